Context: an optimization exercise on an open-source flow, tuned for small area. The choices shown serve that exercise and are no tape-out recipe. Where RTL was checked, it was by simulation tests only, not by an equivalence proof against the original. Runs are listed by start time; runs that overlapped did not see each other's results, and the first one shown may already differ from the original design. Not every run is shown, and edits may drop behaviour that the tests do not exercise. The RTL of runs 6 to 8 was laid out without a check of its function. Power and IR drop assume default switching activity.

==> flow/design.v <==
module topo_discovery (
    input  wire          clk,
    input  wire          rst,
    input  wire [15:0]   now,
    input  wire          hw_valid,
    input  wire [7:0]    hw_len,
    input  wire [23:0]   hw_data,
    input  wire          hr_valid,
    output reg  [7:0]    hr_data,
    output reg           sel_n,
    output reg           xf_valid,
    output reg  [4:0]    xf_len,
    output reg  [71:0]   xf_tx,
    input  wire [71:0]   xf_rx,
    output reg           irq_n
);
    localparam integer MAX_NODES    = 8;
    localparam integer QCAP         = 16;
    localparam [7:0]   DEFAULT_MASK = 8'h03;
    localparam [15:0]  T_PRE        = 16'd10;
    localparam [15:0]  T_POST       = 16'd20;
    localparam [15:0]  T_PACE       = 16'd50;
    localparam [15:0]  T_DEADLINE   = 16'd50;
    localparam [15:0]  T_FAULT      = 16'd1000;
    localparam [7:0]   SENTINEL     = 8'h00;
    localparam [15:0]  TICK_ENG     = 16'd1;
    localparam [15:0]  TICK_BRG     = 16'd1;
    localparam [7:0] CMD_REQ_COUNT   = 8'h03;
    localparam [7:0] CMD_SET_MASK    = 8'h05;
    localparam [7:0] CMD_REQ_SENSORS = 8'h06;
    localparam [7:0] CMD_ACTIVE_ON   = 8'h09;
    localparam [7:0] CMD_ACTIVE_OFF  = 8'h0A;
    localparam [3:0] E_ENUM_READY  = 4'd0;
    localparam [3:0] E_ENUM_PRE    = 4'd1;
    localparam [3:0] E_ENUM_POST   = 4'd2;
    localparam [3:0] E_ENUM_UPDATE = 4'd3;
    localparam [3:0] E_PACE        = 4'd4;
    localparam [3:0] E_READY       = 4'd5;
    localparam [3:0] E_PRE         = 4'd6;
    localparam [3:0] E_POST        = 4'd7;
    localparam [3:0] E_UPDATE      = 4'd8;
    localparam [3:0] E_FAULT       = 4'd9;
    localparam [2:0] B_IDLE        = 3'd0;
    localparam [2:0] B_ACTIVE      = 3'd1;
    localparam [2:0] B_AWAIT       = 3'd2;
    localparam [2:0] B_AVAIL       = 3'd3;
    localparam integer NEV = 8 * MAX_NODES;    
    reg [3:0]   eng_state;
    reg [4:0]   k;
    reg [4:0]   n_nodes;
    reg [63:0]  mask;           
    reg [63:0]  status;         
    reg [71:0]  rx;             
    reg [15:0]  eng_dl;
    reg [15:0]  pace_dl;
    reg [15:0]  eng_gate_last;
    reg [127:0] q_mem;          
    reg [3:0]   q_head;
    reg [3:0]   q_tail;
    reg [4:0]   q_count;
    reg [2:0]   br_state;
    reg         active;
    reg         armed;
    reg [7:0]   reply;
    reg [15:0]  br_dl;
    reg [15:0]  br_gate_last;
    function expired;
        input [15:0] t_now;
        input [15:0] dl;
        reg   [15:0] diff;
        begin
            diff    = t_now - dl;
            expired = ~diff[15];
        end
    endfunction
    wire [15:0] eng_gate_diff = now - eng_gate_last;
    wire [15:0] br_gate_diff  = now - br_gate_last;
    wire        eng_open      = (eng_gate_diff >= TICK_ENG);
    wire        br_open       = (br_gate_diff  >= TICK_BRG);
    reg [NEV-1:0] ev_hit;        
    reg [7:0]     ev_byte [0:NEV-1];
    reg [7:0]     ev_pos  [0:NEV-1];    
    reg [7:0]     ev_total;
    reg [4:0]     q_free;
    reg [4:0]     n_push;
    reg [127:0]   push_mem;      
    reg [3:0]     push_tail;
    reg [4:0]     push_count;
    integer c, e, ni, ch;
    reg [3:0] off;
    reg [7:0] wdata;
    reg       wen;
    always @* begin
        for (ni = 0; ni < MAX_NODES; ni = ni + 1) begin
            for (ch = 0; ch < 8; ch = ch + 1) begin
                ev_hit[8*ni+ch]  = (ni < n_nodes) &&
                                   (status[8*ni+ch] != rx[8*ni+ch]);
                ev_byte[8*ni+ch] = {rx[8*ni+ch], ni[3:0], ch[2:0]};
            end
        end
        ev_total = 8'd0;
        for (c = 0; c < NEV; c = c + 1) begin
            ev_pos[c] = ev_total;
            if (ev_hit[c])
                ev_total = ev_total + 8'd1;
        end
        q_free = QCAP[4:0] - q_count;
        if (ev_total > {3'b000, q_free})
            n_push = q_free;
        else
            n_push = ev_total[4:0];
        push_mem = q_mem;
        for (e = 0; e < QCAP; e = e + 1) begin
            off   = e[3:0] - q_tail;
            wen   = ({1'b0, off} < n_push);
            wdata = 8'h00;
            for (c = 0; c < NEV; c = c + 1)
                if (ev_hit[c] && ev_pos[c] == {4'b0000, off})
                    wdata = wdata | ev_byte[c];
            if (wen)
                push_mem[8*e +: 8] = wdata;
        end
        push_tail  = q_tail + n_push[3:0];
        push_count = q_count + n_push;
    end
    reg [3:0]   eng_state_n;
    reg [4:0]   k_n;
    reg [4:0]   n_nodes_n;
    reg [63:0]  mask_n;
    reg [63:0]  status_n;
    reg [71:0]  rx_n;
    reg [15:0]  eng_dl_n;
    reg [15:0]  pace_dl_n;
    reg [15:0]  eng_gate_last_n;
    reg         sel_n_n;
    reg         xf_valid_n;
    reg [4:0]   xf_len_n;
    reg [71:0]  xf_tx_n;
    reg [127:0] q_mem_n;
    reg [3:0]   q_head_n;
    reg [3:0]   q_tail_n;
    reg [4:0]   q_count_n;
    reg [2:0]   br_state_n;
    reg         active_n;
    reg         armed_n;
    reg [7:0]   reply_n;
    reg [15:0]  br_dl_n;
    reg [15:0]  br_gate_last_n;
    reg         irq_n_n;
    reg [7:0]   hr_data_n;
    reg [7:0]   cmd;
    reg [7:0]   node_arg;
    reg [7:0]   last_rx;
    reg         q_empty;
    integer     i;
    always @* begin
        eng_state_n     = eng_state;
        k_n             = k;
        n_nodes_n       = n_nodes;
        mask_n          = mask;
        status_n        = status;
        rx_n            = rx;
        eng_dl_n        = eng_dl;
        pace_dl_n       = pace_dl;
        eng_gate_last_n = eng_gate_last;
        sel_n_n         = sel_n;
        xf_valid_n      = 1'b0;
        xf_len_n        = xf_len;
        xf_tx_n         = xf_tx;
        q_mem_n         = q_mem;
        q_head_n        = q_head;
        q_tail_n        = q_tail;
        q_count_n       = q_count;
        br_state_n      = br_state;
        active_n        = active;
        armed_n         = armed;
        reply_n         = reply;
        br_dl_n         = br_dl;
        br_gate_last_n  = br_gate_last;
        irq_n_n         = irq_n;
        hr_data_n       = hr_data;
        last_rx  = 8'h00;
        cmd      = hw_data[7:0];
        node_arg = hw_data[15:8];
        if (hw_valid) begin
            if (cmd == CMD_REQ_COUNT && hw_len >= 8'd1) begin
                if (!active_n) begin
                    reply_n = {3'b000, n_nodes};
                    armed_n = 1'b1;
                end
            end else if (cmd == CMD_SET_MASK && hw_len >= 8'd3) begin
                if (node_arg < MAX_NODES)
                    mask_n[8*node_arg[2:0] +: 8] = hw_data[23:16];
            end else if (cmd == CMD_REQ_SENSORS && hw_len >= 8'd2) begin
                if (!active_n && node_arg < MAX_NODES) begin
                    reply_n = status[8*node_arg[2:0] +: 8];
                    armed_n = 1'b1;
                end
            end else if (cmd == CMD_ACTIVE_ON && hw_len >= 8'd1) begin
                active_n = 1'b1;
            end else if (cmd == CMD_ACTIVE_OFF && hw_len >= 8'd1) begin
                active_n = 1'b0;
            end
        end
        if (hr_valid) begin
            hr_data_n = reply_n;
            armed_n   = 1'b0;
            br_dl_n   = now + T_DEADLINE;
            if (q_count == 5'd0)
                irq_n_n = 1'b1;
        end
        if (eng_open) begin
            eng_gate_last_n = now;
            case (eng_state)
                E_ENUM_READY: begin
                    sel_n_n     = 1'b0;
                    eng_dl_n    = now + T_PRE;
                    eng_state_n = E_ENUM_PRE;
                end
                E_ENUM_PRE: begin
                    if (expired(now, eng_dl)) begin
                        rx_n        = xf_rx;
                        xf_valid_n  = 1'b1;
                        xf_len_n    = k;
                        xf_tx_n     = 72'd0;
                        sel_n_n     = 1'b1;
                        eng_dl_n    = now + T_POST;
                        eng_state_n = E_ENUM_POST;
                    end
                end
                E_ENUM_POST: begin
                    if (expired(now, eng_dl))
                        eng_state_n = E_ENUM_UPDATE;
                end
                E_ENUM_UPDATE: begin
                    last_rx = rx[8*(k-5'd1) +: 8];
                    if (last_rx == 8'h00) begin
                        if (k == 5'd1) begin
                            sel_n_n     = 1'b1;
                            eng_dl_n    = now + T_FAULT;
                            eng_state_n = E_FAULT;
                        end else begin
                            n_nodes_n = k - 5'd1;
                            for (i = 0; i < MAX_NODES; i = i + 1) begin
                                if (i < k - 5'd1) begin
                                    mask_n[8*i +: 8]   = DEFAULT_MASK;
                                    status_n[8*i +: 8] = rx[8*i +: 8];
                                end
                            end
                            pace_dl_n   = now + T_PACE;
                            eng_state_n = E_PACE;
                        end
                    end else if (k <= MAX_NODES) begin
                        k_n         = k + 5'd1;
                        eng_state_n = E_ENUM_READY;
                    end else begin
                        sel_n_n     = 1'b1;
                        eng_dl_n    = now + T_FAULT;
                        eng_state_n = E_FAULT;
                    end
                end
                E_PACE: begin
                    if (expired(now, pace_dl)) begin
                        pace_dl_n   = now + T_PACE;
                        eng_state_n = E_READY;
                    end
                end
                E_READY: begin
                    sel_n_n     = 1'b0;
                    eng_dl_n    = now + T_PRE;
                    eng_state_n = E_PRE;
                end
                E_PRE: begin
                    if (expired(now, eng_dl)) begin
                        rx_n        = xf_rx;
                        xf_valid_n  = 1'b1;
                        xf_len_n    = n_nodes;
                        xf_tx_n     = {8'h00, mask_n};
                        sel_n_n     = 1'b1;
                        eng_dl_n    = now + T_POST;
                        eng_state_n = E_POST;
                    end
                end
                E_POST: begin
                    if (expired(now, eng_dl))
                        eng_state_n = E_UPDATE;
                end
                E_UPDATE: begin
                    for (i = 0; i < MAX_NODES; i = i + 1)
                        if (i < n_nodes)
                            status_n[8*i +: 8] = rx[8*i +: 8];
                    q_mem_n     = push_mem;
                    q_tail_n    = push_tail;
                    q_count_n   = push_count;
                    eng_state_n = E_PACE;
                end
                E_FAULT: begin
                    if (expired(now, eng_dl))
                        eng_dl_n = now + T_FAULT;
                end
                default: begin
                    sel_n_n     = 1'b1;
                    eng_dl_n    = now + T_FAULT;
                    eng_state_n = E_FAULT;
                end
            endcase
        end
        q_empty = (q_count_n == 5'd0);
        if (br_open) begin
            br_gate_last_n = now;
            case (br_state)
                B_IDLE: begin
                    if (active_n) begin
                        br_state_n = B_ACTIVE;
                    end else if (armed_n) begin
                        br_dl_n    = now + T_DEADLINE;
                        br_state_n = B_AWAIT;
                    end
                end
                B_ACTIVE: begin
                    if (!active_n) begin
                        br_state_n = B_IDLE;
                    end else if (!q_empty) begin
                        reply_n    = q_mem_n[8*q_head_n +: 8];
                        q_head_n   = q_head_n + 4'd1;
                        q_count_n  = q_count_n - 5'd1;
                        armed_n    = 1'b1;
                        irq_n_n    = 1'b0;
                        br_dl_n    = now + T_DEADLINE;
                        br_state_n = B_AVAIL;
                    end
                end
                B_AWAIT: begin
                    if (expired(now, br_dl_n)) begin
                        armed_n    = 1'b0;
                        reply_n    = SENTINEL;
                        br_state_n = active_n ? B_ACTIVE : B_IDLE;
                    end
                end
                B_AVAIL: begin
                    if (expired(now, br_dl_n)) begin
                        armed_n    = 1'b0;
                        reply_n    = SENTINEL;
                        br_state_n = B_ACTIVE;
                    end else if (!armed_n && !q_empty) begin
                        reply_n    = q_mem_n[8*q_head_n +: 8];
                        q_head_n   = q_head_n + 4'd1;
                        q_count_n  = q_count_n - 5'd1;
                        armed_n    = 1'b1;
                        irq_n_n    = 1'b0;
                        br_dl_n    = now + T_DEADLINE;
                    end
                end
                default: ;   
            endcase
        end
    end
    always @(posedge clk) begin
        if (rst) begin
            eng_state     <= E_ENUM_READY;
            k             <= 5'd1;
            n_nodes       <= 5'd0;
            mask          <= {MAX_NODES{8'h00}};
            status        <= {MAX_NODES{8'hFF}};
            eng_dl        <= 16'd0;
            pace_dl       <= 16'd0;
            eng_gate_last <= now;
            sel_n         <= 1'b1;
            xf_valid      <= 1'b0;
            q_head        <= 4'd0;
            q_tail        <= 4'd0;
            q_count       <= 5'd0;
            br_state      <= B_IDLE;
            active        <= 1'b0;
            armed         <= 1'b0;
            reply         <= SENTINEL;
            br_dl         <= 16'd0;
            br_gate_last  <= now;
            irq_n         <= 1'b1;
        end else begin
            eng_state     <= eng_state_n;
            k             <= k_n;
            n_nodes       <= n_nodes_n;
            mask          <= mask_n;
            status        <= status_n;
            eng_dl        <= eng_dl_n;
            pace_dl       <= pace_dl_n;
            eng_gate_last <= eng_gate_last_n;
            sel_n         <= sel_n_n;
            xf_valid      <= xf_valid_n;
            q_head        <= q_head_n;
            q_tail        <= q_tail_n;
            q_count       <= q_count_n;
            br_state      <= br_state_n;
            active        <= active_n;
            armed         <= armed_n;
            reply         <= reply_n;
            br_dl         <= br_dl_n;
            br_gate_last  <= br_gate_last_n;
            irq_n         <= irq_n_n;
        end
    end
    always @(posedge clk) begin
        if (!rst) begin
            rx      <= rx_n;
            q_mem   <= q_mem_n;
            xf_len  <= xf_len_n;
            xf_tx   <= xf_tx_n;
            hr_data <= hr_data_n;
        end
    end
endmodule
==> flow/run.sh <==
#!/bin/bash
# synth_recipe.tcl (not shown) runs the flow's synth.tcl, then flattens the netlist and writes it again
# the make line also repeats each setting of config.mk as NAME=value (left out here)
make -C /OpenROAD-flow-scripts/flow DESIGN_CONFIG=/design/flow/config.mk WORK_HOME=/design/flow/orfs CLKGATE_MAP_FILE= SYNTH_SCRIPT=/design/flow/synth_recipe.tcl finish
==> flow/config.mk <==
export PLATFORM = sky130hd
export DESIGN_NAME = topo_discovery
export DESIGN_NICKNAME = topo_discovery
export VERILOG_FILES = /design/flow/design.v
export SDC_FILE = /design/flow/constraint.sdc
export NUM_CORES = 4
export LEC_CHECK = 0
export CAP_MARGIN = 40
export CORE_MARGIN = 2
export CORE_UTILIZATION = 30
export PLACE_DENSITY = 0.5
export SLEW_MARGIN = 40
==> flow/constraint.sdc <==
create_clock -name core_clock -period 100.0 [get_ports {clk}]
set_input_delay 20.0000 -clock core_clock [delete_from_list [all_inputs] [get_ports {clk}]]
set_output_delay 20.0000 -clock core_clock [all_outputs]
set_load 0.01 [all_outputs]
==> results of run 1 <==
==> placed cells by master (no fill, tap or decap), types with 68 or more instances in the layout <==
| master | instances |
|---|---|
| o211ai_1 | 71 |
| a22oi_1 | 98 |
| nand2_1 | 1061 |
| nor4_2 | 100 |
| nand2b_1 | 135 |
| xor2_1 | 186 |
| xnor2_1 | 1241 |
| clkbuf_16 | 70 |
| nor4_1 | 155 |
| o21ai_0 | 263 |
| mux2i_1 | 157 |
| diode_2 | 84 |
| or4_1 | 85 |
| xnor2_2 | 80 |
| a221oi_1 | 91 |
| or3_1 | 120 |
| a21oi_1 | 353 |
| ha_1 | 202 |
| nor3b_1 | 68 |
| nand3_1 | 372 |
| inv_1 | 384 |
| dfxtp_1 | 213 |
| nor2b_1 | 161 |
| a211oi_1 | 79 |
| nor3_1 | 299 |
| edfxtp_1 | 309 |
| buf_4 | 559 |
| nor2_1 | 967 |
| nand4_1 | 170 |
| and3_1 | 157 |
| and2_1 | 116 |
| clkdlybuf4s50_1 | 201 |
==> power by group through the flow <==
stage          Clock, mW  Sequential (mW)  Combinational, mW
2_1_floorplan          0            0.274              0.274
3_3_place_gp           0            0.282              0.496
3_5_place_dp           0            0.282              0.505
4_1_cts            0.281            0.278              0.507
5_1_grt            0.288            0.280              0.541
6_report           0.279            0.279              0.537
==> metrics by stage <==
| stage | instances | worst slack (ns) |
|---|---|---|
| CTS | 13650 | 38.87 |
| global route | 13670 | 34.09 |
| floorplan | 9895 | 46.38 |
| global placement | 13510 | 40.68 |
| detailed placement | 13520 | 39.09 |
| finish | 13740 | 37.94 |
==> final cells by class <==
cell class | instances | area [sq um] | area share [%]
antenna | 84 | 210.2 | 0.2334
clock buffer | 97 | 1933 | 2.147
clock inverter | 32 | 478.0 | 0.5308
inverter | 406 | 1538 | 1.708
multi-input combinational | 8474 | 61710 | 68.52
sequential | 527 | 13650 | 15.16
tap | 3348 | 4189 | 4.652
timing repair buffer | 774 | 6345 | 7.046
==> synth_stat cells, types with 159 or more instances <==
| cell type | n | area share, % |
|---|---|---|
| xnor2_1 | 1285 | 15 |
| nand2_1 | 1061 | 5.3 |
| nor2_1 | 1000 | 5.0 |
| inv_1 | 387 | 1.9 |
| nand3_1 | 375 | 2.5 |
| a21oi_1 | 361 | 2.4 |
| nor3_1 | 347 | 2.3 |
| clkbuf_1 | 337 | 1.7 |
| edfxtp_1 | 309 | 12 |
| o21ai_0 | 277 | 1.8 |
| nor4_1 | 272 | 2.2 |
| dfxtp_1 | 218 | 5.8 |
| ha_1 | 205 | 3.4 |
| xor2_1 | 195 | 2.3 |
| nor2b_1 | 172 | 1.4 |
| nand4_1 | 170 | 1.4 |
| and3_1 | 159 | 1.3 |
==> worst min-delay path, stage by stage, from the launching register on <==
cell and delay, ns:
dfxtp_1 0.29, inv_1 0.06, a211oi_1 0.06
==> routing by layer <==
layer	wire length (um)	vias up	track usage (%)
li1	-	36990	-
met1	258300	47120	61.34
met2	273800	7800	72.23
met3	79080	2172	17.35
met4	71450	52	43.62
met5	543	-	0.2407
==> path summary, 6_finish.rpt <==
check / slack (ns) / endpoint
setup / recovery: 37.94 / reply[7]$_SDFF_PP0_
hold / removal: 0.46 / pace_dl[5]$_SDFFE_PP0P_
setup reg to reg: 37.94 / reply[7]$_SDFF_PP0_
hold reg to reg: 0.46 / pace_dl[5]$_SDFFE_PP0P_
==> cells by family after synthesis <==
kind of cell / Yosys count / synth area share [%]
simple gates: 4505 / 30.74
compound gates: 1838 / 17.28
xor+xnor: 1639 / 21.45
buf+inv: 894 / 4.716
flops: 527 / 18.02
mux: 269 / 4.212
fa+ha+maj: 215 / 3.579
other cells: 1 / 0.004952
==> sequential cells by signal (all words and copies together) (netlist names), 2 cells and up <==
signal and count:
q_mem 128, rx 72, mask 64, status 64
xf_tx 64, br_dl 16, br_gate_last 16, eng_dl 16
eng_gate_last 16, pace_dl 16, hr_data 8, reply 8
k 5, n_nodes 5, q_count 5, xf_len 5
eng_state 4, q_head 4, q_tail 4, br_state 2
==> impl_metrics.env, run 1 <==
export IMPL_critical_path_top_delay_family="adder cells"
export IMPL_status="no timing/DRC/antenna violations"
export IMPL_drv_cap=0
export IMPL_cp_slowest_cell="ha_1"
export IMPL_ys_ff_latch=527
export IMPL_critPathMostFrequentCell="ha_1"
export IMPL_grt_pass1_wl_um=866500
export IMPL_cts_made_buffers=70
export IMPL_clk_path_buf_depth=3
export IMPL_antenna_found_initial=141
export IMPL_cp_depth=258
export IMPL_path_class="flip-flop to flip-flop"
export IMPL_yosysWarningCount=3
export IMPL_critPathBufInv=43
export IMPL_synth_edf_count=309
export IMPL_holdCritStartpoint="pace_dl[5]$_SDFFE_PP0P_"
export IMPL_rows=184
export IMPL_comb_power_share_pct=49.0
export IMPL_critPathLaunchType="flip-flop"
export IMPL_die_area_sq_mm=0.2564
export IMPL_min_period_ns=62.06
export IMPL_hold_viol=0
export IMPL_via_per_inst=6.851
export IMPL_wl_um=683200
export IMPL_grt_setup_unrepaired="false"
export IMPL_finalSetupViolations=0
export IMPL_seq_power_share_pct=25.5
export IMPL_timing_slew_headroom_pct=20.13
export IMPL_numClockSinks=527
export IMPL_rr_startpoint="n_nodes[4]$_SDFFE_PP0P_"
export IMPL_vias=94140
export IMPL_grt_start_max_net_pins=80
export IMPL_switching_share_pct=48.83
export IMPL_die_h_um=506.4
export IMPL_cts_setup_buffers=0
export IMPL_async_flop_share_pct=0
export IMPL_gp_congestion=1.215
export IMPL_netlist_instances=9888
export IMPL_cp_required_ns=100.67
export IMPL_synthFlopType="edfxtp_1"
export IMPL_clkPwrFrac_pct=25.5
export IMPL_crit_path_start="n_nodes[4]$_SDFFE_PP0P_"
export IMPL_antenna_left=0
export IMPL_clk_pin_slew_ns=0.06
export IMPL_min_path_cells=2
export IMPL_slew_violations=0
export IMPL_wl_per_cell_um=49.71
export IMPL_track_usage_pct=50.96
export IMPL_timing_fmax_mhz=16.11
export IMPL_drive_gt1_share_pct=14.51
export IMPL_fp_coreArea_sq_mm=0.2512
export IMPL_port_buffers=203
export IMPL_cts_tree="done"
export IMPL_drtIter0Drc=15340
export IMPL_clk_latency_ns=0.78
export IMPL_final_core_util_pct=35.85
export IMPL_tns_ns=0
export IMPL_drtPass1Iterations=7
export IMPL_fillers=26340
export IMPL_postCtsHoldBufs=0
export IMPL_tightestPinTransition_ns=1.188
export IMPL_end_kind="flip-flop"
export IMPL_whs_ns=0.4644
export IMPL_syn_avg_cell_area_sq_um=7.658
export IMPL_reg2reg_depth=258
export IMPL_grt_pass1_vias=84730
export IMPL_fp_dieW_um=506.4
export IMPL_io_pins=212
export IMPL_root_buffer="clkbuf_16"
export IMPL_post_cts_resize_count=0
export IMPL_syn_area_sq_mm=0.07572
export IMPL_power_internal_mw=0.5607
export IMPL_arrival_ns=62.73
export IMPL_syn2layout_area_growth_pct=18.92
export IMPL_start_util_pct=30.15
export IMPL_drc_errors=0
export IMPL_dp_hpwl_um=575400
export IMPL_power_switching_mw=0.5350
export IMPL_path_max_fanout=31
export IMPL_postLayoutCellArea_sq_mm=0.09005
export IMPL_finalPower_mw=1.096
export IMPL_synth_cell_types=149
export IMPL_hold_path_class="flip-flop to flip-flop"
export IMPL_fin_crit_sh_pct=62.06
export IMPL_htreeDepth=3
export IMPL_final_net_count=10590
export IMPL_place_area_sq_mm=0.08709
export IMPL_skew_ns=0.07349
export IMPL_ys_seq_area_share_pct=18.02
export IMPL_critPathMaxStageDelay_ns=0.77
export IMPL_ir_drop_mv=0.01454
export IMPL_gr_total_overflow=0
export IMPL_pwr_density_cell_mw_per_mm2=12.17
export IMPL_power_leakage_nw=33.68
==> inputs of run 2 (changes only) <==
==> flow/design.v (replaced) <==
module topo_discovery (
    input  wire          clk,
    input  wire          rst,
    input  wire [15:0]   now,
    input  wire          hw_valid,
    input  wire [7:0]    hw_len,
    input  wire [23:0]   hw_data,
    input  wire          hr_valid,
    output reg  [7:0]    hr_data,
    output wire          sel_n,
    output reg           xf_valid,
    output wire [4:0]    xf_len,
    output wire [71:0]   xf_tx,
    input  wire [71:0]   xf_rx,
    output reg           irq_n
);
    localparam [2:0] S_READY  = 3'd0;
    localparam [2:0] S_PRE    = 3'd1;
    localparam [2:0] S_POST   = 3'd2;
    localparam [2:0] S_UPDATE = 3'd3;
    localparam [2:0] S_PACE   = 3'd4;
    localparam [2:0] S_FAULT  = 3'd5;
    localparam [1:0] B_IDLE   = 2'd0;
    localparam [1:0] B_ACTIVE = 2'd1;
    localparam [1:0] B_AWAIT  = 2'd2;
    localparam [1:0] B_AVAIL  = 2'd3;
    reg [13:0]  prev_now;
    reg [2:0]   st;
    reg         sf;             
    reg [3:0]   cnt;            
    reg         lz;             
    reg [4:0]   e_eng;          
    reg [15:0]  pace_dl;
    reg [63:0]  mask;
    reg [63:0]  bank_a;
    reg [63:0]  bank_b;
    reg         cur;            
    reg [111:0] qm;             
    reg [4:0]   wptr;
    reg [4:0]   rptr;
    reg         pend;           
    reg         first;
    reg [5:0]   ptr;
    reg [4:0]   bud;
    reg [1:0]   br_state;
    reg         active;
    reg         armed;
    reg [7:0]   reply;
    reg [5:0]   e_br;           
    wire [13:0] delta = now[13:0] - prev_now;
    wire        open  = (delta != 14'd0);
    wire        dbig5 = |delta[13:5];
    wire        dbig6 = |delta[13:6];
    wire [5:0]  e_eng_sum = {1'b0, e_eng} + {1'b0, delta[4:0]};
    wire [4:0]  e_eng_cur = (dbig5 | e_eng_sum[5]) ? 5'd31 : e_eng_sum[4:0];
    wire [6:0]  e_br_sum  = {1'b0, e_br} + {1'b0, delta[5:0]};
    wire [5:0]  e_br_now  = (dbig6 | e_br_sum[6]) ? 6'd63 : e_br_sum[5:0];
    wire [15:0] pace_diff = now - pace_dl;
    wire        pace_exp  = ~pace_diff[15];
    wire [3:0] n_nodes = sf ? cnt : 4'd0;
    reg  [7:0] nvalid;              
    integer i;
    always @* begin
        for (i = 0; i < 8; i = i + 1)
            nvalid[i] = (i < n_nodes);
    end
    wire st_old = (st == S_POST) || (st == S_UPDATE);
    wire sbank  = cur ^ st_old;
    wire        upd_step = open && sf && (st == S_UPDATE);
    wire [4:0]  qcount   = wptr - rptr;
    wire        ex_act   = pend || upd_step;
    wire        ex_first = upd_step ? 1'b1 : first;
    wire [4:0]  ex_bud   = upd_step ? (5'd16 - qcount) : bud;
    reg  [63:0] v;
    reg  [63:0] sel0, sel1, sel2, sel3;
    reg  [4:0]  t;
    integer c;
    always @* begin
        for (c = 0; c < 64; c = c + 1)
            v[c] = ex_act && nvalid[c/8] && (bank_a[c] ^ bank_b[c]) &&
                   (ex_first || (c > ptr));
        t = 5'b00001;
        for (c = 0; c < 64; c = c + 1) begin
            sel0[c] = v[c] & ~t[1];
            sel1[c] = v[c] &  t[1] & ~t[2];
            sel2[c] = v[c] &  t[2] & ~t[3];
            sel3[c] = v[c] &  t[3] & ~t[4];
            t[4] = t[4] | (v[c] & t[3]);
            t[3] = t[3] | (v[c] & t[2]);
            t[2] = t[2] | (v[c] & t[1]);
            t[1] = t[1] | v[c];
        end
    end
    reg [5:0] idx0, idx1, idx2, idx3;
    reg       nb0, nb1, nb2, nb3;
    always @* begin
        idx0 = 6'd0; idx1 = 6'd0; idx2 = 6'd0; idx3 = 6'd0;
        nb0 = 1'b0; nb1 = 1'b0; nb2 = 1'b0; nb3 = 1'b0;
        for (c = 0; c < 64; c = c + 1) begin
            if (sel0[c]) idx0 = idx0 | c[5:0];
            if (sel1[c]) idx1 = idx1 | c[5:0];
            if (sel2[c]) idx2 = idx2 | c[5:0];
            if (sel3[c]) idx3 = idx3 | c[5:0];
            nb0 = nb0 | (sel0[c] & bank_a[c]);
            nb1 = nb1 | (sel1[c] & bank_a[c]);
            nb2 = nb2 | (sel2[c] & bank_a[c]);
            nb3 = nb3 | (sel3[c] & bank_a[c]);
        end
    end
    wire [3:0] lv;                  
    assign lv[0] = t[1] && (ex_bud != 5'd0);
    assign lv[1] = t[2] && (ex_bud >  5'd1);
    assign lv[2] = t[3] && (ex_bud >  5'd2);
    assign lv[3] = t[4] && (ex_bud >  5'd3);
    wire [2:0] nlv = lv[3] ? 3'd4 : lv[2] ? 3'd3 : lv[1] ? 3'd2 : lv[0] ? 3'd1 : 3'd0;
    wire [6:0] ev0 = {nb0 ^ cur, idx0};
    wire [6:0] ev1 = {nb1 ^ cur, idx1};
    wire [6:0] ev2 = {nb2 ^ cur, idx2};
    wire [6:0] ev3 = {nb3 ^ cur, idx3};
    wire       q_was_empty = (wptr == rptr);
    wire [6:0] q_head = q_was_empty ? ev0 : qm[7*rptr[3:0] +: 7];
    wire [7:0] cmd      = hw_data[7:0];
    wire [7:0] node_arg = hw_data[15:8];
    wire w_count   = hw_valid && cmd == 8'h03 && hw_len >= 8'd1;
    wire w_mask    = hw_valid && cmd == 8'h05 && hw_len >= 8'd3 && node_arg < 8'd8;
    wire w_sensors = hw_valid && cmd == 8'h06 && hw_len >= 8'd2 && node_arg < 8'd8;
    wire w_on      = hw_valid && cmd == 8'h09 && hw_len >= 8'd1;
    wire w_off     = hw_valid && cmd == 8'h0A && hw_len >= 8'd1;
    wire [63:0] sbits = sbank ? bank_b : bank_a;
    wire [7:0]  sbyte = nvalid[node_arg[2:0]] ? sbits[8*node_arg[2:0] +: 8] : 8'hFF;
    reg [2:0]  st_n;
    reg        sf_n;
    reg [3:0]  cnt_n;
    reg        lz_n;
    reg [4:0]  e_eng_n;
    reg [15:0] pace_dl_n;
    reg [7:0]  mask_we;
    reg        mask_def;
    reg        exch;
    reg        pend_n, first_n;
    reg [5:0]  ptr_n;
    reg [4:0]  bud_n;
    reg [4:0]  wptr_n, rptr_n;
    reg [1:0]  br_state_n;
    reg        active_n, armed_n;
    reg [7:0]  reply_n;
    reg [5:0]  e_br_n;
    reg        irq_n_n;
    reg [7:0]  hr_data_n;
    reg        q_empty, pop;
    reg [7:0]  last_byte;
    always @* begin
        st_n = st; sf_n = sf; cnt_n = cnt; lz_n = lz; e_eng_n = e_eng_cur;
        pace_dl_n = pace_dl; mask_we = 8'd0; mask_def = 1'b0; exch = 1'b0;
        pend_n = pend; first_n = first; ptr_n = ptr; bud_n = bud;
        wptr_n = wptr; rptr_n = rptr;
        br_state_n = br_state; active_n = active; armed_n = armed;
        reply_n = reply; e_br_n = e_br_now; irq_n_n = irq_n; hr_data_n = hr_data;
        pop = 1'b0;
        last_byte = xf_rx[8*(cnt-4'd1) +: 8];
        if (w_count && !active) begin
            reply_n = {4'd0, n_nodes};
            armed_n = 1'b1;
        end
        if (w_mask)
            mask_we[node_arg[2:0]] = 1'b1;
        if (w_sensors && !active) begin
            reply_n = sbyte;
            armed_n = 1'b1;
        end
        if (w_on)  active_n = 1'b1;
        if (w_off) active_n = 1'b0;
        if (hr_valid) begin
            hr_data_n = reply_n;
            armed_n   = 1'b0;
            e_br_n    = 6'd0;
            if (q_was_empty)
                irq_n_n = 1'b1;
        end
        if (open) begin
            case (st)
                S_READY: begin
                    e_eng_n = 5'd0;
                    st_n    = S_PRE;
                end
                S_PRE: begin
                    if (e_eng_cur >= 5'd10) begin
                        exch    = 1'b1;
                        lz_n    = (last_byte == 8'h00);
                        e_eng_n = 5'd0;
                        st_n    = S_POST;
                    end
                end
                S_POST: begin
                    if (e_eng_cur >= 5'd20)
                        st_n = S_UPDATE;
                end
                S_UPDATE: begin
                    if (sf) begin
                        st_n = S_PACE;
                    end else if (lz) begin
                        if (cnt == 4'd1) begin
                            st_n = S_FAULT;
                        end else begin
                            cnt_n     = cnt - 4'd1;
                            sf_n      = 1'b1;
                            mask_def  = 1'b1;
                            pace_dl_n = now + 16'd50;
                            st_n      = S_PACE;
                        end
                    end else if (cnt <= 4'd8) begin
                        cnt_n = cnt + 4'd1;
                        st_n  = S_READY;
                    end else begin
                        st_n = S_FAULT;
                    end
                end
                S_PACE: begin
                    if (pace_exp) begin
                        pace_dl_n = now + 16'd50;
                        st_n      = S_READY;
                    end
                end
                default: ;
            endcase
        end
        if (ex_act) begin
            wptr_n = wptr + {2'b00, nlv};
            bud_n  = ex_bud - {2'b00, nlv};
            if (lv[3] && ex_bud > 5'd4) begin
                pend_n  = 1'b1;
                first_n = 1'b0;
                ptr_n   = idx3;
            end else begin
                pend_n  = 1'b0;
            end
        end
        q_empty = q_was_empty && !lv[0];
        if (open) begin
            case (br_state)
                B_IDLE: begin
                    if (active_n) begin
                        br_state_n = B_ACTIVE;
                    end else if (armed_n) begin
                        e_br_n     = 6'd0;
                        br_state_n = B_AWAIT;
                    end
                end
                B_ACTIVE: begin
                    if (!active_n) begin
                        br_state_n = B_IDLE;
                    end else if (!q_empty) begin
                        pop        = 1'b1;
                        br_state_n = B_AVAIL;
                    end
                end
                B_AWAIT: begin
                    if (e_br_n >= 6'd50) begin
                        armed_n    = 1'b0;
                        reply_n    = 8'h00;
                        br_state_n = active_n ? B_ACTIVE : B_IDLE;
                    end
                end
                B_AVAIL: begin
                    if (e_br_n >= 6'd50) begin
                        armed_n    = 1'b0;
                        reply_n    = 8'h00;
                        br_state_n = B_ACTIVE;
                    end else if (!armed_n && !q_empty) begin
                        pop = 1'b1;
                    end
                end
            endcase
        end
        if (pop) begin
            reply_n = {q_head[6], 1'b0, q_head[5:0]};
            rptr_n  = rptr + 5'd1;
            armed_n = 1'b1;
            irq_n_n = 1'b0;
            e_br_n  = 6'd0;
        end
    end
    assign sel_n  = (st != S_PRE);
    assign xf_len = {1'b0, cnt};
    assign xf_tx  = {8'h00, mask & {64{sf}}};
    always @(posedge clk) begin
        prev_now <= now[13:0];
        if (rst) begin
            st       <= S_READY;
            sf       <= 1'b0;
            cnt      <= 4'd1;
            xf_valid <= 1'b0;
            wptr     <= 5'd0;
            rptr     <= 5'd0;
            pend     <= 1'b0;
            cur      <= 1'b0;
            br_state <= B_IDLE;
            active   <= 1'b0;
            armed    <= 1'b0;
            reply    <= 8'h00;
            irq_n    <= 1'b1;
        end else begin
            st       <= st_n;
            sf       <= sf_n;
            cnt      <= cnt_n;
            xf_valid <= exch;
            wptr     <= wptr_n;
            rptr     <= rptr_n;
            pend     <= pend_n;
            cur      <= cur ^ exch;
            br_state <= br_state_n;
            active   <= active_n;
            armed    <= armed_n;
            reply    <= reply_n;
            irq_n    <= irq_n_n;
        end
    end
    integer b, k;
    always @(posedge clk) begin
        if (!rst) begin
            lz      <= lz_n;
            e_eng   <= e_eng_n;
            pace_dl <= pace_dl_n;
            e_br    <= e_br_n;
            first   <= first_n;
            ptr     <= ptr_n;
            bud     <= bud_n;
            hr_data <= hr_data_n;
            if (exch) begin
                if (cur) bank_a <= xf_rx[63:0];
                else     bank_b <= xf_rx[63:0];
            end
            for (b = 0; b < 8; b = b + 1) begin
                if (mask_def && (b + 1 < cnt))
                    mask[8*b +: 8] <= 8'h03;
                else if (mask_we[b])
                    mask[8*b +: 8] <= hw_data[23:16];
            end
            for (k = 0; k < 16; k = k + 1) begin
                if (lv[0] && k[3:0] == wptr[3:0])         qm[7*k +: 7] <= ev0;
                if (lv[1] && k[3:0] == wptr[3:0] + 4'd1)  qm[7*k +: 7] <= ev1;
                if (lv[2] && k[3:0] == wptr[3:0] + 4'd2)  qm[7*k +: 7] <= ev2;
                if (lv[3] && k[3:0] == wptr[3:0] + 4'd3)  qm[7*k +: 7] <= ev3;
            end
        end
    end
endmodule
==> run 2 against run 1 <==
Effect of this change:
- fmax is 96% higher
- largest power group is now the clock network
- highest routed layer unchanged
- combinational power fell by 89%
- utilization is 0.46 points lower
- worst hold slack better by 0.043 ns
- power decreased by 60%
- still clean
- first-iteration DRC count down 67%
- cell count down 57%
- die area fell by 52%
- wire length shrank 70%
- worst setup slack gained 30 ns
==> impl_metrics.env, run 2 <==
export IMPL_io_pins=212
export IMPL_timing_fmax_mhz=31.62
export IMPL_die_h_um=349.2
export IMPL_critPathBufInv=6
export IMPL_postCtsHoldBufs=0
export IMPL_power_switching_mw=0.1194
export IMPL_r2r_end="wptr[4]$_SDFFE_PP0P_"
export IMPL_syn2layout_area_growth_pct=16.88
export IMPL_synth_largest_area_cell="edfxtp_1"
export IMPL_synth_common_cells="464 x nand2_1, 455 x nor2_1, 357 x a21oi_1"
export IMPL_async_flop_share_pct=0
export IMPL_vias=37810
export IMPL_seq_power_share_pct=42.8
export IMPL_switching_share_pct=27.28
export IMPL_synthFlopType="edfxtp_1"
export IMPL_fin_crit_sh_pct=31.63
export IMPL_antenna_left=0
export IMPL_reg2reg_depth=33
export IMPL_htreeDepth=2
export IMPL_critPathMostFrequentCell="inv_1"
export IMPL_finalPower_mw=0.4378
export IMPL_timing_critical_path_to="wptr[4]$_SDFFE_PP0P_"
export IMPL_path_max_fanout=25
export IMPL_grt_setup_unrepaired="false"
export IMPL_numClockSinks=399
export IMPL_drv_cap=0
export IMPL_postLayoutCellArea_sq_mm=0.04179
export IMPL_crit_path_start="now[0]"
export IMPL_via_per_inst=6.343
export IMPL_netlist_instances=4262
export IMPL_power_leakage_nw=14.75
export IMPL_tns_ns=0
export IMPL_cts_setup_buffers=0
export IMPL_start_util_pct=30.28
export IMPL_status="no timing/DRC/antenna violations"
export IMPL_gp_congestion=1.046
export IMPL_ys_top_cells_by_area="edfxtp_1 29%, a21oi_1 5.0%, nand2_1 4.9%"
export IMPL_cp_depth=35
export IMPL_fp_coreArea_sq_mm=0.1181
export IMPL_die_area_sq_mm=0.1220
export IMPL_tightestPinTransition_ns=0.9723
export IMPL_end_kind="flip-flop"
export IMPL_min_period_ns=31.63
export IMPL_critPathMaxStageDelay_ns=0.90
export IMPL_syn_avg_cell_area_sq_um=8.389
export IMPL_yosysWarningCount=1
export IMPL_synth_edf_count=351
export IMPL_clk_path_buf_depth=3
export IMPL_slew_violations=0
export IMPL_power_internal_mw=0.3184
export IMPL_critical_path_top_delay_family="simple AND/OR/NAND/NOR gates"
export IMPL_cts_tree="done"
export IMPL_clkPwrFrac_pct=43.7
export IMPL_holdCritStartpoint="wptr[4]$_SDFFE_PP0P_"
export IMPL_cp_required_ns=100.60
export IMPL_hold_viol=0
export IMPL_rr_startpoint="prev_now[0]$_DFF_P_"
export IMPL_comb_power_share_pct=13.4
export IMPL_whs_ns=0.5072
export IMPL_wl_per_cell_um=33.83
export IMPL_final_cell_mix="463 x nand2_1, 429 x nor2_1, 351 x a21oi_1, 351 x edfxtp_1"
export IMPL_port_buffers=202
export IMPL_cts_made_buffers=50
export IMPL_ys_seq_area_share_pct=32.17
export IMPL_synth_cell_types=114
export IMPL_final_common_cell="nand2_1"
export IMPL_drc_errors=0
export IMPL_pwr_density_cell_mw_per_mm2=10.48
export IMPL_drive_gt1_share_pct=11.30
export IMPL_critPathLaunchType="input port"
export IMPL_clk_latency_ns=0.69
export IMPL_drtPass1Iterations=6
export IMPL_clk_pin_slew_ns=0.06
export IMPL_top_register="qm"
export IMPL_track_usage_pct=32.06
export IMPL_gr_total_overflow=0
export IMPL_place_area_sq_mm=0.03999
export IMPL_arrival_ns=32.23
export IMPL_finalSetupViolations=0
export IMPL_dp_hpwl_um=160700
export IMPL_grt_start_max_net_pins=65
export IMPL_cp_slowest_cell="or4_1"
export IMPL_grt_pass1_vias=35070
export IMPL_final_core_util_pct=35.39
export IMPL_rows=126
export IMPL_post_cts_resize_count=0
export IMPL_timing_slew_headroom_pct=34.94
export IMPL_skew_ns=0.03903
export IMPL_root_buffer="clkbuf_16"
export IMPL_syn_area_sq_mm=0.03576
export IMPL_ys_ff_latch=399
export IMPL_fp_dieW_um=349.2
export IMPL_path_class="input port to flip-flop"
export IMPL_grt_pass1_wl_um=280200
export IMPL_r2r_slack_ns=88.03
export IMPL_ir_drop_mv=0.01215
export IMPL_hold_path_class="flip-flop to flip-flop"
export IMPL_synth_most_common_cell="nand2_1"
export IMPL_final_net_count=4577
export IMPL_antenna_found_initial=10
export IMPL_wl_um=201700
export IMPL_synth_top_cell_area_share_pct=29.48
export IMPL_drtIter0Drc=5036
export IMPL_largest_reg_flops=112
==> run 2: changes by cell type in the layout (fill, tap and decap cells not counted), sizes merged, moves of 172 or more <==
cell / change
nor3: -209
inv: -288
nor2: -552
xor2: -172
nor4: -205
nand3: -244
buf: -438
nand2: -598
xnor2: -1256
==> run 2: cell families (layout without fill, tap and decap cells) <==
logic type,count (synthesis),after routing,synth area share (%)
and+or+nand+nor,1744,1744,24.20
AOI/OAI and AO/OA,1290,1290,24.08
DFF,399,399,32.17
buffers and inverters,391,545,4.427
muxes,232,232,9.231
xor gates and xnor gates,131,131,3.209
adders and majority gates,74,74,2.673
other,1,10,0.01049
==> run 2: area by class of cell <==
type / count / area (sq um)
fill: 12440 / 76290
multi-input combinational: 3480 / 23180
sequential: 399 / 11510
timing repair buffer: 335 / 3034
tap: 1536 / 1922
clock buffer: 68 / 1401
inverter: 119 / 446.7
clock inverter: 23 / 294.0
antenna: 1 / 2.502
==> run 2: stage by stage <==
stage,worst slack (ns),std cells
after floorplan,71.62,4270
after global placement,68.15,5859
after detailed placement,67.89,5868
after CTS,68.53,5959
after global routing,67.82,5960
final,68.37,5961
==> run 2: worst min-delay path: cells and delay by family (launching register included) <==
family          cells  cell delay (ns)
compound gates      2             0.13
flops               1             0.33
==> run 2: power groups by stage <==
stage	sequential (mW)	combinational, mW	clock (mW)
floorplan	0.190	0.0316	0
global placement	0.191	0.0577	0
detailed placement	0.191	0.0580	0
CTS	0.187	0.0581	0.195
global route	0.188	0.0623	0.201
finish	0.187	0.0589	0.191
==> run 2: how the worst min path moves through the flow <==
stage / to / depth (start not counted)
CTS: wptr[4]$_SDFFE_PP0P_ / 2
floorplan: wptr[4]$_SDFFE_PP0P_ / 2
global route: wptr[4]$_SDFFE_PP0P_ / 2
finish: wptr[4]$_SDFFE_PP0P_ / 2
global placement: br_state[0]$_SDFFE_PP0P_ / 2
detailed placement: wptr[4]$_SDFFE_PP0P_ / 2
==> run 2: per-layer routing <==
layer	routed length [um]	vias to the layer above	track usage, %
met5	50	-	0
met4	11870	8	15.63
met3	16330	383	5.195
met2	87990	2102	49.53
met1	85440	18850	43.37
li1	-	16470	-
==> inputs of run 3 (changes only) <==
--- a/flow/design.v
+++ b/flow/design.v
@@ -36,12 +36,15 @@
     reg [63:0]  bank_b;
     reg         cur;            
     reg [111:0] qm;             
-    reg [4:0]   wptr;
+    reg [4:0]   wptr;           
+    reg [4:0]   cptr;           
     reg [4:0]   rptr;
     reg         pend;           
+    reg         upd;            
+    reg         win;            
     reg         first;
-    reg [5:0]   ptr;
-    reg [4:0]   bud;
+    reg [4:0]   ptr;            
+    reg [4:0]   lim;            
     reg [1:0]   br_state;
     reg         active;
     reg         armed;
@@ -67,58 +70,69 @@
     wire st_old = (st == S_POST) || (st == S_UPDATE);
     wire sbank  = cur ^ st_old;
     wire        upd_step = open && sf && (st == S_UPDATE);
-    wire [4:0]  qcount   = wptr - rptr;
-    wire        ex_act   = pend || upd_step;
-    wire        ex_first = upd_step ? 1'b1 : first;
-    wire [4:0]  ex_bud   = upd_step ? (5'd16 - qcount) : bud;
-    reg  [63:0] v;
-    reg  [63:0] sel0, sel1, sel2, sel3;
+    wire        commit   = upd || upd_step;
+    wire [4:0]  lim_eff  = upd ? lim : {~rptr[4], rptr[3:0]};
+    wire [4:0]  room     = lim_eff - wptr;
+    wire [31:0] wa = win ? bank_a[63:32] : bank_a[31:0];
+    wire [31:0] wb = win ? bank_b[63:32] : bank_b[31:0];
+    wire [3:0]  wv = win ? nvalid[7:4] : nvalid[3:0];
+    reg  [31:0] v;
+    reg  [31:0] m1, m2, m3, m4;     
     reg  [4:0]  t;
-    integer c;
+    integer c, bt;
     always @* begin
-        for (c = 0; c < 64; c = c + 1)
-            v[c] = ex_act && nvalid[c/8] && (bank_a[c] ^ bank_b[c]) &&
-                   (ex_first || (c > ptr));
+        for (c = 0; c < 32; c = c + 1)
+            v[c] = pend && wv[c/8] && (wa[c] ^ wb[c]) && (first || (c > ptr));
         t = 5'b00001;
-        for (c = 0; c < 64; c = c + 1) begin
-            sel0[c] = v[c] & ~t[1];
-            sel1[c] = v[c] &  t[1] & ~t[2];
-            sel2[c] = v[c] &  t[2] & ~t[3];
-            sel3[c] = v[c] &  t[3] & ~t[4];
+        for (c = 0; c < 32; c = c + 1) begin
             t[4] = t[4] | (v[c] & t[3]);
             t[3] = t[3] | (v[c] & t[2]);
             t[2] = t[2] | (v[c] & t[1]);
             t[1] = t[1] | v[c];
+            m1[c] = t[1]; m2[c] = t[2]; m3[c] = t[3]; m4[c] = t[4];
         end
     end
-    reg [5:0] idx0, idx1, idx2, idx3;
-    reg       nb0, nb1, nb2, nb3;
+    reg [4:0] idx0, idx1, idx2, idx3;
     always @* begin
-        idx0 = 6'd0; idx1 = 6'd0; idx2 = 6'd0; idx3 = 6'd0;
-        nb0 = 1'b0; nb1 = 1'b0; nb2 = 1'b0; nb3 = 1'b0;
-        for (c = 0; c < 64; c = c + 1) begin
-            if (sel0[c]) idx0 = idx0 | c[5:0];
-            if (sel1[c]) idx1 = idx1 | c[5:0];
-            if (sel2[c]) idx2 = idx2 | c[5:0];
-            if (sel3[c]) idx3 = idx3 | c[5:0];
-            nb0 = nb0 | (sel0[c] & bank_a[c]);
-            nb1 = nb1 | (sel1[c] & bank_a[c]);
-            nb2 = nb2 | (sel2[c] & bank_a[c]);
-            nb3 = nb3 | (sel3[c] & bank_a[c]);
+        idx0 = 5'd0; idx1 = 5'd0; idx2 = 5'd0; idx3 = 5'd0;
+        for (bt = 4; bt >= 0; bt = bt - 1) begin
+            idx0[bt] = ~m1[(idx0 >> (bt+1) << (bt+1)) | ((1 << bt) - 1)];
+            idx1[bt] = ~m2[(idx1 >> (bt+1) << (bt+1)) | ((1 << bt) - 1)];
+            idx2[bt] = ~m3[(idx2 >> (bt+1) << (bt+1)) | ((1 << bt) - 1)];
+            idx3[bt] = ~m4[(idx3 >> (bt+1) << (bt+1)) | ((1 << bt) - 1)];
         end
     end
+    wire nb0 = wa[idx0];
+    wire nb1 = wa[idx1];
+    wire nb2 = wa[idx2];
+    wire nb3 = wa[idx3];
     wire [3:0] lv;                  
-    assign lv[0] = t[1] && (ex_bud != 5'd0);
-    assign lv[1] = t[2] && (ex_bud >  5'd1);
-    assign lv[2] = t[3] && (ex_bud >  5'd2);
-    assign lv[3] = t[4] && (ex_bud >  5'd3);
+    assign lv[0] = t[1] && (room != 5'd0);
+    assign lv[1] = t[2] && (room >  5'd1);
+    assign lv[2] = t[3] && (room >  5'd2);
+    assign lv[3] = t[4] && (room >  5'd3);
     wire [2:0] nlv = lv[3] ? 3'd4 : lv[2] ? 3'd3 : lv[1] ? 3'd2 : lv[0] ? 3'd1 : 3'd0;
-    wire [6:0] ev0 = {nb0 ^ cur, idx0};
-    wire [6:0] ev1 = {nb1 ^ cur, idx1};
-    wire [6:0] ev2 = {nb2 ^ cur, idx2};
-    wire [6:0] ev3 = {nb3 ^ cur, idx3};
-    wire       q_was_empty = (wptr == rptr);
-    wire [6:0] q_head = q_was_empty ? ev0 : qm[7*rptr[3:0] +: 7];
+    wire [4:0] ptr_take = lv[3] ? idx3 : lv[2] ? idx2 : lv[1] ? idx1 : idx0;
+    wire       win_done = !t[4] && (lv == t[4:1]);
+    wire       pend_k   = pend && !(win_done && win) &&
+                          !(commit && room == {2'b00, nlv});
+    wire [6:0] ev0 = {nb0 ^ cur, win, idx0};
+    wire [6:0] ev1 = {nb1 ^ cur, win, idx1};
+    wire [6:0] ev2 = {nb2 ^ cur, win, idx2};
+    wire [6:0] ev3 = {nb3 ^ cur, win, idx3};
+    reg [27:0] rot;
+    integer j;
+    always @* begin
+        for (j = 0; j < 4; j = j + 1)
+            case ((j - wptr[1:0]) & 2'd3)
+                2'd0: rot[7*j +: 7] = ev0;
+                2'd1: rot[7*j +: 7] = ev1;
+                2'd2: rot[7*j +: 7] = ev2;
+                default: rot[7*j +: 7] = ev3;
+            endcase
+    end
+    wire       q_was_empty = (cptr == rptr);
+    wire [6:0] q_head = (wptr == rptr) ? ev0 : qm[7*rptr[3:0] +: 7];
     wire [7:0] cmd      = hw_data[7:0];
     wire [7:0] node_arg = hw_data[15:8];
     wire w_count   = hw_valid && cmd == 8'h03 && hw_len >= 8'd1;
@@ -137,10 +151,9 @@
     reg [7:0]  mask_we;
     reg        mask_def;
     reg        exch;
-    reg        pend_n, first_n;
-    reg [5:0]  ptr_n;
-    reg [4:0]  bud_n;
-    reg [4:0]  wptr_n, rptr_n;
+    reg        pend_n, upd_n, win_n, first_n;
+    reg [4:0]  ptr_n;
+    reg [4:0]  wptr_n, cptr_n, rptr_n;
     reg [1:0]  br_state_n;
     reg        active_n, armed_n;
     reg [7:0]  reply_n;
@@ -152,8 +165,8 @@
     always @* begin
         st_n = st; sf_n = sf; cnt_n = cnt; lz_n = lz; e_eng_n = e_eng_cur;
         pace_dl_n = pace_dl; mask_we = 8'd0; mask_def = 1'b0; exch = 1'b0;
-        pend_n = pend; first_n = first; ptr_n = ptr; bud_n = bud;
-        wptr_n = wptr; rptr_n = rptr;
+        pend_n = pend_k; upd_n = commit; win_n = win; first_n = first;
+        ptr_n = ptr; wptr_n = wptr; cptr_n = cptr; rptr_n = rptr;
         br_state_n = br_state; active_n = active; armed_n = armed;
         reply_n = reply; e_br_n = e_br_now; irq_n_n = irq_n; hr_data_n = hr_data;
         pop = 1'b0;
@@ -224,18 +237,24 @@
                 default: ;
             endcase
         end
-        if (ex_act) begin
-            wptr_n = wptr + {2'b00, nlv};
-            bud_n  = ex_bud - {2'b00, nlv};
-            if (lv[3] && ex_bud > 5'd4) begin
-                pend_n  = 1'b1;
-                first_n = 1'b0;
-                ptr_n   = idx3;
-            end else begin
-                pend_n  = 1'b0;
-            end
+        wptr_n = wptr + {2'b00, nlv};
+        if (nlv != 3'd0) begin
+            first_n = 1'b0;
+            ptr_n   = ptr_take;
+        end
+        if (win_done && !win) begin
+            win_n   = 1'b1;
+            first_n = 1'b1;
+        end
+        if (commit)
+            cptr_n = wptr_n;
+        if (exch && sf) begin         
+            pend_n  = 1'b1;
+            upd_n   = 1'b0;
+            win_n   = 1'b0;
+            first_n = 1'b1;
         end
-        q_empty = q_was_empty && !lv[0];
+        q_empty = (cptr_n == rptr);
         if (open) begin
             case (br_state)
                 B_IDLE: begin
@@ -291,8 +310,10 @@
             cnt      <= 4'd1;
             xf_valid <= 1'b0;
             wptr     <= 5'd0;
+            cptr     <= 5'd0;
             rptr     <= 5'd0;
             pend     <= 1'b0;
+            upd      <= 1'b1;
             cur      <= 1'b0;
             br_state <= B_IDLE;
             active   <= 1'b0;
@@ -305,8 +326,10 @@
             cnt      <= cnt_n;
             xf_valid <= exch;
             wptr     <= wptr_n;
+            cptr     <= cptr_n;
             rptr     <= rptr_n;
             pend     <= pend_n;
+            upd      <= upd_n;
             cur      <= cur ^ exch;
             br_state <= br_state_n;
             active   <= active_n;
@@ -323,8 +346,9 @@
             pace_dl <= pace_dl_n;
             e_br    <= e_br_n;
             first   <= first_n;
+            win     <= win_n;
             ptr     <= ptr_n;
-            bud     <= bud_n;
+            lim     <= lim_eff;
             hr_data <= hr_data_n;
             if (exch) begin
                 if (cur) bank_a <= xf_rx[63:0];
@@ -336,12 +360,9 @@
                 else if (mask_we[b])
                     mask[8*b +: 8] <= hw_data[23:16];
             end
-            for (k = 0; k < 16; k = k + 1) begin
-                if (lv[0] && k[3:0] == wptr[3:0])         qm[7*k +: 7] <= ev0;
-                if (lv[1] && k[3:0] == wptr[3:0] + 4'd1)  qm[7*k +: 7] <= ev1;
-                if (lv[2] && k[3:0] == wptr[3:0] + 4'd2)  qm[7*k +: 7] <= ev2;
-                if (lv[3] && k[3:0] == wptr[3:0] + 4'd3)  qm[7*k +: 7] <= ev3;
-            end
+            for (k = 0; k < 16; k = k + 1)
+                if ((k[3:0] - wptr[3:0]) < {1'b0, nlv})
+                    qm[7*k +: 7] <= rot[7*(k%4) +: 7];
         end
     end
 endmodule
==> run 3 against run 2 <==
Effect of this change:
- register-to-register slack better by 0.62 ns
- synthesized cell count down 42%
- fmax up 23%
- wire length down 51%
- combinational power down 26%
- non-clock buffer count down 92
- power down 9.6%
- utilization up 0.58 points
- cell count down 36%
- first-iteration DRC count down 54%
- sequential share of layout area up 9.7 points
==> impl_metrics.env, run 3 <==
export IMPL_whs_ns=0.5066
export IMPL_fillers=8574
export IMPL_ir_drop_mv=0.01029
export IMPL_drv_cap=0
export IMPL_rows=108
export IMPL_ys_top_cells_by_area="edfxtp_1 40%, mux4_2 7.1%, dfxtp_1 4.1%"
export IMPL_start_util_pct=30.39
export IMPL_status="no timing/DRC/antenna violations"
export IMPL_finalWorstSetupSlack_ns=74.27
export IMPL_fp_coreArea_sq_mm=0.08702
export IMPL_synth_edf_count=352
export IMPL_final_cell_mix="352 x edfxtp_1, 199 x clkdlybuf4s50_1, 191 x a21oi_1, 177 x nand2_1, 171 x nor2_1"
export IMPL_grt_setup_unrepaired="false"
export IMPL_cts_tree="done"
export IMPL_root_buffer="clkbuf_16"
export IMPL_clk_latency_ns=0.61
export IMPL_cts_made_buffers=46
export IMPL_gp_congestion=1.009
export IMPL_syn_area_sq_mm=0.02645
export IMPL_finalNonFillerCells=3841
export IMPL_multi_input_area_sq_mm=0.01406
export IMPL_top_register="qm"
export IMPL_tightestPinTransition_ns=0.9138
export IMPL_drtIter0Drc=2329
export IMPL_gr_total_overflow=0
export IMPL_hold_viol=0
export IMPL_power_leakage_nw=11.04
export IMPL_grt_pass1_vias=21600
export IMPL_fin_crit_sh_pct=25.73
export IMPL_numClockSinks=406
export IMPL_finalSetupViolations=0
export IMPL_path_max_fanout=22
export IMPL_wl_per_cell_um=25.81
export IMPL_ys_ff_latch=406
export IMPL_tns_ns=0
export IMPL_post_cts_resize_count=0
export IMPL_clk_path_buf_depth=3
export IMPL_die_h_um=300.9
export IMPL_clk_pin_slew_ns=0.06
export IMPL_async_flop_share_pct=0
export IMPL_place_area_sq_mm=0.02982
export IMPL_regArea_sq_mm=0.01166
export IMPL_syn_avg_cell_area_sq_um=10.65
export IMPL_dp_hpwl_um=75500
export IMPL_drtPass1Iterations=8
export IMPL_synthFlopType="edfxtp_1"
export IMPL_synth_most_common_cell="edfxtp_1"
export IMPL_final_common_cell="edfxtp_1"
export IMPL_netlist_instances=2484
export IMPL_synth_top_cell_area_share_pct=39.97
export IMPL_grt_pass1_wl_um=145400
export IMPL_die_area_sq_mm=0.09054
export IMPL_drive_gt1_share_pct=12.71
export IMPL_pwr_density_cell_mw_per_mm2=12.64
export IMPL_timing_fmax_mhz=38.87
export IMPL_dp_cells=3751
export IMPL_cp_required_ns=100.24
export IMPL_synth_cell_types=122
export IMPL_final_core_util_pct=35.97
export IMPL_io_pins=212
export IMPL_synth_common_cells="352 x edfxtp_1, 192 x a21oi_1, 178 x nor2_1"
export IMPL_postLayoutCellArea_sq_mm=0.03130
export IMPL_min_period_ns=25.73
export IMPL_grt_start_max_net_pins=65
export IMPL_critPathLaunchType="input port"
export IMPL_skew_ns=0.02603
export IMPL_place_ws_ns=73.84
export IMPL_drc_errors=0
export IMPL_vias=21820
export IMPL_syn2layout_area_growth_pct=18.37
export IMPL_slew_violations=0
export IMPL_yosysWarningCount=1
export IMPL_largest_reg_flops=112
export IMPL_synth_largest_area_cell="edfxtp_1"
export IMPL_wl_um=99130
export IMPL_antenna_found_initial=7
export IMPL_finalPower_mw=0.3956
export IMPL_hold_path_class="flip-flop to flip-flop"
export IMPL_path_class="input port to flip-flop"
export IMPL_cts_setup_buffers=0
export IMPL_htreeDepth=2
export IMPL_via_per_inst=5.682
export IMPL_antenna_left=0
export IMPL_arrival_ns=25.96
export IMPL_fp_dieW_um=300.9
export IMPL_port_buffers=202
export IMPL_timing_slew_headroom_pct=38.67
export IMPL_final_net_count=2852
export IMPL_postCtsHoldBufs=0
export IMPL_track_usage_pct=21.45
export IMPL_end_kind="flip-flop"
export IMPL_ys_seq_area_share_pct=44.06
run 3: worst paths after layout:
kind | start | end | slack, ns | cells past startpoint
worst max-delay path | now[1] | mask[60]$_SDFFCE_PP0P_ | 74.27 | 24
worst min-delay path | pend$_SDFF_PP0_ | pend$_SDFF_PP0_ | 0.51 | 2
worst max register to register | win$_SDFFCE_PP0P_ | e_br[2]$_SDFFCE_PN0N_ | 88.65 | 30
worst min register to register | pend$_SDFF_PP0_ | pend$_SDFF_PP0_ | 0.51 | 2
run 3: power breakdown:
| group | switching [mW] | total [mW] | leakage (nW) | internal [mW] |
|---|---|---|---|---|
| sequential | 0.00249 | 0.190 | 3.59 | 0.187 |
| clock | 0.0745 | 0.162 | 0.681 | 0.0878 |
| combinational | 0.0251 | 0.0437 | 6.78 | 0.0186 |
| total | 0.102 | 0.396 | 11.0 | 0.294 |
run 3: routing by layer:
metal	global-route usage (%)	up-vias	part of all wire, %
met2	35.36	904	47
met5	0	-	0.012
li1	-	9828	-
met1	28.27	10910	42
met4	7.557	2	3.7
met3	3.773	181	6.9
run 3: kinds of logic (layout without fill, tap and decap cells):
family / count (synthesis) / after routing / synth area share [%]
buffers and inverters: 239 / 430 / 3.785
xor gates and xnor gates: 129 / 129 / 4.272
AOI/OAI and AO/OA: 685 / 685 / 18.53
adders and majority gates: 90 / 90 / 4.348
and+or+nand+nor: 778 / 778 / 14.96
other: 1 / 12 / 0.01418
DFF: 406 / 406 / 44.06
muxes: 156 / 156 / 10.03
run 3: worst max-delay path: stages:
cell	delay [ns]
clkdlybuf4s50_1	0.65
ha_1	0.29
nor2b_1	0.13
o21ai_0	0.21
a21boi_0	0.16
o21ai_0	0.22
a21boi_0	0.11
o21ai_0	0.20
a21boi_0	0.15
o21ai_0	0.23
a21boi_0	0.12
o21ai_0	0.20
a21boi_0	0.14
o21ai_0	0.26
a21oi_1	0.17
o211a_1	0.29
nand2_1	0.17
nand2_1	0.13
nor3_1	0.21
buf_4	0.21
nand2_1	0.42
a21oi_1	0.66
a21oi_1	0.09
nor2_1	0.53
run 3: cell type report:
class,instances,area share [%]
Multi-Input combinational cell,1847,44.91
Sequential cell,406,37.24
Timing Repair Buffer,243,7.486
Tap cell,1155,4.617
Clock buffer,52,3.749
Inverter,103,1.235
Clock inverter,32,0.7394
Antenna cell,3,0.02398
==> inputs of run 4 (changes only) <==
==> flow/flow/run.sh (new file) <==
#!/bin/bash
# Standard layout, with the smallest buffer on the ports.
set -euo pipefail
bash standard.sh "BUFFER_PORTS_ARGS=-buffer_cell sky130_fd_sc_hd__buf_1" finish > make_finish.log 2>&1
==> flow/standard.sh (new file) <==
#!/bin/bash
# synth_recipe.tcl (not shown) runs the flow's synth.tcl, then flattens the netlist and writes it again
# the make line also repeats each setting of config.mk as NAME=value (left out here)
make -C /OpenROAD-flow-scripts/flow DESIGN_CONFIG=/design/flow/config.mk WORK_HOME=/design/flow/orfs CLKGATE_MAP_FILE= SYNTH_SCRIPT=/design/flow/synth_recipe.tcl "${@:-finish}"
--- a/flow/config.mk
+++ b/flow/config.mk
@@ -5,8 +5,9 @@
 export SDC_FILE = /design/flow/constraint.sdc
 export NUM_CORES = 4
 export LEC_CHECK = 0
-export CAP_MARGIN = 40
+export CAP_MARGIN = 20
 export CORE_MARGIN = 2
 export CORE_UTILIZATION = 30
+export CTS_BUF_LIST = sky130_fd_sc_hd__clkbuf_4
 export PLACE_DENSITY = 0.5
-export SLEW_MARGIN = 40
+export SLEW_MARGIN = 20
removed: flow/run.sh
==> run 4 against run 3 <==
Effect of this change:
- sequential power barely moved
- die area did not move
- largest cell class unchanged
- highest routed layer unchanged
- critical path type unchanged
- largest power group unchanged
- via count rose by 1.5%
==> impl_metrics.env, run 4 <==
export IMPL_yosysWarningCount=1
export IMPL_postCtsHoldBufs=0
export IMPL_critPathBufInv=1
export IMPL_hold_viol=0
export IMPL_syn2layout_area_growth_pct=13.13
export IMPL_fin_crit_sh_pct=25.12
export IMPL_final_cell_mix="352 x edfxtp_1, 200 x buf_1, 192 x a21oi_1, 178 x nor2_1, 177 x nand2_1"
export IMPL_grt_pass1_vias=21790
export IMPL_postLayoutCellArea_sq_mm=0.02992
export IMPL_path_class="input port to flip-flop"
export IMPL_pwr_density_cell_mw_per_mm2=12.75
export IMPL_ys_ff_latch=406
export IMPL_gr_total_overflow=0
export IMPL_path_cells="buf_1 > ha_1 > nor2b_1 > o21ai_0 > a21boi_0 > o21ai_0 > a21boi_0 > o21ai_0 > a21boi_0 > o21ai_0 > a21boi_0 > o21ai_0 > nor3b_1 > nor2_1 > nor4_1 > o211a_1 > a21oi_1 > o311ai_0 > xor2_1 > or3_1 > o31ai_4 > nand2_1 > a21oi_1"
export IMPL_ir_drop_mv=0.008468
export IMPL_htreeDepth=3
export IMPL_final_net_count=2918
export IMPL_path_max_fanout=25
export IMPL_synth_common_cells="352 x edfxtp_1, 192 x a21oi_1, 178 x nor2_1"
export IMPL_min_period_ns=25.12
export IMPL_vias=22150
export IMPL_hold_path_class="flip-flop to flip-flop"
export IMPL_netlist_instances=2484
export IMPL_holdCritStartpoint="irq_n$_SDFFE_PP1P_"
export IMPL_numClockSinks=406
export IMPL_synth_edf_count=352
export IMPL_timing_slew_headroom_pct=21.03
export IMPL_post_cts_resize_count=0
export IMPL_antenna_found_initial=7
export IMPL_synth_largest_area_cell="edfxtp_1"
export IMPL_rows=108
export IMPL_drtIter0Drc=2163
export IMPL_r2r_slack_ns=88.09
export IMPL_drive_gt1_share_pct=14.90
export IMPL_die_area_sq_mm=0.09054
export IMPL_place_area_sq_mm=0.02846
export IMPL_min_path_cells=2
export IMPL_place_ws_ns=74.05
export IMPL_top_register="qm"
export IMPL_end_kind="flip-flop"
export IMPL_via_per_inst=5.597
export IMPL_grt_pass1_wl_um=142900
export IMPL_skew_ns=0.08748
export IMPL_clk_pin_slew_ns=0.06
export IMPL_syn_avg_cell_area_sq_um=10.65
export IMPL_dp_cells=3756
export IMPL_syn_area_sq_mm=0.02645
export IMPL_io_pins=212
export IMPL_cp_required_ns=100.72
export IMPL_arrival_ns=25.84
export IMPL_cts_tree="done"
export IMPL_drtPass1Iterations=5
export IMPL_finalSetupViolations=0
export IMPL_slew_violations=0
export IMPL_wl_um=98140
export IMPL_synth_cell_types=122
export IMPL_drv_cap=0
export IMPL_tns_ns=0
export IMPL_ys_top_cells_by_area="edfxtp_1 40%, mux4_2 7.1%, dfxtp_1 4.1%"
export IMPL_cts_setup_buffers=0
export IMPL_cp_slowest_cell="o31ai_4"
export IMPL_antenna_left=0
export IMPL_port_buffers=202
export IMPL_r2r_end="e_br[2]$_SDFFCE_PN0N_"
export IMPL_grt_setup_unrepaired="false"
export IMPL_grt_start_max_net_pins=65
export IMPL_finalWorstSetupSlack_ns=74.88
export IMPL_fp_coreArea_sq_mm=0.08702
export IMPL_hold_end="irq_n$_SDFFE_PP1P_"
export IMPL_clk_latency_ns=0.93
export IMPL_final_common_cell="edfxtp_1"
export IMPL_critPathMaxStageDelay_ns=0.87
export IMPL_dp_hpwl_um=74380
export IMPL_start_util_pct=30.39
export IMPL_timing_fmax_mhz=39.80
export IMPL_whs_ns=0.4978
export IMPL_largest_reg_flops=112
export IMPL_finalNonFillerCells=3958
export IMPL_track_usage_pct=21.19
export IMPL_synth_top_cell_area_share_pct=39.97
export IMPL_critical_path_top_delay_family="compound AO/OA/AOI/OAI gates"
export IMPL_fp_dieW_um=300.9
export IMPL_status="no timing/DRC/antenna violations"
export IMPL_cts_made_buffers=110
export IMPL_root_buffer="clkbuf_4"
export IMPL_die_h_um=300.9
export IMPL_synthFlopType="edfxtp_1"
export IMPL_tightestPinTransition_ns=1.172
export IMPL_async_flop_share_pct=0
export IMPL_ys_seq_area_share_pct=44.06
export IMPL_clk_path_buf_depth=3
export IMPL_rr_startpoint="win$_SDFFCE_PP0P_"
export IMPL_power_leakage_nw=10.70
export IMPL_wl_per_cell_um=24.79
export IMPL_drc_errors=0
export IMPL_reg2reg_depth=31
export IMPL_critPathMostFrequentCell="o21ai_0"
export IMPL_critPathLaunchType="input port"
export IMPL_gp_congestion=0.9876
export IMPL_synth_most_common_cell="edfxtp_1"
run 4: through the flow:
stage | util (%) | power (mW)
CTS | 34.36 | 0.3870
detailed placement | 32.71 | 0.2325
finish | 34.38 | 0.3815
floorplan | - | 0.2178
global placement | 32.70 | 0.2320
global route | 34.38 | 0.3999
run 4: final cells by class:
cell class | instances | area (sq um)
clock buffer | 160 | 1201
fill | 8938 | 57110
timing repair buffer | 245 | 1084
antenna | 4 | 10.01
multi-input combinational | 1847 | 13900
inverter | 103 | 386.6
sequential | 406 | 11650
tap | 1155 | 1445
clock inverter | 38 | 236.5
run 4: per-layer routing:
metal / wire [um] / share of wire [%] / global-route usage, % / vias up
met1: 41660 / 42 / 27.74 / 10990
met3: 6705 / 6.8 / 4.199 / 217
met5: 44 / 0.045 / 0 / -
li1: - / - / - / 10020
met2: 45780 / 47 / 34.35 / 917
met4: 3940 / 4.0 / 8.505 / 8
run 4: worst max path at each step:
stage                     cells after the start  slack, ns   start                     to
after floorplan                              23      71.98  now[0]    bank_b[0]$_DFFE_PP_
after global placement                       23      74.15  now[1]  e_br[0]$_SDFFCE_PN0N_
after detailed placement                     26      74.05  now[0]  e_br[1]$_SDFFCE_PN0N_
after CTS                                    23      75.01  now[1]  e_br[1]$_SDFFCE_PN0N_
after global routing                         23      74.20  now[1]  e_br[2]$_SDFFCE_PN0N_
final                                        23      74.88  now[1]  e_br[2]$_SDFFCE_PN0N_
run 4: where the power goes:
| group | internal (mW) | leakage, nW | switching [mW] |
|---|---|---|---|
| Sequential | 0.187 | 3.59 | 0.00242 |
| Clock | 0.0791 | 0.851 | 0.0735 |
| Combinational | 0.0150 | 6.26 | 0.0243 |
run 4: logic make-up after synthesis:
kind of cell / share of synthesized area (%)
and+or+nand+nor: 14.96
AOI/OAI and AO/OA: 18.53
xor gates and xnor gates: 4.272
muxes: 10.03
adders and majority gates: 4.348
DFF: 44.06
buffers and inverters: 3.785
other: 0.01418
run 4: tightest hold or removal path: stages, from the launching register on:
cell     delay, ns
dfxtp_1       0.33
o21ai_0       0.08
nand2_1       0.06
==> inputs of run 5 (changes only) <==
--- a/flow/design.v
+++ b/flow/design.v
@@ -131,6 +131,11 @@
                 default: rot[7*j +: 7] = ev3;
             endcase
     end
+    wire [15:0] wdec = 16'd1 << wptr[3:0];
+    wire [15:0] qwe  = ({16{lv[0]}} & wdec) |
+                       ({16{lv[1]}} & {wdec[14:0], wdec[15]}) |
+                       ({16{lv[2]}} & {wdec[13:0], wdec[15:14]}) |
+                       ({16{lv[3]}} & {wdec[12:0], wdec[15:13]});
     wire       q_was_empty = (cptr == rptr);
     wire [6:0] q_head = (wptr == rptr) ? ev0 : qm[7*rptr[3:0] +: 7];
     wire [7:0] cmd      = hw_data[7:0];
@@ -361,7 +366,7 @@
                     mask[8*b +: 8] <= hw_data[23:16];
             end
             for (k = 0; k < 16; k = k + 1)
-                if ((k[3:0] - wptr[3:0]) < {1'b0, nlv})
+                if (qwe[k])
                     qm[7*k +: 7] <= rot[7*(k%4) +: 7];
         end
     end
==> flow/flow/run.sh (replaced) <==
#!/bin/bash
# Standard synthesis, then an area re-map of its combinational logic (same
# registers), then the standard layout with the smallest buffer on the ports.
set -euo pipefail
here=$(pwd)
res=$here/orfs/results/$FLOW_PLATFORM/topo_discovery/base

bash standard.sh synth > make_synth.log 2>&1

cp $res/1_2_yosys.v $here/1_2_yosys.standard.v
export REMAP_LIB=$FLOW_HOME/platforms/$FLOW_PLATFORM/lib/sky130_fd_sc_hd__tt_025C_1v80.lib
export REMAP_TOP=$FLOW_TOP
export REMAP_IN=$here/1_2_yosys.standard.v
export REMAP_OUT=$here/1_2_yosys.remap.v
export REMAP_SCRIPT=$here/flow/remap.abc
export REMAP_DONT_USE="$(sed -n '/DONT_USE_CELLS += /,/^#/p' $FLOW_HOME/platforms/$FLOW_PLATFORM/config.mk | grep -o 'sky130_fd_sc_hd__[a-z0-9_]*' | tr '\n' ' ')"
yosys -c flow/remap.tcl > yosys_remap.log 2>&1
cp $REMAP_OUT $res/1_2_yosys.v
rm -f $res/1_synth.odb $res/1_synth.sdc

bash standard.sh "BUFFER_PORTS_ARGS=-buffer_cell sky130_fd_sc_hd__buf_1" finish > make_finish.log 2>&1
==> flow/flow/remap.abc (new file) <==
strash; ifraig; scorr; dc2; strash; &get -n; &deepsyn -T 20; &dch -f; &nf -R 1000; &put
==> flow/flow/remap.tcl (new file) <==
# Re-map the combinational logic of the standard synthesis netlist for area.
# Flip-flops and tie cells are kept as they are (same instances, names and
# cell types); only the gates between them are re-synthesized by ABC.
yosys -import
set lib $::env(REMAP_LIB)
read_liberty -ignore_miss_func $lib
foreach m [list sky130_fd_sc_hd__*df* sky130_fd_sc_hd__*dl* sky130_fd_sc_hd__conb_1] {
    yosys blackbox $m
}
read_verilog $::env(REMAP_IN)
hierarchy -top $::env(REMAP_TOP)
flatten
opt -purge
set du {}
foreach c $::env(REMAP_DONT_USE) { lappend du -dont_use $c }
abc -liberty $lib {*}$du -script $::env(REMAP_SCRIPT)
opt_clean -purge
hilomap -singleton -hicell sky130_fd_sc_hd__conb_1 HI -locell sky130_fd_sc_hd__conb_1 LO
insbuf -buf sky130_fd_sc_hd__buf_4 A X
opt_clean -purge
stat -liberty $lib
write_verilog -noattr -noexpr -nohex -nodec $::env(REMAP_OUT)
==> run 5 against run 4 <==
Effect of this change:
- still clean
- sequential power about the same
- synthesized cell count down 13%
- via count down 11%
- sequential share of layout area up 6.0 points
- utilization up 1.1 points
- critical path depth up 4
- global-route usage up 2.6 points
==> impl_metrics.env, run 5 <==
export IMPL_status="no timing/DRC/antenna violations"
export IMPL_drc_errors=0
export IMPL_final_cell_mix="352 x edfxtp_1, 216 x nor2_1, 201 x buf_1, 194 x nand2_1, 189 x a21oi_1"
export IMPL_arrival_ns=26.04
export IMPL_min_period_ns=25.23
export IMPL_clk_latency_ns=0.94
export IMPL_grt_pass1_wl_um=131800
export IMPL_tns_ns=0
export IMPL_antenna_found_initial=5
export IMPL_postCtsHoldBufs=0
export IMPL_power_leakage_nw=8.672
export IMPL_vias=19760
export IMPL_final_net_count=2653
export IMPL_cts_setup_buffers=0
export IMPL_grt_start_max_net_pins=66
export IMPL_cts_tree="done"
export IMPL_path_max_fanout=13
export IMPL_wl_um=91150
export IMPL_gr_total_overflow=0
export IMPL_routed_top_layer="met5"
export IMPL_path_class="input port to flip-flop"
export IMPL_port_buffers=202
export IMPL_post_cts_resize_count=0
export IMPL_netlist_instances=2160
export IMPL_gp_congestion=0.9673
export IMPL_track_usage_pct=23.75
export IMPL_syn_avg_cell_area_sq_um=10.23
export IMPL_tightestPinTransition_ns=1.413
export IMPL_clk_pin_slew_ns=0.07
export IMPL_fin_crit_sh_pct=25.23
export IMPL_finalNonFillerCells=3573
export IMPL_place_ws_ns=73.87
export IMPL_hold_path_class="flip-flop to flip-flop"
export IMPL_wl_met3_um=7200
export IMPL_route_met2_wl_um=41100
export IMPL_drtIter0Drc=1999
export IMPL_die_h_um=275.4
export IMPL_timing_fmax_mhz=39.64
export IMPL_cp_required_ns=100.81
export IMPL_htreeDepth=3
export IMPL_holdCritStartpoint="pend$_SDFF_PP0_"
export IMPL_via_per_inst=5.531
export IMPL_skew_ns=0.08505
export IMPL_root_buffer="clkbuf_4"
export IMPL_io_pins=212
export IMPL_rr_startpoint="win$_SDFFCE_PP0P_"
export IMPL_numClockSinks=406
export IMPL_fp_dieW_um=275.4
export IMPL_grt_setup_unrepaired="false"
export IMPL_grt_pass1_vias=19180
export IMPL_dp_cells=3379
export IMPL_wl_met1_um=40850
export IMPL_wl_per_cell_um=25.51
export IMPL_start_util_pct=30.28
export IMPL_hold_viol=0
export IMPL_final_common_cell="edfxtp_1"
export IMPL_drtPass1Iterations=8
export IMPL_end_kind="flip-flop"
export IMPL_final_core_util_pct=35.50
export IMPL_crit_path_start="now[1]"
export IMPL_critPathLaunchType="input port"
export IMPL_drv_cap=0
export IMPL_antenna_left=0
export IMPL_rows=99
export IMPL_cts_made_buffers=107
export IMPL_cp_slowest_cell="a21oi_1"
export IMPL_dp_hpwl_um=69330
export IMPL_clk_path_buf_depth=3
export IMPL_largest_reg_flops=112
export IMPL_syn_area_sq_mm=0.02209
export IMPL_reg2reg_depth=47
export IMPL_finalPower_mw=0.3800
export IMPL_ir_drop_mv=0.008118
export IMPL_slew_violations=0
export IMPL_drive_gt1_share_pct=9.429
export IMPL_top_register="qm"
export IMPL_timing_slew_headroom_pct=4.792
export IMPL_yosysWarningCount=1
export IMPL_fp_coreArea_sq_mm=0.07296
export IMPL_critPathMaxStageDelay_ns=0.68
export IMPL_syn2layout_area_growth_pct=17.24
export IMPL_min_path_cells=2
export IMPL_pwr_density_cell_mw_per_mm2=14.67
export IMPL_finalSetupViolations=0
export IMPL_die_area_sq_mm=0.07584
export IMPL_finalWorstSetupSlack_ns=74.77
==> run 5: layer usage <==
layer	vias to the layer above	GRT usage [%]
met1	9814	32.70
met3	127	5.281
met5	-	0
met4	4	6.273
li1	8970	-
met2	846	37.65
==> run 5: cell type report <==
class | instances | area (sq um)
Multi-Input combinational cell | 1666 | 10150
Timing Repair Buffer | 265 | 1232
Tap cell | 959 | 1200
Fill cell | 7508 | 47060
Antenna cell | 5 | 12.51
Clock inverter | 41 | 237.7
Sequential cell | 406 | 11650
Inverter | 83 | 311.5
Clock buffer | 148 | 1111
==> run 5: power breakdown <==
part	leakage (nW)	switching [mW]	internal (mW)
combinational	4.33	0.0278	0.0134
clock	0.805	0.0746	0.0721
sequential	3.54	0.00335	0.189
==> run 5: worst max-delay path: cells and delay by family <==
kind	cells	cell delay, ns
adders and majority gates	2	0.64
AOI/OAI and AO/OA	10	2.66
and+or+nand+nor	10	1.89
xor gates and xnor gates	2	0.22
buffers and inverters	3	0.63
==> run 5: worst paths after layout <==
| check | to | slack, ns |
|---|---|---|
| worst min-delay path | pend$_SDFF_PP0_ | 0.49 |
| worst min register to register | pend$_SDFF_PP0_ | 0.49 |
| worst max-delay path | reply[1]$_SDFF_PP0_ | 74.77 |
| worst max register to register | reply[1]$_SDFF_PP0_ | 86.99 |
==> run 5: stage by stage <==
step / area (sq um) / hold slack [ns]
final: 25900 / 0.4941
after global routing: 25900 / 0.5171
after CTS: 25860 / 0.4935
after detailed placement: 24510 / 0.4844
after global placement: 24500 / 0.4814
after floorplan: 22130 / 0.4434
==> inputs of run 6 (changes only) <==
--- a/flow/design.v
+++ b/flow/design.v
@@ -306,7 +306,7 @@
     end
     assign sel_n  = (st != S_PRE);
     assign xf_len = {1'b0, cnt};
-    assign xf_tx  = {8'h00, mask & {64{sf}}};
+    assign xf_tx  = {8'h00, mask};
     always @(posedge clk) begin
         prev_now <= now[13:0];
         if (rst) begin
@@ -362,6 +362,8 @@
             for (b = 0; b < 8; b = b + 1) begin
                 if (mask_def && (b + 1 < cnt))
                     mask[8*b +: 8] <= 8'h03;
+                else if (!sf)
+                    mask[8*b +: 8] <= 8'h00;
                 else if (mask_we[b])
                     mask[8*b +: 8] <= hw_data[23:16];
             end
--- a/flow/flow/run.sh
+++ b/flow/flow/run.sh
@@ -18,4 +18,6 @@
 cp $REMAP_OUT $res/1_2_yosys.v
 rm -f $res/1_synth.odb $res/1_synth.sdc
 
-bash standard.sh "BUFFER_PORTS_ARGS=-buffer_cell sky130_fd_sc_hd__buf_1" finish > make_finish.log 2>&1
+bash standard.sh "BUFFER_PORTS_ARGS=-buffer_cell sky130_fd_sc_hd__buf_1" \
+    "CTS_ARGS=-sink_clustering_enable -repair_clock_nets -dont_use_dummy_load -buf_list sky130_fd_sc_hd__clkbuf_16 -sink_clustering_size 24 -sink_clustering_max_diameter 120" \
+    finish > make_finish.log 2>&1
==> run 6 against run 5 <==
Effect of this change:
- synthesized cell count down 5.5%
- first-iteration DRC count down 0.55%
- critical path type unchanged
- worst setup slack worse by 0.86 ns
- still clean on timing, DRC and antenna
- critical endpoint is now reply[4]$_SDFF_PP0_
- highest routed layer is now met4
- critical path depth unchanged
- wire length down 8.9%
- fmax down 3.3%
- design area down 7.0%
- cell count down 9.0%
- worst hold slack worse by 0.0065 ns
==> impl_metrics.env, run 6 <==
export IMPL_status="no timing/DRC/antenna violations"
export IMPL_gp_congestion=0.9487
export IMPL_pwr_density_cell_mw_per_mm2=13.85
export IMPL_cts_made_buffers=22
export IMPL_cp_required_ns=100.50
export IMPL_start_util_pct=30.35
export IMPL_clk_latency_ns=0.60
export IMPL_final_cell_mix="352 x edfxtp_1, 212 x nand2_1, 209 x a21oi_1, 202 x buf_1, 195 x nor2_1"
export IMPL_postCtsHoldBufs=0
export IMPL_cts_setup_buffers=0
export IMPL_rows=97
export IMPL_cts_tree="done"
export IMPL_drtPass1Iterations=6
export IMPL_fillers=7172
export IMPL_antenna_cells=0
export IMPL_drc_errors=0
export IMPL_fp_dieW_um=270.2
export IMPL_die_h_um=270.2
export IMPL_tns_ns=0
export IMPL_path_max_fanout=14
export IMPL_yosysWarningCount=1
export IMPL_drtIter0Drc=1988
export IMPL_grt_start_max_net_pins=65
export IMPL_grt_pass1_vias=17780
export IMPL_dp_hpwl_um=64560
export IMPL_wl_um=82990
export IMPL_end_kind="flip-flop"
export IMPL_finalSetupViolations=0
export IMPL_final_core_util_pct=34.41
export IMPL_multi_input_area_sq_mm=0.009299
export IMPL_post_cts_resize_count=0
export IMPL_syn_area_sq_mm=0.02125
export IMPL_grt_util_met1_pct=29.78
export IMPL_final_common_cell="edfxtp_1"
export IMPL_vias=18320
export IMPL_netlist_instances=2042
export IMPL_clk_path_buf_depth=3
export IMPL_via_per_inst=5.633
export IMPL_timing_fmax_mhz=38.33
export IMPL_die_area_sq_mm=0.07298
export IMPL_power_leakage_nw=7.853
export IMPL_track_usage_pct=21.98
export IMPL_min_period_ns=26.09
export IMPL_grt_util_met3_pct=2.578
export IMPL_clk_pin_slew_ns=0.11
export IMPL_place_area_sq_mm=0.02355
export IMPL_syn2layout_area_growth_pct=13.40
export IMPL_ir_drop_mv=0.01215
export IMPL_regArea_sq_mm=0.01165
export IMPL_htreeDepth=1
export IMPL_reg2reg_depth=44
export IMPL_port_buffers=202
export IMPL_grt_setup_unrepaired="false"
export IMPL_critPathLaunchType="input port"
export IMPL_postLayoutCellArea_sq_mm=0.02410
export IMPL_wl_per_cell_um=25.51
export IMPL_use_met2_pct=36.63
export IMPL_gr_total_overflow=0
export IMPL_busiest_layer="met2"
export IMPL_skew_ns=0.1196
export IMPL_fp_coreArea_sq_mm=0.07003
export IMPL_hold_viol=0
export IMPL_antenna_left=0
export IMPL_timing_slew_headroom_pct=23.11
export IMPL_drv_cap=0
export IMPL_antenna_found_initial=0
export IMPL_final_net_count=2439
export IMPL_fin_crit_sh_pct=26.09
export IMPL_finalWorstSetupSlack_ns=73.91
export IMPL_slew_violations=0
export IMPL_root_buffer="clkbuf_16"
export IMPL_syn_avg_cell_area_sq_um=10.41
export IMPL_tightestPinTransition_ns=1.152
export IMPL_top_register="qm"
export IMPL_drive_gt1_share_pct=3.588
export IMPL_min_path_cells=2
export IMPL_io_pins=212
export IMPL_place_ws_ns=73.35
export IMPL_path_class="input port to flip-flop"
export IMPL_hold_path_class="flip-flop to flip-flop"
export IMPL_numClockSinks=406
export IMPL_grt_pass1_wl_um=120600
export IMPL_arrival_ns=26.59
export IMPL_largest_reg_flops=112
==> run 6: cell types whose count changed in the layout (fill, tap and decap cells not counted), sizes merged, moves of 19 or more <==
cell,delta
nor2,-19
clkbuf,-127
o21ai,+22
and2,-112
a21oi,+20
clkinv,-46
==> run 6: power by group <==
part           switching (mW)  internal, mW  leakage [nW]
logic                  0.0310        0.0143          3.95
clock network          0.0539        0.0393         0.271
registers             0.00450         0.191          3.64
total                  0.0894         0.244          7.85
==> run 6: cell type report <==
type / count / area share (%)
sequential: 406 / 48.35
multi-input combinational: 1558 / 38.59
tap: 940 / 4.880
timing repair buffer: 254 / 4.766
clock buffer: 22 / 2.284
inverter: 73 / 1.137
==> run 6: worst paths after layout <==
check	startpoint	end	slack, ns
setup / recovery	now[1]	reply[4]$_SDFF_PP0_	73.91
hold / removal	br_state[0]$_SDFFE_PP0P_	br_state[0]$_SDFFE_PP0P_	0.49
setup reg to reg	win$_SDFFCE_PP0P_	reply[4]$_SDFF_PP0_	86.54
hold reg to reg	br_state[0]$_SDFFE_PP0P_	br_state[0]$_SDFFE_PP0P_	0.49
==> run 6: routing by layer <==
metal  vias to the layer above  part of all wire, %
met1                      9107                   44
li1                       8375                    -
met4                         0                  3.2
met5                         -                    0
met2                       731                   47
met3                       110                  5.9
==> run 6: stage by stage <==
step                      hold slack, ns  instances  total power, mW
after global placement            0.4692       3230           0.2435
after global routing              0.5300       3253           0.3451
after CTS                         0.4871       3253           0.3354
final                             0.4877       3253           0.3338
after detailed placement          0.4732       3231           0.2439
after floorplan                   0.4497       2050           0.2246
==> run 6: worst max-delay path: stages <==
cell and delay [ns]:
buf_1 0.32, xnor2_1 0.17, nand2_1 0.10, a21boi_0 0.29
nor2_1 0.07, a21oi_1 0.20, nor2_1 0.06, a21oi_1 0.19
o21ai_0 0.16, maj3_1 0.39, xnor2_1 0.16, nor3_1 0.62
nand2_1 0.35, and3_1 0.33, a21oi_1 0.73, nor2_1 0.11
a21oi_1 0.21, o21ai_0 0.11, a21oi_1 0.12, o21ai_0 0.08
or4_1 0.49, nand3_1 0.40, nor2_1 0.13, and2_0 0.28
o211ai_1 0.15, a21oi_1 0.08, a221o_1 0.26
==> inputs of run 7 (changes only) <==
--- a/flow/flow/run.sh
+++ b/flow/flow/run.sh
@@ -19,5 +19,5 @@
 rm -f $res/1_synth.odb $res/1_synth.sdc
 
 bash standard.sh "BUFFER_PORTS_ARGS=-buffer_cell sky130_fd_sc_hd__buf_1" \
-    "CTS_ARGS=-sink_clustering_enable -repair_clock_nets -dont_use_dummy_load -buf_list sky130_fd_sc_hd__clkbuf_16 -sink_clustering_size 24 -sink_clustering_max_diameter 120" \
+    "CTS_ARGS=-sink_clustering_enable -repair_clock_nets -dont_use_dummy_load -buf_list sky130_fd_sc_hd__clkbuf_8 -sink_clustering_size 16 -sink_clustering_max_diameter 80" \
     finish > make_finish.log 2>&1
==> run 7 against run 6 <==
Effect of this change:
- die area up 0.32%
- via count up 1.4%
- clock power down 7.5%
- sequential cell count unchanged
- cell count up 1.0%
- count of clock-buffer cells in the layout up 13
- clock skew down 0.0032 ns
- synthesized area up 0.32%
- combinational power down 22%
- critical path type unchanged
- largest cell class unchanged
- largest power group unchanged
==> impl_metrics.env, run 7 <==
export IMPL_antenna_found_initial=3
export IMPL_top_register="qm"
export IMPL_port_buffers=202
export IMPL_tns_ns=0
export IMPL_syn_avg_cell_area_sq_um=10.43
export IMPL_gp_congestion=0.9825
export IMPL_gr_total_overflow=0
export IMPL_hold_viol=0
export IMPL_drive_gt1_share_pct=4.691
export IMPL_status="no timing/DRC/antenna violations"
export IMPL_clk_path_buf_depth=3
export IMPL_power_internal_mw=0.2317
export IMPL_ir_drop_mv=0.009302
export IMPL_timing_slew_headroom_pct=20.06
export IMPL_critPathBufInv=2
export IMPL_netlist_instances=2045
export IMPL_place_area_sq_mm=0.02370
export IMPL_drtIter0Drc=2068
export IMPL_arrival_ns=26.17
export IMPL_path_class="input port to flip-flop"
export IMPL_critical_path_top_delay_family="compound AO/OA/AOI/OAI gates"
export IMPL_rows=97
export IMPL_min_period_ns=25.66
export IMPL_clk_pin_slew_ns=0.08
export IMPL_wl_per_cell_um=26.44
export IMPL_critPathMaxStageDelay_ns=0.63
export IMPL_final_cell_mix="352 x edfxtp_1, 214 x nor2_1, 201 x buf_1, 196 x nand2_1, 194 x a21oi_1"
export IMPL_grt_pass1_wl_um=125200
export IMPL_clkPwrFrac_pct=27.5
export IMPL_switching_share_pct=26.04
export IMPL_tightestPinTransition_ns=1.199
export IMPL_grt_pass1_vias=17980
export IMPL_track_usage_pct=23.08
export IMPL_postCtsHoldBufs=0
export IMPL_dp_hpwl_um=67270
export IMPL_die_area_sq_mm=0.07322
export IMPL_cts_setup_buffers=0
export IMPL_largest_reg_flops=112
export IMPL_cts_made_buffers=35
export IMPL_via_per_inst=5.652
export IMPL_htreeDepth=2
export IMPL_hold_path_class="flip-flop to flip-flop"
export IMPL_post_cts_resize_count=0
export IMPL_timing_fmax_mhz=38.97
export IMPL_postLayoutCellArea_sq_mm=0.02421
export IMPL_grt_setup_unrepaired="false"
export IMPL_antenna_left=0
export IMPL_die_h_um=270.6
export IMPL_path_max_fanout=10
export IMPL_final_core_util_pct=34.52
export IMPL_slew_violations=0
export IMPL_finalSetupViolations=0
export IMPL_final_common_cell="edfxtp_1"
export IMPL_cp_slowest_cell="a21oi_1"
export IMPL_finalPower_mw=0.3132
export IMPL_power_leakage_nw=7.909
export IMPL_critPathMostFrequentCell="a21oi_1"
export IMPL_drv_cap=0
export IMPL_end_kind="flip-flop"
export IMPL_fp_coreArea_sq_mm=0.07015
export IMPL_drc_errors=0
export IMPL_critPathLaunchType="input port"
export IMPL_clk_latency_ns=0.65
export IMPL_numClockSinks=406
export IMPL_pwr_density_cell_mw_per_mm2=12.94
export IMPL_comb_power_share_pct=11.3
export IMPL_drtPass1Iterations=7
export IMPL_yosysWarningCount=1
export IMPL_syn2layout_area_growth_pct=13.57
export IMPL_wl_um=86900
export IMPL_cp_required_ns=100.51
export IMPL_seq_power_share_pct=61.2
export IMPL_root_buffer="clkbuf_8"
export IMPL_cts_tree="done"
export IMPL_start_util_pct=30.39
export IMPL_fp_dieW_um=270.6
export IMPL_syn_area_sq_mm=0.02132
export IMPL_io_pins=212
export IMPL_vias=18580
export IMPL_final_net_count=2471
export IMPL_skew_ns=0.1164
export IMPL_power_switching_mw=0.08156
export IMPL_fin_crit_sh_pct=25.66
export IMPL_grt_start_max_net_pins=66
run 7: cell count changes in the layout (fill, tap and decap cells not counted), moves of 9 or more:
cell and delta:
nor2_1 +19, a222oi_1 -12, a22oi_1 +18, clkbuf_16 -22
clkbuf_8 +35, a21oi_1 -15, maj3_1 +12, mux2i_1 -9
nand2_1 -16, o211ai_1 +9, buf_4 +12
run 7: power groups by stage:
stage | Sequential [mW] | Combinational (mW) | Clock, mW
6_report | 0.192 | 0.0354 | 0.0861
5_1_grt | 0.192 | 0.0381 | 0.0947
2_1_floorplan | 0.195 | 0.0196 | 0
4_1_cts | 0.192 | 0.0350 | 0.0887
3_5_place_dp | 0.196 | 0.0348 | 0
3_3_place_gp | 0.196 | 0.0345 | 0
run 7: per-layer routing:
layer	routed length, um	global-route usage [%]	part of all wire (%)
met5	13	0	0.015
met1	36840	30.96	42
met4	3196	8.302	3.7
met2	41110	38.21	47
met3	5742	2.902	6.6
run 7: path summary, 6_finish.rpt:
path                                         from                  end  slack [ns]  depth (start not counted)
worst max-delay path                       now[1]  reply[4]$_SDFF_PP0_       74.34                         27
worst min-delay path              pend$_SDFF_PP0_      pend$_SDFF_PP0_        0.53                          2
worst max register to register  win$_SDFFCE_PP0P_  reply[4]$_SDFF_PP0_       87.09                         47
worst min register to register    pend$_SDFF_PP0_      pend$_SDFF_PP0_        0.53                          2
run 7: through the flow:
stage	worst slack (ns)	hold WS (ns)	std cells
floorplan	72.46	0.4594	2053
global placement	74.00	0.4912	3245
detailed placement	73.73	0.5085	3246
CTS	74.36	0.5253	3281
global route	73.84	0.5535	3286
finish	74.34	0.5296	3287
run 7: final cells by class:
type / count / area [sq um]
Antenna cell: 2 / 5.005
Clock buffer: 35 / 481.7
Fill cell: 7252 / 45940
Inverter: 78 / 292.8
Multi-Input combinational cell: 1556 / 9338
Sequential cell: 406 / 11650
Tap cell: 940 / 1176
Timing Repair Buffer: 270 / 1270
run 7: tightest hold or removal path, delay by kind of cell, from the launching register on:
| kind | cells | cell delay, ns |
|---|---|---|
| AOI/OAI and AO/OA | 2 | 0.16 |
| DFF | 1 | 0.33 |
==> inputs of run 8 (changes only) <==
--- a/flow/flow/run.sh
+++ b/flow/flow/run.sh
@@ -19,5 +19,5 @@
 rm -f $res/1_synth.odb $res/1_synth.sdc
 
 bash standard.sh "BUFFER_PORTS_ARGS=-buffer_cell sky130_fd_sc_hd__buf_1" \
-    "CTS_ARGS=-sink_clustering_enable -repair_clock_nets -dont_use_dummy_load -buf_list sky130_fd_sc_hd__clkbuf_8 -sink_clustering_size 16 -sink_clustering_max_diameter 80" \
+    "CTS_ARGS=-sink_clustering_enable -repair_clock_nets -dont_use_dummy_load -buf_list sky130_fd_sc_hd__clkbuf_16" \
     finish > make_finish.log 2>&1
==> run 8 against run 7 <==
Effect of this change:
- still clean
- count of clock-buffer cells in the layout is 11 higher
- sequential power hardly changed
- first-iteration DRC count is 1.1% higher
- critical path type unchanged
==> impl_metrics.env, run 8 <==
export IMPL_final_cell_mix="352 x edfxtp_1, 214 x nor2_1, 201 x buf_1, 196 x nand2_1, 194 x a21oi_1"
export IMPL_grt_pass1_wl_um=126100
export IMPL_cp_slowest_cell="a21oi_1"
export IMPL_cts_tree="done"
export IMPL_root_buffer="clkbuf_16"
export IMPL_slew_violations=0
export IMPL_timing_fmax_mhz=38.90
export IMPL_gr_total_overflow=0
export IMPL_arrival_ns=26.17
export IMPL_syn_area_sq_mm=0.02132
export IMPL_clk_pin_slew_ns=0.06
export IMPL_end_kind="flip-flop"
export IMPL_status="no timing/DRC/antenna violations"
export IMPL_grt_pass1_vias=18160
export IMPL_grt_start_max_net_pins=66
export IMPL_wl_per_cell_um=26.55
export IMPL_syn2layout_area_growth_pct=16.71
export IMPL_clk_latency_ns=0.61
export IMPL_drive_gt1_share_pct=5.136
export IMPL_drtIter0Drc=2091
export IMPL_whs_ns=0.5153
export IMPL_track_usage_pct=23.23
export IMPL_rows=97
export IMPL_post_cts_resize_count=0
export IMPL_drc_errors=0
export IMPL_path_max_fanout=10
export IMPL_hold_path_class="flip-flop to flip-flop"
export IMPL_yosysWarningCount=1
export IMPL_finalNonFillerCells=3298
export IMPL_start_util_pct=30.39
export IMPL_antenna_left=0
export IMPL_vias=18700
export IMPL_clk_path_buf_depth=3
export IMPL_ir_drop_mv=0.01090
export IMPL_tightestPinTransition_ns=1.159
export IMPL_dp_hpwl_um=67270
export IMPL_fp_coreArea_sq_mm=0.07015
export IMPL_hold_viol=0
export IMPL_largest_reg_flops=112
export IMPL_port_buffers=202
export IMPL_fin_crit_sh_pct=25.71
export IMPL_timing_slew_headroom_pct=22.74
export IMPL_wl_um=87560
export IMPL_critPathLaunchType="input port"
export IMPL_drtPass1Iterations=6
export IMPL_pwr_density_cell_mw_per_mm2=14.95
export IMPL_drv_cap=0
export IMPL_io_pins=212
export IMPL_finalSetupViolations=0
export IMPL_min_period_ns=25.71
export IMPL_netlist_instances=2045
export IMPL_antenna_found_initial=3
export IMPL_path_class="input port to flip-flop"
export IMPL_skew_ns=0.09533
export IMPL_top_register="qm"
export IMPL_postCtsHoldBufs=0
export IMPL_via_per_inst=5.671
export IMPL_gp_congestion=0.9825
export IMPL_critPathMaxStageDelay_ns=0.61
export IMPL_cp_required_ns=100.46
export IMPL_power_leakage_nw=8.224
export IMPL_htreeDepth=2
export IMPL_final_net_count=2482
export IMPL_syn_avg_cell_area_sq_um=10.43
export IMPL_dp_cells=3246
export IMPL_die_area_sq_mm=0.07322
export IMPL_cts_setup_buffers=0
export IMPL_grt_setup_unrepaired="false"
export IMPL_cts_made_buffers=46
export IMPL_fp_dieW_um=270.6
export IMPL_critPathMostFrequentCell="a21oi_1"
export IMPL_numClockSinks=406
export IMPL_die_h_um=270.6
export IMPL_tns_ns=0
export IMPL_final_common_cell="edfxtp_1"
## run 8: critical path, delay by kind of cell
family / cells / cell delay [ns]
AO/OA/AOI/OAI: 13 / 2.58
XOR/XNOR: 2 / 0.25
adder cells (fa/ha/maj): 3 / 1.05
buffers and inverters: 2 / 0.57
AND/OR/NAND/NOR: 7 / 1.69
## run 8: routing by layer
layer / global-route usage (%) / vias up / wire length, um / part of all wire (%)
li1: - / 8458 / - / -
met1: 31.01 / 9280 / 37170 / 42
met2: 38.43 / 791 / 41190 / 47
met3: 2.947 / 171 / 5799 / 6.6
met4: 8.753 / 2 / 3382 / 3.9
met5: 0 / - / 13 / 0.015
## run 8: final timing paths
check,startpoint,slack (ns),cells after the start,endpoint
hold / removal,pend$_SDFF_PP0_,0.52,2,pend$_SDFF_PP0_
setup reg to reg,win$_SDFFCE_PP0P_,87.03,48,reply[4]$_SDFF_PP0_
setup / recovery,now[1],74.29,27,reply[4]$_SDFF_PP0_
hold reg to reg,pend$_SDFF_PP0_,0.52,2,pend$_SDFF_PP0_
## run 8: layout make-up
| class | instances | area [sq um] |
|---|---|---|
| fill | 7206 | 45270 |
| sequential | 406 | 11650 |
| multi-input combinational | 1556 | 9338 |
| timing repair buffer | 270 | 1270 |
| tap | 940 | 1176 |
| clock buffer | 46 | 1151 |
| inverter | 78 | 292.8 |
| antenna | 2 | 5.005 |
## run 8: power by group
part	total [mW]	leakage (nW)	internal [mW]	switching, mW
Combinational	0.0355	4.02	0.0118	0.0237
Clock	0.144	0.567	0.0802	0.0641
Sequential	0.192	3.63	0.189	0.00324
Total	0.372	8.22	0.281	0.0911
## run 8: metrics by stage
| stage | instance area (sq um) | utilization (%) | setup slack, ns | power (mW) |
|---|---|---|---|---|
| 4_1_cts | 24850 | 35.42 | 74.28 | 0.3739 |
| 6_report | 24880 | 35.47 | 74.29 | 0.3719 |
| 3_3_place_gp | 23690 | 33.77 | 74.00 | 0.2300 |
| 3_5_place_dp | 23700 | 33.78 | 73.73 | 0.2304 |
| 5_1_grt | 24880 | 35.47 | 73.76 | 0.3833 |
| 2_1_floorplan | 21350 | - | 72.46 | 0.2151 |
==> inputs of run 9 (changes only) <==
--- a/flow/design.v
+++ b/flow/design.v
@@ -188,8 +188,8 @@
         end
         if (w_on)  active_n = 1'b1;
         if (w_off) active_n = 1'b0;
+        hr_data_n = reply_n;
         if (hr_valid) begin
-            hr_data_n = reply_n;
             armed_n   = 1'b0;
             e_br_n    = 6'd0;
             if (q_was_empty)
@@ -304,6 +304,7 @@
             e_br_n  = 6'd0;
         end
     end
+    wire [7:0] mask_d = mask_def ? 8'h03 : sf ? hw_data[23:16] : 8'h00;
     assign sel_n  = (st != S_PRE);
     assign xf_len = {1'b0, cnt};
     assign xf_tx  = {8'h00, mask};
@@ -345,31 +346,24 @@
     end
     integer b, k;
     always @(posedge clk) begin
-        if (!rst) begin
-            lz      <= lz_n;
-            e_eng   <= e_eng_n;
-            pace_dl <= pace_dl_n;
-            e_br    <= e_br_n;
-            first   <= first_n;
-            win     <= win_n;
-            ptr     <= ptr_n;
-            lim     <= lim_eff;
-            hr_data <= hr_data_n;
-            if (exch) begin
-                if (cur) bank_a <= xf_rx[63:0];
-                else     bank_b <= xf_rx[63:0];
-            end
-            for (b = 0; b < 8; b = b + 1) begin
-                if (mask_def && (b + 1 < cnt))
-                    mask[8*b +: 8] <= 8'h03;
-                else if (!sf)
-                    mask[8*b +: 8] <= 8'h00;
-                else if (mask_we[b])
-                    mask[8*b +: 8] <= hw_data[23:16];
-            end
-            for (k = 0; k < 16; k = k + 1)
-                if (qwe[k])
-                    qm[7*k +: 7] <= rot[7*(k%4) +: 7];
-        end
+        lz      <= lz_n;
+        e_eng   <= e_eng_n;
+        pace_dl <= pace_dl_n;
+        e_br    <= e_br_n;
+        first   <= first_n;
+        win     <= win_n;
+        ptr     <= ptr_n;
+        lim     <= lim_eff;
+        hr_data <= hr_data_n;
+        if (exch) begin
+            if (cur) bank_a <= xf_rx[63:0];
+            else     bank_b <= xf_rx[63:0];
+        end
+        for (b = 0; b < 8; b = b + 1)
+            if ((mask_def && (b + 1 < cnt)) || !sf || mask_we[b])
+                mask[8*b +: 8] <= mask_d;
+        for (k = 0; k < 16; k = k + 1)
+            if (qwe[k])
+                qm[7*k +: 7] <= rot[7*(k%4) +: 7];
     end
 endmodule
--- a/flow/flow/run.sh
+++ b/flow/flow/run.sh
@@ -19,5 +19,5 @@
 rm -f $res/1_synth.odb $res/1_synth.sdc
 
 bash standard.sh "BUFFER_PORTS_ARGS=-buffer_cell sky130_fd_sc_hd__buf_1" \
-    "CTS_ARGS=-sink_clustering_enable -repair_clock_nets -dont_use_dummy_load -buf_list sky130_fd_sc_hd__clkbuf_16" \
+    "CTS_ARGS=-sink_clustering_enable -repair_clock_nets -dont_use_dummy_load -buf_list sky130_fd_sc_hd__clkbuf_16 -sink_clustering_size 24 -sink_clustering_max_diameter 120" \
     finish > make_finish.log 2>&1
==> run 9 against run 8 <==
Effect of this change:
- register-to-register slack got worse by 1.5 ns
- fmax fell by 2.8%
- global-route usage fell by 1.3 points
- power fell by 12%
- synthesized area fell by 1.8%
- worst setup slack got worse by 0.73 ns
- largest cell class unchanged
- largest power group unchanged
==> impl_metrics.env, run 9 <==
export IMPL_status="no timing/DRC/antenna violations"
export IMPL_post_cts_resize_count=0
export IMPL_postLayoutCellArea_sq_mm=0.02375
export IMPL_pwr_density_cell_mw_per_mm2=13.71
export IMPL_rows=96
export IMPL_path_class="input port to flip-flop"
export IMPL_fp_coreArea_sq_mm=0.06883
export IMPL_drtPass1Iterations=6
export IMPL_hold_path_class="flip-flop to flip-flop"
export IMPL_hold_viol=0
export IMPL_final_core_util_pct=34.51
export IMPL_root_buffer="clkbuf_16"
export IMPL_clkPwrFrac_pct=26.8
export IMPL_finalSetupViolations=0
export IMPL_wl_per_cell_um=25.01
export IMPL_grt_util_met3_pct=3.390
export IMPL_place_area_sq_mm=0.02325
export IMPL_io_pins=212
export IMPL_switching_share_pct=26.34
export IMPL_syn_avg_cell_area_sq_um=10.37
export IMPL_min_period_ns=26.44
export IMPL_syn_area_sq_mm=0.02094
export IMPL_crit_path_start="now[1]"
export IMPL_numClockSinks=406
export IMPL_clk_pin_slew_ns=0.10
export IMPL_track_usage_pct=21.89
export IMPL_arrival_ns=26.60
export IMPL_postCtsHoldBufs=0
export IMPL_largest_reg_flops=112
export IMPL_tns_ns=0
export IMPL_reg2reg_depth=50
export IMPL_port_buffers=202
export IMPL_power_leakage_nw=8.016
export IMPL_grt_util_met1_pct=28.83
export IMPL_dp_hpwl_um=61370
export IMPL_final_cell_mix="326 x edfxtp_1, 203 x nand2_1, 201 x nor2_1, 201 x buf_1, 200 x a21oi_1"
export IMPL_syn2layout_area_growth_pct=13.41
export IMPL_drv_cap=0
export IMPL_cts_tree="done"
export IMPL_netlist_instances=2019
export IMPL_fin_crit_sh_pct=26.44
export IMPL_path_max_fanout=65
export IMPL_grt_pass1_wl_um=117100
export IMPL_fp_dieW_um=268.2
export IMPL_via_per_inst=5.618
export IMPL_drtIter0Drc=1650
export IMPL_busiest_layer="met2"
export IMPL_use_met2_pct=35.76
export IMPL_vias=18100
export IMPL_skew_ns=0.03506
export IMPL_drc_errors=0
export IMPL_tightestPinTransition_ns=1.071
export IMPL_critPathLaunchType="input port"
export IMPL_drive_gt1_share_pct=3.713
export IMPL_grt_start_max_net_pins=66
export IMPL_holdCritStartpoint="br_state[0]$_SDFFE_PP0P_"
export IMPL_min_path_cells=2
export IMPL_antenna_left=0
export IMPL_gr_total_overflow=0
export IMPL_cp_required_ns=100.16
export IMPL_die_area_sq_mm=0.07194
export IMPL_fillers=7024
export IMPL_die_h_um=268.2
export IMPL_ir_drop_mv=0.01361
export IMPL_slew_violations=0
export IMPL_gp_congestion=0.9623
export IMPL_grt_setup_unrepaired="false"
export IMPL_end_kind="flip-flop"
export IMPL_power_switching_mw=0.08577
export IMPL_cts_setup_buffers=0
export IMPL_seq_power_share_pct=59.7
export IMPL_comb_power_share_pct=13.4
export IMPL_antenna_found_initial=4
export IMPL_clk_path_buf_depth=3
export IMPL_power_internal_mw=0.2398
export IMPL_final_net_count=2415
export IMPL_htreeDepth=1
export IMPL_grt_pass1_vias=17380
export IMPL_timing_fmax_mhz=37.82
export IMPL_whs_ns=0.4886
export IMPL_yosysWarningCount=1
export IMPL_timing_slew_headroom_pct=28.62
export IMPL_final_common_cell="edfxtp_1"
export IMPL_cts_made_buffers=20
export IMPL_wl_um=80560
export IMPL_rr_startpoint="win$_SDFFE_PP0P_"
export IMPL_top_register="qm"
export IMPL_start_util_pct=30.43
export IMPL_clk_latency_ns=0.56
## run 9: per-layer routing
layer / vias to the layer above / wire (um)
met5: - / 34
met4: 6 / 3663
met3: 183 / 5770
met2: 859 / 37300
met1: 8845 / 33790
li1: 8203 / -
## run 9: power groups by stage
| stage | clock network, mW | registers, mW | logic (mW) |
|---|---|---|---|
| final | 0.0874 | 0.194 | 0.0438 |
| after global routing | 0.0953 | 0.195 | 0.0468 |
| after CTS | 0.0897 | 0.194 | 0.0431 |
| after detailed placement | 0 | 0.198 | 0.0430 |
| after global placement | 0 | 0.198 | 0.0426 |
| after floorplan | 0 | 0.198 | 0.0253 |
## run 9: critical path, stage by stage
cell       delay, ns
buf_1           0.28
clkinv_1        0.19
a22oi_1         0.20
a21oi_1         0.06
maj3_1          0.37
maj3_1          0.36
maj3_1          0.37
maj3_1          0.37
maj3_1          0.37
maj3_1          0.36
a21oi_1         0.14
o2bb2ai_1       0.10
maj3_1          0.36
maj3_1          0.36
maj3_1          0.36
maj3_1          0.36
maj3_1          0.37
xnor2_1         0.14
a21oi_1         0.18
and4_1          0.37
and2_2          0.18
buf_4           0.69
## run 9: cell type report
| cell class | count | area [sq um] | area share [%] |
|---|---|---|---|
| Clock buffer | 20 | 500.5 | 2.107 |
| Sequential cell | 406 | 11390 | 47.98 |
| Inverter | 66 | 247.7 | 1.043 |
| Tap cell | 931 | 1165 | 4.905 |
| Antenna cell | 1 | 2.502 | 0.01054 |
| Multi-Input combinational cell | 1542 | 9283 | 39.08 |
| Timing Repair Buffer | 255 | 1157 | 4.873 |
## run 9: worst paths after layout
path              slack, ns                        to
setup / recovery      73.56      bank_a[35]$_DFFE_PP_
hold / removal         0.49  br_state[0]$_SDFFE_PP0P_
setup reg to reg      85.58          qm[13]$_DFFE_PP_
hold reg to reg        0.49  br_state[0]$_SDFFE_PP0P_
## run 9: per-stage QoR
| step | power [mW] | worst slack [ns] | instances |
|---|---|---|---|
| after floorplan | 0.2228 | 71.70 | 2027 |
| after global placement | 0.2408 | 73.05 | 3200 |
| after detailed placement | 0.2412 | 72.98 | 3200 |
| after CTS | 0.3273 | 73.58 | 3220 |
| after global routing | 0.3373 | 73.19 | 3220 |
| final | 0.3256 | 73.56 | 3221 |
==> inputs of run 10 (changes only) <==
--- a/flow/config.mk
+++ b/flow/config.mk
@@ -5,9 +5,9 @@
 export SDC_FILE = /design/flow/constraint.sdc
 export NUM_CORES = 4
 export LEC_CHECK = 0
-export CAP_MARGIN = 20
+export CAP_MARGIN = 5
 export CORE_MARGIN = 2
 export CORE_UTILIZATION = 30
 export CTS_BUF_LIST = sky130_fd_sc_hd__clkbuf_4
 export PLACE_DENSITY = 0.5
-export SLEW_MARGIN = 20
+export SLEW_MARGIN = 5
==> run 10 against run 9 <==
Effect of this change:
- design area about the same
- fmax about the same
- first-iteration DRC count increased by 1.3%
- power increased by 0.21%
==> impl_metrics.env, run 10 <==
export IMPL_rows=96
export IMPL_path_class="input port to flip-flop"
export IMPL_start_util_pct=30.43
export IMPL_tns_ns=0
export IMPL_drc_errors=0
export IMPL_gr_total_overflow=0
export IMPL_antenna_found_initial=4
export IMPL_syn_avg_cell_area_sq_um=10.37
export IMPL_arrival_ns=26.61
export IMPL_pwr_density_cell_mw_per_mm2=13.75
export IMPL_cp_required_ns=100.17
export IMPL_postCtsHoldBufs=0
export IMPL_largest_reg_flops=112
export IMPL_timing_fmax_mhz=37.82
export IMPL_crit_path_start="now[1]"
export IMPL_drtIter0Drc=1671
export IMPL_cp_slowest_cell="buf_4"
export IMPL_status="no timing/DRC/antenna violations"
export IMPL_critPathLaunchType="input port"
export IMPL_min_period_ns=26.44
export IMPL_die_h_um=268.2
export IMPL_cts_setup_buffers=0
export IMPL_clk_latency_ns=0.57
export IMPL_fp_coreArea_sq_mm=0.06883
export IMPL_ir_drop_mv=0.01339
export IMPL_drive_gt1_share_pct=3.626
export IMPL_rr_startpoint="win$_SDFFE_PP0P_"
export IMPL_drv_cap=0
export IMPL_yosysWarningCount=1
export IMPL_dp_hpwl_um=61390
export IMPL_grt_pass1_vias=17540
export IMPL_finalWorstSetupSlack_ns=73.56
export IMPL_hold_viol=0
export IMPL_fin_crit_sh_pct=26.44
export IMPL_netlist_instances=2019
export IMPL_grt_start_max_net_pins=66
export IMPL_cts_tree="done"
export IMPL_root_buffer="clkbuf_16"
export IMPL_port_buffers=202
export IMPL_via_per_inst=5.594
export IMPL_cts_made_buffers=20
export IMPL_power_leakage_nw=8.013
export IMPL_io_pins=212
export IMPL_clk_pin_slew_ns=0.09
export IMPL_grt_pass1_wl_um=117700
export IMPL_die_area_sq_mm=0.07194
export IMPL_timing_slew_headroom_pct=14.28
export IMPL_critPathMostFrequentCell="maj3_1"
export IMPL_end_kind="flip-flop"
export IMPL_clk_path_buf_depth=3
export IMPL_finalSetupViolations=0
export IMPL_critical_path_top_delay_family="adder cells"
export IMPL_skew_ns=0.03264
export IMPL_syn_area_sq_mm=0.02094
export IMPL_fillers=6996
export IMPL_fp_dieW_um=268.2
export IMPL_critPathBufInv=3
export IMPL_wl_um=80310
export IMPL_grt_setup_unrepaired="false"
export IMPL_wl_per_cell_um=24.93
export IMPL_slew_violations=0
export IMPL_place_ws_ns=72.96
export IMPL_syn2layout_area_growth_pct=13.35
export IMPL_path_max_fanout=65
export IMPL_tightestPinTransition_ns=1.286
export IMPL_htreeDepth=1
export IMPL_gp_congestion=0.9623
export IMPL_post_cts_resize_count=0
export IMPL_numClockSinks=406
export IMPL_final_net_count=2415
export IMPL_final_cell_mix="326 x edfxtp_1, 203 x nand2_1, 201 x nor2_1, 201 x buf_1, 200 x a21oi_1"
export IMPL_vias=18020
export IMPL_holdCritStartpoint="br_state[0]$_SDFFE_PP0P_"
export IMPL_antenna_left=0
export IMPL_top_register="qm"
export IMPL_track_usage_pct=21.98
export IMPL_critPathMaxStageDelay_ns=0.70
export IMPL_drtPass1Iterations=6
export IMPL_path_cells="buf_1 > clkinv_1 > a22oi_1 > a21oi_1 > maj3_1 > maj3_1 > maj3_1 > maj3_1 > maj3_1 > maj3_1 > a21oi_1 > o2bb2ai_1 > maj3_1 > maj3_1 > maj3_1 > maj3_1 > maj3_1 > xnor2_1 > a21oi_1 > and4_1 > and2_2 > buf_4"
export IMPL_final_common_cell="edfxtp_1"
export IMPL_hold_path_class="flip-flop to flip-flop"
-- run 10: worst register-to-register path: cells and delay by family, from the launching register on --
kind / cells / cell delay (ns)
xor gates and xnor gates: 2 / 0.50
AOI/OAI and AO/OA: 28 / 8.70
DFF: 1 / 0.81
buffers and inverters: 4 / 0.89
and+or+nand+nor: 16 / 3.22
-- run 10: per-stage QoR --
stage	hold WS (ns)	total power, mW	std cells	cell area (sq um)	util (%)
4_1_cts	0.4926	0.3277	3220	23740	34.49
2_1_floorplan	0.4458	0.2228	2027	20970	-
6_report	0.4962	0.3263	3221	23740	34.49
5_1_grt	0.5141	0.3371	3220	23740	34.49
3_3_place_gp	0.4598	0.2408	3200	23230	33.76
3_5_place_dp	0.4784	0.2413	3200	23230	33.76
-- run 10: cell type report --
| class | instances | area, sq um | share of cell area, % |
|---|---|---|---|
| antenna | 1 | 2.502 | 0.01054 |
| tap | 931 | 1165 | 4.907 |
| multi-input combinational | 1542 | 9270 | 39.05 |
| clock buffer | 20 | 500.5 | 2.108 |
| timing repair buffer | 255 | 1157 | 4.876 |
| inverter | 66 | 247.7 | 1.044 |
| sequential | 406 | 11390 | 48.00 |
-- run 10: power breakdown --
| part | internal [mW] | total, mW | switching, mW |
|---|---|---|---|
| clock | 0.0360 | 0.0879 | 0.0519 |
| combinational | 0.0144 | 0.0440 | 0.0296 |
| sequential | 0.189 | 0.194 | 0.00495 |
| total | 0.240 | 0.326 | 0.0864 |
-- run 10: worst paths after layout --
check	end	depth (start not counted)	slack [ns]
max reg2reg	qm[97]$_DFFE_PP_	50	85.64
min reg2reg	br_state[0]$_SDFFE_PP0P_	2	0.50
min	br_state[0]$_SDFFE_PP0P_	2	0.50
max	bank_a[17]$_DFFE_PP_	22	73.56
-- run 10: per-layer routing --
layer	vias to the layer above	wire length (um)	GRT usage, %
li1	8217	-	-
met1	8719	33380	29.16
met2	898	37020	35.78
met3	179	6155	3.363
met4	6	3728	9.120
met5	-	35	0
==> inputs of run 11 (changes only) <==
--- a/flow/design.v
+++ b/flow/design.v
@@ -147,6 +147,13 @@
     wire w_off     = hw_valid && cmd == 8'h0A && hw_len >= 8'd1;
     wire [63:0] sbits = sbank ? bank_b : bank_a;
     wire [7:0]  sbyte = nvalid[node_arg[2:0]] ? sbits[8*node_arg[2:0] +: 8] : 8'hFF;
+    reg [15:0] rx_zero;
+    integer z;
+    always @* begin
+        rx_zero = 16'd0;
+        for (z = 1; z <= 9; z = z + 1)
+            rx_zero[z] = (xf_rx[8*(z-1) +: 8] == 8'h00);
+    end
     reg [2:0]  st_n;
     reg        sf_n;
     reg [3:0]  cnt_n;
@@ -166,7 +173,6 @@
     reg        irq_n_n;
     reg [7:0]  hr_data_n;
     reg        q_empty, pop;
-    reg [7:0]  last_byte;
     always @* begin
         st_n = st; sf_n = sf; cnt_n = cnt; lz_n = lz; e_eng_n = e_eng_cur;
         pace_dl_n = pace_dl; mask_we = 8'd0; mask_def = 1'b0; exch = 1'b0;
@@ -175,7 +181,6 @@
         br_state_n = br_state; active_n = active; armed_n = armed;
         reply_n = reply; e_br_n = e_br_now; irq_n_n = irq_n; hr_data_n = hr_data;
         pop = 1'b0;
-        last_byte = xf_rx[8*(cnt-4'd1) +: 8];
         if (w_count && !active) begin
             reply_n = {4'd0, n_nodes};
             armed_n = 1'b1;
@@ -204,7 +209,7 @@
                 S_PRE: begin
                     if (e_eng_cur >= 5'd10) begin
                         exch    = 1'b1;
-                        lz_n    = (last_byte == 8'h00);
+                        lz_n    = rx_zero[cnt];
                         e_eng_n = 5'd0;
                         st_n    = S_POST;
                     end
--- a/flow/flow/remap.tcl
+++ b/flow/flow/remap.tcl
@@ -15,6 +15,9 @@
 foreach c $::env(REMAP_DONT_USE) { lappend du -dont_use $c }
 abc -liberty $lib {*}$du -script $::env(REMAP_SCRIPT)
 opt_clean -purge
+# a second pass on the mapped gates finds a little more
+abc -liberty $lib {*}$du -script $::env(REMAP_SCRIPT)
+opt_clean -purge
 hilomap -singleton -hicell sky130_fd_sc_hd__conb_1 HI -locell sky130_fd_sc_hd__conb_1 LO
 insbuf -buf sky130_fd_sc_hd__buf_4 A X
 opt_clean -purge
==> run 11 against run 10 <==
Effect of this change:
- still clean
- worst setup slack improved by 0.99 ns
- via count rose by 0.33%
- clock power rose by 0.8%
- utilization fell by 0.43 points
- fmax rose by 3.9%
- synthesized area rose by 0.39%
- critical path depth rose by 1
- register-to-register slack improved by 0.45 ns
- power rose by 16%
- design area barely moved
- global-route usage fell by 0.25 points
- clock skew rose by 0.018 ns
- largest cell class unchanged
==> impl_metrics.env, run 11 <==
export IMPL_reg2reg_depth=46
export IMPL_syn_area_sq_mm=0.02103
export IMPL_place_area_sq_mm=0.02323
export IMPL_drv_cap=0
export IMPL_cts_made_buffers=20
export IMPL_min_path_cells=2
export IMPL_cp_required_ns=100.52
export IMPL_syn2layout_area_growth_pct=12.86
export IMPL_drtIter0Drc=2056
export IMPL_gr_total_overflow=0
export IMPL_r2r_end="reply[5]$_SDFF_PP0_"
export IMPL_status="no timing/DRC/antenna violations"
export IMPL_finalSetupViolations=0
export IMPL_grt_setup_unrepaired="false"
export IMPL_drtPass1Iterations=8
export IMPL_port_buffers=202
export IMPL_clk_path_buf_depth=3
export IMPL_cts_setup_buffers=0
export IMPL_critPathLaunchType="input port"
export IMPL_start_util_pct=30.18
export IMPL_top_register="qm"
export IMPL_hold_end="br_state[0]$_SDFFE_PP0P_"
export IMPL_numClockSinks=406
export IMPL_grt_pass1_vias=17370
export IMPL_fillers=7179
export IMPL_antenna_left=0
export IMPL_root_buffer="clkbuf_16"
export IMPL_dp_hpwl_um=61690
export IMPL_end_kind="flip-flop"
export IMPL_min_period_ns=25.44
export IMPL_clk_pin_slew_ns=0.10
export IMPL_antenna_found_initial=0
export IMPL_track_usage_pct=21.73
export IMPL_postLayoutCellArea_sq_mm=0.02373
export IMPL_die_area_sq_mm=0.07222
export IMPL_arrival_ns=25.97
export IMPL_cts_tree="done"
export IMPL_die_h_um=268.7
export IMPL_post_cts_resize_count=0
export IMPL_r2r_slack_ns=86.09
export IMPL_htreeDepth=1
export IMPL_dp_cells=3191
export IMPL_timing_slew_headroom_pct=17.50
export IMPL_final_core_util_pct=34.06
export IMPL_fp_coreArea_sq_mm=0.06966
export IMPL_grt_start_max_net_pins=70
export IMPL_grt_pass1_wl_um=116300
export IMPL_path_class="input port to flip-flop"
export IMPL_final_cell_mix="326 x edfxtp_1, 203 x nand2_1, 201 x buf_1, 200 x nor2_1, 181 x a21oi_1"
export IMPL_wl_per_cell_um=24.94
export IMPL_netlist_instances=2012
export IMPL_finalNonFillerCells=3211
export IMPL_wl_um=80070
export IMPL_rows=97
export IMPL_final_net_count=2397
export IMPL_yosysWarningCount=1
export IMPL_syn_avg_cell_area_sq_um=10.45
export IMPL_clk_latency_ns=0.57
export IMPL_tightestPinTransition_ns=1.233
export IMPL_hold_viol=0
export IMPL_vias=18080
export IMPL_power_leakage_nw=8.068
export IMPL_holdCritStartpoint="br_state[0]$_SDFFE_PP0P_"
export IMPL_pwr_density_cell_mw_per_mm2=15.97
export IMPL_drc_errors=0
export IMPL_slew_violations=0
export IMPL_gp_congestion=0.9457
export IMPL_ir_drop_mv=0.01153
export IMPL_timing_fmax_mhz=39.30
export IMPL_hold_path_class="flip-flop to flip-flop"
export IMPL_fin_crit_sh_pct=25.44
export IMPL_largest_reg_flops=112
export IMPL_io_pins=212
export IMPL_fp_dieW_um=268.7
export IMPL_via_per_inst=5.630
export IMPL_path_max_fanout=13
export IMPL_tns_ns=0
export IMPL_antenna_cells=0
export IMPL_drive_gt1_share_pct=2.994
export IMPL_rr_startpoint="win$_SDFFE_PP0P_"
export IMPL_final_common_cell="edfxtp_1"
export IMPL_skew_ns=0.05101
export IMPL_postCtsHoldBufs=0
run 11: cell type report:
type,instances,area [sq um],area share [%]
Multi-Input combinational cell,1544,9369,39.48
Timing Repair Buffer,244,1075,4.529
Tap cell,940,1176,4.957
Sequential cell,406,11390,48.02
Clock buffer,20,500.5,2.109
Inverter,57,214.0,0.9017
run 11: layer usage:
layer | up-vias | global-route usage [%] | part of all wire, %
met2 | 760 | 35.27 | 47
met1 | 8974 | 30.72 | 44
met4 | 0 | 6.471 | 3.2
met5 | - | 0 | 0
met3 | 132 | 2.064 | 6.0
li1 | 8213 | - | -
run 11: metrics by stage:
step | setup slack, ns | hold slack (ns) | total power [mW]
finish | 74.56 | 0.5096 | 0.3789
global route | 74.00 | 0.5313 | 0.3932
detailed placement | 73.96 | 0.4818 | 0.2925
floorplan | 74.06 | 0.4465 | 0.2590
CTS | 74.52 | 0.5078 | 0.3800
global placement | 74.35 | 0.4788 | 0.2920
run 11: where the power goes:
group | leakage (nW) | switching (mW) | total (mW) | internal (mW)
clock network | 0.246 | 0.0527 | 0.0886 | 0.0360
logic | 3.89 | 0.0536 | 0.0779 | 0.0242
registers | 3.93 | 0.0123 | 0.212 | 0.200
total | 8.07 | 0.119 | 0.379 | 0.260
run 11: how the worst max path moves through the flow:
stage | from | depth (start not counted) | slack [ns] | endpoint
CTS | now[1] | 23 | 74.52 | reply[5]$_SDFF_PP0_
global route | now[1] | 24 | 74.00 | reply[5]$_SDFF_PP0_
finish | now[1] | 23 | 74.56 | reply[5]$_SDFF_PP0_
global placement | now[1] | 23 | 74.35 | reply[5]$_SDFF_PP0_
floorplan | now[1] | 15 | 74.06 | bank_b[0]$_DFFE_PP_
detailed placement | now[1] | 23 | 73.96 | reply[5]$_SDFF_PP0_
run 11: worst max-delay path: stages:
cell and delay, ns:
buf_1 0.26, xor2_1 0.35, nor2_1 0.09, a21oi_1 0.18, nor3_1 0.09, or3_1 0.34
o21a_1 0.14, maj3_1 0.38, o21ai_0 0.23, o211ai_1 0.16, nor2b_1 0.21, nand2_1 0.12
or4_1 0.75, and2_0 0.29, a21o_1 0.28, mux2i_1 0.25, xnor2_1 0.16, nor4_1 0.09
nor2_1 0.50, nand2b_1 0.19, nor2b_1 0.44, a21boi_0 0.29, a221o_1 0.14
==> inputs of run 12 (changes only) <==
--- a/flow/design.v
+++ b/flow/design.v
@@ -312,7 +312,7 @@
     wire [7:0] mask_d = mask_def ? 8'h03 : sf ? hw_data[23:16] : 8'h00;
     assign sel_n  = (st != S_PRE);
     assign xf_len = {1'b0, cnt};
-    assign xf_tx  = {8'h00, mask};
+    assign xf_tx  = {mask[7:0], mask};
     always @(posedge clk) begin
         prev_now <= now[13:0];
         if (rst) begin
==> run 12 against run 11 <==
Effect of this change:
- via count fell by 0.14%
- fmax increased by 0.22%
- sequential share of layout area is 0.061 points lower
- first-iteration DRC count shrank 1.1%
- power shrank 0.18%
- combinational power barely moved
- wire length decreased by 0.81%
- critical path type unchanged
==> impl_metrics.env, run 12 <==
export IMPL_tns_ns=0
export IMPL_min_path_cells=2
export IMPL_final_core_util_pct=34.05
export IMPL_critPathMaxStageDelay_ns=0.75
export IMPL_cts_setup_buffers=0
export IMPL_timing_slew_headroom_pct=13.29
export IMPL_drc_errors=0
export IMPL_hold_viol=0
export IMPL_power_leakage_nw=8.072
export IMPL_wl_per_cell_um=24.70
export IMPL_hold_end="br_state[0]$_SDFFE_PP0P_"
export IMPL_drive_gt1_share_pct=3.165
export IMPL_track_usage_pct=21.15
export IMPL_dp_hpwl_um=61050
export IMPL_cts_made_buffers=20
export IMPL_start_util_pct=30.21
export IMPL_drtPass1Iterations=7
export IMPL_top_register="qm"
export IMPL_slew_violations=0
export IMPL_grt_pass1_wl_um=116400
export IMPL_clk_latency_ns=0.58
export IMPL_path_cells="buf_1 > xor2_1 > nor2_1 > a21oi_1 > nor3_1 > or3_1 > o21a_1 > maj3_1 > o21ai_0 > o211ai_1 > nor2b_1 > nand2_1 > or4_1 > and2_0 > a21o_1 > mux2i_1 > xnor2_1 > nor4_1 > nor2_1 > nand2b_1 > nor2b_1 > a21boi_0 > a221o_1"
export IMPL_critical_path_top_delay_family="simple AND/OR/NAND/NOR gates"
export IMPL_antenna_found_initial=1
export IMPL_grt_setup_unrepaired="false"
export IMPL_path_class="input port to flip-flop"
export IMPL_pwr_density_cell_mw_per_mm2=15.92
export IMPL_cp_slowest_cell="or4_1"
export IMPL_drtIter0Drc=2034
export IMPL_cts_tree="done"
export IMPL_final_common_cell="edfxtp_1"
export IMPL_postCtsHoldBufs=0
export IMPL_fin_crit_sh_pct=25.39
export IMPL_drv_cap=0
export IMPL_path_max_fanout=13
export IMPL_critPathLaunchType="input port"
export IMPL_htreeDepth=1
export IMPL_io_pins=212
export IMPL_die_area_sq_mm=0.07242
export IMPL_tightestPinTransition_ns=1.296
export IMPL_finalNonFillerCells=3215
export IMPL_syn_area_sq_mm=0.02109
export IMPL_reg2reg_depth=46
export IMPL_antenna_cells=0
export IMPL_fp_dieW_um=269.1
export IMPL_root_buffer="clkbuf_16"
export IMPL_skew_ns=0.05824
export IMPL_r2r_end="reply[5]$_SDFF_PP0_"
export IMPL_r2r_slack_ns=86.39
export IMPL_end_kind="flip-flop"
export IMPL_clk_path_buf_depth=3
export IMPL_syn2layout_area_growth_pct=12.68
export IMPL_dp_cells=3195
export IMPL_gr_total_overflow=0
export IMPL_holdCritStartpoint="br_state[0]$_SDFFE_PP0P_"
export IMPL_min_period_ns=25.39
export IMPL_wl_um=79420
export IMPL_timing_fmax_mhz=39.39
export IMPL_gp_congestion=0.9568
export IMPL_vias=18050
export IMPL_fp_coreArea_sq_mm=0.06979
export IMPL_rows=97
export IMPL_hold_path_class="flip-flop to flip-flop"
export IMPL_netlist_instances=2020
export IMPL_final_net_count=2401
export IMPL_antenna_left=0
export IMPL_cp_required_ns=100.52
export IMPL_rr_startpoint="win$_SDFFE_PP0P_"
export IMPL_grt_pass1_vias=17460
export IMPL_final_cell_mix="326 x edfxtp_1, 209 x buf_1, 203 x nand2_1, 200 x nor2_1, 181 x a21oi_1"
export IMPL_arrival_ns=25.91
export IMPL_via_per_inst=5.616
export IMPL_largest_reg_flops=112
export IMPL_post_cts_resize_count=0
export IMPL_die_h_um=269.1
export IMPL_clk_pin_slew_ns=0.11
export IMPL_syn_avg_cell_area_sq_um=10.44
export IMPL_port_buffers=210
export IMPL_yosysWarningCount=1
export IMPL_ir_drop_mv=0.01490
export IMPL_finalSetupViolations=0
export IMPL_numClockSinks=406
export IMPL_critPathBufInv=1
export IMPL_status="no timing/DRC/antenna violations"
export IMPL_grt_start_max_net_pins=76
run 12: worst reg2reg max path: cells and delay by family, from the launching register on:
kind	cells	cell delay (ns)
AO/OA/AOI/OAI	20	6.44
flip-flops	1	0.93
buffers and inverters	5	1.48
XOR/XNOR	2	0.27
AND/OR/NAND/NOR	19	4.41
run 12: cell type report:
cell class	count	area, sq um
flip-flops and latches	406	11390
fillers	7104	46030
inverters	57	214.0
clock buffers	20	500.5
well taps	940	1176
repair buffers	256	1135
multi-input cells	1536	9339
run 12: through the flow:
stage,worst slack [ns],hold WS (ns),instance area (sq um),total power [mW]
global placement,74.38,0.4761,23260,0.2915
detailed placement,74.08,0.4848,23260,0.2921
floorplan,74.06,0.4465,21090,0.2591
finish,74.61,0.5023,23760,0.3782
CTS,74.66,0.5066,23760,0.3792
global route,73.98,0.5263,23760,0.3929
run 12: worst max-delay path by stage:
stage	start	to	slack, ns	cells after the start
after global routing	now[1]	reply[5]$_SDFF_PP0_	73.98	23
after floorplan	now[1]	bank_b[0]$_DFFE_PP_	74.06	15
after CTS	now[1]	reply[5]$_SDFF_PP0_	74.66	23
final	now[1]	reply[5]$_SDFF_PP0_	74.61	23
after detailed placement	now[1]	reply[5]$_SDFF_PP0_	74.08	23
after global placement	now[1]	reply[5]$_SDFF_PP0_	74.38	23
run 12: per-layer routing:
layer  vias to the layer above  GRT usage, %  part of all wire, %
met5                         -             0                    0
met4                         0         7.263                  3.6
met3                       141         2.538                  7.0
met2                       795         34.19                   46
met1                      8884         29.29                   43
li1                       8234             -                    -
run 12: report_power, final:
| part | leakage (nW) | internal, mW | switching [mW] | total (mW) |
|---|---|---|---|---|
| logic | 3.89 | 0.0246 | 0.0532 | 0.0778 |
| clock network | 0.246 | 0.0360 | 0.0521 | 0.0881 |
| registers | 3.93 | 0.200 | 0.0122 | 0.212 |
| total | 8.07 | 0.261 | 0.118 | 0.378 |
==> inputs of run 13 (changes only) <==
--- a/flow/flow/run.sh
+++ b/flow/flow/run.sh
@@ -19,5 +19,5 @@
 rm -f $res/1_synth.odb $res/1_synth.sdc
 
 bash standard.sh "BUFFER_PORTS_ARGS=-buffer_cell sky130_fd_sc_hd__buf_1" \
-    "CTS_ARGS=-sink_clustering_enable -repair_clock_nets -dont_use_dummy_load -buf_list sky130_fd_sc_hd__clkbuf_16 -sink_clustering_size 24 -sink_clustering_max_diameter 120" \
+    "CTS_ARGS=-sink_clustering_enable -repair_clock_nets -dont_use_dummy_load -buf_list sky130_fd_sc_hd__clkbuf_16 -sink_clustering_size 28 -sink_clustering_max_diameter 80" \
     finish > make_finish.log 2>&1
--- a/flow/config.mk
+++ b/flow/config.mk
@@ -7,7 +7,7 @@
 export LEC_CHECK = 0
 export CAP_MARGIN = 5
 export CORE_MARGIN = 2
-export CORE_UTILIZATION = 30
+export CORE_UTILIZATION = 55
 export CTS_BUF_LIST = sky130_fd_sc_hd__clkbuf_4
-export PLACE_DENSITY = 0.5
+export PLACE_DENSITY = 0.75
 export SLEW_MARGIN = 5
==> run 13 against run 12 <==
Effect of this change:
- still clean on timing, DRC and antenna
- synthesized cell count did not move
- synthesized area is the same
- count of clock-buffer cells in the layout unchanged
- worst setup slack worse by 0.0077 ns
- first-iteration DRC count increased by 39%
- global-route usage up 14 points
- fmax barely moved
- largest power group unchanged
==> impl_metrics.env, run 13 <==
export IMPL_status="no timing/DRC/antenna violations"
export IMPL_wl_um=70190
export IMPL_netlist_instances=2020
export IMPL_whs_ns=0.4981
export IMPL_pwr_density_cell_mw_per_mm2=16.17
export IMPL_drtPass1Iterations=7
export IMPL_drtIter0Drc=2820
export IMPL_top_register="qm"
export IMPL_holdCritStartpoint="br_state[0]$_SDFFE_PP0P_"
export IMPL_end_kind="flip-flop"
export IMPL_hold_end="br_state[0]$_SDFFE_PP0P_"
export IMPL_drc_errors=0
export IMPL_clk_latency_ns=0.57
export IMPL_grt_util_met1_pct=48.41
export IMPL_clk_pin_slew_ns=0.10
export IMPL_busiest_layer="met2"
export IMPL_start_util_pct=55.98
export IMPL_cts_setup_buffers=0
export IMPL_grt_util_met3_pct=6.804
export IMPL_syn_area_sq_mm=0.02109
export IMPL_final_cell_mix="326 x edfxtp_1, 210 x buf_1, 203 x nand2_1, 200 x nor2_1, 181 x a21oi_1"
export IMPL_use_met2_pct=52.51
export IMPL_antenna_left=0
export IMPL_rr_startpoint="win$_SDFFE_PP0P_"
export IMPL_arrival_ns=25.91
export IMPL_die_h_um=199.8
export IMPL_antenna_found_initial=2
export IMPL_cp_required_ns=100.51
export IMPL_numClockSinks=406
export IMPL_grt_pass1_vias=17150
export IMPL_path_max_fanout=13
export IMPL_dp_hpwl_um=52580
export IMPL_crit_path_start="now[1]"
export IMPL_timing_fmax_mhz=39.38
export IMPL_root_buffer="clkbuf_16"
export IMPL_final_net_count=2390
export IMPL_fp_dieW_um=199.8
export IMPL_drive_gt1_share_pct=2.606
export IMPL_port_buffers=210
export IMPL_syn2layout_area_growth_pct=9.726
export IMPL_largest_reg_flops=112
export IMPL_gr_total_overflow=0
export IMPL_ir_drop_mv=0.01961
export IMPL_track_usage_pct=34.75
export IMPL_gp_congestion=1.058
export IMPL_syn_avg_cell_area_sq_um=10.44
export IMPL_r2r_end="reply[5]$_SDFF_PP0_"
export IMPL_tightestPinTransition_ns=1.333
export IMPL_skew_ns=0.03956
export IMPL_timing_slew_headroom_pct=11.11
export IMPL_vias=18670
export IMPL_grt_start_max_net_pins=66
export IMPL_die_area_sq_mm=0.03992
export IMPL_cts_made_buffers=20
export IMPL_grt_setup_unrepaired="false"
export IMPL_finalSetupViolations=0
export IMPL_io_pins=212
export IMPL_slew_violations=0
export IMPL_min_path_cells=2
export IMPL_final_common_cell="edfxtp_1"
export IMPL_reg2reg_depth=45
export IMPL_critPathLaunchType="input port"
export IMPL_clk_path_buf_depth=3
export IMPL_power_leakage_nw=8.013
export IMPL_finalPower_mw=0.3741
export IMPL_postCtsHoldBufs=0
export IMPL_min_period_ns=25.40
export IMPL_path_class="input port to flip-flop"
export IMPL_grt_pass1_wl_um=103100
export IMPL_rows=71
export IMPL_via_per_inst=6.727
export IMPL_drv_cap=0
export IMPL_hold_path_class="flip-flop to flip-flop"
export IMPL_post_cts_resize_count=0
export IMPL_htreeDepth=1
export IMPL_r2r_slack_ns=86.20
export IMPL_hold_viol=0
export IMPL_cts_tree="done"
export IMPL_yosysWarningCount=1
export IMPL_tns_ns=0
export IMPL_antenna_cells=0
export IMPL_fp_coreArea_sq_mm=0.03767
export IMPL_wl_per_cell_um=25.29
export IMPL_fin_crit_sh_pct=25.40
run 13: area by class of cell:
type / count / area, sq um
flip-flops and latches: 406 / 11390
well taps: 511 / 639.4
fillers: 3185 / 14530
repair buffers: 245 / 1051
inverters: 57 / 214.0
clock buffers: 20 / 500.5
multi-input cells: 1536 / 9336
run 13: stage by stage:
step,area (sq um),cells,util [%],setup WS [ns]
after global placement,22640,2755,60.10,74.50
after global routing,23140,2775,61.42,74.22
after CTS,23140,2775,61.42,74.68
final,23140,2775,61.42,74.60
after floorplan,21090,2020,-,74.06
after detailed placement,22640,2755,60.10,74.14
run 13: worst max-delay path, cell delays in order:
cell and delay [ns]:
buf_1 0.26, xor2_1 0.37, nor2_1 0.09, a21oi_1 0.16
nor3_1 0.09, or3_1 0.33, o21a_1 0.14, maj3_1 0.38
o21ai_0 0.21, o211ai_1 0.16, nor2b_1 0.20, nand2_1 0.12
or4_1 0.73, and2_0 0.28, a21o_1 0.28, mux2i_1 0.28
xnor2_1 0.15, nor4_1 0.08, nor2_1 0.52, nand2b_1 0.18
nor2b_1 0.45, a21boi_0 0.28, a221o_1 0.15
run 13: report_power, final:
part	leakage [nW]	switching [mW]	total [mW]	internal (mW)
clock	0.246	0.0502	0.0861	0.0359
sequential	3.93	0.0126	0.213	0.200
combinational	3.83	0.0511	0.0754	0.0243
run 13: worst max-delay path by stage:
stage	to	slack (ns)
after floorplan	bank_b[0]$_DFFE_PP_	74.06
after global placement	reply[5]$_SDFF_PP0_	74.50
after detailed placement	reply[5]$_SDFF_PP0_	74.14
after CTS	reply[5]$_SDFF_PP0_	74.68
after global routing	reply[5]$_SDFF_PP0_	74.22
final	reply[5]$_SDFF_PP0_	74.60
run 13: layer usage:
layer / part of all wire (%) / up-vias
met4: 5.3 / 4
li1: - / 8216
met2: 44 / 1307
met5: 0.038 / -
met1: 39 / 8889
met3: 12 / 251
==> inputs of run 14 (changes only) <==
--- a/flow/design.v
+++ b/flow/design.v
@@ -30,7 +30,7 @@
     reg [3:0]   cnt;            
     reg         lz;             
     reg [4:0]   e_eng;          
-    reg [15:0]  pace_dl;
+    reg [15:0]  pace_e;         
     reg [63:0]  mask;
     reg [63:0]  bank_a;
     reg [63:0]  bank_b;
@@ -58,8 +58,8 @@
     wire [4:0]  e_eng_cur = (dbig5 | e_eng_sum[5]) ? 5'd31 : e_eng_sum[4:0];
     wire [6:0]  e_br_sum  = {1'b0, e_br} + {1'b0, delta[5:0]};
     wire [5:0]  e_br_now  = (dbig6 | e_br_sum[6]) ? 6'd63 : e_br_sum[5:0];
-    wire [15:0] pace_diff = now - pace_dl;
-    wire        pace_exp  = ~pace_diff[15];
+    wire [15:0] pace_cur  = pace_e + {2'b00, delta};
+    wire        pace_exp  = ~pace_cur[15];
     wire [3:0] n_nodes = sf ? cnt : 4'd0;
     reg  [7:0] nvalid;              
     integer i;
@@ -159,7 +159,7 @@
     reg [3:0]  cnt_n;
     reg        lz_n;
     reg [4:0]  e_eng_n;
-    reg [15:0] pace_dl_n;
+    reg [15:0] pace_e_n;
     reg [7:0]  mask_we;
     reg        mask_def;
     reg        exch;
@@ -175,7 +175,7 @@
     reg        q_empty, pop;
     always @* begin
         st_n = st; sf_n = sf; cnt_n = cnt; lz_n = lz; e_eng_n = e_eng_cur;
-        pace_dl_n = pace_dl; mask_we = 8'd0; mask_def = 1'b0; exch = 1'b0;
+        pace_e_n = pace_cur; mask_we = 8'd0; mask_def = 1'b0; exch = 1'b0;
         pend_n = pend_k; upd_n = commit; win_n = win; first_n = first;
         ptr_n = ptr; wptr_n = wptr; cptr_n = cptr; rptr_n = rptr;
         br_state_n = br_state; active_n = active; armed_n = armed;
@@ -228,7 +228,7 @@
                             cnt_n     = cnt - 4'd1;
                             sf_n      = 1'b1;
                             mask_def  = 1'b1;
-                            pace_dl_n = now + 16'd50;
+                            pace_e_n  = -16'd50;
                             st_n      = S_PACE;
                         end
                     end else if (cnt <= 4'd8) begin
@@ -240,7 +240,7 @@
                 end
                 S_PACE: begin
                     if (pace_exp) begin
-                        pace_dl_n = now + 16'd50;
+                        pace_e_n  = -16'd50;
                         st_n      = S_READY;
                     end
                 end
@@ -353,7 +353,7 @@
     always @(posedge clk) begin
         lz      <= lz_n;
         e_eng   <= e_eng_n;
-        pace_dl <= pace_dl_n;
+        pace_e  <= pace_e_n;
         e_br    <= e_br_n;
         first   <= first_n;
         win     <= win_n;
==> flow/flow/remap.abc (replaced) <==
strash; ifraig; scorr; dc2; strash; &get -n; &deepsyn -T 60; &dch -f; &nf -R 1000; &put
==> run 14 against run 13 <==
Effect of this change:
- wire length shrank 0.19%
- global-route usage is 0.29 points higher
- cell count grew 1.2%
- largest power group unchanged
- sequential power decreased by 6%
- still clean on timing, DRC and antenna
==> impl_metrics.env, run 14 <==
export IMPL_status="no timing/DRC/antenna violations"
export IMPL_grt_setup_unrepaired="false"
export IMPL_final_net_count=2424
export IMPL_critical_path_top_delay_family="compound AO/OA/AOI/OAI gates"
export IMPL_port_buffers=208
export IMPL_skew_ns=0.07053
export IMPL_wl_per_cell_um=24.94
export IMPL_dp_hpwl_um=53130
export IMPL_syn_area_sq_mm=0.02088
export IMPL_grt_start_max_net_pins=66
export IMPL_whs_ns=0.4847
export IMPL_r2r_end="reply[4]$_SDFF_PP0_"
export IMPL_fp_coreArea_sq_mm=0.03749
export IMPL_largest_reg_flops=112
export IMPL_grt_pass1_vias=16730
export IMPL_netlist_instances=2053
export IMPL_finalWorstSetupSlack_ns=73.14
export IMPL_drtIter0Drc=2279
export IMPL_top_register="qm"
export IMPL_path_class="input port to flip-flop"
export IMPL_start_util_pct=55.70
export IMPL_ir_drop_mv=0.01790
export IMPL_finalPower_mw=0.3520
export IMPL_root_buffer="clkbuf_16"
export IMPL_critPathLaunchType="input port"
export IMPL_fillers=3241
export IMPL_path_max_fanout=8
export IMPL_tightestPinTransition_ns=1.236
export IMPL_finalNonFillerCells=2809
export IMPL_slew_violations=0
export IMPL_cts_made_buffers=20
export IMPL_die_area_sq_mm=0.03954
export IMPL_r2r_slack_ns=86.65
export IMPL_postLayoutCellArea_sq_mm=0.02296
export IMPL_cts_setup_buffers=0
export IMPL_fin_crit_sh_pct=26.86
export IMPL_via_per_inst=6.505
export IMPL_finalSetupViolations=0
export IMPL_io_pins=212
export IMPL_post_cts_resize_count=0
export IMPL_gr_total_overflow=0
export IMPL_cts_tree="done"
export IMPL_hold_path_class="flip-flop to flip-flop"
export IMPL_yosysWarningCount=1
export IMPL_rr_startpoint="win$_SDFFE_PP0P_"
export IMPL_clk_latency_ns=0.58
export IMPL_critPathMaxStageDelay_ns=0.70
export IMPL_rows=71
export IMPL_timing_slew_headroom_pct=17.62
export IMPL_critPathMostFrequentCell="nor2_1"
export IMPL_numClockSinks=406
export IMPL_arrival_ns=27.28
export IMPL_final_common_cell="edfxtp_1"
export IMPL_dp_cells=2789
export IMPL_fp_dieW_um=198.9
export IMPL_htreeDepth=1
export IMPL_track_usage_pct=35.04
export IMPL_syn_avg_cell_area_sq_um=10.17
export IMPL_drtPass1Iterations=6
export IMPL_holdCritStartpoint="lim[3]$_DFF_P_"
export IMPL_critPathBufInv=3
export IMPL_reg2reg_depth=47
export IMPL_clk_path_buf_depth=3
export IMPL_hold_viol=0
export IMPL_syn2layout_area_growth_pct=9.928
export IMPL_postCtsHoldBufs=0
export IMPL_timing_fmax_mhz=37.23
export IMPL_drc_errors=0
export IMPL_antenna_found_initial=0
export IMPL_pwr_density_cell_mw_per_mm2=15.34
export IMPL_antenna_cells=0
export IMPL_tns_ns=0
export IMPL_power_leakage_nw=7.922
export IMPL_end_kind="flip-flop"
export IMPL_cp_slowest_cell="o21ai_0"
export IMPL_hold_end="lim[3]$_DFF_P_"
export IMPL_place_area_sq_mm=0.02246
export IMPL_drive_gt1_share_pct=2.785
export IMPL_gp_congestion=0.9994
export IMPL_drv_cap=0
export IMPL_place_ws_ns=72.72
export IMPL_cp_required_ns=100.42
export IMPL_min_period_ns=26.86
export IMPL_clk_pin_slew_ns=0.09
export IMPL_final_cell_mix="310 x edfxtp_1, 229 x nor2_1, 220 x nand2_1, 207 x buf_1, 180 x a21oi_1"
export IMPL_antenna_left=0
export IMPL_vias=18270
export IMPL_die_h_um=198.9
export IMPL_final_core_util_pct=61.23
export IMPL_min_path_cells=2
export IMPL_wl_um=70060
export IMPL_grt_pass1_wl_um=102200
run 14: how the worst max path moves through the flow:
stage,start,endpoint,slack [ns],depth (start not counted)
floorplan,now[1],bank_b[0]$_DFFE_PP_,72.65,30
global placement,now[0],reply[2]$_SDFF_PP0_,72.90,40
detailed placement,now[0],reply[4]$_SDFF_PP0_,72.72,40
CTS,now[1],reply[0]$_SDFF_PP0_,73.28,40
global route,now[1],reply[1]$_SDFF_PP0_,72.37,40
finish,now[0],reply[4]$_SDFF_PP0_,73.14,40
run 14: where the power goes:
part	total [mW]	switching (mW)	internal, mW
clock	0.0856	0.0497	0.0359
combinational	0.0650	0.0399	0.0250
sequential	0.201	0.00769	0.194
run 14: cell type report:
class	instances	area, sq um	area share [%]
sequential	406	11230	48.94
multi-input combinational	1561	9270	40.38
timing repair buffer	246	1067	4.649
tap	511	639.4	2.785
clock buffer	20	500.5	2.180
inverter	65	244.0	1.063
run 14: tightest hold or removal path, delay by kind of cell, from the launching register on:
kind / cells / cell delay [ns]
DFF: 1 / 0.31
muxes: 1 / 0.10
buffers and inverters: 1 / 0.05
run 14: routing by layer:
metal	global-route usage (%)	vias to the layer above	share of wire (%)
li1	-	8235	-
met1	49.94	8805	41
met2	54.79	1094	45
met3	5.070	138	10
met4	12.58	0	3.6
met5	0	-	0
==> inputs of run 15 (changes only) <==
--- a/flow/flow/run.sh
+++ b/flow/flow/run.sh
@@ -19,5 +19,5 @@
 rm -f $res/1_synth.odb $res/1_synth.sdc
 
 bash standard.sh "BUFFER_PORTS_ARGS=-buffer_cell sky130_fd_sc_hd__buf_1" \
-    "CTS_ARGS=-sink_clustering_enable -repair_clock_nets -dont_use_dummy_load -buf_list sky130_fd_sc_hd__clkbuf_16 -sink_clustering_size 28 -sink_clustering_max_diameter 80" \
+    "CTS_ARGS=-sink_clustering_enable -repair_clock_nets -dont_use_dummy_load -buf_list sky130_fd_sc_hd__clkbuf_8 -sink_clustering_size 20 -sink_clustering_max_diameter 60" \
     finish > make_finish.log 2>&1
==> run 15 against run 14 <==
Effect of this change:
- design area is essentially flat
- first-iteration DRC count grew 2.3%
- register-to-register slack lost 1.4 ns
- still clean on timing, DRC and antenna
==> impl_metrics.env, run 15 <==
export IMPL_drive_gt1_share_pct=3.570
export IMPL_min_period_ns=27.93
export IMPL_cts_tree="done"
export IMPL_fin_crit_sh_pct=27.93
export IMPL_gr_total_overflow=0
export IMPL_final_net_count=2423
export IMPL_htreeDepth=1
export IMPL_dp_hpwl_um=53020
export IMPL_drv_cap=0
export IMPL_grt_pass1_wl_um=103700
export IMPL_antenna_found_initial=0
export IMPL_numClockSinks=406
export IMPL_syn2layout_area_growth_pct=9.832
export IMPL_die_h_um=198.9
export IMPL_pwr_density_cell_mw_per_mm2=14.94
export IMPL_cts_setup_buffers=0
export IMPL_netlist_instances=2034
export IMPL_hold_path_class="flip-flop to flip-flop"
export IMPL_power_leakage_nw=7.980
export IMPL_critPathMaxStageDelay_ns=0.85
export IMPL_final_cell_mix="310 x edfxtp_1, 215 x nand2_1, 213 x nor2_1, 208 x buf_1, 176 x a21oi_1"
export IMPL_wl_um=70610
export IMPL_largest_reg_flops=112
export IMPL_ir_drop_mv=0.01474
export IMPL_slew_violations=0
export IMPL_crit_path_start="now[1]"
export IMPL_wl_per_cell_um=25.14
export IMPL_post_cts_resize_count=0
export IMPL_clk_pin_slew_ns=0.10
export IMPL_fillers=3170
export IMPL_hold_viol=0
export IMPL_rows=71
export IMPL_finalNonFillerCells=2809
export IMPL_wl_met3_um=7956
export IMPL_grt_pass1_vias=17230
export IMPL_tns_ns=0
export IMPL_fp_dieW_um=198.9
export IMPL_timing_slew_headroom_pct=10.56
export IMPL_via_per_inst=6.642
export IMPL_vias=18660
export IMPL_routed_top_layer="met4"
export IMPL_arrival_ns=28.49
export IMPL_antenna_left=0
export IMPL_skew_ns=0.1556
export IMPL_critPathLaunchType="input port"
export IMPL_place_area_sq_mm=0.02254
export IMPL_status="no timing/DRC/antenna violations"
export IMPL_io_pins=212
export IMPL_postLayoutCellArea_sq_mm=0.02295
export IMPL_path_class="input port to flip-flop"
export IMPL_syn_area_sq_mm=0.02090
export IMPL_end_kind="flip-flop"
export IMPL_timing_fmax_mhz=35.81
export IMPL_timing_critical_path_to="reply[1]$_SDFF_PP0_"
export IMPL_wl_met1_um=28130
export IMPL_r2r_slack_ns=85.23
export IMPL_gp_congestion=1.040
export IMPL_yosysWarningCount=1
export IMPL_clk_latency_ns=0.69
export IMPL_tightestPinTransition_ns=1.334
export IMPL_syn_avg_cell_area_sq_um=10.27
export IMPL_final_common_cell="edfxtp_1"
export IMPL_r2r_end="reply[1]$_SDFF_PP0_"
export IMPL_start_util_pct=55.61
export IMPL_clk_path_buf_depth=3
export IMPL_cp_slowest_cell="o21ai_0"
export IMPL_fp_coreArea_sq_mm=0.03758
export IMPL_postCtsHoldBufs=0
export IMPL_reg2reg_depth=50
export IMPL_path_max_fanout=12
export IMPL_top_register="qm"
export IMPL_critPathMostFrequentCell="o21ai_0"
export IMPL_root_buffer="clkbuf_8"
export IMPL_drtIter0Drc=2331
export IMPL_rr_startpoint="win$_SDFFE_PP0P_"
export IMPL_cts_made_buffers=30
export IMPL_grt_setup_unrepaired="false"
export IMPL_dp_cells=2778
export IMPL_finalPower_mw=0.3429
export IMPL_port_buffers=208
export IMPL_route_met2_wl_um=31880
export IMPL_drc_errors=0
export IMPL_track_usage_pct=35.28
export IMPL_cp_required_ns=100.56
export IMPL_die_area_sq_mm=0.03957
export IMPL_drtPass1Iterations=8
export IMPL_grt_start_max_net_pins=74
export IMPL_finalSetupViolations=0
==> run 15: changes by cell type in the layout (fill, tap and decap cells not counted), sizes merged, moves of 13 or more <==
| cell | previous run | this run |
|---|---|---|
| xor2 | 70 | 54 |
| nor2 | 230 | 214 |
| a222oi | 27 | 40 |
| a22oi | 27 | 44 |
==> run 15: layout make-up <==
class                   count  area (sq um)  area share, %
multi-input cells        1543          9295          40.50
inverters                  64         240.2          1.047
well taps                 511         639.4          2.786
repair buffers            254          1126          4.906
clock buffers              30         412.9          1.799
diodes                      1         2.502        0.01090
flip-flops and latches    406         11230          48.95
==> run 15: routing by layer <==
metal / vias up / global-route usage (%)
met3: 183 / 5.680
met2: 1208 / 56.15
met1: 9018 / 49.10
met5: - / 0
li1: 8249 / -
met4: 0 / 12.55
==> run 15: worst min-delay path by stage <==
stage	startpoint	end	cells after the start
4_1_cts	pace_e[0]$_DFF_P_	pace_e[0]$_DFF_P_	1
6_report	irq_n$_SDFFE_PP1P_	irq_n$_SDFFE_PP1P_	2
3_5_place_dp	pace_e[0]$_DFF_P_	pace_e[0]$_DFF_P_	1
3_3_place_gp	pace_e[0]$_DFF_P_	pace_e[0]$_DFF_P_	1
5_1_grt	pend$_SDFF_PP0_	pend$_SDFF_PP0_	2
2_1_floorplan	pend$_SDFF_PP0_	pend$_SDFF_PP0_	2
==> run 15: metrics by stage <==
step / setup WS, ns / hold slack (ns) / utilization (%)
after global placement: 71.59 / 0.4561 / 59.97
after global routing: 71.06 / 0.5284 / 61.07
after CTS: 72.15 / 0.4948 / 61.07
final: 72.07 / 0.4955 / 61.08
after floorplan: 72.22 / 0.4419 / -
after detailed placement: 71.46 / 0.4687 / 59.97
==> run 15: critical path: cells and delay by family <==
kind | cells | cell delay [ns]
fa+ha+maj | 4 | 1.47
xor+xnor | 2 | 0.34
simple gates | 15 | 2.96
buf+inv | 2 | 0.31
compound gates | 12 | 3.41
==> run 15: power breakdown <==
group | leakage, nW | switching [mW] | internal, mW | total [mW]
Clock | 0.216 | 0.0497 | 0.0266 | 0.0763
Combinational | 3.86 | 0.0402 | 0.0253 | 0.0656
Sequential | 3.90 | 0.00732 | 0.194 | 0.201
==> inputs of run 16 (changes only) <==
--- a/flow/flow/run.sh
+++ b/flow/flow/run.sh
@@ -19,5 +19,5 @@
 rm -f $res/1_synth.odb $res/1_synth.sdc
 
 bash standard.sh "BUFFER_PORTS_ARGS=-buffer_cell sky130_fd_sc_hd__buf_1" \
-    "CTS_ARGS=-sink_clustering_enable -repair_clock_nets -dont_use_dummy_load -buf_list sky130_fd_sc_hd__clkbuf_8 -sink_clustering_size 20 -sink_clustering_max_diameter 60" \
+    "CTS_ARGS=-sink_clustering_enable -repair_clock_nets -dont_use_dummy_load -buf_list sky130_fd_sc_hd__clkbuf_16 -sink_clustering_size 28 -sink_clustering_max_diameter 80" \
     finish > make_finish.log 2>&1
--- a/flow/flow/remap.tcl
+++ b/flow/flow/remap.tcl
@@ -15,7 +15,9 @@
 foreach c $::env(REMAP_DONT_USE) { lappend du -dont_use $c }
 abc -liberty $lib {*}$du -script $::env(REMAP_SCRIPT)
 opt_clean -purge
-# a second pass on the mapped gates finds a little more
+# further passes on the mapped gates find a little more
+abc -liberty $lib {*}$du -script $::env(REMAP_SCRIPT)
+opt_clean -purge
 abc -liberty $lib {*}$du -script $::env(REMAP_SCRIPT)
 opt_clean -purge
 hilomap -singleton -hicell sky130_fd_sc_hd__conb_1 HI -locell sky130_fd_sc_hd__conb_1 LO
==> run 16 against run 15 <==
Effect of this change:
- count of clock-buffer cells in the layout decreased by 10
- still clean on timing, DRC and antenna
- worst setup slack improved by 0.44 ns
- worst hold slack got worse by 0.020 ns
- via count decreased by 1.5%
- critical path depth increased by 2
- non-clock buffer count decreased by 1
- synthesized cell count increased by 0.44%
- register-to-register slack got worse by 0.45 ns
- combinational power increased by 7.2%
- die area about the same
==> impl_metrics.env, run 16 <==
export IMPL_ir_drop_mv=0.02183
export IMPL_finalNonFillerCells=2806
export IMPL_post_cts_resize_count=0
export IMPL_antenna_found_initial=0
export IMPL_grt_pass1_vias=16910
export IMPL_clk_latency_ns=0.56
export IMPL_critPathLaunchType="input port"
export IMPL_critPathMostFrequentCell="a21oi_1"
export IMPL_hold_path_class="flip-flop to flip-flop"
export IMPL_io_pins=212
export IMPL_drtIter0Drc=2668
export IMPL_min_period_ns=27.48
export IMPL_root_buffer="clkbuf_16"
export IMPL_path_class="input port to flip-flop"
export IMPL_power_leakage_nw=8.089
export IMPL_fp_coreArea_sq_mm=0.03758
export IMPL_dp_hpwl_um=53160
export IMPL_tns_ns=0
export IMPL_status="no timing/DRC/antenna violations"
export IMPL_gp_congestion=1.032
export IMPL_syn_avg_cell_area_sq_um=10.23
export IMPL_hold_viol=0
export IMPL_largest_reg_flops=112
export IMPL_numClockSinks=406
export IMPL_port_buffers=208
export IMPL_die_area_sq_mm=0.03958
export IMPL_syn_area_sq_mm=0.02090
export IMPL_arrival_ns=27.99
export IMPL_start_util_pct=55.62
export IMPL_cts_setup_buffers=0
export IMPL_drive_gt1_share_pct=3.268
export IMPL_postLayoutCellArea_sq_mm=0.02305
export IMPL_grt_pass1_wl_um=103700
export IMPL_syn2layout_area_growth_pct=10.27
export IMPL_drv_cap=0
export IMPL_cts_tree="done"
export IMPL_place_ws_ns=72.08
export IMPL_finalSetupViolations=0
export IMPL_finalPower_mw=0.3571
export IMPL_postCtsHoldBufs=0
export IMPL_antenna_left=0
export IMPL_top_register="qm"
export IMPL_whs_ns=0.4756
export IMPL_timing_slew_headroom_pct=17.36
export IMPL_gr_total_overflow=0
export IMPL_path_max_fanout=9
export IMPL_skew_ns=0.06754
export IMPL_clk_pin_slew_ns=0.10
export IMPL_final_net_count=2421
export IMPL_drc_errors=0
export IMPL_wl_per_cell_um=25.19
export IMPL_wl_um=70690
export IMPL_final_common_cell="edfxtp_1"
export IMPL_vias=18390
export IMPL_dp_cells=2786
export IMPL_cp_required_ns=100.50
export IMPL_via_per_inst=6.552
export IMPL_slew_violations=0
export IMPL_finalWorstSetupSlack_ns=72.52
export IMPL_netlist_instances=2043
export IMPL_place_area_sq_mm=0.02255
export IMPL_final_cell_mix="310 x edfxtp_1, 221 x nand2_1, 212 x nor2_1, 208 x buf_1, 183 x a21oi_1"
export IMPL_antenna_cells=0
export IMPL_cts_made_buffers=20
export IMPL_fin_crit_sh_pct=27.48
export IMPL_die_h_um=198.9
export IMPL_cp_slowest_cell="a21oi_1"
export IMPL_end_kind="flip-flop"
export IMPL_pwr_density_cell_mw_per_mm2=15.49
export IMPL_yosysWarningCount=1
export IMPL_rows=71
export IMPL_grt_start_max_net_pins=66
export IMPL_tightestPinTransition_ns=1.236
export IMPL_htreeDepth=1
export IMPL_critPathMaxStageDelay_ns=0.64
export IMPL_clk_path_buf_depth=3
export IMPL_final_core_util_pct=61.33
export IMPL_fp_dieW_um=198.9
export IMPL_timing_fmax_mhz=36.38
export IMPL_track_usage_pct=35.29
export IMPL_drtPass1Iterations=6
export IMPL_grt_setup_unrepaired="false"
run 16: where the power goes:
group	leakage, nW	switching, mW	internal (mW)	total (mW)
sequential	3.93	0.00754	0.194	0.202
combinational	3.92	0.0430	0.0274	0.0703
clock	0.246	0.0492	0.0359	0.0851
total	8.09	0.0997	0.257	0.357
run 16: worst max-delay path, delay by kind of cell:
family	cells	cell delay, ns
xor+xnor	1	0.30
compound gates	15	2.97
buf+inv	2	0.31
fa+ha+maj	3	1.21
simple gates	16	3.17
run 16: layer usage:
metal | wire length [um] | part of all wire (%) | up-vias | global-route usage, %
met5 | 0 | 0 | - | 0
met4 | 3118 | 4.4 | 0 | 14.73
met3 | 7455 | 11 | 175 | 5.256
met2 | 31390 | 44 | 1141 | 53.10
met1 | 28730 | 41 | 8879 | 51.13
li1 | - | - | 8191 | -
run 16: area by class of cell:
class	count	area (sq um)
multi-input cells	1538	9260
clock buffers	20	500.5
well taps	511	639.4
repair buffers	253	1119
fillers	3111	14530
flip-flops and latches	406	11230
inverters	78	292.8
run 16: path summary, 6_finish.rpt:
path                     startpoint                   to  slack [ns]  cells after the start
setup reg to reg   win$_SDFFE_PP0P_  reply[2]$_SDFF_PP0_       84.78                     47
hold / removal    pace_e[5]$_DFF_P_    pace_e[5]$_DFF_P_        0.48                      1
hold reg to reg   pace_e[5]$_DFF_P_    pace_e[5]$_DFF_P_        0.48                      1
setup / recovery             now[0]  reply[2]$_SDFF_PP0_       72.52                     37

[what the ideal ports hide]
The flow's constraints put no driver on any port. The routed layouts listed below were extracted and timed again, unchanged, in two steps.
Step 1: set_driving_cell puts a clkbuf_16 on clk and a buf_2 on each other input, an assumption about the parent block.
Step 2 adds t to the input delays and takes it off the output delays; t is the mean of the earliest and latest rising clock arrival at the registers after step 1. Input paths then give back, and output paths get back, about the clock's delay inside the block.
Slacks: no drivers / after step 1 / after step 2; pairs: no drivers / after step 1.
run	t (ns)	setup WS [ns]	latest minus earliest clock arrival (ns)
run 1	0.853	37.938 / 37.938 / 37.938	0.074 / 0.074
run 2	0.746	68.370 / 68.427 / 67.682	0.041 / 0.041
run 3	0.665	74.275 / 74.316 / 73.651	0.028 / 0.029
run 4	0.953	74.877 / 74.918 / 73.966	0.091 / 0.091
run 5	0.962	74.773 / 74.811 / 73.849	0.085 / 0.085
run 6	0.609	73.914 / 73.958 / 73.349	0.119 / 0.120
run 7	0.646	74.342 / 74.372 / 73.726	0.117 / 0.116
run 8	0.623	74.292 / 74.325 / 73.702	0.097 / 0.097
run 9	0.603	73.558 / 73.588 / 72.986	0.035 / 0.035
run 10	0.607	73.562 / 73.593 / 72.985	0.032 / 0.033
run 11	0.611	74.557 / 74.594 / 73.983	0.051 / 0.051
run 12	0.613	74.612 / 74.646 / 74.034	0.058 / 0.059
run 13	0.603	74.605 / 74.633 / 74.029	0.041 / 0.041
run 14	0.601	73.141 / 73.165 / 72.564	0.071 / 0.071
run 15	0.668	72.073 / 72.104 / 71.436	0.155 / 0.156
run 16	0.584	72.515 / 72.542 / 71.958	0.068 / 0.067
After both steps every run listed still meets setup and hold. The setup slack of run 5, which loses most, moves by +0.038 ns with the drivers and by -0.924 ns with both steps.
